This is an optimization exercise on Yosys and OpenROAD, whose aim is small area, a short achievable clock period and few clock cycles per item, not a production implementation.
In this exercise RTL edits were held to simulation tests only and were not proved equivalent to the original.
Order is by start time. A run may have started before the one above it ended, and the first run may already hold edits.
Not every run is shown, and edits may drop behaviour that the tests do not exercise.

==> design/flow/design.v <==
module gtd_tone (
    input  wire         clk,
    input  wire         rst,             
    input  wire [15:0]  cfg_n,           
    input  wire [2:0]   cfg_nt,          
    input  wire [17:0]  cfg_coeff0,
    input  wire [17:0]  cfg_coeff1,
    input  wire [17:0]  cfg_coeff2,
    input  wire [17:0]  cfg_coeff3,
    input  wire         cfg_line_src,    
    input  wire         cfg_slice_inv,
    input  wire         in_valid,
    output wire         in_ready,
    input  wire [15:0]  in_sample,
    input  wire         clear,
    output reg          res_valid,
    output reg          res_kind,        
    output reg  [1:0]   res_sym,
    output reg          res_level,
    output reg          res_level_valid,
    output wire [255:0] res_power        
);
    localparam [2:0] S_IDLE = 3'd0,
                     S_LANE = 3'd1,
                     S_PWR  = 3'd2,
                     S_DEC  = 3'd3;
    reg  [2:0]         state;
    reg  [1:0]         lane;
    reg  [1:0]         step;
    reg                clear_pend;
    reg  signed [47:0] s1 [0:3];
    reg  signed [47:0] s2 [0:3];
    reg  [15:0]        wcnt;
    reg  signed [31:0] ssum;
    reg  signed [15:0] x_reg;
    reg  signed [65:0] c_s1;             
    reg  signed [115:0] acc;             
    reg  [63:0]        pwr [0:3];
    wire [15:0] n_eff  = (cfg_n == 16'd0) ? 16'd1 : cfg_n;
    wire [2:0]  nt_eff = (cfg_nt == 3'd0) ? 3'd1 : (cfg_nt > 3'd4) ? 3'd4 : cfg_nt;
    reg  signed [17:0] coeff;
    always @* begin
        case (lane)
            2'd0: coeff = cfg_coeff0;
            2'd1: coeff = cfg_coeff1;
            2'd2: coeff = cfg_coeff2;
            default: coeff = cfg_coeff3;
        endcase
    end
    wire signed [47:0] s1_l = s1[lane];
    wire signed [47:0] s2_l = s2[lane];
    reg  signed [65:0]  mul_a;
    reg  signed [47:0]  mul_b;
    wire signed [113:0] prod = mul_a * mul_b;
    always @* begin
        mul_a = {{48{coeff[17]}}, coeff};
        mul_b = s1_l;
        if (state == S_PWR) begin
            case (step)
                2'd0: begin mul_a = {{18{s1_l[47]}}, s1_l}; mul_b = s1_l; end
                2'd1: begin mul_a = {{18{s2_l[47]}}, s2_l}; mul_b = s2_l; end
                2'd2: begin mul_a = {{48{coeff[17]}}, coeff}; mul_b = s1_l; end
                default: begin mul_a = c_s1; mul_b = s2_l; end
            endcase
        end
    end
    wire [47:0] v_new = {{32{x_reg[15]}}, x_reg} + prod[61:14] - s2_l;
    wire signed [115:0] t_full = (acc <<< 14) - {{2{prod[113]}}, prod};
    wire signed [101:0] t_shr  = t_full[115:14];
    wire [63:0] p_clamp = t_shr[101]           ? 64'd0 :
                          (|t_shr[100:64])     ? {64{1'b1}} :
                                                 t_shr[63:0];
    wire signed [31:0] ssum_next = ssum + {{16{in_sample[15]}}, in_sample};
    wire [15:0]        wcnt_next = wcnt + 16'd1;
    reg [1:0]  dec;
    reg [63:0] best;
    integer    j;
    always @* begin
        dec  = 2'd0;
        best = pwr[0];
        for (j = 1; j < 4; j = j + 1) begin
            if (j < nt_eff && pwr[j] > best) begin
                dec  = j[1:0];
                best = pwr[j];
            end
        end
    end
    assign in_ready  = (state == S_IDLE);
    assign res_power = {pwr[3], pwr[2], pwr[1], pwr[0]};
    integer k;
    always @(posedge clk) begin
        res_valid <= 1'b0;
        if (rst) begin
            state           <= S_IDLE;
            lane            <= 2'd0;
            step            <= 2'd0;
            clear_pend      <= 1'b0;
            wcnt            <= 16'd0;
            ssum            <= 32'sd0;
            x_reg           <= 16'sd0;
            c_s1            <= 66'sd0;
            acc             <= 116'sd0;
            res_kind        <= 1'b0;
            res_sym         <= 2'd0;
            res_level       <= 1'b0;
            res_level_valid <= 1'b0;
            for (k = 0; k < 4; k = k + 1) begin
                s1[k]  <= 48'sd0;
                s2[k]  <= 48'sd0;
                pwr[k] <= 64'd0;
            end
        end else begin
            case (state)
                S_IDLE: begin
                    if (clear) begin
                        wcnt <= 16'd0;
                        ssum <= 32'sd0;
                        for (k = 0; k < 4; k = k + 1) begin
                            s1[k] <= 48'sd0;
                            s2[k] <= 48'sd0;
                        end
                    end else if (in_valid) begin
                        if (cfg_line_src) begin
                            if (wcnt_next >= n_eff) begin
                                wcnt            <= 16'd0;
                                ssum            <= 32'sd0;
                                res_valid       <= 1'b1;
                                res_kind        <= 1'b1;
                                res_level       <= (ssum_next > 32'sd0) ^ cfg_slice_inv;
                                res_level_valid <= 1'b1;
                            end else begin
                                wcnt <= wcnt_next;
                                ssum <= ssum_next;
                            end
                        end else begin
                            x_reg <= in_sample;
                            lane  <= 2'd0;
                            state <= S_LANE;
                        end
                    end
                end
                S_LANE: begin
                    if (clear) clear_pend <= 1'b1;
                    s2[lane] <= s1_l;
                    s1[lane] <= v_new;
                    lane     <= lane + 2'd1;
                    if (lane == 2'd3) begin
                        if (wcnt_next >= n_eff) begin
                            wcnt  <= 16'd0;
                            step  <= 2'd0;
                            state <= S_PWR;
                        end else begin
                            wcnt  <= wcnt_next;
                            state <= S_IDLE;
                            if (clear || clear_pend) begin
                                clear_pend <= 1'b0;
                                wcnt <= 16'd0;
                                ssum <= 32'sd0;
                                for (k = 0; k < 4; k = k + 1) begin
                                    s1[k] <= 48'sd0;
                                    s2[k] <= 48'sd0;
                                end
                            end
                        end
                    end
                end
                S_PWR: begin
                    step <= step + 2'd1;
                    case (step)
                        2'd0: acc  <= {{2{prod[113]}}, prod};
                        2'd1: acc  <= acc + {{2{prod[113]}}, prod};
                        2'd2: c_s1 <= prod[65:0];
                        default: begin
                            pwr[lane] <= p_clamp;
                            lane      <= lane + 2'd1;
                            if (lane == 2'd3) state <= S_DEC;
                        end
                    endcase
                end
                default: begin  
                    res_valid       <= 1'b1;
                    res_kind        <= 1'b0;
                    res_sym         <= dec;
                    res_level       <= (dec == 2'd0);
                    res_level_valid <= (nt_eff == 3'd2);
                    clear_pend      <= 1'b0;
                    wcnt            <= 16'd0;
                    ssum            <= 32'sd0;
                    for (k = 0; k < 4; k = k + 1) begin
                        s1[k] <= 48'sd0;
                        s2[k] <= 48'sd0;
                    end
                    state <= S_IDLE;
                end
            endcase
        end
    end
endmodule
==> design/flow/run.sh <==
#!/bin/bash
# synth_recipe.tcl (not shown) runs the flow's synth.tcl, then flattens the netlist and writes it again
# the make line also repeats each setting of config.mk as NAME=value (left out here)
make -C /OpenROAD-flow-scripts/flow DESIGN_CONFIG=/design/flow/config.mk WORK_HOME=/design/flow/orfs CLKGATE_MAP_FILE= SYNTH_SCRIPT=/design/flow/synth_recipe.tcl finish
==> design/flow/config.mk <==
export PLATFORM = sky130hd
export DESIGN_NAME = gtd_tone
export DESIGN_NICKNAME = gtd_tone
export VERILOG_FILES = /design/flow/design.v
export SDC_FILE = /design/flow/constraint.sdc
export NUM_CORES = 4
export LEC_CHECK = 0
export CAP_MARGIN = 20
export CORE_MARGIN = 2
export CORE_UTILIZATION = 25
export PLACE_DENSITY = 0.45
export SLEW_MARGIN = 20
==> design/flow/constraint.sdc <==
create_clock -name core_clock -period 20.0 [get_ports {clk}]
set_input_delay 4.0000 -clock core_clock [delete_from_list [all_inputs] [get_ports {clk}]]
set_output_delay 4.0000 -clock core_clock [all_outputs]
set_load 0.01 [all_outputs]
==> out/qor.csv, run 1 <==
stage,metric,value,unit
outcome,status,timing/DRC/antenna clean,
synth,Most used DFF post-synth,dfxtp_1,
finish,biggest regs,"pwr x256, s1 x192, s2 x192",
drt,number of routed nets with antenna violations,0,
drt,Pre-antenna DRT Iters,7,
worst_setup_path,Setup crit start kind,primary input,
sta,Worst-Margin Slew,1220,ps
sta,Slew HR,0.183,
worst_setup_path,Critical Path Fanout Max,43,
synth,post-synthesis mux area share,0.0259,
sta,Max Fclk,51.2,MHz
sta,Final WS setup,485,ps
global_routing,grt ovf,0,
global_routing,largest net degree at the start of global routing,130,
drt,drt drc,0,
synth,post-synthesis adder-cell area fraction,0.478,
place,Final HPWL DP,584000,µm
sta,fin. max-slew vios,0,
global_routing,first-pass GRT wire length,1020000,µm
floorplan,die area,649000,µm²
worst_setup_path,Worst R2R End,pwr[3][36],
finish,layout cell share with drive strength beyond 1,0.121,
clock_network,TritonCTS clock tree,built,
finish,Layout Nets,23600,
finish,max FFs per register,256,
global_routing,initial antenna violation count,46,
synth,Async SR Flop Fraction,0,
clock_network,CTS Buf Count,100,
clock_network,H-tree depth,3,
synth,Post-Syn Area per Cell,8.92,µm²
sta,RSZ-0062 raised after global routing,no,
synth,sequential cell area fraction in the yosys report,0.126,
worst_setup_path,Worst setup endpoint,pwr[3][36],
finish,largest reg by FF count,pwr,
drt,final WL,705000,µm
synth,syn nets,22300,
sta,crit share post-route,0.976,
run,Max Cap Viol,0,
place,PortBufs,375,
floorplan,I/O Pins,376,
place,gpl congestion,0.936,
clock_network,clk buf depth,3,
worst_setup_path,Crit. Startpoint,cfg_coeff1[17],
sta,final-report setup violation count,0,
worst_setup_path,Worst R2R Setup Slack,2440,ps
synth,"EDFF count, synth",256,
synth,post-synthesis compound-gate area fraction,0.113,
drt,via count,135000,
sta,Worst Clk Skew,91.2,ps
synth,XOR/XNOR Fraction of Synth Area,0.0206,
floorplan,initial core utilization,0.251,
worst_setup_path,Crit path arrival time,19960,ps
drt,routed vias/inst,4.82,
worst_setup_path,CP required,20450,ps
drt,detailed-route wire length per cell,25.2,µm
worst_setup_path,Worst setup EP type,register,
clock_network,clock sink count,887,
global_routing,vias in the first global route,141000,
synth,Unique masters post-synth,87,
clock_network,clk slew on worst S/H paths,70,ps
synth,Ys Warns,1,
worst_setup_path,R2R cell count,60,
drt,Iteration-0 DRC Markers,11100,
worst_setup_path,critical path class,in -> reg,
worst_hold_path,min-delay worst type,reg -> reg,
synth,"Cell Area, Synth",161000,µm²
clock_network,CTS Hold Bufs,0,
place,Place WS,-1710,ps
synth,largest family of logic cells by synthesized area,adder cells,
sta,Fin. Hold Viols,0,
worst_setup_path,"Largest stage delay, worst path",780,ps
floorplan,DIE WIDTH,806,µm
finish,Filler Cell Count,68400,
finish,area taken by multi-input logic gates,124000,µm²
finish,"Area growth, synth to finish",19.2,%
floorplan,CORE AREA,641000,µm²
sta,Tmin final,19510,ps
synth,Synth Register Bits,887,
finish,Finished Layout Cells,28000,
floorplan,die height,806,µm
floorplan,Row Count,294,
worst_setup_path,R2R Path Start,step[0],
global_routing,total track usage,0.215,
synth,Post-Synthesis Cells,18000,
worst_setup_path,CP max-delay cell,fa_1,
clock_network,CTS Root Cell,clkbuf_16,
place,DP Cell Count,27800,
finish,FF+latch area,20300,µm²
synth,simple-gate share of the synthesized area,0.130,
clock_network,Skew-Pair Late Insertion Delay,780,ps
-- synthesized netlist by cell type, types with 74 or more instances --
master | n | area [µm²]
inv_1 | 3442 | 12900
a21o_1 | 299 | 2240
nand2b_1 | 97 | 607
a211oi_1 | 118 | 886
nand2_1 | 2626 | 9860
a22o_1 | 263 | 2300
o21a_1 | 77 | 578
a21oi_1 | 866 | 4330
xnor2_1 | 237 | 2080
dfxtp_1 | 631 | 12600
nor3_1 | 116 | 581
mux2i_1 | 140 | 1400
fa_1 | 3317 | 66400
mux4_2 | 96 | 2160
buf_1 | 80 | 300
nor2b_1 | 74 | 463
a22oi_1 | 147 | 1100
edfxtp_1 | 256 | 7690
clkbuf_1 | 933 | 3500
o21bai_1 | 92 | 691
nor2_1 | 1702 | 6390
nand4_1 | 137 | 857
o21ai_0 | 391 | 1960
nand3_1 | 111 | 556
ha_1 | 838 | 10500
xor2_1 | 139 | 1220
-- layout make-up --
cell class | instances | share of cell area
diodes | 23 | 0.000301
clock buffers | 126 | 0.0144
clock inverters | 57 | 0.00423
inverters | 3443 | 0.0675
multi-input cells | 12600 | 0.650
flip-flops and latches | 887 | 0.106
well taps | 8584 | 0.0561
repair buffers | 2224 | 0.102
-- worst max-delay path, delay by kind of cell --
family | cells | cell delay (ps)
and+or+nand+nor | 11 | 2160
adders and majority gates | 11 | 5610
AOI/OAI and AO/OA | 23 | 4660
buffers and inverters | 16 | 3120
xor gates and xnor gates | 1 | 280
-- cell usage in the layout, fill, tap and decap left out, drive strengths merged, types with 118 or more instances in the layout --
cell	n
a211oi	118
clkdlybuf4s50	374
clkbuf	126
xor2	139
ha	838
inv	3446
xnor2	237
mux2i	140
nand4	137
a22o	263
a21o	299
nor2	1702
edfxtp	256
o21ai	412
fa	3317
a21oi	866
buf	1850
a22oi	147
nand2	2627
dfxtp	631
-- timing repair --
item | 4_1_cts | 5_1_grt
pin swaps | 0 | 1
hold endpoints to repair | 0 | 0
setup endpoints to repair | 256 | 256
gates resized for setup | 5 | 30
setup buffers | 0 | 1
-- worst min path at each step --
stage                     startpoint        end  slack [ps]  cells after the start
after floorplan            s1[2][31]  s1[2][31]         420                      2
after global placement     s1[2][44]  s1[2][44]         430                      2
after CTS                  s1[0][31]  s1[0][31]         460                      2
after global routing       s1[3][41]  s1[3][41]         480                      2
after detailed placement   s1[0][44]  s1[0][44]         440                      2
final                      s1[0][31]  s1[0][31]         460                      2
-- metal layers --
layer / global-route usage / part of all wire / vias up
met5: 0 / 0.00013 / -
met4: 0.0831 / 0.047 / 14
li1: - / - / 58900
met3: 0.0348 / 0.068 / 1007
met2: 0.353 / 0.47 / 4665
met1: 0.283 / 0.42 / 70400
-- through the flow --
stage,setup TNS [ps],utilization,hold WS [ps],cell area (µm²)
2_1_floorplan,0,-,420,161000
3_3_place_gp,-431110,0.293,430,188000
3_5_place_dp,-420690,0.293,441,188000
4_1_cts,0,0.299,458,191000
5_1_grt,0,0.299,477,191000
6_report,0,0.299,459,192000
-- kinds of logic (layout without fill, tap and decap cells) --
logic type / Yosys count / after routing
compound gates: 2738 / 2738
buf+inv: 4487 / 5850
other cells: 0 / 23
flops: 887 / 887
fa+ha+maj: 4156 / 4156
mux: 289 / 289
xor+xnor: 377 / 377
simple gates: 5086 / 5086
Testbench counts, summed over its fixed seeds: cycles 52,088, samples 9,600.
Power of run 1 is not shown: default switching activity piles up to over one toggle a cycle in this logic, so the estimate is an artifact.
## Run 2: large edit since run 1, in outline
design/flow/design.v: 198 -> 1673 lines; modules unchanged: 0
  gtd_tone: edited, 198 -> 221 lines
  gtd_unit: new, 964 lines, shown in part
  gtd_comb: new, 488 lines, not shown
==> module gtd_tone as of run 2 <==
module gtd_tone (
    input  wire         clk,
    input  wire         rst,             
    input  wire [15:0]  cfg_n,
    input  wire [2:0]   cfg_nt,
    input  wire [17:0]  cfg_coeff0,
    input  wire [17:0]  cfg_coeff1,
    input  wire [17:0]  cfg_coeff2,
    input  wire [17:0]  cfg_coeff3,
    input  wire         cfg_line_src,
    input  wire         cfg_slice_inv,
    input  wire         in_valid,
    output wire         in_ready,
    input  wire [15:0]  in_sample,
    input  wire         clear,
    output reg          res_valid,
    output reg          res_kind,
    output reg  [1:0]   res_sym,
    output reg          res_level,
    output reg          res_level_valid,
    output wire [255:0] res_power
);
    reg         rdy;
    reg  [15:0] wc;
    reg         wfirst;
    reg  [15:0] n_r;
    reg  [2:0]  nt_r;
    reg         inv_r;
    reg  [15:0] x_r;
    reg         v_r, last_r, src_r;
    wire [15:0] n_eff  = (cfg_n == 16'd0) ? 16'd1 : cfg_n;
    wire [2:0]  nt_eff = (cfg_nt == 3'd0) ? 3'd1 : (cfg_nt > 3'd4) ? 3'd4 : cfg_nt;
    wire [15:0] wc_p1  = wc + 16'd1;
    wire        is_last = wfirst ? (cfg_n[15:1] == 15'd0) : (wc_p1 >= n_r);
    wire        accept  = in_valid & rdy;
    assign in_ready = rdy;
    reg  [47:0] s1_0, s1_1, s1_2, s1_3;
    reg  [47:0] s2_0, s2_1, s2_2, s2_3;
    reg  [17:0] a0, a1, a2, a3;
    reg         flip3;
    reg  [1:0]  lsel;
    reg  [3:0]  pstep;       
    reg  [3:0]  cstep;       
    reg         dec_go;
    wire smode = (pstep == 4'd0);
    wire acyc  = pstep[0];
    reg  [47:0] s2_l;
    always @* begin
        case (lsel)
            2'd0: s2_l = s2_0;
            2'd1: s2_l = s2_1;
            2'd2: s2_l = s2_2;
            default: s2_l = s2_3;
        endcase
    end
    wire [47:0] z3 = smode ? s2_3 : s2_l;
    wire [65:0] r0, r1, r2, r3;
    gtd_unit u0 (.a(a0), .flip(1'b0), .b(s1_0), .z(s2_0), .zen(smode), .zinv(smode),
                 .x(x_r), .xen(smode), .r(r0));
    gtd_unit u1 (.a(a1), .flip(1'b0), .b(s1_1), .z(s2_1), .zen(smode), .zinv(smode),
                 .x(x_r), .xen(smode), .r(r1));
    gtd_unit u2 (.a(a2), .flip(1'b0), .b(s1_2), .z(s2_2), .zen(smode), .zinv(smode),
                 .x(x_r), .xen(smode), .r(r2));
    gtd_unit u3 (.a(a3), .flip(flip3), .b(s1_3), .z(z3), .zen(smode | acyc), .zinv(smode),
                 .x(x_r), .xen(smode), .r(r3));
    wire [47:0] v0 = r0[61:14];
    wire [47:0] v1 = r1[61:14];
    wire [47:0] v2 = r2[61:14];
    wire [47:0] v3 = r3[61:14];
    reg  [64:0] q0, q1, q2, q3;
    reg  [94:0] acc;
    reg  [63:0] p0, p1, p2, p3;
    wire [114:0] t;
    gtd_comb cmb (.q0(q0), .q1(q1), .q2(q2), .q3(q3), .q3en(~cstep[0]),
                  .acc(acc), .acen(~cstep[0]), .t(t));
    wire [63:0] p_new = t[114] ? 64'd0 : (|t[113:78]) ? {64{1'b1}} : t[77:14];
    assign res_power = {p3, p2, p1, p0};
    wire g10 = p1 > p0, g20 = p2 > p0, g30 = p3 > p0;
    wire g21 = p2 > p1, g31 = p3 > p1, g32 = p3 > p2;
    wire e1 = (nt_r > 3'd1), e2 = (nt_r > 3'd2), e3 = (nt_r > 3'd3);
    wire d1 = e1 & g10 & ~(e2 & g21) & ~(e3 & g31);
    wire d2 = e2 & g20 & g21 & ~(e3 & g32);
    wire d3 = e3 & g30 & g31 & g32;
    wire [1:0] dec = d3 ? 2'd3 : d2 ? 2'd2 : d1 ? 2'd1 : 2'd0;
    reg  [31:0] ssum;
    wire [31:0] ssum_n = ssum + {{16{x_r[15]}}, x_r};
    wire        start_pw = v_r & last_r & ~src_r;
    wire [3:0]  pstep_n  = (pstep != 4'd0) ? ((pstep == 4'd8) ? 4'd0 : pstep + 4'd1)
                                           : (start_pw ? 4'd1 : 4'd0);
    wire        upd      = v_r & ~src_r;
    wire        keep     = v_r & last_r;      
    reg         rst_r, clear_r;
    wire        zero_l   = rst_r | (pstep == 4'd8) | (clear_r & smode);
    reg  [47:0] s1_sel;
    always @* begin
        case (pstep_n[2:1])
            2'd0: s1_sel = v0;       
            2'd1: s1_sel = p1[47:0];    
            2'd2: s1_sel = p2[47:0];
            default: s1_sel = p3[47:0];
        endcase
    end
    reg  [17:0] c_sel;
    always @* begin
        case (pstep_n[2:1])
            2'd0: c_sel = cfg_coeff0;
            2'd1: c_sel = cfg_coeff1;
            2'd2: c_sel = cfg_coeff2;
            default: c_sel = cfg_coeff3;
        endcase
    end
    always @(posedge clk) begin
        rst_r   <= rst;
        clear_r <= clear;
        n_r   <= n_eff;
        nt_r  <= nt_eff;
        inv_r <= cfg_slice_inv;
        q0 <= r0[64:0];
        q1 <= r1[64:0];
        q2 <= r2[64:0];
        q3 <= r3[64:0];
        res_valid <= 1'b0;
        if (rst) begin
            rdy    <= 1'b1;
            wc     <= 16'd0;
            wfirst <= 1'b1;
            v_r    <= 1'b0;
            last_r <= 1'b0;
            src_r  <= 1'b0;
            pstep  <= 4'd0;
            cstep  <= 4'd0;
            dec_go <= 1'b0;
            ssum   <= 32'd0;
        end else begin
            if (pstep == 4'd7 && n_r > 16'd2) rdy <= 1'b1;
            if (dec_go) rdy <= 1'b1;
            v_r <= accept;
            if (accept) begin
                x_r    <= in_sample;
                last_r <= is_last;
                src_r  <= cfg_line_src;
                if (is_last) begin
                    wc     <= 16'd0;
                    wfirst <= 1'b1;
                    if (!cfg_line_src) rdy <= 1'b0;
                end else begin
                    wc     <= wc_p1;
                    wfirst <= 1'b0;
                end
            end else if (clear) begin
                wc     <= 16'd0;
                wfirst <= 1'b1;
            end
            pstep  <= pstep_n;
            cstep  <= pstep;
            dec_go <= (cstep == 4'd8);
            if (v_r & src_r) begin
                if (last_r) begin
                    ssum            <= 32'd0;
                    res_valid       <= 1'b1;
                    res_kind        <= 1'b1;
                    res_level       <= (~ssum_n[31] & (|ssum_n)) ^ inv_r;
                    res_level_valid <= 1'b1;
                end else begin
                    ssum <= ssum_n;
                end
            end
            if (clear & ~keep) ssum <= 32'd0;
            if (dec_go) begin
                res_valid       <= 1'b1;
                res_kind        <= 1'b0;
                res_sym         <= dec;
                res_level       <= (dec == 2'd0);
                res_level_valid <= (nt_r == 3'd2);
            end
        end
        if (zero_l) begin
            s1_0 <= 48'd0; s1_1 <= 48'd0; s1_2 <= 48'd0; s1_3 <= 48'd0;
            s2_0 <= 48'd0; s2_1 <= 48'd0; s2_2 <= 48'd0; s2_3 <= 48'd0;
        end else begin
            if (upd) begin
                s2_0 <= s1_0; s2_1 <= s1_1; s2_2 <= s1_2; s2_3 <= s1_3;
            end
            if (pstep_n != 4'd0) begin
                if (pstep_n[0]) begin
                    s1_0 <= s1_sel; s1_1 <= s1_sel; s1_2 <= s1_sel; s1_3 <= s1_sel;
                end else begin
                    s1_0 <= s2_l; s1_1 <= s2_l; s1_2 <= s2_l; s1_3 <= s2_l;
                end
            end else if (upd) begin
                s1_0 <= v0; s1_1 <= v1; s1_2 <= v2; s1_3 <= v3;
            end
        end
        if (rst || pstep_n == 4'd0) begin
            a0 <= cfg_coeff0; a1 <= cfg_coeff1; a2 <= cfg_coeff2; a3 <= cfg_coeff3;
            flip3 <= 1'b0;
        end else if (pstep_n[0]) begin
            a0    <= {1'b0, s1_sel[16:0]};
            a1    <= {1'b0, s1_sel[33:17]};
            a2    <= {{4{s1_sel[47]}}, s1_sel[47:34]};
            a3    <= c_sel;
            flip3 <= 1'b1;
            lsel  <= pstep_n[2:1];
        end else begin
            a0    <= {1'b0, r3[16:0]};
            a1    <= {1'b0, r3[33:17]};
            a2    <= {1'b0, r3[50:34]};
            a3    <= {{3{r3[65]}}, r3[65:51]};
            flip3 <= 1'b0;
        end
        if (cstep[0]) acc <= t[94:0];
        if (start_pw) begin
            p0 <= {16'd0, v0}; p1 <= {16'd0, v1}; p2 <= {16'd0, v2}; p3 <= {16'd0, v3};
        end else begin
            if (cstep == 4'd2) p0 <= p_new;
            if (cstep == 4'd4) p1 <= p_new;
            if (cstep == 4'd6) p2 <= p_new;
            if (cstep == 4'd8) p3 <= p_new;
        end
    end
endmodule
==> module gtd_unit as of run 2, first 29 of 964 lines <==
module gtd_unit (
    input  wire [17:0] a,
    input  wire        flip,
    input  wire [47:0] b,
    input  wire [47:0] z,
    input  wire        zen,
    input  wire        zinv,
    input  wire [15:0] x,
    input  wire        xen,
    output wire [65:0] r
);
    wire [18:0] ae = {a, 1'b0};
    wire [48:0] be = {b[47], b};
    wire [8:0] one, two, neg;
    genvar i, j;
    generate for (i = 0; i < 9; i = i + 1) begin : enc
        assign one[i] = ae[2*i+1] ^ ae[2*i];
        assign two[i] = (ae[2*i+2] & ~ae[2*i+1] & ~ae[2*i]) | (~ae[2*i+2] & ae[2*i+1] & ae[2*i]);
        assign neg[i] = ae[2*i+2] ^ flip;
    end endgenerate
    wire [48:0] pp [0:8];
    generate for (i = 0; i < 9; i = i + 1) begin : ppg
        assign pp[i][0] = (one[i] & be[0]) ^ neg[i];
        for (j = 1; j < 49; j = j + 1) begin : bt
            assign pp[i][j] = ((one[i] & be[j]) | (two[i] & be[j-1])) ^ neg[i];
        end
    end endgenerate
    wire [47:0] zr = ({48{zen}} & z) ^ {48{zinv}};
    wire [15:0] xr = {16{xen}} & x;
--- a/design/flow/config.mk
+++ b/design/flow/config.mk
@@ -8,5 +8,5 @@
 export CAP_MARGIN = 20
 export CORE_MARGIN = 2
-export CORE_UTILIZATION = 25
-export PLACE_DENSITY = 0.45
+export CORE_UTILIZATION = 36
+export PLACE_DENSITY = 0.5
 export SLEW_MARGIN = 20
==> run 2 against run 1 <==
Net effect: the layout now fails its checks (capacitance limit, slew limit); core utilization is 9.8 points higher; worst hold slack got worse by 56 ps; sequential share of layout area rose by 3.8 points; first-iteration DRC count increased by 140%; synthesized cell count grew 20%; area after synthesis increased by 4.8%; largest cell class unchanged; highest routed layer unchanged.
==> out/qor.csv, run 2 <==
stage,metric,value,unit,change
outcome,status,"complete, but fails checks",,
outcome,SO Faults,"capacitance limit, slew limit",,
drt,Pre-antenna DRT Iters,8,,+1
finish,Layout Nets,23800,,+1.2%
clock_network,TritonCTS clock tree,built,,
finish,post-layout instance area,185000,µm²,-3.3%
clock_network,H-tree depth,4,,+1
global_routing,grt ovf,0,,unchanged
synth,"EDFF count, synth",310,,+21%
drt,detailed-route wire length per cell,36.6,µm,+45%
sta,crit share post-route,0.520,,-0.456
finish,Filler Cell Count,48400,,-29%
worst_setup_path,Setup crit start kind,register,,
sta,Slew HR,-0.0456,,-0.229
synth,Post-Syn Area per Cell,7.76,µm²,-13%
sta,Fin. Hold Viols,0,,unchanged
run,Max Cap Viol,1,,+1
worst_setup_path,CP max-delay cell,and2_1,,
place,Final HPWL DP,754000,µm,+29%
clock_network,clk slew on worst S/H paths,60,ps,about the same
finish,"commonest non-fill, non-tap cell in the layout",nand2_1,,
worst_setup_path,WP buf/inv,3,,-13
synth,Area contributors post-synth,"fa_1, dfxtp_1, ha_1",,
global_routing,largest net degree at the start of global routing,172,,+32%
floorplan,I/O Pins,376,,unchanged
clock_network,CTS Hold Bufs,0,,unchanged
synth,Unique masters post-synth,105,,+21%
synth,most common cell in the netlist,nand2_1,,
finish,"Area growth, synth to finish",9.92,%,
drt,drt drc,0,,unchanged
synth,syn nets,24700,,+11%
floorplan,initial core utilization,0.361,,+0.110
floorplan,Row Count,251,,-15%
global_routing,total track usage,0.411,,+0.196
worst_hold_path,hold path depth,0,,-2
clock_network,CTS Root Cell,clkbuf_16,,
floorplan,die height,688,µm,-15%
sta,final-report setup violation count,0,,unchanged
synth,Post-Synthesis Cells,21700,,+20%
worst_setup_path,Worst R2R Setup Slack,9600,ps,+7160 ps
finish,most frequent cells in the layout,"nand2_1, inv_1, a21oi_1, fa_1, o21ai_0",,
drt,number of routed nets with antenna violations,0,,unchanged
clock_network,clock sink count,1175,,+32%
worst_setup_path,"Largest stage delay, worst path",1050,ps,+270 ps
worst_setup_path,R2R cell count,26,,-57%
global_routing,vias in the first global route,162000,,+14%
floorplan,DIE WIDTH,688,µm,-15%
clock_network,CTS Buf Count,155,,+55%
place,gpl congestion,1.06,,+13%
worst_setup_path,Critical Path Fanout Max,21,,-51%
worst_hold_path,hold path start,q0[2],,
floorplan,die area,474000,µm²,-27%
drt,final WL,1000000,µm,+42%
clock_network,CTS resizes,0,,-5
worst_setup_path,Worst R2R End,s1_0[46],,
global_routing,first-pass GRT wire length,1360000,µm,+34%
drt,routed vias/inst,6.35,,+32%
synth,Synth Register Bits,1175,,+32%
sta,Tmin final,10400,ps,-9110 ps
global_routing,initial antenna violation count,199,,+330%
worst_setup_path,Worst path depth,26,,-58%
worst_setup_path,CP required,20810,ps,+360 ps
worst_setup_path,Crit path arrival time,11220,ps,-8740 ps
drt,via count,174000,,+29%
synth,Ys Warns,2,,+1
synth,Most used DFF post-synth,dfxtp_1,,
finish,layout cell share with drive strength beyond 1,0.0723,,-0.0491
sta,setup TNS,0,ps,unchanged
finish,largest reg by FF count,acc,,
sta,RSZ-0062 raised after global routing,no,,
clock_network,clk buf depth,4,,+1
place,Area after DPL,179000,µm²,-4.5%
synth,sequential cell area fraction in the yosys report,0.158,,+0.0316
sta,Worst-Margin Slew,1560,ps,+341 ps
clock_network,Skew-Pair Late Insertion Delay,970,ps,+190 ps
floorplan,CORE AREA,467000,µm²,-27%
synth,Async SR Flop Fraction,0,,unchanged
synth,commonest cells in the netlist,"nand2_1, inv_1, a21oi_1",,
synth,"Cell Area, Synth",168000,µm²,+4.8%
drt,Iteration-0 DRC Markers,26000,,+140%
worst_setup_path,cell family with most CP delay,adder cells,,
synth,Yosys top cell by area,fa_1,,
worst_setup_path,Crit path top cell by count,fa_1,,
clock_network,setup bufs post-CTS,0,,unchanged
worst_hold_path,min-delay worst type,reg -> reg,,
synth,Yosys top cell area share,0.205,,-0.209
finish,max FFs per register,95,,-63%
sta,fin. max-slew vios,2,,+2
worst_setup_path,R2R Path Start,pstep[0],,
sta,Max Fclk,96.1,MHz,+88%
worst_setup_path,critical path class,reg -> reg,,
worst_setup_path,Worst setup EP type,register,,
place,PortBufs,375,,unchanged
worst_hold_path,WHS Endpoint,acc[2],,
sta,Worst Clk Skew,103,ps,+11.6 ps
run 2: kinds of logic after synthesis:
logic type,Yosys count,share of synthesized area
AOI/OAI and AO/OA,6246,0.238
xor gates and xnor gates,935,0.0486
adders and majority gates,2853,0.288
buffers and inverters,4407,0.0986
DFF,1175,0.158
muxes,270,0.0220
and+or+nand+nor,5824,0.146
run 2: final cells by class:
| cell class | count | area, µm² | share of cell area |
|---|---|---|---|
| inverters | 2336 | 8770 | 0.0473 |
| flip-flops and latches | 1175 | 26700 | 0.144 |
| clock buffers | 208 | 4370 | 0.0236 |
| well taps | 6198 | 7750 | 0.0419 |
| multi-input cells | 16100 | 127000 | 0.686 |
| repair buffers | 1090 | 9180 | 0.0496 |
| clock inverters | 70 | 825 | 0.00445 |
| diodes | 195 | 488 | 0.00263 |
run 2: layer usage:
metal	vias up	track usage	part of all wire
met1	86800	0.523	0.38
met3	2676	0.144	0.13
met4	97	0.280	0.083
met2	12700	0.581	0.40
li1	71800	-	-
met5	-	0.00214	0.00095
run 2: worst max path at each step:
| stage | startpoint | end | slack, ps |
|---|---|---|---|
| floorplan | cstep[0] | p0[40] | 11120 |
| global placement | pstep[0] | a1[1] | 9480 |
| detailed placement | pstep[0] | s1_2[46] | 9950 |
| CTS | pstep[0] | s1_1[46] | 9880 |
| global route | pstep[0] | s1_2[36] | 9430 |
| finish | pstep[0] | s1_0[46] | 9600 |
run 2: metrics by stage:
| stage | instances | hold WS, ps | setup WS, ps | utilization |
|---|---|---|---|---|
| after floorplan | 21700 | 386 | 11120 | - |
| after global placement | 26900 | 389 | 9480 | 0.384 |
| after detailed placement | 26900 | 390 | 9950 | 0.384 |
| after CTS | 27200 | 407 | 9880 | 0.396 |
| after global routing | 27300 | 411 | 9430 | 0.396 |
| final | 27400 | 403 | 9600 | 0.397 |
Testbench counts for the RTL of run 2, summed over its fixed seeds: cycles 11,552, samples 9,600.
Power of run 2 is left out for the same reason.
==> run 3: too many edits to list; what changed since run 2 <==
design/flow/design.v: 1673 -> 2661 lines; modules unchanged: 0
  gtd_tone: edited, 221 -> 251 lines
  gtd_unit: edited, 964 -> 963 lines
  gtd_unit3: new, 963 lines, shown in part
  gtd_comb: edited, 488 -> 484 lines, not shown
==> module gtd_tone as of run 3 <==
module gtd_tone (
    input  wire         clk,
    input  wire         rst,             
    input  wire [15:0]  cfg_n,
    input  wire [2:0]   cfg_nt,
    input  wire [17:0]  cfg_coeff0,
    input  wire [17:0]  cfg_coeff1,
    input  wire [17:0]  cfg_coeff2,
    input  wire [17:0]  cfg_coeff3,
    input  wire         cfg_line_src,
    input  wire         cfg_slice_inv,
    input  wire         in_valid,
    output wire         in_ready,
    input  wire [15:0]  in_sample,
    input  wire         clear,
    output reg          res_valid,
    output reg          res_kind,
    output reg  [1:0]   res_sym,
    output reg          res_level,
    output reg          res_level_valid,
    output wire [255:0] res_power
);
    function [8:0] odd;
        input [17:0] v;
        odd = {v[17], v[15], v[13], v[11], v[9], v[7], v[5], v[3], v[1]};
    endfunction
    reg         rdy;
    reg  [15:0] wc;
    reg         wfirst;
    reg  [15:0] n_r;
    reg  [2:0]  nt_r;
    reg         inv_r;
    reg  [15:0] x_r;         
    reg         v_r, last_r, src_r;
    reg         rst_r, clear_r;
    reg         wdec;        
    wire [15:0] n_eff  = (cfg_n == 16'd0) ? 16'd1 : cfg_n;
    wire [2:0]  nt_eff = (cfg_nt == 3'd0) ? 3'd1 : (cfg_nt > 3'd4) ? 3'd4 : cfg_nt;
    wire [15:0] wc_p1  = wc + 16'd1;
    wire        is_last = wfirst ? (cfg_n[15:1] == 15'd0) : (wc_p1 >= n_r);
    wire        accept  = in_valid & rdy;
    assign in_ready = rdy;
    reg  [47:0] s1_0, s1_1, s1_2, s1_3;
    reg  [47:0] s2_0, s2_1, s2_2, s2_3;
    reg  [17:0] a0, a1, a2, a3;
    reg  [8:0]  ng3;         
    reg         smode_r, zen3_r, acyc_r;
    reg  [1:0]  lsel;        
    reg  [3:0]  pstep;       
    reg  [3:0]  cstep;       
    reg         dec_go;
    wire smode = smode_r;    
    reg  [47:0] s2_l;
    always @* begin
        case (lsel)
            2'd0: s2_l = s2_0;
            2'd1: s2_l = s2_1;
            2'd2: s2_l = s2_2;
            default: s2_l = s2_3;
        endcase
    end
    wire [47:0] z3 = smode ? s2_3 : s2_l;
    wire [65:0] r0, r1, r2, r3;
    gtd_unit u0 (.a(a0), .ng(odd(a0)), .b(s1_0), .z(s2_0), .zen(smode), .zinv(smode),
                 .x(x_r), .r(r0));
    gtd_unit u1 (.a(a1), .ng(odd(a1)), .b(s1_1), .z(s2_1), .zen(smode), .zinv(smode),
                 .x(x_r), .r(r1));
    gtd_unit u2 (.a(a2), .ng(odd(a2)), .b(s1_2), .z(s2_2), .zen(smode), .zinv(smode),
                 .x(x_r), .r(r2));
    gtd_unit3 u3 (.a(a3), .ng(ng3), .b(s1_3), .z(z3), .zen(zen3_r), .zinv(smode),
                 .x(x_r), .r(r3));
    wire [47:0] v0 = r0[61:14];
    wire [47:0] v1 = r1[61:14];
    wire [47:0] v2 = r2[61:14];
    wire [47:0] v3 = r3[61:14];
    reg  [64:0] q0, q1, q2, q3;
    reg  [65:0] rr;
    reg  [94:0] acc_e, acc_o;
    reg  [63:0] p0, p1, p2, p3;
    reg         n0, n1, n2, n3, o0, o1, o2, o3;
    wire        cb = (cstep == 4'd4) | (cstep == 4'd6) | (cstep == 4'd8) | (cstep == 4'd9);
    wire        ce = (cstep == 4'd4) | (cstep == 4'd8);
    wire [94:0] acc_in = cb ? (ce ? acc_e : acc_o) : 95'd0;
    wire [114:0] t;
    gtd_comb cmb (.q0(q0), .q1(q1), .q2(q2), .q3(q3), .acc(acc_in), .t(t));
    wire [63:0] p_new = t[77:14];
    wire        n_new = t[114];
    wire        o_new = |t[113:78];
    wire [63:0] c0 = n0 ? 64'd0 : o0 ? {64{1'b1}} : p0;
    wire [63:0] c1 = n1 ? 64'd0 : o1 ? {64{1'b1}} : p1;
    wire [63:0] c2 = n2 ? 64'd0 : o2 ? {64{1'b1}} : p2;
    wire [63:0] c3 = n3 ? 64'd0 : o3 ? {64{1'b1}} : p3;
    assign res_power = {p3, p2, p1, p0};
    wire g10 = c1 > c0, g20 = c2 > c0, g30 = c3 > c0;
    wire g21 = c2 > c1, g31 = c3 > c1, g32 = c3 > c2;
    wire e1 = (nt_r > 3'd1), e2 = (nt_r > 3'd2), e3 = (nt_r > 3'd3);
    wire d1 = e1 & g10 & ~(e2 & g21) & ~(e3 & g31);
    wire d2 = e2 & g20 & g21 & ~(e3 & g32);
    wire d3 = e3 & g30 & g31 & g32;
    wire [1:0] dec = d3 ? 2'd3 : d2 ? 2'd2 : d1 ? 2'd1 : 2'd0;
    reg  [31:0] ssum;
    wire [31:0] ssum_n = ssum + {{16{x_r[15]}}, x_r};
    wire        start_pw = v_r & last_r & ~src_r;
    wire [3:0]  pstep_n  = (pstep != 4'd0) ? ((pstep == 4'd9) ? 4'd0 : pstep + 4'd1)
                                           : (start_pw ? 4'd1 : 4'd0);
    wire        upd      = v_r & ~src_r;
    wire        zero_l   = rst_r | (pstep == 4'd9) | (clear_r & smode);
    reg         na, nb;
    reg  [1:0]  la;
    reg  [47:0] bval;        
    always @* begin
        na = 1'b0; nb = 1'b0; la = 2'd0;
        bval = s1_0;
        case (pstep_n)
            4'd2: begin na = 1'b1; la = 2'd0; bval = s1_0; end
            4'd3: begin na = 1'b1; la = 2'd1; bval = p1[47:0]; end
            4'd4: begin nb = 1'b1; bval = s2_0; end
            4'd5: begin na = 1'b1; la = 2'd2; bval = p2[47:0]; end
            4'd6: begin nb = 1'b1; bval = s2_1; end
            4'd7: begin na = 1'b1; la = 2'd3; bval = p3[47:0]; end
            4'd8: begin nb = 1'b1; bval = s2_2; end
            4'd9: begin nb = 1'b1; bval = s2_3; end
            default: ;
        endcase
    end
    reg  [17:0] c_sel;
    always @* begin
        case (la)
            2'd0: c_sel = cfg_coeff0;
            2'd1: c_sel = cfg_coeff1;
            2'd2: c_sel = cfg_coeff2;
            default: c_sel = cfg_coeff3;
        endcase
    end
    wire [17:0] rtop = {{3{rr[65]}}, rr[65:51]};
    always @(posedge clk) begin
        rst_r   <= rst;
        clear_r <= clear;
        n_r   <= n_eff;
        nt_r  <= nt_eff;
        inv_r <= cfg_slice_inv;
        x_r   <= (accept & ~rst) ? in_sample : 16'd0;
        q0 <= r0[64:0];
        q1 <= r1[64:0];
        q2 <= r2[64:0];
        q3 <= acyc_r ? 65'd0 : r3[64:0];    
        if (acyc_r) rr <= r3;
        res_valid <= 1'b0;
        smode_r   <= rst | (pstep_n == 4'd0);
        zen3_r    <= rst | (pstep_n == 4'd0) | na;
        acyc_r    <= ~rst & na;
        if (rst) begin
            rdy    <= 1'b1;
            wdec   <= 1'b0;
            wc     <= 16'd0;
            wfirst <= 1'b1;
            v_r    <= 1'b0;
            last_r <= 1'b0;
            src_r  <= 1'b0;
            pstep  <= 4'd0;
            cstep  <= 4'd0;
            dec_go <= 1'b0;
            ssum   <= 32'd0;
        end else begin
            if (pstep == 4'd8) begin
                if (n_r > 16'd1) rdy <= 1'b1;
                else wdec <= 1'b1;
            end
            if (dec_go & wdec) begin
                rdy  <= 1'b1;
                wdec <= 1'b0;
            end
            v_r <= accept;
            if (accept) begin
                last_r <= is_last;
                src_r  <= cfg_line_src;
                if (is_last) begin
                    wc     <= 16'd0;
                    wfirst <= 1'b1;
                    if (!cfg_line_src) rdy <= 1'b0;
                end else begin
                    wc     <= wc_p1;
                    wfirst <= 1'b0;
                end
            end else if (clear) begin
                wc     <= 16'd0;
                wfirst <= 1'b1;
            end
            pstep  <= pstep_n;
            cstep  <= pstep;
            dec_go <= (cstep == 4'd9);
            if (v_r & src_r) begin
                if (last_r) begin
                    ssum            <= 32'd0;
                    res_valid       <= 1'b1;
                    res_kind        <= 1'b1;
                    res_level       <= (~ssum_n[31] & (|ssum_n)) ^ inv_r;
                    res_level_valid <= 1'b1;
                end else begin
                    ssum <= ssum_n;
                end
            end
            if (clear & ~(v_r & last_r)) ssum <= 32'd0;
            if (dec_go) begin
                res_valid       <= 1'b1;
                res_kind        <= 1'b0;
                res_sym         <= dec;
                res_level       <= (dec == 2'd0);
                res_level_valid <= (nt_r == 3'd2);
            end
        end
        if (zero_l) begin
            s1_0 <= 48'd0; s1_1 <= 48'd0; s1_2 <= 48'd0; s1_3 <= 48'd0;
            s2_0 <= 48'd0; s2_1 <= 48'd0; s2_2 <= 48'd0; s2_3 <= 48'd0;
        end else if (na | nb) begin
            s1_0 <= bval; s1_1 <= bval; s1_2 <= bval; s1_3 <= bval;
        end else if (upd) begin
            s1_0 <= v0; s1_1 <= v1; s1_2 <= v2; s1_3 <= v3;
            s2_0 <= s1_0; s2_1 <= s1_1; s2_2 <= s1_2; s2_3 <= s1_3;
        end
        if (na) begin
            a0   <= {1'b0, bval[16:0]};
            a1   <= {1'b0, bval[33:17]};
            a2   <= {{4{bval[47]}}, bval[47:34]};
            a3   <= c_sel;
            ng3  <= ~odd(c_sel);
            lsel <= la;
        end else if (nb) begin
            a0   <= {1'b0, rr[16:0]};
            a1   <= {1'b0, rr[33:17]};
            a2   <= {1'b0, rr[50:34]};
            a3   <= rtop;
            ng3  <= odd(rtop);
        end else begin
            a0 <= cfg_coeff0; a1 <= cfg_coeff1; a2 <= cfg_coeff2; a3 <= cfg_coeff3;
            ng3 <= odd(cfg_coeff3);
        end
        if (cstep == 4'd2 || cstep == 4'd5) acc_e <= t[94:0];
        if (cstep == 4'd3 || cstep == 4'd7) acc_o <= t[94:0];
        if (pstep == 4'd1) begin
            p0 <= {16'd0, s1_0}; p1 <= {16'd0, s1_1}; p2 <= {16'd0, s1_2}; p3 <= {16'd0, s1_3};
            n0 <= 1'b0; n1 <= 1'b0; n2 <= 1'b0; n3 <= 1'b0;
            o0 <= 1'b0; o1 <= 1'b0; o2 <= 1'b0; o3 <= 1'b0;
        end else begin
            if (cstep == 4'd4) begin p0 <= p_new; n0 <= n_new; o0 <= o_new; end else p0 <= c0;
            if (cstep == 4'd6) begin p1 <= p_new; n1 <= n_new; o1 <= o_new; end else p1 <= c1;
            if (cstep == 4'd8) begin p2 <= p_new; n2 <= n_new; o2 <= o_new; end else p2 <= c2;
            if (cstep == 4'd9) begin p3 <= p_new; n3 <= n_new; o3 <= o_new; end else p3 <= c3;
        end
    end
endmodule
==> module gtd_unit, changes in run 3 <==
@@ -1,5 +1,5 @@
 module gtd_unit (
     input  wire [17:0] a,
-    input  wire        flip,
+    input  wire [8:0]  ng,
     input  wire [47:0] b,
     input  wire [47:0] z,
@@ -7,5 +7,4 @@
     input  wire        zinv,
     input  wire [15:0] x,
-    input  wire        xen,
     output wire [65:0] r
 );
@@ -17,5 +16,5 @@
         assign one[i] = ae[2*i+1] ^ ae[2*i];
         assign two[i] = (ae[2*i+2] & ~ae[2*i+1] & ~ae[2*i]) | (~ae[2*i+2] & ae[2*i+1] & ae[2*i]);
-        assign neg[i] = ae[2*i+2] ^ flip;
+        assign neg[i] = ng[i];
     end endgenerate
     wire [48:0] pp [0:8];
@@ -27,5 +26,5 @@
     end endgenerate
     wire [47:0] zr = ({48{zen}} & z) ^ {48{zinv}};
-    wire [15:0] xr = {16{xen}} & x;
+    wire [15:0] xr = x;
     wire u_1, u_2, u_3, u_4, u_5, u_6, u_7, u_8, u_9, u_10, u_11, u_12, u_13, u_14, u_15, u_16, u_17, u_18, u_19, u_20, u_21, u_22, u_23, u_24, u_25, u_26, u_27, u_28, u_29, u_30, u_31, u_32, u_33, u_34, u_35, u_36, u_37, u_38, u_39, u_40, u_41, u_42, u_43, u_44, u_45, u_46, u_47, u_48, u_49, u_50, u_51, u_52, u_53, u_54, u_55, u_56, u_57, u_58, u_59, u_60, u_61, u_62, u_63, u_64, u_65, u_66, u_67, u_68, u_69, u_70, u_71, u_72, u_73, u_74, u_75, u_76, u_77, u_78, u_79, u_80, u_81, u_82, u_83, u_84, u_85, u_86, u_87, u_88, u_89, u_90, u_91, u_92, u_93, u_94, u_95, u_96, u_97, u_98, u_99, u_100, u_101, u_102, u_103, u_104, u_105, u_106, u_107, u_108, u_109, u_110, u_111, u_112, u_113, u_114, u_115, u_116, u_117, u_118, u_119, u_120, u_121, u_122, u_123, u_124, u_125, u_126, u_127, u_128, u_129, u_130, u_131, u_132, u_133, u_134, u_135, u_136, u_137, u_138, u_139, u_140, u_141, u_142, u_143, u_144, u_145, u_146, u_147, u_148, u_149, u_150, u_151, u_152, u_153, u_154, u_155, u_156, u_157, u_158, u_159, u_160, u_161, u_162, u_163, u_164, u_165, u_166, u_167, u_168, u_169, u_170, u_171, u_172, u_173, u_174, u_175, u_176, u_177, u_178, u_179, u_180, u_181, u_182, u_183, u_184, u_185, u_186, u_187, u_188, u_189, u_190, u_191, u_192, u_193, u_194, u_195, u_196, u_197, u_198, u_199, u_200, u_201, u_202, u_203, u_204, u_205, u_206, u_207, u_208, u_209, u_210, u_211, u_212, u_213, u_214, u_215, u_216, u_217, u_218, u_219, u_220, u_221, u_222, u_223, u_224, u_225, u_226, u_227, u_228, u_229, u_230, u_231, u_232, u_233, u_234, u_235, u_236, u_237, u_238, u_239, u_240, u_241, u_242, u_243, u_244, u_245, u_246, u_247, u_248, u_249, u_250, u_251, u_252, u_253, u_254, u_255, u_256, u_257, u_258, u_259, u_260, u_261, u_262, u_263, u_264, u_265, u_266, u_267, u_268, u_269, u_270, u_271, u_272, u_273, u_274, u_275, u_276, u_277, u_278, u_279, u_280, u_281, u_282, u_283, u_284, u_285, u_286, u_287, u_288, u_289, u_290, u_291, u_292, u_293, u_294, u_295, u_296, u_297, u_298, u_299, u_300, u_301, u_302, u_303, u_304, u_305, u_306, u_307, u_308, u_309, u_310, u_311, u_312, u_313, u_314, u_315, u_316, u_317, u_318, u_319, u_320, u_321, u_322, u_323, u_324, u_325, u_326, u_327, u_328, u_329, u_330, u_331, u_332, u_333, u_334, u_335, u_336, u_337, u_338, u_339, u_340, u_341, u_342, u_343, u_344, u_345, u_346, u_347, u_348, u_349, u_350, u_351, u_352, u_353, u_354, u_355, u_356, u_357, u_358, u_359, u_360, u_361, u_362, u_363, u_364, u_365, u_366, u_367, u_368, u_369, u_370, u_371, u_372, u_373, u_374, u_375, u_376, u_377, u_378, u_379, u_380, u_381, u_382, u_383, u_384, u_385, u_386, u_387, u_388, u_389, u_390, u_391, u_392, u_393, u_394, u_395, u_396, u_397, u_398, u_399, u_400, u_401, u_402, u_403, u_404, u_405, u_406, u_407, u_408, u_409, u_410, u_411, u_412, u_413, u_414, u_415, u_416, u_417, u_418, u_419, u_420, u_421, u_422, u_423, u_424, u_425, u_426, u_427, u_428, u_429, u_430, u_431, u_432, u_433, u_434, u_435, u_436, u_437, u_438, u_439, u_440, u_441, u_442, u_443, u_444, u_445, u_446, u_447, u_448, u_449, u_450, u_451, u_452, u_453, u_454, u_455, u_456, u_457, u_458, u_459, u_460, u_461, u_462, u_463, u_464, u_465, u_466, u_467, u_468, u_469, u_470, u_471, u_472, u_473, u_474, u_475, u_476, u_477, u_478, u_479, u_480, u_481, u_482, u_483, u_484, u_485, u_486, u_487, u_488, u_489, u_490, u_491, u_492, u_493, u_494, u_495, u_496, u_497, u_498, u_499, u_500, u_501, u_502, u_503, u_504, u_505, u_506, u_507, u_508, u_509, u_510, u_511, u_512, u_513, u_514, u_515, u_516, u_517, u_518, u_519, u_520, u_521, u_522, u_523, u_524, u_525, u_526, u_527, u_528, u_529, u_530, u_531, u_532, u_533, u_534, u_535, u_536, u_537, u_538, u_539, u_540, u_541, u_542, u_543, u_544, u_545, u_546, u_547, u_548, u_549, u_550, u_551, u_552, u_553, u_554, u_555, u_556, u_557, u_558, u_559, u_560, u_561, u_562, u_563, u_564, u_565, u_566, u_567, u_568, u_569, u_570, u_571, u_572, u_573, u_574, u_575, u_576, u_577, u_578, u_579, u_580, u_581, u_582, u_583, u_584, u_585, u_586, u_587, u_588, u_589, u_590, u_591, u_592, u_593, u_594, u_595, u_596, u_597, u_598, u_599, u_600, u_601, u_602, u_603, u_604, u_605, u_606, u_607, u_608, u_609, u_610, u_611, u_612, u_613, u_614, u_615, u_616, u_617, u_618, u_619, u_620, u_621, u_622, u_623, u_624, u_625, u_626, u_627, u_628, u_629, u_630, u_631, u_632, u_633, u_634, u_635, u_636, u_637, u_638, u_639, u_640, u_641, u_642, u_643, u_644, u_645, u_646, u_647, u_648, u_649, u_650, u_651, u_652, u_653, u_654, u_655, u_656, u_657, u_658, u_659, u_660, u_661, u_662, u_663, u_664, u_665, u_666, u_667, u_668, u_669, u_670, u_671, u_672, u_673, u_674, u_675, u_676, u_677, u_678, u_679, u_680, u_681, u_682, u_683, u_684, u_685, u_686, u_687, u_688, u_689, u_690, u_691, u_692, u_693, u_694, u_695, u_696, u_697, u_698, u_699, u_700, u_701, u_702, u_703, u_704, u_705, u_706, u_707, u_708, u_709, u_710, u_711, u_712, u_713, u_714, u_715, u_716, u_717, u_718, u_719, u_720, u_721, u_722, u_723, u_724, u_725, u_726, u_727, u_728, u_729, u_730, u_731, u_732, u_733, u_734, u_735, u_736, u_737, u_738, u_739, u_740, u_741, u_742, u_743, u_744, u_745, u_746, u_747, u_748, u_749, u_750, u_751, u_752, u_753, u_754, u_755, u_756, u_757, u_758, u_759, u_760, u_761, u_762, u_763, u_764, u_765, u_766, u_767, u_768, u_769, u_770, u_771, u_772, u_773, u_774, u_775, u_776, u_777, u_778, u_779, u_780, u_781, u_782, u_783, u_784, u_785, u_786, u_787, u_788, u_789, u_790, u_791, u_792, u_793, u_794, u_795, u_796, u_797, u_798, u_799, u_800, u_801, u_802, u_803, u_804, u_805, u_806, u_807, u_808, u_809, u_810, u_811, u_812, u_813, u_814, u_815, u_816, u_817, u_818, u_819, u_820, u_821, u_822, u_823, u_824, u_825, u_826, u_827, u_828, u_829, u_830, u_831, u_832, u_833, u_834, u_835, u_836, u_837, u_838, u_839, u_840, u_841, u_842, u_843, u_844, u_845, u_846, u_847, u_848, u_849, u_850, u_851, u_852, u_853, u_854, u_855, u_856, u_857, u_858, u_859, u_860, u_861, u_862, u_863, u_864, u_865, u_866, u_867, u_868, u_869, u_870, u_871, u_872, u_873, u_874, u_875, u_876, u_877, u_878, u_879, u_880, u_881, u_882, u_883, u_884, u_885, u_886, u_887, u_888, u_889, u_890, u_891, u_892, u_893, u_894, u_895, u_896, u_897, u_898, u_899, u_900, u_901, u_902, u_903, u_904, u_905, u_906, u_907, u_908, u_909, u_910, u_911, u_912, u_913, u_914, u_915, u_916, u_917, u_918, u_919, u_920, u_921, u_922, u_923, u_924, u_925, u_926, u_927, u_928, u_929, u_930;
     assign u_1 = zinv ^ xr[0] ^ zr[0];
==> module gtd_unit3 as of run 3, first 28 of 963 lines <==
module gtd_unit3 (
    input  wire [17:0] a,
    input  wire [8:0]  ng,
    input  wire [47:0] b,
    input  wire [47:0] z,
    input  wire        zen,
    input  wire        zinv,
    input  wire [15:0] x,
    output wire [65:0] r
);
    wire [18:0] ae = {a, 1'b0};
    wire [48:0] be = {b[47], b};
    wire [8:0] one, two, neg;
    genvar i, j;
    generate for (i = 0; i < 9; i = i + 1) begin : enc
        assign one[i] = ae[2*i+1] ^ ae[2*i];
        assign two[i] = (ae[2*i+2] & ~ae[2*i+1] & ~ae[2*i]) | (~ae[2*i+2] & ae[2*i+1] & ae[2*i]);
        assign neg[i] = ng[i];
    end endgenerate
    wire [48:0] pp [0:8];
    generate for (i = 0; i < 9; i = i + 1) begin : ppg
        assign pp[i][0] = (one[i] & be[0]) ^ neg[i];
        for (j = 1; j < 49; j = j + 1) begin : bt
            assign pp[i][j] = ((one[i] & be[j]) | (two[i] & be[j-1])) ^ neg[i];
        end
    end endgenerate
    wire [47:0] zr = ({48{zen}} & z) ^ {48{zinv}};
    wire [15:0] xr = x;
==> design/flow/config.mk (replaced) <==
export PLATFORM = sky130hd
export DESIGN_NAME = gtd_tone
export DESIGN_NICKNAME = gtd_tone
export VERILOG_FILES = /design/flow/design.v
export SDC_FILE = /design/flow/constraint.sdc
export NUM_CORES = 4
export LEC_CHECK = 0
export ABC_AREA = 1
export CAP_MARGIN = 30
export CORE_MARGIN = 2
export CORE_UTILIZATION = 30
export PLACE_DENSITY = 0.45
export SLEW_MARGIN = 30
==> run 3 against run 2 <==
Net effect: now clean on timing, DRC and antenna; critical path depth decreased by 1; core utilization shrank 5.9 points; area after synthesis down 0.58%; maximum frequency is 6.9% higher; clock skew increased by 2.5 ps; non-clock buffer count decreased by 119; final cell count up 7.6%; count of clock-buffer cells in the layout rose by 38; sequential share of layout area up 1.4 points; die area is 19% higher; worst setup slack gained 670 ps; critical endpoint is now s1_3[20]; flip-flop and latch count grew 181.
==> out/qor.csv, run 3 <==
stage,metric,value,unit,change
synth,sequential cell area fraction in the yosys report,0.178,,+0.0197
finish,post-layout util,0.338,,-0.0589
clock_network,clock sink count,1356,,+15%
sta,Fin. Hold Viols,0,,unchanged
sta,Max Fclk,103,MHz,+6.9%
sta,setup TNS,0,ps,unchanged
finish,"Area growth, synth to finish",12.3,%,
finish,biggest regs,"acc_e x95, acc_o x95, rr x66",,
place,gpl congestion,1.11,,+4.3%
global_routing,largest net degree at the start of global routing,202,,+17%
clock_network,CTS Root Cell,clkbuf_16,,
clock_network,CTS Buf Count,177,,+14%
floorplan,initial core utilization,0.301,,-0.0600
clock_network,clk slew on worst S/H paths,60,ps,about the same
floorplan,die area,564000,µm²,+19%
finish,"commonest non-fill, non-tap cell in the layout",inv_1,,
worst_setup_path,CP max-delay cell,o221ai_1,,
global_routing,total track usage,0.387,,-0.0237
synth,Synth Register Bits,1356,,+15%
clock_network,clk buf depth,4,,unchanged
synth,Unique masters post-synth,57,,-46%
synth,Async SR Flop Fraction,0,,unchanged
drt,via count,170000,,-2.3%
finish,post-layout instance area,188000,µm²,+1.5%
place,Area after DPL,181000,µm²,+1.1%
synth,syn nets,24900,,+1.0%
place,Final HPWL DP,888000,µm,+18%
place,PortBufs,375,,unchanged
synth,"EDFF count, synth",263,,-15%
floorplan,I/O Pins,376,,unchanged
clock_network,TritonCTS clock tree,built,,
synth,Yosys top cell by area,fa_1,,
clock_network,CTS resizes,0,,unchanged
floorplan,CORE AREA,556000,µm²,+19%
synth,Yosys top cell area share,0.206,,+0.00132
worst_setup_path,Crit path arrival time,10620,ps,-600 ps
synth,Post-Syn Area per Cell,7.63,µm²,-1.7%
clock_network,setup bufs post-CTS,0,,unchanged
synth,Post-Synthesis Cells,22000,,+1.1%
global_routing,first-pass GRT wire length,1480000,µm,+8.7%
floorplan,DIE WIDTH,751,µm,+9.2%
clock_network,Skew-Pair Late Insertion Delay,1010,ps,+40 ps
drt,Pre-antenna DRT Iters,8,,unchanged
synth,"Cell Area, Synth",168000,µm²,-0.58%
worst_setup_path,CP required,20890,ps,+80 ps
worst_hold_path,min-delay worst type,reg -> reg,,
drt,number of routed nets with antenna violations,0,,unchanged
global_routing,vias in the first global route,161000,,-0.62%
outcome,status,timing/DRC/antenna clean,,
sta,Worst Clk Skew,105,ps,+2.53 ps
synth,most common cell in the netlist,inv_1,,
sta,Worst-Margin Slew,1310,ps,-251 ps
run,Max Cap Viol,0,,-1
floorplan,die height,751,µm,+9.2%
drt,drt drc,0,,unchanged
floorplan,Row Count,274,,+9.2%
synth,Most used DFF post-synth,dfxtp_1,,
sta,crit share post-route,0.487,,-0.0334
synth,Ys Warns,3,,+1
place,Place WS,10850,ps,+904 ps
global_routing,grt ovf,0,,unchanged
sta,RSZ-0062 raised after global routing,no,,
clock_network,CTS Hold Bufs,0,,unchanged
sta,Slew HR,0.126,,+0.171
worst_setup_path,Setup crit start kind,register,,
drt,Iteration-0 DRC Markers,24700,,-5.2%
sta,Tmin final,9740,ps,-668 ps
clock_network,H-tree depth,4,,unchanged
worst_setup_path,Crit path top cell by count,nand2_1,,
sta,Final WS setup,10260,ps,+668 ps
worst_setup_path,Critical Path Fanout Max,65,,+210%
drt,routed vias/inst,5.77,,-9.1%
finish,layout cell share with drive strength beyond 1,0.0576,,-0.0147
synth,commonest cells in the netlist,"inv_1, nand2_1, xor2_1",,
global_routing,initial antenna violation count,214,,+7.5%
finish,most frequent cells in the layout,"inv_1, nand2_1, xor2_1, o22ai_1, fa_1",,
drt,final WL,1130000,µm,+13%
sta,fin. max-slew vios,0,,-2
worst_setup_path,WP buf/inv,5,,+2
worst_setup_path,"Largest stage delay, worst path",790,ps,-260 ps
worst_setup_path,critical path class,reg -> reg,,
worst_setup_path,Worst setup EP type,register,,
worst_setup_path,cell family with most CP delay,adder cells,,
synth,Area contributors post-synth,"fa_1, dfxtp_1, xor2_1",,
sta,final-report setup violation count,0,,unchanged
drt,detailed-route wire length per cell,38.4,µm,+4.9%
finish,Layout Nets,24700,,+3.4%
-- run 3: cell count changes after synthesis, moves of 387 or more --
cell and change:
nand2_1 -1025, clkbuf_1 -454, a221oi_1 -406, xor2_1 +1539, nor2_1 +411, inv_1 +1650
a22oi_1 -1077, a21oi_1 -572, o22ai_1 +1791, xnor2_1 -387
-- run 3: kinds of logic after synthesis --
group	count (synthesis)	share of synthesized area
DFF	1356	0.178
and+or+nand+nor	4848	0.117
xor gates and xnor gates	2087	0.109
AOI/OAI and AO/OA	5377	0.184
adders and majority gates	2845	0.290
buffers and inverters	5443	0.122
-- run 3: per-stage QoR --
stage               hold slack, ps  cells
global route                   442  29400
global placement               411  29000
floorplan                      404  22000
CTS                            426  29300
finish                         425  29500
detailed placement             413  29000
-- run 3: final cells by class --
class | instances | area, µm²
fillers | 59800 | 368000
multi-input cells | 15200 | 119000
flip-flops and latches | 1356 | 29800
inverters | 4036 | 15200
well taps | 7452 | 9320
repair buffers | 971 | 8480
clock buffers | 246 | 5100
clock inverters | 83 | 902
diodes | 169 | 423
-- run 3: path summary, 6_finish.rpt --
kind	to	cells past startpoint	startpoint	slack, ps
min reg2reg	acc_e[1]	0	q0[1]	420
max	s1_3[20]	25	smode_r	10260
max reg2reg	s1_3[20]	25	smode_r	10260
min	acc_e[1]	0	q0[1]	420
-- run 3: layer usage --
metal / part of all wire / GRT usage / vias up
met2: 0.40 / 0.543 / 11300
li1: - / - / 70800
met5: 0.0013 / 0.00471 / -
met3: 0.13 / 0.146 / 2416
met4: 0.078 / 0.251 / 110
met1: 0.40 / 0.494 / 85400
Testbench counts for the RTL of run 3, summed over its fixed seeds: cycles 11,792, samples 9,600.
Power of run 3 is left out for the same reason.
==> run 4: changes to the inputs <==
--- a/design/flow/design.v
+++ b/design/flow/design.v
@@ -21,7 +21,17 @@
     output wire [255:0] res_power
 );
-    function [8:0] odd;
+    function [26:0] enc;
         input [17:0] v;
-        odd = {v[17], v[15], v[13], v[11], v[9], v[7], v[5], v[3], v[1]};
+        input        f;
+        integer i;
+        reg [18:0] e;
+        begin
+            e = {v, 1'b0};
+            for (i = 0; i < 9; i = i + 1) begin
+                enc[i]      = e[2*i+1] ^ e[2*i];
+                enc[9 + i]  = (e[2*i+2] & ~e[2*i+1] & ~e[2*i]) | (~e[2*i+2] & e[2*i+1] & e[2*i]);
+                enc[18 + i] = e[2*i+2] ^ f;
+            end
+        end
     endfunction
     reg         rdy;
@@ -43,6 +53,5 @@
     reg  [47:0] s1_0, s1_1, s1_2, s1_3;
     reg  [47:0] s2_0, s2_1, s2_2, s2_3;
-    reg  [17:0] a0, a1, a2, a3;
-    reg  [8:0]  ng3;         
+    reg  [26:0] bd0, bd1, bd2, bd3;   
     reg         smode_r, zen3_r, acyc_r;
     reg  [1:0]  lsel;        
@@ -62,11 +71,11 @@
     wire [47:0] z3 = smode ? s2_3 : s2_l;
     wire [65:0] r0, r1, r2, r3;
-    gtd_unit u0 (.a(a0), .ng(odd(a0)), .b(s1_0), .z(s2_0), .zen(smode), .zinv(smode),
+    gtd_unit u0 (.e(bd0), .b(s1_0), .z(s2_0), .zen(smode), .zinv(smode),
                  .x(x_r), .r(r0));
-    gtd_unit u1 (.a(a1), .ng(odd(a1)), .b(s1_1), .z(s2_1), .zen(smode), .zinv(smode),
+    gtd_unit u1 (.e(bd1), .b(s1_1), .z(s2_1), .zen(smode), .zinv(smode),
                  .x(x_r), .r(r1));
-    gtd_unit u2 (.a(a2), .ng(odd(a2)), .b(s1_2), .z(s2_2), .zen(smode), .zinv(smode),
+    gtd_unit u2 (.e(bd2), .b(s1_2), .z(s2_2), .zen(smode), .zinv(smode),
                  .x(x_r), .r(r2));
-    gtd_unit3 u3 (.a(a3), .ng(ng3), .b(s1_3), .z(z3), .zen(zen3_r), .zinv(smode),
+    gtd_unit3 u3 (.e(bd3), .b(s1_3), .z(z3), .zen(zen3_r), .zinv(smode),
                  .x(x_r), .r(r3));
     wire [47:0] v0 = r0[61:14];
@@ -76,10 +85,7 @@
     reg  [64:0] q0, q1, q2, q3;
     reg  [65:0] rr;
-    reg  [94:0] acc_e, acc_o;
+    reg  [94:0] acc_s, acc_in;
     reg  [63:0] p0, p1, p2, p3;
     reg         n0, n1, n2, n3, o0, o1, o2, o3;
-    wire        cb = (cstep == 4'd4) | (cstep == 4'd6) | (cstep == 4'd8) | (cstep == 4'd9);
-    wire        ce = (cstep == 4'd4) | (cstep == 4'd8);
-    wire [94:0] acc_in = cb ? (ce ? acc_e : acc_o) : 95'd0;
     wire [114:0] t;
     gtd_comb cmb (.q0(q0), .q1(q1), .q2(q2), .q3(q3), .acc(acc_in), .t(t));
@@ -220,22 +226,20 @@
         end
         if (na) begin
-            a0   <= {1'b0, bval[16:0]};
-            a1   <= {1'b0, bval[33:17]};
-            a2   <= {{4{bval[47]}}, bval[47:34]};
-            a3   <= c_sel;
-            ng3  <= ~odd(c_sel);
+            bd0  <= enc({1'b0, bval[16:0]}, 1'b0);
+            bd1  <= enc({1'b0, bval[33:17]}, 1'b0);
+            bd2  <= enc({{4{bval[47]}}, bval[47:34]}, 1'b0);
+            bd3  <= enc(c_sel, 1'b1);
             lsel <= la;
         end else if (nb) begin
-            a0   <= {1'b0, rr[16:0]};
-            a1   <= {1'b0, rr[33:17]};
-            a2   <= {1'b0, rr[50:34]};
-            a3   <= rtop;
-            ng3  <= odd(rtop);
+            bd0  <= enc({1'b0, rr[16:0]}, 1'b0);
+            bd1  <= enc({1'b0, rr[33:17]}, 1'b0);
+            bd2  <= enc({1'b0, rr[50:34]}, 1'b0);
+            bd3  <= enc(rtop, 1'b0);
         end else begin
-            a0 <= cfg_coeff0; a1 <= cfg_coeff1; a2 <= cfg_coeff2; a3 <= cfg_coeff3;
-            ng3 <= odd(cfg_coeff3);
+            bd0 <= enc(cfg_coeff0, 1'b0); bd1 <= enc(cfg_coeff1, 1'b0);
+            bd2 <= enc(cfg_coeff2, 1'b0); bd3 <= enc(cfg_coeff3, 1'b0);
         end
-        if (cstep == 4'd2 || cstep == 4'd5) acc_e <= t[94:0];
-        if (cstep == 4'd3 || cstep == 4'd7) acc_o <= t[94:0];
+        if (cstep == 4'd2 || cstep == 4'd3 || cstep == 4'd5 || cstep == 4'd7) acc_s <= t[94:0];
+        acc_in <= (cstep == 4'd3 || cstep == 4'd5 || cstep == 4'd7 || cstep == 4'd8) ? acc_s : 95'd0;
         if (pstep == 4'd1) begin
             p0 <= {16'd0, s1_0}; p1 <= {16'd0, s1_1}; p2 <= {16'd0, s1_2}; p3 <= {16'd0, s1_3};
@@ -251,6 +255,5 @@
 endmodule
 module gtd_unit (
-    input  wire [17:0] a,
-    input  wire [8:0]  ng,
+    input  wire [26:0] e,       
     input  wire [47:0] b,
     input  wire [47:0] z,
@@ -260,13 +263,7 @@
     output wire [65:0] r
 );
-    wire [18:0] ae = {a, 1'b0};
     wire [48:0] be = {b[47], b};
-    wire [8:0] one, two, neg;
+    wire [8:0] one = e[8:0], two = e[17:9], neg = e[26:18];
     genvar i, j;
-    generate for (i = 0; i < 9; i = i + 1) begin : enc
-        assign one[i] = ae[2*i+1] ^ ae[2*i];
-        assign two[i] = (ae[2*i+2] & ~ae[2*i+1] & ~ae[2*i]) | (~ae[2*i+2] & ae[2*i+1] & ae[2*i]);
-        assign neg[i] = ng[i];
-    end endgenerate
     wire [48:0] pp [0:8];
     generate for (i = 0; i < 9; i = i + 1) begin : ppg
@@ -1214,6 +1211,5 @@
 endmodule
 module gtd_unit3 (
-    input  wire [17:0] a,
-    input  wire [8:0]  ng,
+    input  wire [26:0] e,       
     input  wire [47:0] b,
     input  wire [47:0] z,
@@ -1223,13 +1219,7 @@
     output wire [65:0] r
 );
-    wire [18:0] ae = {a, 1'b0};
     wire [48:0] be = {b[47], b};
-    wire [8:0] one, two, neg;
+    wire [8:0] one = e[8:0], two = e[17:9], neg = e[26:18];
     genvar i, j;
-    generate for (i = 0; i < 9; i = i + 1) begin : enc
-        assign one[i] = ae[2*i+1] ^ ae[2*i];
-        assign two[i] = (ae[2*i+2] & ~ae[2*i+1] & ~ae[2*i]) | (~ae[2*i+2] & ae[2*i+1] & ae[2*i]);
-        assign neg[i] = ng[i];
-    end endgenerate
     wire [48:0] pp [0:8];
     generate for (i = 0; i < 9; i = i + 1) begin : ppg
==> run 4 against run 3 <==
Net effect: still clean on timing, DRC and antenna; wire length rose by 4.0%; global-route usage rose by 1.1 points; non-clock buffer count is 2 higher; register-to-register slack better by 1300 ps; via count up 1.9%; worst setup slack better by 1300 ps; maximum frequency increased by 15%; core utilization down 0.11 points; count of clock-buffer cells in the layout rose by 12; sequential share of layout area shrank 0.27 points; design area up 0.34%.
==> out/qor.csv, run 4 <==
stage,metric,value,unit,change
place,gpl congestion,1.11,,+0.49%
worst_setup_path,cells along the critical path,inv_4 > nand2_1 > inv_2 > buf_4 > o21ai_0 > o221ai_1 > xor2_1 > fa_1 > inv_1 > fa_1 > fa_1 > fa_1 > ha_1 > nand2_1 > nor2_1 > inv_1 > nor4_1 > nand3_1 > nand3_1 > a21o_1 > xor2_1 > nand2_1 > a21oi_1,,
floorplan,I/O Pins,376,,unchanged
clock_network,Skew-Pair Late Insertion Delay,1000,ps,about the same
drt,number of routed nets with antenna violations,0,,unchanged
clock_network,CTS resizes,0,,unchanged
drt,drt drc,0,,unchanged
global_routing,layer with the highest usage,met2,,
clock_network,TritonCTS clock tree,built,,
finish,Layout Nets,24900,,+0.94%
worst_setup_path,R2R cell count,23,,-8.0%
clock_network,H-tree depth,4,,unchanged
place,DP Cell Count,29200,,+0.86%
worst_setup_path,Crit path arrival time,9330,ps,-1290 ps
floorplan,die area,568000,µm²,+0.60%
clock_network,CTS Buf Count,187,,+5.6%
worst_setup_path,R2R Path Start,smode_r,,
worst_hold_path,hold path start,q0[5],,
worst_setup_path,Setup crit start kind,register,,
clock_network,clk slew on worst S/H paths,60,ps,about the same
global_routing,initial antenna violation count,249,,+16%
worst_setup_path,CP required,20880,ps,about the same
synth,most common cell in the netlist,inv_1,,
global_routing,GR Util met1,0.496,,+0.00184
drt,Pre-antenna DRT Iters,7,,-1
finish,post-layout util,0.337,,-0.00111
drt,routed vias/inst,5.84,,+1.1%
clock_network,CTS Hold Bufs,0,,unchanged
sta,Tmin final,8450,ps,-1290 ps
synth,syn nets,25100,,+0.84%
sta,Fin. Hold Viols,0,,unchanged
worst_setup_path,Worst R2R Setup Slack,11550,ps,+1290 ps
global_routing,first-pass GRT wire length,1530000,µm,+3.5%
synth,Ys Warns,3,,unchanged
sta,Worst Clk Skew,77.8,ps,-27.5 ps
sta,Max Fclk,118,MHz,+15%
outcome,status,timing/DRC/antenna clean,,
run,Max Cap Viol,0,,unchanged
floorplan,initial core utilization,0.301,,about the same
sta,RSZ-0062 raised after global routing,no,,
worst_setup_path,CP max-delay cell,o221ai_1,,
synth,Most used DFF post-synth,dfxtp_1,,
clock_network,clock sink count,1383,,+2.0%
finish,biggest regs,"acc_in x95, acc_s x95, rr x66",,
worst_hold_path,min-delay worst type,reg -> reg,,
worst_setup_path,Crit path top cell by count,fa_1,,
synth,"EDFF count, synth",168,,-36%
global_routing,vias in the first global route,164000,,+2.1%
synth,Unique masters post-synth,65,,+14%
sta,Worst-Margin Slew,1300,ps,-4.71 ps
worst_hold_path,WHS Endpoint,acc_s[5],,
global_routing,met2 Use GR,0.557,,+0.0137
worst_setup_path,critical path class,reg -> reg,,
synth,Yosys top cell area share,0.205,,-0.00123
worst_setup_path,cell family with most CP delay,adder cells,,
synth,sequential cell area fraction in the yosys report,0.174,,-0.00350
sta,Hold Slack,401,ps,-23.5 ps
clock_network,setup bufs post-CTS,0,,unchanged
worst_setup_path,"Largest stage delay, worst path",770,ps,-20 ps
drt,detailed-route wire length per cell,39.6,µm,+3.1%
drt,Iteration-0 DRC Markers,25200,,+2.0%
sta,setup TNS,0,ps,unchanged
synth,Area contributors post-synth,"fa_1, dfxtp_1, xor2_1",,
finish,FF+latch area,29400,µm²,-1.4%
finish,layout cell share with drive strength beyond 1,0.0537,,-0.00386
worst_setup_path,WP buf/inv,5,,unchanged
finish,"Area growth, synth to finish",12.0,%,
floorplan,die height,753,µm,+0.30%
floorplan,Row Count,275,,+0.36%
finish,Finished Layout Cells,29700,,+0.81%
synth,Post-Synthesis Cells,22200,,+0.93%
drt,final WL,1180000,µm,+4.0%
place,Final HPWL DP,932000,µm,+5.0%
worst_setup_path,Critical Path Fanout Max,56,,-14%
synth,Post-Syn Area per Cell,7.60,µm²,-0.33%
clock_network,CTS Root Cell,clkbuf_16,,
global_routing,total track usage,0.399,,+0.0115
worst_setup_path,Worst R2R End,s1_3[42],,
sta,crit share post-route,0.422,,-0.0643
synth,"Cell Area, Synth",169000,µm²,+0.60%
finish,most frequent cells in the layout,"inv_1, nand2_1, xor2_1, o22ai_1, fa_1",,
finish,Filler Cell Count,60700,,+1.4%
floorplan,CORE AREA,560000,µm²,+0.67%
synth,Synth Register Bits,1383,,+2.0%
finish,"commonest non-fill, non-tap cell in the layout",inv_1,,
worst_setup_path,Worst setup EP type,register,,
drt,via count,173000,,+1.9%
clock_network,clk buf depth,4,,unchanged
sta,Slew HR,0.110,,-0.0161
synth,Yosys top cell by area,fa_1,,
synth,Async SR Flop Fraction,0,,unchanged
global_routing,M3 GR Usage,0.163,,+0.0168
floorplan,DIE WIDTH,753,µm,+0.30%
finish,area taken by multi-input logic gates,119000,µm²,+0.33%
global_routing,largest net degree at the start of global routing,172,,-15%
sta,final-report setup violation count,0,,unchanged
synth,commonest cells in the netlist,"inv_1, nand2_1, xor2_1",,
global_routing,grt ovf,0,,unchanged
sta,fin. max-slew vios,0,,unchanged
worst_setup_path,Worst path depth,23,,-8.0%
worst_hold_path,hold path depth,0,,unchanged
place,PortBufs,375,,unchanged
## run 4: layer usage
metal / share of wire / wire length [µm] / up-vias
li1: - / - / 71500
met5: 0.00069 / 807 / -
met2: 0.40 / 466000 / 12200
met1: 0.39 / 456000 / 86700
met4: 0.084 / 98800 / 112
met3: 0.13 / 155000 / 2789
## run 4: kinds of logic after synthesis
family	count (synthesis)	share of synthesized area
AO/OA/AOI/OAI	5530	0.187
XOR/XNOR	2159	0.112
multiplexers	8	0.000483
buffers and inverters	5506	0.123
adder cells (fa/ha/maj)	2850	0.288
flip-flops	1383	0.174
AND/OR/NAND/NOR	4725	0.114
## run 4: layout make-up
class / count / share of cell area
multi-input combinational: 15300 / 0.632
sequential: 1383 / 0.156
inverter: 4109 / 0.0818
tap: 7479 / 0.0496
timing repair buffer: 973 / 0.0450
clock buffer: 258 / 0.0286
clock inverter: 84 / 0.00539
antenna: 150 / 0.00199
## run 4: how the worst max path moves through the flow
stage / from / end / slack, ps
floorplan: cstep[2] / acc_s[0] / 11930
global placement: smode_r / s1_3[42] / 11870
detailed placement: smode_r / s1_3[42] / 11860
CTS: smode_r / s1_3[42] / 11840
global route: smode_r / s1_3[42] / 11450
finish: smode_r / s1_3[42] / 11550
## run 4: per-stage QoR
step	setup WS (ps)	cell area, µm²
6_report	11550	189000
5_1_grt	11450	188000
4_1_cts	11840	188000
3_5_place_dp	11860	182000
3_3_place_gp	11870	181000
2_1_floorplan	11930	169000
Testbench counts for the RTL of run 4, summed over its fixed seeds: cycles 11,792, samples 9,600.
Power of run 4 is left out for the same reason.
==> run 5: changes to the inputs <==
--- a/design/flow/design.v
+++ b/design/flow/design.v
@@ -55,19 +55,8 @@
     reg  [26:0] bd0, bd1, bd2, bd3;   
     reg         smode_r, zen3_r, acyc_r;
-    reg  [1:0]  lsel;        
     reg  [3:0]  pstep;       
     reg  [3:0]  cstep;       
     reg         dec_go;
     wire smode = smode_r;    
-    reg  [47:0] s2_l;
-    always @* begin
-        case (lsel)
-            2'd0: s2_l = s2_0;
-            2'd1: s2_l = s2_1;
-            2'd2: s2_l = s2_2;
-            default: s2_l = s2_3;
-        endcase
-    end
-    wire [47:0] z3 = smode ? s2_3 : s2_l;
     wire [65:0] r0, r1, r2, r3;
     gtd_unit u0 (.e(bd0), .b(s1_0), .z(s2_0), .zen(smode), .zinv(smode),
@@ -77,5 +66,5 @@
     gtd_unit u2 (.e(bd2), .b(s1_2), .z(s2_2), .zen(smode), .zinv(smode),
                  .x(x_r), .r(r2));
-    gtd_unit3 u3 (.e(bd3), .b(s1_3), .z(z3), .zen(zen3_r), .zinv(smode),
+    gtd_unit u3 (.e(bd3), .b(s1_3), .z(s2_3), .zen(zen3_r), .zinv(smode),
                  .x(x_r), .r(r3));
     wire [47:0] v0 = r0[61:14];
@@ -98,11 +87,21 @@
     wire [63:0] c3 = n3 ? 64'd0 : o3 ? {64{1'b1}} : p3;
     assign res_power = {p3, p2, p1, p0};
-    wire g10 = c1 > c0, g20 = c2 > c0, g30 = c3 > c0;
-    wire g21 = c2 > c1, g31 = c3 > c1, g32 = c3 > c2;
-    wire e1 = (nt_r > 3'd1), e2 = (nt_r > 3'd2), e3 = (nt_r > 3'd3);
-    wire d1 = e1 & g10 & ~(e2 & g21) & ~(e3 & g31);
-    wire d2 = e2 & g20 & g21 & ~(e3 & g32);
-    wire d3 = e3 & g30 & g31 & g32;
-    wire [1:0] dec = d3 ? 2'd3 : d2 ? 2'd2 : d1 ? 2'd1 : 2'd0;
+    reg  [1:0]  dbest;
+    wire [1:0]  dk = (cstep == 4'd7) ? 2'd1 : (cstep == 4'd9) ? 2'd2 : 2'd3;
+    reg  [63:0] cand, best;
+    always @* begin
+        case (dk)
+            2'd1: cand = c1;
+            2'd2: cand = c2;
+            default: cand = c3;
+        endcase
+        case (dbest)
+            2'd0: best = c0;
+            2'd1: best = c1;
+            default: best = c2;
+        endcase
+    end
+    wire [1:0]  dnext = ({1'b0, dk} < nt_r && cand > best) ? dk : dbest;
+    wire [1:0]  dec = dnext;     
     reg  [31:0] ssum;
     wire [31:0] ssum_n = ssum + {{16{x_r[15]}}, x_r};
@@ -121,10 +120,10 @@
             4'd2: begin na = 1'b1; la = 2'd0; bval = s1_0; end
             4'd3: begin na = 1'b1; la = 2'd1; bval = p1[47:0]; end
-            4'd4: begin nb = 1'b1; bval = s2_0; end
+            4'd4: begin nb = 1'b1; bval = s2_2; end      
             4'd5: begin na = 1'b1; la = 2'd2; bval = p2[47:0]; end
-            4'd6: begin nb = 1'b1; bval = s2_1; end
+            4'd6: begin nb = 1'b1; bval = s2_2; end      
             4'd7: begin na = 1'b1; la = 2'd3; bval = p3[47:0]; end
-            4'd8: begin nb = 1'b1; bval = s2_2; end
-            4'd9: begin nb = 1'b1; bval = s2_3; end
+            4'd8: begin nb = 1'b1; bval = s2_2; end      
+            4'd9: begin nb = 1'b1; bval = s2_3; end      
             default: ;
         endcase
@@ -193,4 +192,6 @@
                 wfirst <= 1'b1;
             end
+            if (cstep == 4'd6) dbest <= 2'd0;
+            if (cstep == 4'd7 || cstep == 4'd9) dbest <= dnext;
             pstep  <= pstep_n;
             cstep  <= pstep;
@@ -221,4 +222,7 @@
         end else if (na | nb) begin
             s1_0 <= bval; s1_1 <= bval; s1_2 <= bval; s1_3 <= bval;
+            if (na) begin
+                s2_3 <= s2_0; s2_0 <= s2_1; s2_1 <= s2_2; s2_2 <= s2_3;
+            end
         end else if (upd) begin
             s1_0 <= v0; s1_1 <= v1; s1_2 <= v2; s1_3 <= v3;
@@ -230,5 +234,4 @@
             bd2  <= enc({{4{bval[47]}}, bval[47:34]}, 1'b0);
             bd3  <= enc(c_sel, 1'b1);
-            lsel <= la;
         end else if (nb) begin
             bd0  <= enc({1'b0, rr[16:0]}, 1'b0);
@@ -1204,960 +1207,4 @@
     assign u_927 = ~pp[7][48] ^ pp[8][46] ^ u_806;
     assign u_928 = (~pp[7][48] & pp[8][46]) | (~pp[7][48] & u_806) | (pp[8][46] & u_806);
-    assign u_929 = 1'b1 ^ pp[8][47];
-    assign u_930 = 1'b1 & pp[8][47];
-    wire [65:0] s0 = {1'b1, u_930, u_928, u_926, u_924, u_922, u_920, u_918, u_916, u_914, u_912, u_910, u_908, u_906, u_904, u_902, u_900, u_898, u_896, u_894, u_892, u_890, u_888, u_886, u_884, u_882, u_880, u_878, u_876, u_874, u_872, u_870, u_868, u_866, u_864, u_862, u_860, u_858, u_856, u_854, u_852, u_850, u_848, u_846, u_844, u_842, u_840, u_838, u_836, u_834, u_832, u_830, u_828, u_826, u_824, u_822, u_820, u_818, u_816, u_814, u_812, u_810, u_808, u_807, pp[0][1], neg[0]};
-    wire [65:0] s1 = {1'b0, ~pp[8][48], u_929, u_927, u_925, u_923, u_921, u_919, u_917, u_915, u_913, u_911, u_909, u_907, u_905, u_903, u_901, u_899, u_897, u_895, u_893, u_891, u_889, u_887, u_885, u_883, u_881, u_879, u_877, u_875, u_873, u_871, u_869, u_867, u_865, u_863, u_861, u_859, u_857, u_855, u_853, u_851, u_849, u_847, u_845, u_843, u_841, u_839, u_837, u_835, u_833, u_831, u_829, u_827, u_825, u_823, u_821, u_819, u_817, u_815, u_813, u_811, u_809, pp[1][0], 1'b0, pp[0][0]};
-    assign r = s0 + s1;
-endmodule
-module gtd_unit3 (
-    input  wire [26:0] e,       
-    input  wire [47:0] b,
-    input  wire [47:0] z,
-    input  wire        zen,
-    input  wire        zinv,
-    input  wire [15:0] x,
-    output wire [65:0] r
-);
-    wire [48:0] be = {b[47], b};
-    wire [8:0] one = e[8:0], two = e[17:9], neg = e[26:18];
-    genvar i, j;
-    wire [48:0] pp [0:8];
-    generate for (i = 0; i < 9; i = i + 1) begin : ppg
-        assign pp[i][0] = (one[i] & be[0]) ^ neg[i];
-        for (j = 1; j < 49; j = j + 1) begin : bt
-            assign pp[i][j] = ((one[i] & be[j]) | (two[i] & be[j-1])) ^ neg[i];
-        end
-    end endgenerate
-    wire [47:0] zr = ({48{zen}} & z) ^ {48{zinv}};
-    wire [15:0] xr = x;
-    wire u_1, u_2, u_3, u_4, u_5, u_6, u_7, u_8, u_9, u_10, u_11, u_12, u_13, u_14, u_15, u_16, u_17, u_18, u_19, u_20, u_21, u_22, u_23, u_24, u_25, u_26, u_27, u_28, u_29, u_30, u_31, u_32, u_33, u_34, u_35, u_36, u_37, u_38, u_39, u_40, u_41, u_42, u_43, u_44, u_45, u_46, u_47, u_48, u_49, u_50, u_51, u_52, u_53, u_54, u_55, u_56, u_57, u_58, u_59, u_60, u_61, u_62, u_63, u_64, u_65, u_66, u_67, u_68, u_69, u_70, u_71, u_72, u_73, u_74, u_75, u_76, u_77, u_78, u_79, u_80, u_81, u_82, u_83, u_84, u_85, u_86, u_87, u_88, u_89, u_90, u_91, u_92, u_93, u_94, u_95, u_96, u_97, u_98, u_99, u_100, u_101, u_102, u_103, u_104, u_105, u_106, u_107, u_108, u_109, u_110, u_111, u_112, u_113, u_114, u_115, u_116, u_117, u_118, u_119, u_120, u_121, u_122, u_123, u_124, u_125, u_126, u_127, u_128, u_129, u_130, u_131, u_132, u_133, u_134, u_135, u_136, u_137, u_138, u_139, u_140, u_141, u_142, u_143, u_144, u_145, u_146, u_147, u_148, u_149, u_150, u_151, u_152, u_153, u_154, u_155, u_156, u_157, u_158, u_159, u_160, u_161, u_162, u_163, u_164, u_165, u_166, u_167, u_168, u_169, u_170, u_171, u_172, u_173, u_174, u_175, u_176, u_177, u_178, u_179, u_180, u_181, u_182, u_183, u_184, u_185, u_186, u_187, u_188, u_189, u_190, u_191, u_192, u_193, u_194, u_195, u_196, u_197, u_198, u_199, u_200, u_201, u_202, u_203, u_204, u_205, u_206, u_207, u_208, u_209, u_210, u_211, u_212, u_213, u_214, u_215, u_216, u_217, u_218, u_219, u_220, u_221, u_222, u_223, u_224, u_225, u_226, u_227, u_228, u_229, u_230, u_231, u_232, u_233, u_234, u_235, u_236, u_237, u_238, u_239, u_240, u_241, u_242, u_243, u_244, u_245, u_246, u_247, u_248, u_249, u_250, u_251, u_252, u_253, u_254, u_255, u_256, u_257, u_258, u_259, u_260, u_261, u_262, u_263, u_264, u_265, u_266, u_267, u_268, u_269, u_270, u_271, u_272, u_273, u_274, u_275, u_276, u_277, u_278, u_279, u_280, u_281, u_282, u_283, u_284, u_285, u_286, u_287, u_288, u_289, u_290, u_291, u_292, u_293, u_294, u_295, u_296, u_297, u_298, u_299, u_300, u_301, u_302, u_303, u_304, u_305, u_306, u_307, u_308, u_309, u_310, u_311, u_312, u_313, u_314, u_315, u_316, u_317, u_318, u_319, u_320, u_321, u_322, u_323, u_324, u_325, u_326, u_327, u_328, u_329, u_330, u_331, u_332, u_333, u_334, u_335, u_336, u_337, u_338, u_339, u_340, u_341, u_342, u_343, u_344, u_345, u_346, u_347, u_348, u_349, u_350, u_351, u_352, u_353, u_354, u_355, u_356, u_357, u_358, u_359, u_360, u_361, u_362, u_363, u_364, u_365, u_366, u_367, u_368, u_369, u_370, u_371, u_372, u_373, u_374, u_375, u_376, u_377, u_378, u_379, u_380, u_381, u_382, u_383, u_384, u_385, u_386, u_387, u_388, u_389, u_390, u_391, u_392, u_393, u_394, u_395, u_396, u_397, u_398, u_399, u_400, u_401, u_402, u_403, u_404, u_405, u_406, u_407, u_408, u_409, u_410, u_411, u_412, u_413, u_414, u_415, u_416, u_417, u_418, u_419, u_420, u_421, u_422, u_423, u_424, u_425, u_426, u_427, u_428, u_429, u_430, u_431, u_432, u_433, u_434, u_435, u_436, u_437, u_438, u_439, u_440, u_441, u_442, u_443, u_444, u_445, u_446, u_447, u_448, u_449, u_450, u_451, u_452, u_453, u_454, u_455, u_456, u_457, u_458, u_459, u_460, u_461, u_462, u_463, u_464, u_465, u_466, u_467, u_468, u_469, u_470, u_471, u_472, u_473, u_474, u_475, u_476, u_477, u_478, u_479, u_480, u_481, u_482, u_483, u_484, u_485, u_486, u_487, u_488, u_489, u_490, u_491, u_492, u_493, u_494, u_495, u_496, u_497, u_498, u_499, u_500, u_501, u_502, u_503, u_504, u_505, u_506, u_507, u_508, u_509, u_510, u_511, u_512, u_513, u_514, u_515, u_516, u_517, u_518, u_519, u_520, u_521, u_522, u_523, u_524, u_525, u_526, u_527, u_528, u_529, u_530, u_531, u_532, u_533, u_534, u_535, u_536, u_537, u_538, u_539, u_540, u_541, u_542, u_543, u_544, u_545, u_546, u_547, u_548, u_549, u_550, u_551, u_552, u_553, u_554, u_555, u_556, u_557, u_558, u_559, u_560, u_561, u_562, u_563, u_564, u_565, u_566, u_567, u_568, u_569, u_570, u_571, u_572, u_573, u_574, u_575, u_576, u_577, u_578, u_579, u_580, u_581, u_582, u_583, u_584, u_585, u_586, u_587, u_588, u_589, u_590, u_591, u_592, u_593, u_594, u_595, u_596, u_597, u_598, u_599, u_600, u_601, u_602, u_603, u_604, u_605, u_606, u_607, u_608, u_609, u_610, u_611, u_612, u_613, u_614, u_615, u_616, u_617, u_618, u_619, u_620, u_621, u_622, u_623, u_624, u_625, u_626, u_627, u_628, u_629, u_630, u_631, u_632, u_633, u_634, u_635, u_636, u_637, u_638, u_639, u_640, u_641, u_642, u_643, u_644, u_645, u_646, u_647, u_648, u_649, u_650, u_651, u_652, u_653, u_654, u_655, u_656, u_657, u_658, u_659, u_660, u_661, u_662, u_663, u_664, u_665, u_666, u_667, u_668, u_669, u_670, u_671, u_672, u_673, u_674, u_675, u_676, u_677, u_678, u_679, u_680, u_681, u_682, u_683, u_684, u_685, u_686, u_687, u_688, u_689, u_690, u_691, u_692, u_693, u_694, u_695, u_696, u_697, u_698, u_699, u_700, u_701, u_702, u_703, u_704, u_705, u_706, u_707, u_708, u_709, u_710, u_711, u_712, u_713, u_714, u_715, u_716, u_717, u_718, u_719, u_720, u_721, u_722, u_723, u_724, u_725, u_726, u_727, u_728, u_729, u_730, u_731, u_732, u_733, u_734, u_735, u_736, u_737, u_738, u_739, u_740, u_741, u_742, u_743, u_744, u_745, u_746, u_747, u_748, u_749, u_750, u_751, u_752, u_753, u_754, u_755, u_756, u_757, u_758, u_759, u_760, u_761, u_762, u_763, u_764, u_765, u_766, u_767, u_768, u_769, u_770, u_771, u_772, u_773, u_774, u_775, u_776, u_777, u_778, u_779, u_780, u_781, u_782, u_783, u_784, u_785, u_786, u_787, u_788, u_789, u_790, u_791, u_792, u_793, u_794, u_795, u_796, u_797, u_798, u_799, u_800, u_801, u_802, u_803, u_804, u_805, u_806, u_807, u_808, u_809, u_810, u_811, u_812, u_813, u_814, u_815, u_816, u_817, u_818, u_819, u_820, u_821, u_822, u_823, u_824, u_825, u_826, u_827, u_828, u_829, u_830, u_831, u_832, u_833, u_834, u_835, u_836, u_837, u_838, u_839, u_840, u_841, u_842, u_843, u_844, u_845, u_846, u_847, u_848, u_849, u_850, u_851, u_852, u_853, u_854, u_855, u_856, u_857, u_858, u_859, u_860, u_861, u_862, u_863, u_864, u_865, u_866, u_867, u_868, u_869, u_870, u_871, u_872, u_873, u_874, u_875, u_876, u_877, u_878, u_879, u_880, u_881, u_882, u_883, u_884, u_885, u_886, u_887, u_888, u_889, u_890, u_891, u_892, u_893, u_894, u_895, u_896, u_897, u_898, u_899, u_900, u_901, u_902, u_903, u_904, u_905, u_906, u_907, u_908, u_909, u_910, u_911, u_912, u_913, u_914, u_915, u_916, u_917, u_918, u_919, u_920, u_921, u_922, u_923, u_924, u_925, u_926, u_927, u_928, u_929, u_930;
-    assign u_1 = zinv ^ xr[0] ^ neg[7];
-    assign u_2 = (zinv & xr[0]) | (zinv & neg[7]) | (xr[0] & neg[7]);
-    assign u_3 = pp[0][14] ^ pp[1][12];
-    assign u_4 = pp[0][14] & pp[1][12];
-    assign u_5 = xr[1] ^ pp[0][15] ^ pp[1][13];
-    assign u_6 = (xr[1] & pp[0][15]) | (xr[1] & pp[1][13]) | (pp[0][15] & pp[1][13]);
-    assign u_7 = pp[2][11] ^ pp[3][9];
-    assign u_8 = pp[2][11] & pp[3][9];
-    assign u_9 = xr[2] ^ neg[8] ^ pp[0][16];
-    assign u_10 = (xr[2] & neg[8]) | (xr[2] & pp[0][16]) | (neg[8] & pp[0][16]);
-    assign u_11 = pp[1][14] ^ pp[2][12] ^ pp[3][10];
-    assign u_12 = (pp[1][14] & pp[2][12]) | (pp[1][14] & pp[3][10]) | (pp[2][12] & pp[3][10]);
-    assign u_13 = pp[4][8] ^ pp[5][6];
-    assign u_14 = pp[4][8] & pp[5][6];
-    assign u_15 = xr[3] ^ pp[0][17] ^ pp[1][15];
-    assign u_16 = (xr[3] & pp[0][17]) | (xr[3] & pp[1][15]) | (pp[0][17] & pp[1][15]);
-    assign u_17 = pp[2][13] ^ pp[3][11] ^ pp[4][9];
-    assign u_18 = (pp[2][13] & pp[3][11]) | (pp[2][13] & pp[4][9]) | (pp[3][11] & pp[4][9]);
-    assign u_19 = pp[5][7] ^ pp[6][5];
-    assign u_20 = pp[5][7] & pp[6][5];
-    assign u_21 = xr[4] ^ pp[0][18] ^ pp[1][16];
-    assign u_22 = (xr[4] & pp[0][18]) | (xr[4] & pp[1][16]) | (pp[0][18] & pp[1][16]);
-    assign u_23 = pp[2][14] ^ pp[3][12] ^ pp[4][10];
-    assign u_24 = (pp[2][14] & pp[3][12]) | (pp[2][14] & pp[4][10]) | (pp[3][12] & pp[4][10]);
-    assign u_25 = pp[5][8] ^ pp[6][6];
-    assign u_26 = pp[5][8] & pp[6][6];
-    assign u_27 = xr[5] ^ pp[0][19] ^ pp[1][17];
-    assign u_28 = (xr[5] & pp[0][19]) | (xr[5] & pp[1][17]) | (pp[0][19] & pp[1][17]);
-    assign u_29 = pp[2][15] ^ pp[3][13] ^ pp[4][11];
-    assign u_30 = (pp[2][15] & pp[3][13]) | (pp[2][15] & pp[4][11]) | (pp[3][13] & pp[4][11]);
-    assign u_31 = pp[5][9] ^ pp[6][7];
-    assign u_32 = pp[5][9] & pp[6][7];
-    assign u_33 = xr[6] ^ pp[0][20] ^ pp[1][18];
-    assign u_34 = (xr[6] & pp[0][20]) | (xr[6] & pp[1][18]) | (pp[0][20] & pp[1][18]);
-    assign u_35 = pp[2][16] ^ pp[3][14] ^ pp[4][12];
-    assign u_36 = (pp[2][16] & pp[3][14]) | (pp[2][16] & pp[4][12]) | (pp[3][14] & pp[4][12]);
-    assign u_37 = pp[5][10] ^ pp[6][8];
-    assign u_38 = pp[5][10] & pp[6][8];
-    assign u_39 = xr[7] ^ pp[0][21] ^ pp[1][19];
-    assign u_40 = (xr[7] & pp[0][21]) | (xr[7] & pp[1][19]) | (pp[0][21] & pp[1][19]);
-    assign u_41 = pp[2][17] ^ pp[3][15] ^ pp[4][13];
-    assign u_42 = (pp[2][17] & pp[3][15]) | (pp[2][17] & pp[4][13]) | (pp[3][15] & pp[4][13]);
-    assign u_43 = pp[5][11] ^ pp[6][9];
-    assign u_44 = pp[5][11] & pp[6][9];
-    assign u_45 = xr[8] ^ pp[0][22] ^ pp[1][20];
-    assign u_46 = (xr[8] & pp[0][22]) | (xr[8] & pp[1][20]) | (pp[0][22] & pp[1][20]);
-    assign u_47 = pp[2][18] ^ pp[3][16] ^ pp[4][14];
-    assign u_48 = (pp[2][18] & pp[3][16]) | (pp[2][18] & pp[4][14]) | (pp[3][16] & pp[4][14]);
-    assign u_49 = pp[5][12] ^ pp[6][10];
-    assign u_50 = pp[5][12] & pp[6][10];
-    assign u_51 = xr[9] ^ pp[0][23] ^ pp[1][21];
-    assign u_52 = (xr[9] & pp[0][23]) | (xr[9] & pp[1][21]) | (pp[0][23] & pp[1][21]);
-    assign u_53 = pp[2][19] ^ pp[3][17] ^ pp[4][15];
-    assign u_54 = (pp[2][19] & pp[3][17]) | (pp[2][19] & pp[4][15]) | (pp[3][17] & pp[4][15]);
-    assign u_55 = pp[5][13] ^ pp[6][11];
-    assign u_56 = pp[5][13] & pp[6][11];
-    assign u_57 = xr[10] ^ pp[0][24] ^ pp[1][22];
-    assign u_58 = (xr[10] & pp[0][24]) | (xr[10] & pp[1][22]) | (pp[0][24] & pp[1][22]);
-    assign u_59 = pp[2][20] ^ pp[3][18] ^ pp[4][16];
-    assign u_60 = (pp[2][20] & pp[3][18]) | (pp[2][20] & pp[4][16]) | (pp[3][18] & pp[4][16]);
-    assign u_61 = pp[5][14] ^ pp[6][12];
-    assign u_62 = pp[5][14] & pp[6][12];
-    assign u_63 = xr[11] ^ pp[0][25] ^ pp[1][23];
-    assign u_64 = (xr[11] & pp[0][25]) | (xr[11] & pp[1][23]) | (pp[0][25] & pp[1][23]);
-    assign u_65 = pp[2][21] ^ pp[3][19] ^ pp[4][17];
-    assign u_66 = (pp[2][21] & pp[3][19]) | (pp[2][21] & pp[4][17]) | (pp[3][19] & pp[4][17]);
-    assign u_67 = pp[5][15] ^ pp[6][13];
-    assign u_68 = pp[5][15] & pp[6][13];
-    assign u_69 = xr[12] ^ pp[0][26] ^ pp[1][24];
-    assign u_70 = (xr[12] & pp[0][26]) | (xr[12] & pp[1][24]) | (pp[0][26] & pp[1][24]);
-    assign u_71 = pp[2][22] ^ pp[3][20] ^ pp[4][18];
-    assign u_72 = (pp[2][22] & pp[3][20]) | (pp[2][22] & pp[4][18]) | (pp[3][20] & pp[4][18]);
-    assign u_73 = pp[5][16] ^ pp[6][14];
-    assign u_74 = pp[5][16] & pp[6][14];
-    assign u_75 = xr[13] ^ pp[0][27] ^ pp[1][25];
-    assign u_76 = (xr[13] & pp[0][27]) | (xr[13] & pp[1][25]) | (pp[0][27] & pp[1][25]);
-    assign u_77 = pp[2][23] ^ pp[3][21] ^ pp[4][19];
-    assign u_78 = (pp[2][23] & pp[3][21]) | (pp[2][23] & pp[4][19]) | (pp[3][21] & pp[4][19]);
-    assign u_79 = pp[5][17] ^ pp[6][15];
-    assign u_80 = pp[5][17] & pp[6][15];
-    assign u_81 = xr[14] ^ pp[0][28] ^ pp[1][26];
-    assign u_82 = (xr[14] & pp[0][28]) | (xr[14] & pp[1][26]) | (pp[0][28] & pp[1][26]);
-    assign u_83 = pp[2][24] ^ pp[3][22] ^ pp[4][20];
-    assign u_84 = (pp[2][24] & pp[3][22]) | (pp[2][24] & pp[4][20]) | (pp[3][22] & pp[4][20]);
-    assign u_85 = pp[5][18] ^ pp[6][16];
-    assign u_86 = pp[5][18] & pp[6][16];
-    assign u_87 = 1'b1 ^ ~xr[15] ^ pp[0][29];
-    assign u_88 = (1'b1 & ~xr[15]) | (1'b1 & pp[0][29]) | (~xr[15] & pp[0][29]);
-    assign u_89 = pp[1][27] ^ pp[2][25] ^ pp[3][23];
-    assign u_90 = (pp[1][27] & pp[2][25]) | (pp[1][27] & pp[3][23]) | (pp[2][25] & pp[3][23]);
-    assign u_91 = pp[4][21] ^ pp[5][19] ^ pp[6][17];
-    assign u_92 = (pp[4][21] & pp[5][19]) | (pp[4][21] & pp[6][17]) | (pp[5][19] & pp[6][17]);
-    assign u_93 = 1'b1 ^ pp[0][30] ^ pp[1][28];
-    assign u_94 = (1'b1 & pp[0][30]) | (1'b1 & pp[1][28]) | (pp[0][30] & pp[1][28]);
-    assign u_95 = pp[2][26] ^ pp[3][24] ^ pp[4][22];
-    assign u_96 = (pp[2][26] & pp[3][24]) | (pp[2][26] & pp[4][22]) | (pp[3][24] & pp[4][22]);
-    assign u_97 = pp[5][20] ^ pp[6][18];
-    assign u_98 = pp[5][20] & pp[6][18];
-    assign u_99 = 1'b1 ^ pp[0][31] ^ pp[1][29];
-    assign u_100 = (1'b1 & pp[0][31]) | (1'b1 & pp[1][29]) | (pp[0][31] & pp[1][29]);
-    assign u_101 = pp[2][27] ^ pp[3][25] ^ pp[4][23];
-    assign u_102 = (pp[2][27] & pp[3][25]) | (pp[2][27] & pp[4][23]) | (pp[3][25] & pp[4][23]);
-    assign u_103 = pp[5][21] ^ pp[6][19];
-    assign u_104 = pp[5][21] & pp[6][19];
-    assign u_105 = 1'b1 ^ pp[0][32] ^ pp[1][30];
-    assign u_106 = (1'b1 & pp[0][32]) | (1'b1 & pp[1][30]) | (pp[0][32] & pp[1][30]);
-    assign u_107 = pp[2][28] ^ pp[3][26] ^ pp[4][24];
-    assign u_108 = (pp[2][28] & pp[3][26]) | (pp[2][28] & pp[4][24]) | (pp[3][26] & pp[4][24]);
-    assign u_109 = pp[5][22] ^ pp[6][20];
-    assign u_110 = pp[5][22] & pp[6][20];
-    assign u_111 = 1'b1 ^ pp[0][33] ^ pp[1][31];
-    assign u_112 = (1'b1 & pp[0][33]) | (1'b1 & pp[1][31]) | (pp[0][33] & pp[1][31]);
-    assign u_113 = pp[2][29] ^ pp[3][27] ^ pp[4][25];
-    assign u_114 = (pp[2][29] & pp[3][27]) | (pp[2][29] & pp[4][25]) | (pp[3][27] & pp[4][25]);
-    assign u_115 = pp[5][23] ^ pp[6][21];
-    assign u_116 = pp[5][23] & pp[6][21];
-    assign u_117 = 1'b1 ^ pp[0][34] ^ pp[1][32];
-    assign u_118 = (1'b1 & pp[0][34]) | (1'b1 & pp[1][32]) | (pp[0][34] & pp[1][32]);
-    assign u_119 = pp[2][30] ^ pp[3][28] ^ pp[4][26];
-    assign u_120 = (pp[2][30] & pp[3][28]) | (pp[2][30] & pp[4][26]) | (pp[3][28] & pp[4][26]);
-    assign u_121 = pp[5][24] ^ pp[6][22];
-    assign u_122 = pp[5][24] & pp[6][22];
-    assign u_123 = 1'b1 ^ pp[0][35] ^ pp[1][33];
-    assign u_124 = (1'b1 & pp[0][35]) | (1'b1 & pp[1][33]) | (pp[0][35] & pp[1][33]);
-    assign u_125 = pp[2][31] ^ pp[3][29] ^ pp[4][27];
-    assign u_126 = (pp[2][31] & pp[3][29]) | (pp[2][31] & pp[4][27]) | (pp[3][29] & pp[4][27]);
-    assign u_127 = pp[5][25] ^ pp[6][23];
-    assign u_128 = pp[5][25] & pp[6][23];
-    assign u_129 = 1'b1 ^ pp[0][36] ^ pp[1][34];
-    assign u_130 = (1'b1 & pp[0][36]) | (1'b1 & pp[1][34]) | (pp[0][36] & pp[1][34]);
-    assign u_131 = pp[2][32] ^ pp[3][30] ^ pp[4][28];
-    assign u_132 = (pp[2][32] & pp[3][30]) | (pp[2][32] & pp[4][28]) | (pp[3][30] & pp[4][28]);
-    assign u_133 = pp[5][26] ^ pp[6][24];
-    assign u_134 = pp[5][26] & pp[6][24];
-    assign u_135 = 1'b1 ^ pp[0][37] ^ pp[1][35];
-    assign u_136 = (1'b1 & pp[0][37]) | (1'b1 & pp[1][35]) | (pp[0][37] & pp[1][35]);
-    assign u_137 = pp[2][33] ^ pp[3][31] ^ pp[4][29];
-    assign u_138 = (pp[2][33] & pp[3][31]) | (pp[2][33] & pp[4][29]) | (pp[3][31] & pp[4][29]);
-    assign u_139 = pp[5][27] ^ pp[6][25];
-    assign u_140 = pp[5][27] & pp[6][25];
-    assign u_141 = 1'b1 ^ pp[0][38] ^ pp[1][36];
-    assign u_142 = (1'b1 & pp[0][38]) | (1'b1 & pp[1][36]) | (pp[0][38] & pp[1][36]);
-    assign u_143 = pp[2][34] ^ pp[3][32] ^ pp[4][30];
-    assign u_144 = (pp[2][34] & pp[3][32]) | (pp[2][34] & pp[4][30]) | (pp[3][32] & pp[4][30]);
-    assign u_145 = pp[5][28] ^ pp[6][26];
-    assign u_146 = pp[5][28] & pp[6][26];
-    assign u_147 = 1'b1 ^ pp[0][39] ^ pp[1][37];
-    assign u_148 = (1'b1 & pp[0][39]) | (1'b1 & pp[1][37]) | (pp[0][39] & pp[1][37]);
-    assign u_149 = pp[2][35] ^ pp[3][33] ^ pp[4][31];
-    assign u_150 = (pp[2][35] & pp[3][33]) | (pp[2][35] & pp[4][31]) | (pp[3][33] & pp[4][31]);
-    assign u_151 = pp[5][29] ^ pp[6][27];
-    assign u_152 = pp[5][29] & pp[6][27];
-    assign u_153 = 1'b1 ^ pp[0][40] ^ pp[1][38];
-    assign u_154 = (1'b1 & pp[0][40]) | (1'b1 & pp[1][38]) | (pp[0][40] & pp[1][38]);
-    assign u_155 = pp[2][36] ^ pp[3][34] ^ pp[4][32];
-    assign u_156 = (pp[2][36] & pp[3][34]) | (pp[2][36] & pp[4][32]) | (pp[3][34] & pp[4][32]);
-    assign u_157 = pp[5][30] ^ pp[6][28];
-    assign u_158 = pp[5][30] & pp[6][28];
-    assign u_159 = 1'b1 ^ pp[0][41] ^ pp[1][39];
-    assign u_160 = (1'b1 & pp[0][41]) | (1'b1 & pp[1][39]) | (pp[0][41] & pp[1][39]);
-    assign u_161 = pp[2][37] ^ pp[3][35] ^ pp[4][33];
-    assign u_162 = (pp[2][37] & pp[3][35]) | (pp[2][37] & pp[4][33]) | (pp[3][35] & pp[4][33]);
-    assign u_163 = pp[5][31] ^ pp[6][29];
-    assign u_164 = pp[5][31] & pp[6][29];
-    assign u_165 = 1'b1 ^ pp[0][42] ^ pp[1][40];
-    assign u_166 = (1'b1 & pp[0][42]) | (1'b1 & pp[1][40]) | (pp[0][42] & pp[1][40]);
-    assign u_167 = pp[2][38] ^ pp[3][36] ^ pp[4][34];
-    assign u_168 = (pp[2][38] & pp[3][36]) | (pp[2][38] & pp[4][34]) | (pp[3][36] & pp[4][34]);
-    assign u_169 = pp[5][32] ^ pp[6][30];
-    assign u_170 = pp[5][32] & pp[6][30];
-    assign u_171 = 1'b1 ^ pp[0][43] ^ pp[1][41];
-    assign u_172 = (1'b1 & pp[0][43]) | (1'b1 & pp[1][41]) | (pp[0][43] & pp[1][41]);
-    assign u_173 = pp[2][39] ^ pp[3][37] ^ pp[4][35];
-    assign u_174 = (pp[2][39] & pp[3][37]) | (pp[2][39] & pp[4][35]) | (pp[3][37] & pp[4][35]);
-    assign u_175 = pp[5][33] ^ pp[6][31];
-    assign u_176 = pp[5][33] & pp[6][31];
-    assign u_177 = 1'b1 ^ pp[0][44] ^ pp[1][42];
-    assign u_178 = (1'b1 & pp[0][44]) | (1'b1 & pp[1][42]) | (pp[0][44] & pp[1][42]);
-    assign u_179 = pp[2][40] ^ pp[3][38] ^ pp[4][36];
-    assign u_180 = (pp[2][40] & pp[3][38]) | (pp[2][40] & pp[4][36]) | (pp[3][38] & pp[4][36]);
-    assign u_181 = pp[5][34] ^ pp[6][32];
-    assign u_182 = pp[5][34] & pp[6][32];
-    assign u_183 = 1'b1 ^ pp[0][45] ^ pp[1][43];
-    assign u_184 = (1'b1 & pp[0][45]) | (1'b1 & pp[1][43]) | (pp[0][45] & pp[1][43]);
-    assign u_185 = pp[2][41] ^ pp[3][39] ^ pp[4][37];
-    assign u_186 = (pp[2][41] & pp[3][39]) | (pp[2][41] & pp[4][37]) | (pp[3][39] & pp[4][37]);
-    assign u_187 = pp[5][35] ^ pp[6][33];
-    assign u_188 = pp[5][35] & pp[6][33];
-    assign u_189 = 1'b1 ^ pp[0][46] ^ pp[1][44];
-    assign u_190 = (1'b1 & pp[0][46]) | (1'b1 & pp[1][44]) | (pp[0][46] & pp[1][44]);
-    assign u_191 = pp[2][42] ^ pp[3][40] ^ pp[4][38];
-    assign u_192 = (pp[2][42] & pp[3][40]) | (pp[2][42] & pp[4][38]) | (pp[3][40] & pp[4][38]);
-    assign u_193 = pp[5][36] ^ pp[6][34];
-    assign u_194 = pp[5][36] & pp[6][34];
-    assign u_195 = 1'b1 ^ pp[0][47] ^ pp[1][45];
-    assign u_196 = (1'b1 & pp[0][47]) | (1'b1 & pp[1][45]) | (pp[0][47] & pp[1][45]);
-    assign u_197 = pp[2][43] ^ pp[3][41] ^ pp[4][39];
-    assign u_198 = (pp[2][43] & pp[3][41]) | (pp[2][43] & pp[4][39]) | (pp[3][41] & pp[4][39]);
-    assign u_199 = pp[5][37] ^ pp[6][35];
-    assign u_200 = pp[5][37] & pp[6][35];
-    assign u_201 = ~pp[0][48] ^ pp[1][46] ^ pp[2][44];
-    assign u_202 = (~pp[0][48] & pp[1][46]) | (~pp[0][48] & pp[2][44]) | (pp[1][46] & pp[2][44]);
-    assign u_203 = pp[3][42] ^ pp[4][40] ^ pp[5][38];
-    assign u_204 = (pp[3][42] & pp[4][40]) | (pp[3][42] & pp[5][38]) | (pp[4][40] & pp[5][38]);
-    assign u_205 = 1'b1 ^ pp[1][47] ^ pp[2][45];
-    assign u_206 = (1'b1 & pp[1][47]) | (1'b1 & pp[2][45]) | (pp[1][47] & pp[2][45]);
-    assign u_207 = pp[3][43] ^ pp[4][41];
-    assign u_208 = pp[3][43] & pp[4][41];
-    assign u_209 = ~pp[1][48] ^ pp[2][46] ^ pp[3][44];
-    assign u_210 = (~pp[1][48] & pp[2][46]) | (~pp[1][48] & pp[3][44]) | (pp[2][46] & pp[3][44]);
-    assign u_211 = 1'b1 ^ pp[2][47];
-    assign u_212 = 1'b1 & pp[2][47];
-    assign u_213 = neg[5] ^ pp[0][10];
-    assign u_214 = neg[5] & pp[0][10];
-    assign u_215 = pp[0][11] ^ pp[1][9];
-    assign u_216 = pp[0][11] & pp[1][9];
-    assign u_217 = neg[6] ^ pp[0][12] ^ pp[1][10];
-    assign u_218 = (neg[6] & pp[0][12]) | (neg[6] & pp[1][10]) | (pp[0][12] & pp[1][10]);
-    assign u_219 = pp[2][8] ^ pp[3][6];
-    assign u_220 = pp[2][8] & pp[3][6];
-    assign u_221 = pp[0][13] ^ pp[1][11] ^ pp[2][9];
-    assign u_222 = (pp[0][13] & pp[1][11]) | (pp[0][13] & pp[2][9]) | (pp[1][11] & pp[2][9]);
-    assign u_223 = pp[3][7] ^ pp[4][5];
-    assign u_224 = pp[3][7] & pp[4][5];
-    assign u_225 = u_1 ^ pp[2][10] ^ pp[3][8];
-    assign u_226 = (u_1 & pp[2][10]) | (u_1 & pp[3][8]) | (pp[2][10] & pp[3][8]);
-    assign u_227 = pp[4][6] ^ pp[5][4] ^ pp[6][2];
-    assign u_228 = (pp[4][6] & pp[5][4]) | (pp[4][6] & pp[6][2]) | (pp[5][4] & pp[6][2]);
-    assign u_229 = pp[7][0] ^ u_3;
-    assign u_230 = pp[7][0] & u_3;
-    assign u_231 = u_2 ^ pp[4][7] ^ pp[5][5];
-    assign u_232 = (u_2 & pp[4][7]) | (u_2 & pp[5][5]) | (pp[4][7] & pp[5][5]);
-    assign u_233 = pp[6][3] ^ pp[7][1] ^ u_4;
-    assign u_234 = (pp[6][3] & pp[7][1]) | (pp[6][3] & u_4) | (pp[7][1] & u_4);
-    assign u_235 = u_5 ^ u_7 ^ zr[1];
-    assign u_236 = (u_5 & u_7) | (u_5 & zr[1]) | (u_7 & zr[1]);
-    assign u_237 = pp[6][4] ^ pp[7][2] ^ pp[8][0];
-    assign u_238 = (pp[6][4] & pp[7][2]) | (pp[6][4] & pp[8][0]) | (pp[7][2] & pp[8][0]);
-    assign u_239 = u_6 ^ u_8 ^ u_9;
-    assign u_240 = (u_6 & u_8) | (u_6 & u_9) | (u_8 & u_9);
-    assign u_241 = u_11 ^ u_13 ^ zr[2];
-    assign u_242 = (u_11 & u_13) | (u_11 & zr[2]) | (u_13 & zr[2]);
-    assign u_243 = pp[7][3] ^ pp[8][1] ^ u_10;
-    assign u_244 = (pp[7][3] & pp[8][1]) | (pp[7][3] & u_10) | (pp[8][1] & u_10);
-    assign u_245 = u_12 ^ u_14 ^ u_15;
-    assign u_246 = (u_12 & u_14) | (u_12 & u_15) | (u_14 & u_15);
-    assign u_247 = u_17 ^ u_19 ^ zr[3];
-    assign u_248 = (u_17 & u_19) | (u_17 & zr[3]) | (u_19 & zr[3]);
-    assign u_249 = pp[7][4] ^ pp[8][2] ^ u_16;
-    assign u_250 = (pp[7][4] & pp[8][2]) | (pp[7][4] & u_16) | (pp[8][2] & u_16);
-    assign u_251 = u_18 ^ u_20 ^ u_21;
-    assign u_252 = (u_18 & u_20) | (u_18 & u_21) | (u_20 & u_21);
-    assign u_253 = u_23 ^ u_25 ^ zr[4];
-    assign u_254 = (u_23 & u_25) | (u_23 & zr[4]) | (u_25 & zr[4]);
-    assign u_255 = pp[7][5] ^ pp[8][3] ^ u_22;
-    assign u_256 = (pp[7][5] & pp[8][3]) | (pp[7][5] & u_22) | (pp[8][3] & u_22);
-    assign u_257 = u_24 ^ u_26 ^ u_27;
-    assign u_258 = (u_24 & u_26) | (u_24 & u_27) | (u_26 & u_27);
-    assign u_259 = u_29 ^ u_31 ^ zr[5];
-    assign u_260 = (u_29 & u_31) | (u_29 & zr[5]) | (u_31 & zr[5]);
-    assign u_261 = pp[7][6] ^ pp[8][4] ^ u_28;
-    assign u_262 = (pp[7][6] & pp[8][4]) | (pp[7][6] & u_28) | (pp[8][4] & u_28);
-    assign u_263 = u_30 ^ u_32 ^ u_33;
-    assign u_264 = (u_30 & u_32) | (u_30 & u_33) | (u_32 & u_33);
-    assign u_265 = u_35 ^ u_37 ^ zr[6];
-    assign u_266 = (u_35 & u_37) | (u_35 & zr[6]) | (u_37 & zr[6]);
-    assign u_267 = pp[7][7] ^ pp[8][5] ^ u_34;
-    assign u_268 = (pp[7][7] & pp[8][5]) | (pp[7][7] & u_34) | (pp[8][5] & u_34);
-    assign u_269 = u_36 ^ u_38 ^ u_39;
-    assign u_270 = (u_36 & u_38) | (u_36 & u_39) | (u_38 & u_39);
-    assign u_271 = u_41 ^ u_43 ^ zr[7];
-    assign u_272 = (u_41 & u_43) | (u_41 & zr[7]) | (u_43 & zr[7]);
-    assign u_273 = pp[7][8] ^ pp[8][6] ^ u_40;
-    assign u_274 = (pp[7][8] & pp[8][6]) | (pp[7][8] & u_40) | (pp[8][6] & u_40);
-    assign u_275 = u_42 ^ u_44 ^ u_45;
-    assign u_276 = (u_42 & u_44) | (u_42 & u_45) | (u_44 & u_45);
-    assign u_277 = u_47 ^ u_49 ^ zr[8];
-    assign u_278 = (u_47 & u_49) | (u_47 & zr[8]) | (u_49 & zr[8]);
-    assign u_279 = pp[7][9] ^ pp[8][7] ^ u_46;
-    assign u_280 = (pp[7][9] & pp[8][7]) | (pp[7][9] & u_46) | (pp[8][7] & u_46);
-    assign u_281 = u_48 ^ u_50 ^ u_51;
-    assign u_282 = (u_48 & u_50) | (u_48 & u_51) | (u_50 & u_51);
-    assign u_283 = u_53 ^ u_55 ^ zr[9];
-    assign u_284 = (u_53 & u_55) | (u_53 & zr[9]) | (u_55 & zr[9]);
-    assign u_285 = pp[7][10] ^ pp[8][8] ^ u_52;
-    assign u_286 = (pp[7][10] & pp[8][8]) | (pp[7][10] & u_52) | (pp[8][8] & u_52);
-    assign u_287 = u_54 ^ u_56 ^ u_57;
-    assign u_288 = (u_54 & u_56) | (u_54 & u_57) | (u_56 & u_57);
-    assign u_289 = u_59 ^ u_61 ^ zr[10];
-    assign u_290 = (u_59 & u_61) | (u_59 & zr[10]) | (u_61 & zr[10]);
-    assign u_291 = pp[7][11] ^ pp[8][9] ^ u_58;
-    assign u_292 = (pp[7][11] & pp[8][9]) | (pp[7][11] & u_58) | (pp[8][9] & u_58);
-    assign u_293 = u_60 ^ u_62 ^ u_63;
-    assign u_294 = (u_60 & u_62) | (u_60 & u_63) | (u_62 & u_63);
-    assign u_295 = u_65 ^ u_67 ^ zr[11];
-    assign u_296 = (u_65 & u_67) | (u_65 & zr[11]) | (u_67 & zr[11]);
-    assign u_297 = pp[7][12] ^ pp[8][10] ^ u_64;
-    assign u_298 = (pp[7][12] & pp[8][10]) | (pp[7][12] & u_64) | (pp[8][10] & u_64);
-    assign u_299 = u_66 ^ u_68 ^ u_69;
-    assign u_300 = (u_66 & u_68) | (u_66 & u_69) | (u_68 & u_69);
-    assign u_301 = u_71 ^ u_73 ^ zr[12];
-    assign u_302 = (u_71 & u_73) | (u_71 & zr[12]) | (u_73 & zr[12]);
-    assign u_303 = pp[7][13] ^ pp[8][11] ^ u_70;
-    assign u_304 = (pp[7][13] & pp[8][11]) | (pp[7][13] & u_70) | (pp[8][11] & u_70);
-    assign u_305 = u_72 ^ u_74 ^ u_75;
-    assign u_306 = (u_72 & u_74) | (u_72 & u_75) | (u_74 & u_75);
-    assign u_307 = u_77 ^ u_79 ^ zr[13];
-    assign u_308 = (u_77 & u_79) | (u_77 & zr[13]) | (u_79 & zr[13]);
-    assign u_309 = pp[7][14] ^ pp[8][12] ^ u_76;
-    assign u_310 = (pp[7][14] & pp[8][12]) | (pp[7][14] & u_76) | (pp[8][12] & u_76);
-    assign u_311 = u_78 ^ u_80 ^ u_81;
-    assign u_312 = (u_78 & u_80) | (u_78 & u_81) | (u_80 & u_81);
-    assign u_313 = u_83 ^ u_85 ^ zr[14];
-    assign u_314 = (u_83 & u_85) | (u_83 & zr[14]) | (u_85 & zr[14]);
-    assign u_315 = pp[7][15] ^ pp[8][13] ^ u_82;
-    assign u_316 = (pp[7][15] & pp[8][13]) | (pp[7][15] & u_82) | (pp[8][13] & u_82);
-    assign u_317 = u_84 ^ u_86 ^ u_87;
-    assign u_318 = (u_84 & u_86) | (u_84 & u_87) | (u_86 & u_87);
-    assign u_319 = u_89 ^ u_91 ^ zr[15];
-    assign u_320 = (u_89 & u_91) | (u_89 & zr[15]) | (u_91 & zr[15]);
-    assign u_321 = pp[7][16] ^ pp[8][14] ^ u_88;
-    assign u_322 = (pp[7][16] & pp[8][14]) | (pp[7][16] & u_88) | (pp[8][14] & u_88);
-    assign u_323 = u_90 ^ u_92 ^ u_93;
-    assign u_324 = (u_90 & u_92) | (u_90 & u_93) | (u_92 & u_93);
-    assign u_325 = u_95 ^ u_97 ^ zr[16];
-    assign u_326 = (u_95 & u_97) | (u_95 & zr[16]) | (u_97 & zr[16]);
-    assign u_327 = pp[7][17] ^ pp[8][15] ^ u_94;
-    assign u_328 = (pp[7][17] & pp[8][15]) | (pp[7][17] & u_94) | (pp[8][15] & u_94);
-    assign u_329 = u_96 ^ u_98 ^ u_99;
-    assign u_330 = (u_96 & u_98) | (u_96 & u_99) | (u_98 & u_99);
-    assign u_331 = u_101 ^ u_103 ^ zr[17];
-    assign u_332 = (u_101 & u_103) | (u_101 & zr[17]) | (u_103 & zr[17]);
-    assign u_333 = pp[7][18] ^ pp[8][16] ^ u_100;
-    assign u_334 = (pp[7][18] & pp[8][16]) | (pp[7][18] & u_100) | (pp[8][16] & u_100);
-    assign u_335 = u_102 ^ u_104 ^ u_105;
-    assign u_336 = (u_102 & u_104) | (u_102 & u_105) | (u_104 & u_105);
-    assign u_337 = u_107 ^ u_109 ^ zr[18];
-    assign u_338 = (u_107 & u_109) | (u_107 & zr[18]) | (u_109 & zr[18]);
-    assign u_339 = pp[7][19] ^ pp[8][17] ^ u_106;
-    assign u_340 = (pp[7][19] & pp[8][17]) | (pp[7][19] & u_106) | (pp[8][17] & u_106);
-    assign u_341 = u_108 ^ u_110 ^ u_111;
-    assign u_342 = (u_108 & u_110) | (u_108 & u_111) | (u_110 & u_111);
-    assign u_343 = u_113 ^ u_115 ^ zr[19];
-    assign u_344 = (u_113 & u_115) | (u_113 & zr[19]) | (u_115 & zr[19]);
-    assign u_345 = pp[7][20] ^ pp[8][18] ^ u_112;
-    assign u_346 = (pp[7][20] & pp[8][18]) | (pp[7][20] & u_112) | (pp[8][18] & u_112);
-    assign u_347 = u_114 ^ u_116 ^ u_117;
-    assign u_348 = (u_114 & u_116) | (u_114 & u_117) | (u_116 & u_117);
-    assign u_349 = u_119 ^ u_121 ^ zr[20];
-    assign u_350 = (u_119 & u_121) | (u_119 & zr[20]) | (u_121 & zr[20]);
-    assign u_351 = pp[7][21] ^ pp[8][19] ^ u_118;
-    assign u_352 = (pp[7][21] & pp[8][19]) | (pp[7][21] & u_118) | (pp[8][19] & u_118);
-    assign u_353 = u_120 ^ u_122 ^ u_123;
-    assign u_354 = (u_120 & u_122) | (u_120 & u_123) | (u_122 & u_123);
-    assign u_355 = u_125 ^ u_127 ^ zr[21];
-    assign u_356 = (u_125 & u_127) | (u_125 & zr[21]) | (u_127 & zr[21]);
-    assign u_357 = pp[7][22] ^ pp[8][20] ^ u_124;
-    assign u_358 = (pp[7][22] & pp[8][20]) | (pp[7][22] & u_124) | (pp[8][20] & u_124);
-    assign u_359 = u_126 ^ u_128 ^ u_129;
-    assign u_360 = (u_126 & u_128) | (u_126 & u_129) | (u_128 & u_129);
-    assign u_361 = u_131 ^ u_133 ^ zr[22];
-    assign u_362 = (u_131 & u_133) | (u_131 & zr[22]) | (u_133 & zr[22]);
-    assign u_363 = pp[7][23] ^ pp[8][21] ^ u_130;
-    assign u_364 = (pp[7][23] & pp[8][21]) | (pp[7][23] & u_130) | (pp[8][21] & u_130);
-    assign u_365 = u_132 ^ u_134 ^ u_135;
-    assign u_366 = (u_132 & u_134) | (u_132 & u_135) | (u_134 & u_135);
-    assign u_367 = u_137 ^ u_139 ^ zr[23];
-    assign u_368 = (u_137 & u_139) | (u_137 & zr[23]) | (u_139 & zr[23]);
-    assign u_369 = pp[7][24] ^ pp[8][22] ^ u_136;
-    assign u_370 = (pp[7][24] & pp[8][22]) | (pp[7][24] & u_136) | (pp[8][22] & u_136);
-    assign u_371 = u_138 ^ u_140 ^ u_141;
-    assign u_372 = (u_138 & u_140) | (u_138 & u_141) | (u_140 & u_141);
-    assign u_373 = u_143 ^ u_145 ^ zr[24];
-    assign u_374 = (u_143 & u_145) | (u_143 & zr[24]) | (u_145 & zr[24]);
-    assign u_375 = pp[7][25] ^ pp[8][23] ^ u_142;
-    assign u_376 = (pp[7][25] & pp[8][23]) | (pp[7][25] & u_142) | (pp[8][23] & u_142);
-    assign u_377 = u_144 ^ u_146 ^ u_147;
-    assign u_378 = (u_144 & u_146) | (u_144 & u_147) | (u_146 & u_147);
-    assign u_379 = u_149 ^ u_151 ^ zr[25];
-    assign u_380 = (u_149 & u_151) | (u_149 & zr[25]) | (u_151 & zr[25]);
-    assign u_381 = pp[7][26] ^ pp[8][24] ^ u_148;
-    assign u_382 = (pp[7][26] & pp[8][24]) | (pp[7][26] & u_148) | (pp[8][24] & u_148);
-    assign u_383 = u_150 ^ u_152 ^ u_153;
-    assign u_384 = (u_150 & u_152) | (u_150 & u_153) | (u_152 & u_153);
-    assign u_385 = u_155 ^ u_157 ^ zr[26];
-    assign u_386 = (u_155 & u_157) | (u_155 & zr[26]) | (u_157 & zr[26]);
-    assign u_387 = pp[7][27] ^ pp[8][25] ^ u_154;
-    assign u_388 = (pp[7][27] & pp[8][25]) | (pp[7][27] & u_154) | (pp[8][25] & u_154);
-    assign u_389 = u_156 ^ u_158 ^ u_159;
-    assign u_390 = (u_156 & u_158) | (u_156 & u_159) | (u_158 & u_159);
-    assign u_391 = u_161 ^ u_163 ^ zr[27];
-    assign u_392 = (u_161 & u_163) | (u_161 & zr[27]) | (u_163 & zr[27]);
-    assign u_393 = pp[7][28] ^ pp[8][26] ^ u_160;
-    assign u_394 = (pp[7][28] & pp[8][26]) | (pp[7][28] & u_160) | (pp[8][26] & u_160);
-    assign u_395 = u_162 ^ u_164 ^ u_165;
-    assign u_396 = (u_162 & u_164) | (u_162 & u_165) | (u_164 & u_165);
-    assign u_397 = u_167 ^ u_169 ^ zr[28];
-    assign u_398 = (u_167 & u_169) | (u_167 & zr[28]) | (u_169 & zr[28]);
-    assign u_399 = pp[7][29] ^ pp[8][27] ^ u_166;
-    assign u_400 = (pp[7][29] & pp[8][27]) | (pp[7][29] & u_166) | (pp[8][27] & u_166);
-    assign u_401 = u_168 ^ u_170 ^ u_171;
-    assign u_402 = (u_168 & u_170) | (u_168 & u_171) | (u_170 & u_171);
-    assign u_403 = u_173 ^ u_175 ^ zr[29];
-    assign u_404 = (u_173 & u_175) | (u_173 & zr[29]) | (u_175 & zr[29]);
-    assign u_405 = pp[7][30] ^ pp[8][28] ^ u_172;
-    assign u_406 = (pp[7][30] & pp[8][28]) | (pp[7][30] & u_172) | (pp[8][28] & u_172);
-    assign u_407 = u_174 ^ u_176 ^ u_177;
-    assign u_408 = (u_174 & u_176) | (u_174 & u_177) | (u_176 & u_177);
-    assign u_409 = u_179 ^ u_181 ^ zr[30];
-    assign u_410 = (u_179 & u_181) | (u_179 & zr[30]) | (u_181 & zr[30]);
-    assign u_411 = pp[7][31] ^ pp[8][29] ^ u_178;
-    assign u_412 = (pp[7][31] & pp[8][29]) | (pp[7][31] & u_178) | (pp[8][29] & u_178);
-    assign u_413 = u_180 ^ u_182 ^ u_183;
-    assign u_414 = (u_180 & u_182) | (u_180 & u_183) | (u_182 & u_183);
-    assign u_415 = u_185 ^ u_187 ^ zr[31];
-    assign u_416 = (u_185 & u_187) | (u_185 & zr[31]) | (u_187 & zr[31]);
-    assign u_417 = pp[7][32] ^ pp[8][30] ^ u_184;
-    assign u_418 = (pp[7][32] & pp[8][30]) | (pp[7][32] & u_184) | (pp[8][30] & u_184);
-    assign u_419 = u_186 ^ u_188 ^ u_189;
-    assign u_420 = (u_186 & u_188) | (u_186 & u_189) | (u_188 & u_189);
-    assign u_421 = u_191 ^ u_193 ^ zr[32];
-    assign u_422 = (u_191 & u_193) | (u_191 & zr[32]) | (u_193 & zr[32]);
-    assign u_423 = pp[7][33] ^ pp[8][31] ^ u_190;
-    assign u_424 = (pp[7][33] & pp[8][31]) | (pp[7][33] & u_190) | (pp[8][31] & u_190);
-    assign u_425 = u_192 ^ u_194 ^ u_195;
-    assign u_426 = (u_192 & u_194) | (u_192 & u_195) | (u_194 & u_195);
-    assign u_427 = u_197 ^ u_199 ^ zr[33];
-    assign u_428 = (u_197 & u_199) | (u_197 & zr[33]) | (u_199 & zr[33]);
-    assign u_429 = pp[6][36] ^ pp[7][34] ^ pp[8][32];
-    assign u_430 = (pp[6][36] & pp[7][34]) | (pp[6][36] & pp[8][32]) | (pp[7][34] & pp[8][32]);
-    assign u_431 = u_196 ^ u_198 ^ u_200;
-    assign u_432 = (u_196 & u_198) | (u_196 & u_200) | (u_198 & u_200);
-    assign u_433 = u_201 ^ u_203 ^ zr[34];
-    assign u_434 = (u_201 & u_203) | (u_201 & zr[34]) | (u_203 & zr[34]);
-    assign u_435 = pp[5][39] ^ pp[6][37] ^ pp[7][35];
-    assign u_436 = (pp[5][39] & pp[6][37]) | (pp[5][39] & pp[7][35]) | (pp[6][37] & pp[7][35]);
-    assign u_437 = pp[8][33] ^ u_202 ^ u_204;
-    assign u_438 = (pp[8][33] & u_202) | (pp[8][33] & u_204) | (u_202 & u_204);
-    assign u_439 = u_205 ^ u_207 ^ zr[35];
-    assign u_440 = (u_205 & u_207) | (u_205 & zr[35]) | (u_207 & zr[35]);
-    assign u_441 = pp[4][42] ^ pp[5][40] ^ pp[6][38];
-    assign u_442 = (pp[4][42] & pp[5][40]) | (pp[4][42] & pp[6][38]) | (pp[5][40] & pp[6][38]);
-    assign u_443 = pp[7][36] ^ pp[8][34] ^ u_206;
-    assign u_444 = (pp[7][36] & pp[8][34]) | (pp[7][36] & u_206) | (pp[8][34] & u_206);
-    assign u_445 = u_208 ^ u_209 ^ zr[36];
-    assign u_446 = (u_208 & u_209) | (u_208 & zr[36]) | (u_209 & zr[36]);
-    assign u_447 = pp[3][45] ^ pp[4][43] ^ pp[5][41];
-    assign u_448 = (pp[3][45] & pp[4][43]) | (pp[3][45] & pp[5][41]) | (pp[4][43] & pp[5][41]);
-    assign u_449 = pp[6][39] ^ pp[7][37] ^ pp[8][35];
-    assign u_450 = (pp[6][39] & pp[7][37]) | (pp[6][39] & pp[8][35]) | (pp[7][37] & pp[8][35]);
-    assign u_451 = u_210 ^ u_211 ^ zr[37];
-    assign u_452 = (u_210 & u_211) | (u_210 & zr[37]) | (u_211 & zr[37]);
-    assign u_453 = ~pp[2][48] ^ pp[3][46] ^ pp[4][44];
-    assign u_454 = (~pp[2][48] & pp[3][46]) | (~pp[2][48] & pp[4][44]) | (pp[3][46] & pp[4][44]);
-    assign u_455 = pp[5][42] ^ pp[6][40] ^ pp[7][38];
-    assign u_456 = (pp[5][42] & pp[6][40]) | (pp[5][42] & pp[7][38]) | (pp[6][40] & pp[7][38]);
-    assign u_457 = pp[8][36] ^ u_212 ^ zr[38];
-    assign u_458 = (pp[8][36] & u_212) | (pp[8][36] & zr[38]) | (u_212 & zr[38]);
-    assign u_459 = 1'b1 ^ pp[3][47] ^ pp[4][45];
-    assign u_460 = (1'b1 & pp[3][47]) | (1'b1 & pp[4][45]) | (pp[3][47] & pp[4][45]);
-    assign u_461 = pp[5][43] ^ pp[6][41] ^ pp[7][39];
-    assign u_462 = (pp[5][43] & pp[6][41]) | (pp[5][43] & pp[7][39]) | (pp[6][41] & pp[7][39]);
-    assign u_463 = pp[8][37] ^ zr[39];
-    assign u_464 = pp[8][37] & zr[39];
-    assign u_465 = ~pp[3][48] ^ pp[4][46] ^ pp[5][44];
-    assign u_466 = (~pp[3][48] & pp[4][46]) | (~pp[3][48] & pp[5][44]) | (pp[4][46] & pp[5][44]);
-    assign u_467 = pp[6][42] ^ pp[7][40] ^ pp[8][38];
-    assign u_468 = (pp[6][42] & pp[7][40]) | (pp[6][42] & pp[8][38]) | (pp[7][40] & pp[8][38]);
-    assign u_469 = 1'b1 ^ pp[4][47] ^ pp[5][45];
-    assign u_470 = (1'b1 & pp[4][47]) | (1'b1 & pp[5][45]) | (pp[4][47] & pp[5][45]);
-    assign u_471 = pp[6][43] ^ pp[7][41];
-    assign u_472 = pp[6][43] & pp[7][41];
-    assign u_473 = ~pp[4][48] ^ pp[5][46] ^ pp[6][44];
-    assign u_474 = (~pp[4][48] & pp[5][46]) | (~pp[4][48] & pp[6][44]) | (pp[5][46] & pp[6][44]);
-    assign u_475 = 1'b1 ^ pp[5][47];
-    assign u_476 = 1'b1 & pp[5][47];
-    assign u_477 = neg[3] ^ pp[0][6];
-    assign u_478 = neg[3] & pp[0][6];
-    assign u_479 = pp[0][7] ^ pp[1][5];
-    assign u_480 = pp[0][7] & pp[1][5];
-    assign u_481 = neg[4] ^ pp[0][8] ^ pp[1][6];
-    assign u_482 = (neg[4] & pp[0][8]) | (neg[4] & pp[1][6]) | (pp[0][8] & pp[1][6]);
-    assign u_483 = pp[2][4] ^ pp[3][2];
-    assign u_484 = pp[2][4] & pp[3][2];
-    assign u_485 = pp[0][9] ^ pp[1][7] ^ pp[2][5];
-    assign u_486 = (pp[0][9] & pp[1][7]) | (pp[0][9] & pp[2][5]) | (pp[1][7] & pp[2][5]);
-    assign u_487 = pp[3][3] ^ pp[4][1];
-    assign u_488 = pp[3][3] & pp[4][1];
-    assign u_489 = pp[1][8] ^ pp[2][6] ^ pp[3][4];
-    assign u_490 = (pp[1][8] & pp[2][6]) | (pp[1][8] & pp[3][4]) | (pp[2][6] & pp[3][4]);
-    assign u_491 = pp[4][2] ^ pp[5][0] ^ u_213;
-    assign u_492 = (pp[4][2] & pp[5][0]) | (pp[4][2] & u_213) | (pp[5][0] & u_213);
-    assign u_493 = pp[2][7] ^ pp[3][5] ^ pp[4][3];
-    assign u_494 = (pp[2][7] & pp[3][5]) | (pp[2][7] & pp[4][3]) | (pp[3][5] & pp[4][3]);
-    assign u_495 = pp[5][1] ^ u_214 ^ u_215;
-    assign u_496 = (pp[5][1] & u_214) | (pp[5][1] & u_215) | (u_214 & u_215);
-    assign u_497 = pp[4][4] ^ pp[5][2] ^ pp[6][0];
-    assign u_498 = (pp[4][4] & pp[5][2]) | (pp[4][4] & pp[6][0]) | (pp[5][2] & pp[6][0]);
-    assign u_499 = u_216 ^ u_217 ^ u_219;
-    assign u_500 = (u_216 & u_217) | (u_216 & u_219) | (u_217 & u_219);
-    assign u_501 = pp[5][3] ^ pp[6][1] ^ u_218;
-    assign u_502 = (pp[5][3] & pp[6][1]) | (pp[5][3] & u_218) | (pp[6][1] & u_218);
-    assign u_503 = u_220 ^ u_221 ^ u_223;
-    assign u_504 = (u_220 & u_221) | (u_220 & u_223) | (u_221 & u_223);
-    assign u_505 = u_222 ^ u_224 ^ u_225;
-    assign u_506 = (u_222 & u_224) | (u_222 & u_225) | (u_224 & u_225);
-    assign u_507 = u_227 ^ zr[0] ^ u_229;
-    assign u_508 = (u_227 & zr[0]) | (u_227 & u_229) | (zr[0] & u_229);
-    assign u_509 = u_226 ^ u_228 ^ u_231;
-    assign u_510 = (u_226 & u_228) | (u_226 & u_231) | (u_228 & u_231);
-    assign u_511 = u_230 ^ u_233 ^ u_235;
-    assign u_512 = (u_230 & u_233) | (u_230 & u_235) | (u_233 & u_235);
-    assign u_513 = u_232 ^ u_237 ^ u_234;
-    assign u_514 = (u_232 & u_237) | (u_232 & u_234) | (u_237 & u_234);
-    assign u_515 = u_236 ^ u_239 ^ u_241;
-    assign u_516 = (u_236 & u_239) | (u_236 & u_241) | (u_239 & u_241);
-    assign u_517 = u_238 ^ u_240 ^ u_242;
-    assign u_518 = (u_238 & u_240) | (u_238 & u_242) | (u_240 & u_242);
-    assign u_519 = u_243 ^ u_245 ^ u_247;
-    assign u_520 = (u_243 & u_245) | (u_243 & u_247) | (u_245 & u_247);
-    assign u_521 = u_244 ^ u_246 ^ u_248;
-    assign u_522 = (u_244 & u_246) | (u_244 & u_248) | (u_246 & u_248);
-    assign u_523 = u_249 ^ u_251 ^ u_253;
-    assign u_524 = (u_249 & u_251) | (u_249 & u_253) | (u_251 & u_253);
-    assign u_525 = u_250 ^ u_252 ^ u_254;
-    assign u_526 = (u_250 & u_252) | (u_250 & u_254) | (u_252 & u_254);
-    assign u_527 = u_255 ^ u_257 ^ u_259;
-    assign u_528 = (u_255 & u_257) | (u_255 & u_259) | (u_257 & u_259);
-    assign u_529 = u_256 ^ u_258 ^ u_260;
-    assign u_530 = (u_256 & u_258) | (u_256 & u_260) | (u_258 & u_260);
-    assign u_531 = u_261 ^ u_263 ^ u_265;
-    assign u_532 = (u_261 & u_263) | (u_261 & u_265) | (u_263 & u_265);
-    assign u_533 = u_262 ^ u_264 ^ u_266;
-    assign u_534 = (u_262 & u_264) | (u_262 & u_266) | (u_264 & u_266);
-    assign u_535 = u_267 ^ u_269 ^ u_271;
-    assign u_536 = (u_267 & u_269) | (u_267 & u_271) | (u_269 & u_271);
-    assign u_537 = u_268 ^ u_270 ^ u_272;
-    assign u_538 = (u_268 & u_270) | (u_268 & u_272) | (u_270 & u_272);
-    assign u_539 = u_273 ^ u_275 ^ u_277;
-    assign u_540 = (u_273 & u_275) | (u_273 & u_277) | (u_275 & u_277);
-    assign u_541 = u_274 ^ u_276 ^ u_278;
-    assign u_542 = (u_274 & u_276) | (u_274 & u_278) | (u_276 & u_278);
-    assign u_543 = u_279 ^ u_281 ^ u_283;
-    assign u_544 = (u_279 & u_281) | (u_279 & u_283) | (u_281 & u_283);
-    assign u_545 = u_280 ^ u_282 ^ u_284;
-    assign u_546 = (u_280 & u_282) | (u_280 & u_284) | (u_282 & u_284);
-    assign u_547 = u_285 ^ u_287 ^ u_289;
-    assign u_548 = (u_285 & u_287) | (u_285 & u_289) | (u_287 & u_289);
-    assign u_549 = u_286 ^ u_288 ^ u_290;
-    assign u_550 = (u_286 & u_288) | (u_286 & u_290) | (u_288 & u_290);
-    assign u_551 = u_291 ^ u_293 ^ u_295;
-    assign u_552 = (u_291 & u_293) | (u_291 & u_295) | (u_293 & u_295);
-    assign u_553 = u_292 ^ u_294 ^ u_296;
-    assign u_554 = (u_292 & u_294) | (u_292 & u_296) | (u_294 & u_296);
-    assign u_555 = u_297 ^ u_299 ^ u_301;
-    assign u_556 = (u_297 & u_299) | (u_297 & u_301) | (u_299 & u_301);
-    assign u_557 = u_298 ^ u_300 ^ u_302;
-    assign u_558 = (u_298 & u_300) | (u_298 & u_302) | (u_300 & u_302);
-    assign u_559 = u_303 ^ u_305 ^ u_307;
-    assign u_560 = (u_303 & u_305) | (u_303 & u_307) | (u_305 & u_307);
-    assign u_561 = u_304 ^ u_306 ^ u_308;
-    assign u_562 = (u_304 & u_306) | (u_304 & u_308) | (u_306 & u_308);
-    assign u_563 = u_309 ^ u_311 ^ u_313;
-    assign u_564 = (u_309 & u_311) | (u_309 & u_313) | (u_311 & u_313);
-    assign u_565 = u_310 ^ u_312 ^ u_314;
-    assign u_566 = (u_310 & u_312) | (u_310 & u_314) | (u_312 & u_314);
-    assign u_567 = u_315 ^ u_317 ^ u_319;
-    assign u_568 = (u_315 & u_317) | (u_315 & u_319) | (u_317 & u_319);
-    assign u_569 = u_316 ^ u_318 ^ u_320;
-    assign u_570 = (u_316 & u_318) | (u_316 & u_320) | (u_318 & u_320);
-    assign u_571 = u_321 ^ u_323 ^ u_325;
-    assign u_572 = (u_321 & u_323) | (u_321 & u_325) | (u_323 & u_325);
-    assign u_573 = u_322 ^ u_324 ^ u_326;
-    assign u_574 = (u_322 & u_324) | (u_322 & u_326) | (u_324 & u_326);
-    assign u_575 = u_327 ^ u_329 ^ u_331;
-    assign u_576 = (u_327 & u_329) | (u_327 & u_331) | (u_329 & u_331);
-    assign u_577 = u_328 ^ u_330 ^ u_332;
-    assign u_578 = (u_328 & u_330) | (u_328 & u_332) | (u_330 & u_332);
-    assign u_579 = u_333 ^ u_335 ^ u_337;
-    assign u_580 = (u_333 & u_335) | (u_333 & u_337) | (u_335 & u_337);
-    assign u_581 = u_334 ^ u_336 ^ u_338;
-    assign u_582 = (u_334 & u_336) | (u_334 & u_338) | (u_336 & u_338);
-    assign u_583 = u_339 ^ u_341 ^ u_343;
-    assign u_584 = (u_339 & u_341) | (u_339 & u_343) | (u_341 & u_343);
-    assign u_585 = u_340 ^ u_342 ^ u_344;
-    assign u_586 = (u_340 & u_342) | (u_340 & u_344) | (u_342 & u_344);
-    assign u_587 = u_345 ^ u_347 ^ u_349;
-    assign u_588 = (u_345 & u_347) | (u_345 & u_349) | (u_347 & u_349);
-    assign u_589 = u_346 ^ u_348 ^ u_350;
-    assign u_590 = (u_346 & u_348) | (u_346 & u_350) | (u_348 & u_350);
-    assign u_591 = u_351 ^ u_353 ^ u_355;
-    assign u_592 = (u_351 & u_353) | (u_351 & u_355) | (u_353 & u_355);
-    assign u_593 = u_352 ^ u_354 ^ u_356;
-    assign u_594 = (u_352 & u_354) | (u_352 & u_356) | (u_354 & u_356);
-    assign u_595 = u_357 ^ u_359 ^ u_361;
-    assign u_596 = (u_357 & u_359) | (u_357 & u_361) | (u_359 & u_361);
-    assign u_597 = u_358 ^ u_360 ^ u_362;
-    assign u_598 = (u_358 & u_360) | (u_358 & u_362) | (u_360 & u_362);
-    assign u_599 = u_363 ^ u_365 ^ u_367;
-    assign u_600 = (u_363 & u_365) | (u_363 & u_367) | (u_365 & u_367);
-    assign u_601 = u_364 ^ u_366 ^ u_368;
-    assign u_602 = (u_364 & u_366) | (u_364 & u_368) | (u_366 & u_368);
-    assign u_603 = u_369 ^ u_371 ^ u_373;
-    assign u_604 = (u_369 & u_371) | (u_369 & u_373) | (u_371 & u_373);
-    assign u_605 = u_370 ^ u_372 ^ u_374;
-    assign u_606 = (u_370 & u_372) | (u_370 & u_374) | (u_372 & u_374);
-    assign u_607 = u_375 ^ u_377 ^ u_379;
-    assign u_608 = (u_375 & u_377) | (u_375 & u_379) | (u_377 & u_379);
-    assign u_609 = u_376 ^ u_378 ^ u_380;
-    assign u_610 = (u_376 & u_378) | (u_376 & u_380) | (u_378 & u_380);
-    assign u_611 = u_381 ^ u_383 ^ u_385;
-    assign u_612 = (u_381 & u_383) | (u_381 & u_385) | (u_383 & u_385);
-    assign u_613 = u_382 ^ u_384 ^ u_386;
-    assign u_614 = (u_382 & u_384) | (u_382 & u_386) | (u_384 & u_386);
-    assign u_615 = u_387 ^ u_389 ^ u_391;
-    assign u_616 = (u_387 & u_389) | (u_387 & u_391) | (u_389 & u_391);
-    assign u_617 = u_388 ^ u_390 ^ u_392;
-    assign u_618 = (u_388 & u_390) | (u_388 & u_392) | (u_390 & u_392);
-    assign u_619 = u_393 ^ u_395 ^ u_397;
-    assign u_620 = (u_393 & u_395) | (u_393 & u_397) | (u_395 & u_397);
-    assign u_621 = u_394 ^ u_396 ^ u_398;
-    assign u_622 = (u_394 & u_396) | (u_394 & u_398) | (u_396 & u_398);
-    assign u_623 = u_399 ^ u_401 ^ u_403;
-    assign u_624 = (u_399 & u_401) | (u_399 & u_403) | (u_401 & u_403);
-    assign u_625 = u_400 ^ u_402 ^ u_404;
-    assign u_626 = (u_400 & u_402) | (u_400 & u_404) | (u_402 & u_404);
-    assign u_627 = u_405 ^ u_407 ^ u_409;
-    assign u_628 = (u_405 & u_407) | (u_405 & u_409) | (u_407 & u_409);
-    assign u_629 = u_406 ^ u_408 ^ u_410;
-    assign u_630 = (u_406 & u_408) | (u_406 & u_410) | (u_408 & u_410);
-    assign u_631 = u_411 ^ u_413 ^ u_415;
-    assign u_632 = (u_411 & u_413) | (u_411 & u_415) | (u_413 & u_415);
-    assign u_633 = u_412 ^ u_414 ^ u_416;
-    assign u_634 = (u_412 & u_414) | (u_412 & u_416) | (u_414 & u_416);
-    assign u_635 = u_417 ^ u_419 ^ u_421;
-    assign u_636 = (u_417 & u_419) | (u_417 & u_421) | (u_419 & u_421);
-    assign u_637 = u_418 ^ u_420 ^ u_422;
-    assign u_638 = (u_418 & u_420) | (u_418 & u_422) | (u_420 & u_422);
-    assign u_639 = u_423 ^ u_425 ^ u_427;
-    assign u_640 = (u_423 & u_425) | (u_423 & u_427) | (u_425 & u_427);
-    assign u_641 = u_429 ^ u_424 ^ u_426;
-    assign u_642 = (u_429 & u_424) | (u_429 & u_426) | (u_424 & u_426);
-    assign u_643 = u_428 ^ u_431 ^ u_433;
-    assign u_644 = (u_428 & u_431) | (u_428 & u_433) | (u_431 & u_433);
-    assign u_645 = u_430 ^ u_435 ^ u_432;
-    assign u_646 = (u_430 & u_435) | (u_430 & u_432) | (u_435 & u_432);
-    assign u_647 = u_434 ^ u_437 ^ u_439;
-    assign u_648 = (u_434 & u_437) | (u_434 & u_439) | (u_437 & u_439);
-    assign u_649 = u_436 ^ u_441 ^ u_438;
-    assign u_650 = (u_436 & u_441) | (u_436 & u_438) | (u_441 & u_438);
-    assign u_651 = u_440 ^ u_443 ^ u_445;
-    assign u_652 = (u_440 & u_443) | (u_440 & u_445) | (u_443 & u_445);
-    assign u_653 = u_442 ^ u_447 ^ u_449;
-    assign u_654 = (u_442 & u_447) | (u_442 & u_449) | (u_447 & u_449);
-    assign u_655 = u_444 ^ u_446 ^ u_451;
-    assign u_656 = (u_444 & u_446) | (u_444 & u_451) | (u_446 & u_451);
-    assign u_657 = u_448 ^ u_450 ^ u_453;
-    assign u_658 = (u_448 & u_450) | (u_448 & u_453) | (u_450 & u_453);
-    assign u_659 = u_455 ^ u_452 ^ u_457;
-    assign u_660 = (u_455 & u_452) | (u_455 & u_457) | (u_452 & u_457);
-    assign u_661 = u_454 ^ u_456 ^ u_459;
-    assign u_662 = (u_454 & u_456) | (u_454 & u_459) | (u_456 & u_459);
-    assign u_663 = u_461 ^ u_458 ^ u_463;
-    assign u_664 = (u_461 & u_458) | (u_461 & u_463) | (u_458 & u_463);
-    assign u_665 = u_460 ^ u_462 ^ u_465;
-    assign u_666 = (u_460 & u_462) | (u_460 & u_465) | (u_462 & u_465);
-    assign u_667 = u_467 ^ zr[40] ^ u_464;
-    assign u_668 = (u_467 & zr[40]) | (u_467 & u_464) | (zr[40] & u_464);
-    assign u_669 = pp[8][39] ^ u_466 ^ u_468;
-    assign u_670 = (pp[8][39] & u_466) | (pp[8][39] & u_468) | (u_466 & u_468);
-    assign u_671 = u_469 ^ u_471 ^ zr[41];
-    assign u_672 = (u_469 & u_471) | (u_469 & zr[41]) | (u_471 & zr[41]);
-    assign u_673 = pp[7][42] ^ pp[8][40] ^ u_470;
-    assign u_674 = (pp[7][42] & pp[8][40]) | (pp[7][42] & u_470) | (pp[8][40] & u_470);
-    assign u_675 = u_472 ^ u_473 ^ zr[42];
-    assign u_676 = (u_472 & u_473) | (u_472 & zr[42]) | (u_473 & zr[42]);
-    assign u_677 = pp[6][45] ^ pp[7][43] ^ pp[8][41];
-    assign u_678 = (pp[6][45] & pp[7][43]) | (pp[6][45] & pp[8][41]) | (pp[7][43] & pp[8][41]);
-    assign u_679 = u_474 ^ u_475 ^ zr[43];
-    assign u_680 = (u_474 & u_475) | (u_474 & zr[43]) | (u_475 & zr[43]);
-    assign u_681 = ~pp[5][48] ^ pp[6][46] ^ pp[7][44];
-    assign u_682 = (~pp[5][48] & pp[6][46]) | (~pp[5][48] & pp[7][44]) | (pp[6][46] & pp[7][44]);
-    assign u_683 = pp[8][42] ^ u_476 ^ zr[44];
-    assign u_684 = (pp[8][42] & u_476) | (pp[8][42] & zr[44]) | (u_476 & zr[44]);
-    assign u_685 = 1'b1 ^ pp[6][47] ^ pp[7][45];
-    assign u_686 = (1'b1 & pp[6][47]) | (1'b1 & pp[7][45]) | (pp[6][47] & pp[7][45]);
-    assign u_687 = pp[8][43] ^ zr[45];
-    assign u_688 = pp[8][43] & zr[45];
-    assign u_689 = ~pp[6][48] ^ pp[7][46] ^ pp[8][44];
-    assign u_690 = (~pp[6][48] & pp[7][46]) | (~pp[6][48] & pp[8][44]) | (pp[7][46] & pp[8][44]);
-    assign u_691 = neg[2] ^ pp[0][4];
-    assign u_692 = neg[2] & pp[0][4];
-    assign u_693 = pp[0][5] ^ pp[1][3];
-    assign u_694 = pp[0][5] & pp[1][3];
-    assign u_695 = pp[1][4] ^ pp[2][2] ^ pp[3][0];
-    assign u_696 = (pp[1][4] & pp[2][2]) | (pp[1][4] & pp[3][0]) | (pp[2][2] & pp[3][0]);
-    assign u_697 = pp[2][3] ^ pp[3][1] ^ u_478;
-    assign u_698 = (pp[2][3] & pp[3][1]) | (pp[2][3] & u_478) | (pp[3][1] & u_478);
-    assign u_699 = pp[4][0] ^ u_480 ^ u_481;
-    assign u_700 = (pp[4][0] & u_480) | (pp[4][0] & u_481) | (u_480 & u_481);
-    assign u_701 = u_482 ^ u_484 ^ u_485;
-    assign u_702 = (u_482 & u_484) | (u_482 & u_485) | (u_484 & u_485);
-    assign u_703 = u_486 ^ u_488 ^ u_489;
-    assign u_704 = (u_486 & u_488) | (u_486 & u_489) | (u_488 & u_489);
-    assign u_705 = u_490 ^ u_493 ^ u_492;
-    assign u_706 = (u_490 & u_493) | (u_490 & u_492) | (u_493 & u_492);
-    assign u_707 = u_494 ^ u_497 ^ u_496;
-    assign u_708 = (u_494 & u_497) | (u_494 & u_496) | (u_497 & u_496);
-    assign u_709 = u_498 ^ u_500 ^ u_501;
-    assign u_710 = (u_498 & u_500) | (u_498 & u_501) | (u_500 & u_501);
-    assign u_711 = u_502 ^ u_504 ^ u_505;
-    assign u_712 = (u_502 & u_504) | (u_502 & u_505) | (u_504 & u_505);
-    assign u_713 = u_506 ^ u_509 ^ u_508;
-    assign u_714 = (u_506 & u_509) | (u_506 & u_508) | (u_509 & u_508);
-    assign u_715 = u_510 ^ u_513 ^ u_512;
-    assign u_716 = (u_510 & u_513) | (u_510 & u_512) | (u_513 & u_512);
-    assign u_717 = u_514 ^ u_516 ^ u_517;
-    assign u_718 = (u_514 & u_516) | (u_514 & u_517) | (u_516 & u_517);
-    assign u_719 = u_518 ^ u_520 ^ u_521;
-    assign u_720 = (u_518 & u_520) | (u_518 & u_521) | (u_520 & u_521);
-    assign u_721 = u_522 ^ u_524 ^ u_525;
-    assign u_722 = (u_522 & u_524) | (u_522 & u_525) | (u_524 & u_525);
-    assign u_723 = u_526 ^ u_528 ^ u_529;
-    assign u_724 = (u_526 & u_528) | (u_526 & u_529) | (u_528 & u_529);
-    assign u_725 = u_530 ^ u_532 ^ u_533;
-    assign u_726 = (u_530 & u_532) | (u_530 & u_533) | (u_532 & u_533);
-    assign u_727 = u_534 ^ u_536 ^ u_537;
-    assign u_728 = (u_534 & u_536) | (u_534 & u_537) | (u_536 & u_537);
-    assign u_729 = u_538 ^ u_540 ^ u_541;
-    assign u_730 = (u_538 & u_540) | (u_538 & u_541) | (u_540 & u_541);
-    assign u_731 = u_542 ^ u_544 ^ u_545;
-    assign u_732 = (u_542 & u_544) | (u_542 & u_545) | (u_544 & u_545);
-    assign u_733 = u_546 ^ u_548 ^ u_549;
-    assign u_734 = (u_546 & u_548) | (u_546 & u_549) | (u_548 & u_549);
-    assign u_735 = u_550 ^ u_552 ^ u_553;
-    assign u_736 = (u_550 & u_552) | (u_550 & u_553) | (u_552 & u_553);
-    assign u_737 = u_554 ^ u_556 ^ u_557;
-    assign u_738 = (u_554 & u_556) | (u_554 & u_557) | (u_556 & u_557);
-    assign u_739 = u_558 ^ u_560 ^ u_561;
-    assign u_740 = (u_558 & u_560) | (u_558 & u_561) | (u_560 & u_561);
-    assign u_741 = u_562 ^ u_564 ^ u_565;
-    assign u_742 = (u_562 & u_564) | (u_562 & u_565) | (u_564 & u_565);
-    assign u_743 = u_566 ^ u_568 ^ u_569;
-    assign u_744 = (u_566 & u_568) | (u_566 & u_569) | (u_568 & u_569);
-    assign u_745 = u_570 ^ u_572 ^ u_573;
-    assign u_746 = (u_570 & u_572) | (u_570 & u_573) | (u_572 & u_573);
-    assign u_747 = u_574 ^ u_576 ^ u_577;
-    assign u_748 = (u_574 & u_576) | (u_574 & u_577) | (u_576 & u_577);
-    assign u_749 = u_578 ^ u_580 ^ u_581;
-    assign u_750 = (u_578 & u_580) | (u_578 & u_581) | (u_580 & u_581);
-    assign u_751 = u_582 ^ u_584 ^ u_585;
-    assign u_752 = (u_582 & u_584) | (u_582 & u_585) | (u_584 & u_585);
-    assign u_753 = u_586 ^ u_588 ^ u_589;
-    assign u_754 = (u_586 & u_588) | (u_586 & u_589) | (u_588 & u_589);
-    assign u_755 = u_590 ^ u_592 ^ u_593;
-    assign u_756 = (u_590 & u_592) | (u_590 & u_593) | (u_592 & u_593);
-    assign u_757 = u_594 ^ u_596 ^ u_597;
-    assign u_758 = (u_594 & u_596) | (u_594 & u_597) | (u_596 & u_597);
-    assign u_759 = u_598 ^ u_600 ^ u_601;
-    assign u_760 = (u_598 & u_600) | (u_598 & u_601) | (u_600 & u_601);
-    assign u_761 = u_602 ^ u_604 ^ u_605;
-    assign u_762 = (u_602 & u_604) | (u_602 & u_605) | (u_604 & u_605);
-    assign u_763 = u_606 ^ u_608 ^ u_609;
-    assign u_764 = (u_606 & u_608) | (u_606 & u_609) | (u_608 & u_609);
-    assign u_765 = u_610 ^ u_612 ^ u_613;
-    assign u_766 = (u_610 & u_612) | (u_610 & u_613) | (u_612 & u_613);
-    assign u_767 = u_614 ^ u_616 ^ u_617;
-    assign u_768 = (u_614 & u_616) | (u_614 & u_617) | (u_616 & u_617);
-    assign u_769 = u_618 ^ u_620 ^ u_621;
-    assign u_770 = (u_618 & u_620) | (u_618 & u_621) | (u_620 & u_621);
-    assign u_771 = u_622 ^ u_624 ^ u_625;
-    assign u_772 = (u_622 & u_624) | (u_622 & u_625) | (u_624 & u_625);
-    assign u_773 = u_626 ^ u_628 ^ u_629;
-    assign u_774 = (u_626 & u_628) | (u_626 & u_629) | (u_628 & u_629);
-    assign u_775 = u_630 ^ u_632 ^ u_633;
-    assign u_776 = (u_630 & u_632) | (u_630 & u_633) | (u_632 & u_633);
-    assign u_777 = u_634 ^ u_636 ^ u_637;
-    assign u_778 = (u_634 & u_636) | (u_634 & u_637) | (u_636 & u_637);
-    assign u_779 = u_638 ^ u_640 ^ u_641;
-    assign u_780 = (u_638 & u_640) | (u_638 & u_641) | (u_640 & u_641);
-    assign u_781 = u_642 ^ u_645 ^ u_644;
-    assign u_782 = (u_642 & u_645) | (u_642 & u_644) | (u_645 & u_644);
-    assign u_783 = u_646 ^ u_649 ^ u_648;
-    assign u_784 = (u_646 & u_649) | (u_646 & u_648) | (u_649 & u_648);
-    assign u_785 = u_653 ^ u_650 ^ u_652;
-    assign u_786 = (u_653 & u_650) | (u_653 & u_652) | (u_650 & u_652);
-    assign u_787 = u_654 ^ u_657 ^ u_656;
-    assign u_788 = (u_654 & u_657) | (u_654 & u_656) | (u_657 & u_656);
-    assign u_789 = u_658 ^ u_661 ^ u_660;
-    assign u_790 = (u_658 & u_661) | (u_658 & u_660) | (u_661 & u_660);
-    assign u_791 = u_662 ^ u_665 ^ u_664;
-    assign u_792 = (u_662 & u_665) | (u_662 & u_664) | (u_665 & u_664);
-    assign u_793 = u_666 ^ u_669 ^ u_671;
-    assign u_794 = (u_666 & u_669) | (u_666 & u_671) | (u_669 & u_671);
-    assign u_795 = u_670 ^ u_672 ^ u_673;
-    assign u_796 = (u_670 & u_672) | (u_670 & u_673) | (u_672 & u_673);
-    assign u_797 = u_677 ^ u_674 ^ u_676;
-    assign u_798 = (u_677 & u_674) | (u_677 & u_676) | (u_674 & u_676);
-    assign u_799 = u_678 ^ u_681 ^ u_680;
-    assign u_800 = (u_678 & u_681) | (u_678 & u_680) | (u_681 & u_680);
-    assign u_801 = u_682 ^ u_685 ^ u_684;
-    assign u_802 = (u_682 & u_685) | (u_682 & u_684) | (u_685 & u_684);
-    assign u_803 = u_686 ^ u_689 ^ zr[46];
-    assign u_804 = (u_686 & u_689) | (u_686 & zr[46]) | (u_689 & zr[46]);
-    assign u_805 = pp[7][47] ^ pp[8][45] ^ u_690;
-    assign u_806 = (pp[7][47] & pp[8][45]) | (pp[7][47] & u_690) | (pp[8][45] & u_690);
-    assign u_807 = neg[1] ^ pp[0][2];
-    assign u_808 = neg[1] & pp[0][2];
-    assign u_809 = pp[0][3] ^ pp[1][1];
-    assign u_810 = pp[0][3] & pp[1][1];
-    assign u_811 = pp[1][2] ^ pp[2][0] ^ u_691;
-    assign u_812 = (pp[1][2] & pp[2][0]) | (pp[1][2] & u_691) | (pp[2][0] & u_691);
-    assign u_813 = pp[2][1] ^ u_692 ^ u_693;
-    assign u_814 = (pp[2][1] & u_692) | (pp[2][1] & u_693) | (u_692 & u_693);
-    assign u_815 = u_694 ^ u_695 ^ u_477;
-    assign u_816 = (u_694 & u_695) | (u_694 & u_477) | (u_695 & u_477);
-    assign u_817 = u_696 ^ u_479 ^ u_697;
-    assign u_818 = (u_696 & u_479) | (u_696 & u_697) | (u_479 & u_697);
-    assign u_819 = u_483 ^ u_698 ^ u_699;
-    assign u_820 = (u_483 & u_698) | (u_483 & u_699) | (u_698 & u_699);
-    assign u_821 = u_487 ^ u_700 ^ u_701;
-    assign u_822 = (u_487 & u_700) | (u_487 & u_701) | (u_700 & u_701);
-    assign u_823 = u_702 ^ u_703 ^ u_491;
-    assign u_824 = (u_702 & u_703) | (u_702 & u_491) | (u_703 & u_491);
-    assign u_825 = u_704 ^ u_495 ^ u_705;
-    assign u_826 = (u_704 & u_495) | (u_704 & u_705) | (u_495 & u_705);
-    assign u_827 = u_499 ^ u_706 ^ u_707;
-    assign u_828 = (u_499 & u_706) | (u_499 & u_707) | (u_706 & u_707);
-    assign u_829 = u_503 ^ u_708 ^ u_709;
-    assign u_830 = (u_503 & u_708) | (u_503 & u_709) | (u_708 & u_709);
-    assign u_831 = u_710 ^ u_711 ^ u_507;
-    assign u_832 = (u_710 & u_711) | (u_710 & u_507) | (u_711 & u_507);
-    assign u_833 = u_712 ^ u_511 ^ u_713;
-    assign u_834 = (u_712 & u_511) | (u_712 & u_713) | (u_511 & u_713);
-    assign u_835 = u_515 ^ u_714 ^ u_715;
-    assign u_836 = (u_515 & u_714) | (u_515 & u_715) | (u_714 & u_715);
-    assign u_837 = u_519 ^ u_716 ^ u_717;
-    assign u_838 = (u_519 & u_716) | (u_519 & u_717) | (u_716 & u_717);
-    assign u_839 = u_523 ^ u_718 ^ u_719;
-    assign u_840 = (u_523 & u_718) | (u_523 & u_719) | (u_718 & u_719);
-    assign u_841 = u_527 ^ u_720 ^ u_721;
-    assign u_842 = (u_527 & u_720) | (u_527 & u_721) | (u_720 & u_721);
-    assign u_843 = u_531 ^ u_722 ^ u_723;
-    assign u_844 = (u_531 & u_722) | (u_531 & u_723) | (u_722 & u_723);
-    assign u_845 = u_535 ^ u_724 ^ u_725;
-    assign u_846 = (u_535 & u_724) | (u_535 & u_725) | (u_724 & u_725);
-    assign u_847 = u_539 ^ u_726 ^ u_727;
-    assign u_848 = (u_539 & u_726) | (u_539 & u_727) | (u_726 & u_727);
-    assign u_849 = u_543 ^ u_728 ^ u_729;
-    assign u_850 = (u_543 & u_728) | (u_543 & u_729) | (u_728 & u_729);
-    assign u_851 = u_547 ^ u_730 ^ u_731;
-    assign u_852 = (u_547 & u_730) | (u_547 & u_731) | (u_730 & u_731);
-    assign u_853 = u_551 ^ u_732 ^ u_733;
-    assign u_854 = (u_551 & u_732) | (u_551 & u_733) | (u_732 & u_733);
-    assign u_855 = u_555 ^ u_734 ^ u_735;
-    assign u_856 = (u_555 & u_734) | (u_555 & u_735) | (u_734 & u_735);
-    assign u_857 = u_559 ^ u_736 ^ u_737;
-    assign u_858 = (u_559 & u_736) | (u_559 & u_737) | (u_736 & u_737);
-    assign u_859 = u_563 ^ u_738 ^ u_739;
-    assign u_860 = (u_563 & u_738) | (u_563 & u_739) | (u_738 & u_739);
-    assign u_861 = u_567 ^ u_740 ^ u_741;
-    assign u_862 = (u_567 & u_740) | (u_567 & u_741) | (u_740 & u_741);
-    assign u_863 = u_571 ^ u_742 ^ u_743;
-    assign u_864 = (u_571 & u_742) | (u_571 & u_743) | (u_742 & u_743);
-    assign u_865 = u_575 ^ u_744 ^ u_745;
-    assign u_866 = (u_575 & u_744) | (u_575 & u_745) | (u_744 & u_745);
-    assign u_867 = u_579 ^ u_746 ^ u_747;
-    assign u_868 = (u_579 & u_746) | (u_579 & u_747) | (u_746 & u_747);
-    assign u_869 = u_583 ^ u_748 ^ u_749;
-    assign u_870 = (u_583 & u_748) | (u_583 & u_749) | (u_748 & u_749);
-    assign u_871 = u_587 ^ u_750 ^ u_751;
-    assign u_872 = (u_587 & u_750) | (u_587 & u_751) | (u_750 & u_751);
-    assign u_873 = u_591 ^ u_752 ^ u_753;
-    assign u_874 = (u_591 & u_752) | (u_591 & u_753) | (u_752 & u_753);
-    assign u_875 = u_595 ^ u_754 ^ u_755;
-    assign u_876 = (u_595 & u_754) | (u_595 & u_755) | (u_754 & u_755);
-    assign u_877 = u_599 ^ u_756 ^ u_757;
-    assign u_878 = (u_599 & u_756) | (u_599 & u_757) | (u_756 & u_757);
-    assign u_879 = u_603 ^ u_758 ^ u_759;
-    assign u_880 = (u_603 & u_758) | (u_603 & u_759) | (u_758 & u_759);
-    assign u_881 = u_607 ^ u_760 ^ u_761;
-    assign u_882 = (u_607 & u_760) | (u_607 & u_761) | (u_760 & u_761);
-    assign u_883 = u_611 ^ u_762 ^ u_763;
-    assign u_884 = (u_611 & u_762) | (u_611 & u_763) | (u_762 & u_763);
-    assign u_885 = u_615 ^ u_764 ^ u_765;
-    assign u_886 = (u_615 & u_764) | (u_615 & u_765) | (u_764 & u_765);
-    assign u_887 = u_619 ^ u_766 ^ u_767;
-    assign u_888 = (u_619 & u_766) | (u_619 & u_767) | (u_766 & u_767);
-    assign u_889 = u_623 ^ u_768 ^ u_769;
-    assign u_890 = (u_623 & u_768) | (u_623 & u_769) | (u_768 & u_769);
-    assign u_891 = u_627 ^ u_770 ^ u_771;
-    assign u_892 = (u_627 & u_770) | (u_627 & u_771) | (u_770 & u_771);
-    assign u_893 = u_631 ^ u_772 ^ u_773;
-    assign u_894 = (u_631 & u_772) | (u_631 & u_773) | (u_772 & u_773);
-    assign u_895 = u_635 ^ u_774 ^ u_775;
-    assign u_896 = (u_635 & u_774) | (u_635 & u_775) | (u_774 & u_775);
-    assign u_897 = u_639 ^ u_776 ^ u_777;
-    assign u_898 = (u_639 & u_776) | (u_639 & u_777) | (u_776 & u_777);
-    assign u_899 = u_643 ^ u_778 ^ u_779;
-    assign u_900 = (u_643 & u_778) | (u_643 & u_779) | (u_778 & u_779);
-    assign u_901 = u_647 ^ u_780 ^ u_781;
-    assign u_902 = (u_647 & u_780) | (u_647 & u_781) | (u_780 & u_781);
-    assign u_903 = u_651 ^ u_782 ^ u_783;
-    assign u_904 = (u_651 & u_782) | (u_651 & u_783) | (u_782 & u_783);
-    assign u_905 = u_655 ^ u_784 ^ u_785;
-    assign u_906 = (u_655 & u_784) | (u_655 & u_785) | (u_784 & u_785);
-    assign u_907 = u_659 ^ u_786 ^ u_787;
-    assign u_908 = (u_659 & u_786) | (u_659 & u_787) | (u_786 & u_787);
-    assign u_909 = u_663 ^ u_788 ^ u_789;
-    assign u_910 = (u_663 & u_788) | (u_663 & u_789) | (u_788 & u_789);
-    assign u_911 = u_667 ^ u_790 ^ u_791;
-    assign u_912 = (u_667 & u_790) | (u_667 & u_791) | (u_790 & u_791);
-    assign u_913 = u_668 ^ u_793 ^ u_792;
-    assign u_914 = (u_668 & u_793) | (u_668 & u_792) | (u_793 & u_792);
-    assign u_915 = u_675 ^ u_794 ^ u_795;
-    assign u_916 = (u_675 & u_794) | (u_675 & u_795) | (u_794 & u_795);
-    assign u_917 = u_679 ^ u_796 ^ u_797;
-    assign u_918 = (u_679 & u_796) | (u_679 & u_797) | (u_796 & u_797);
-    assign u_919 = u_683 ^ u_798 ^ u_799;
-    assign u_920 = (u_683 & u_798) | (u_683 & u_799) | (u_798 & u_799);
-    assign u_921 = u_687 ^ u_800 ^ u_801;
-    assign u_922 = (u_687 & u_800) | (u_687 & u_801) | (u_800 & u_801);
-    assign u_923 = u_688 ^ u_803 ^ u_802;
-    assign u_924 = (u_688 & u_803) | (u_688 & u_802) | (u_803 & u_802);
-    assign u_925 = ~zr[47] ^ u_804 ^ u_805;
-    assign u_926 = (~zr[47] & u_804) | (~zr[47] & u_805) | (u_804 & u_805);
-    assign u_927 = ~pp[7][48] ^ pp[8][46] ^ u_806;
-    assign u_928 = (~pp[7][48] & pp[8][46]) | (~pp[7][48] & u_806) | (pp[8][46] & u_806);
     assign u_929 = 1'b1 ^ pp[8][47];
     assign u_930 = 1'b1 & pp[8][47];
--- a/design/flow/config.mk
+++ b/design/flow/config.mk
@@ -9,5 +9,5 @@
 export CAP_MARGIN = 30
 export CORE_MARGIN = 2
-export CORE_UTILIZATION = 30
-export PLACE_DENSITY = 0.45
+export CORE_UTILIZATION = 36
+export PLACE_DENSITY = 0.5
 export SLEW_MARGIN = 30
==> run 5 against run 4 <==
Net effect: worst hold slack better by 0.51 ps; design area fell by 3.7%; core utilization increased by 6.5 points; largest cell class unchanged; first-iteration DRC count grew 6.2%; flip-flop and latch count unchanged; non-clock buffer count fell by 61; synthesized cell count down 1.7%; critical endpoint is now s1_3[34]; maximum frequency fell by 1.0%; area after synthesis shrank 2.9%; clock skew increased by 51 ps; highest routed layer unchanged.
==> out/qor.csv, run 5 <==
stage,metric,value,unit,change
synth,Synth Register Bits,1383,,unchanged
worst_setup_path,Crit path arrival time,9370,ps,+40 ps
worst_setup_path,Worst R2R End,s1_3[34],,
finish,layout cell share with drive strength beyond 1,0.0531,,-0.000572
worst_setup_path,Worst setup EP type,register,,
place,Final HPWL DP,893000,µm,-4.1%
sta,Hold Slack,402,ps,+0.509 ps
clock_network,setup bufs post-CTS,0,,unchanged
drt,Iteration-0 DRC Markers,26700,,+6.2%
sta,Fin. Hold Viols,0,,unchanged
synth,Yosys top cell by area,fa_1,,
clock_network,CTS resizes,0,,unchanged
run,Max Cap Viol,0,,unchanged
place,PortBufs,375,,unchanged
sta,Tmin final,8540,ps,+88.9 ps
drt,final WL,1120000,µm,-5.2%
sta,RSZ-0062 raised after global routing,no,,
synth,XOR/XNOR Fraction of Synth Area,0.115,,+0.00312
worst_setup_path,R2R Path Start,s1_3[15],,
floorplan,die area,460000,µm²,-19%
synth,Area contributors post-synth,"fa_1, dfxtp_1, xor2_1",,
worst_setup_path,critical path class,reg -> reg,,
synth,"Cell Area, Synth",164000,µm²,-2.9%
sta,Slew HR,0.163,,+0.0528
drt,met1 wire length,417000,µm,-8.6%
drt,detailed-route wire length per cell,40.0,µm,+0.93%
outcome,status,timing/DRC/antenna clean,,
place,Place WS,11710,ps,-154 ps
clock_network,CTS Buf Count,187,,unchanged
finish,Layout Nets,24200,,-2.6%
drt,top layer in use,met5,,
clock_network,clock sink count,1383,,unchanged
drt,met2 WL,444000,µm,-4.7%
drt,Met3 Wirelength,144000,µm,-7.6%
clock_network,CTS Hold Bufs,0,,unchanged
synth,Yosys top cell area share,0.211,,+0.00597
global_routing,first-pass GRT wire length,1470000,µm,-4.4%
synth,post-synthesis compound-gate area fraction,0.181,,-0.00687
sta,setup TNS,0,ps,unchanged
sta,Final WS setup,11460,ps,-88.9 ps
floorplan,Row Count,247,,-10%
sta,crit share post-route,0.427,,+0.00444
sta,fin. max-slew vios,0,,unchanged
worst_setup_path,Worst setup endpoint,s1_3[34],,
finish,most frequent cells in the layout,"inv_1, nand2_1, xor2_1, o22ai_1, fa_1",,
global_routing,vias in the first global route,159000,,-2.6%
synth,most common cell in the netlist,inv_1,,
drt,routed vias/inst,6.08,,+4.1%
clock_network,TritonCTS clock tree,built,,
clock_network,CTS Root Cell,clkbuf_16,,
synth,Post-Syn Area per Cell,7.51,µm²,-1.2%
finish,Filler Cell Count,48000,,-21%
finish,FF+latch area,29400,µm²,about the same
drt,drt drc,0,,unchanged
worst_setup_path,Crit. Startpoint,s1_3[15],,
floorplan,CORE AREA,453000,µm²,-19%
finish,"commonest non-fill, non-tap cell in the layout",inv_1,,
worst_setup_path,Worst R2R Setup Slack,11460,ps,-90 ps
synth,"EDFF count, synth",168,,unchanged
synth,commonest cells in the netlist,"inv_1, nand2_1, xor2_1",,
place,DP Cell Count,27400,,-6.3%
synth,sequential cell area fraction in the yosys report,0.179,,+0.00518
sta,Worst Clk Skew,128,ps,+50.5 ps
clock_network,H-tree depth,4,,unchanged
drt,number of routed nets with antenna violations,0,,unchanged
clock_network,clk buf depth,4,,unchanged
sta,final-report setup violation count,0,,unchanged
synth,post-synthesis mux area share,0,,-0.000483
clock_network,Skew-Pair Late Insertion Delay,1050,ps,+50 ps
finish,area taken by multi-input logic gates,115000,µm²,-3.3%
floorplan,die height,678,µm,-10%
drt,via count,170000,,-2.2%
synth,Most used DFF post-synth,dfxtp_1,,
synth,Unique masters post-synth,54,,-17%
synth,Async SR Flop Fraction,0,,unchanged
global_routing,total track usage,0.469,,+0.0704
sta,Worst-Margin Slew,1250,ps,-49.8 ps
floorplan,DIE WIDTH,678,µm,-10%
global_routing,grt ovf,0,,unchanged
global_routing,largest net degree at the start of global routing,223,,+30%
finish,biggest regs,"acc_in x95, acc_s x95, rr x66",,
synth,simple-gate share of the synthesized area,0.132,,+0.0177
finish,Finished Layout Cells,27900,,-6.1%
drt,Pre-antenna DRT Iters,8,,+1
worst_setup_path,Setup crit start kind,register,,
synth,post-synthesis adder-cell area fraction,0.272,,-0.0160
sta,Max Fclk,117,MHz,-1.0%
place,gpl congestion,1.09,,-1.8%
synth,largest family of logic cells by synthesized area,adder cells,,
synth,Post-Synthesis Cells,21800,,-1.7%
clock_network,clk slew on worst S/H paths,70,ps,about the same
worst_hold_path,min-delay worst type,reg -> reg,,
synth,syn nets,24400,,-2.8%
finish,"Area growth, synth to finish",11.1,%,
worst_setup_path,CP required,20830,ps,-50 ps
synth,Ys Warns,2,,-1
global_routing,initial antenna violation count,233,,-6.4%
floorplan,initial core utilization,0.361,,+0.0606
floorplan,I/O Pins,376,,unchanged
worst_setup_path,R2R cell count,22,,-4.3%
worst_setup_path,Critical Path Fanout Max,18,,-68%
-- run 5: worst min-delay path by stage --
stage,start,to,slack (ps),cells past startpoint
global placement,q0[8],acc_s[8],390,0
global route,q0[10],acc_s[10],410,0
CTS,q0[3],acc_s[3],400,0
finish,acc_s[29],acc_in[29],400,2
detailed placement,q0[3],acc_s[3],390,0
floorplan,q0[0],acc_s[0],390,0
-- run 5: cell families after synthesis --
group	count (synthesis)
compound gates	5134
xor+xnor	2155
fa+ha+maj	2529
buf+inv	5220
flops	1383
simple gates	5366
-- run 5: metrics by stage --
step | instance area [µm²] | utilization
after global placement | 174000 | 0.385
final | 182000 | 0.401
after floorplan | 164000 | -
after global routing | 181000 | 0.401
after detailed placement | 175000 | 0.386
after CTS | 181000 | 0.400
-- run 5: layout make-up --
type                    count  share of cell area
multi-input cells       15200               0.634
flip-flops and latches   1383               0.162
inverters                3927              0.0814
repair buffers            912              0.0437
well taps                5976              0.0411
clock buffers             254              0.0291
clock inverters            92             0.00681
diodes                    168             0.00231
-- run 5: metal layers --
layer / track usage / up-vias
met5: 0.000521 / -
met4: 0.376 / 92
met3: 0.168 / 2658
met2: 0.656 / 12200
met1: 0.579 / 84700
li1: - / 69900
-- run 5: worst max-delay path, cell delays in order (launching register included) --
cell and delay [ps]:
dfxtp_1 770, clkinv_1 980, o22ai_1 470, xor2_1 300
fa_1 480, fa_1 510, inv_1 50, fa_1 380
fa_1 490, inv_1 50, fa_1 490, inv_1 60
ha_1 420, a21oi_1 300, o21ai_0 240, a21oi_1 280
o211ai_1 170, nand2_1 110, nand3_1 480, xnor2_1 830
inv_1 180, nand2_1 240, a21oi_1 100
Testbench counts for the RTL of run 5, summed over its fixed seeds: cycles 11,792, samples 9,600.
Power of run 5 is left out for the same reason.
==> run 6: changes to the inputs <==
==> design/flow/flow/run.sh (new file) <==
#!/bin/bash
set -euo pipefail
bash standard.sh SETUP_SLACK_MARGIN=14 MATCH_CELL_FOOTPRINT=0 finish > standard.log 2>&1
==> design/flow/standard.sh (new file) <==
#!/bin/bash
# synth_recipe.tcl (not shown) runs the flow's synth.tcl, then flattens the netlist and writes it again
# the make line also repeats each setting of config.mk as NAME=value (left out here)
make -C /OpenROAD-flow-scripts/flow DESIGN_CONFIG=/design/flow/config.mk WORK_HOME=/design/flow/orfs CLKGATE_MAP_FILE= SYNTH_SCRIPT=/design/flow/synth_recipe.tcl "${@:-finish}"
removed: design/flow/run.sh
==> run 6 against run 5 <==
Net effect: critical path depth is the same; count of clock-buffer cells in the layout decreased by 16; non-clock buffer count is 641 higher; core utilization up 4.4 points; via count rose by 3.8%; final cell count increased by 2.3%; design area is 11% higher; maximum frequency up 36%; area after synthesis stayed put.
==> out/qor.csv, run 6 <==
stage,metric,value,unit,change
floorplan,initial core utilization,0.361,,unchanged
synth,syn nets,24400,,unchanged
sta,setup TNS,0,ps,unchanged
sta,Worst Clk Skew,161,ps,+32.3 ps
finish,Filler Cell Count,46100,,-3.8%
synth,commonest cells in the netlist,"inv_1, nand2_1, xor2_1",,
floorplan,CORE AREA,453000,µm²,unchanged
worst_hold_path,min-delay worst type,reg -> reg,,
drt,Pre-antenna DRT Iters,10,,+2
drt,detailed-route wire length per cell,39.6,µm,-1.1%
worst_setup_path,Worst setup EP type,register,,
outcome,status,timing/DRC/antenna clean,,
synth,sequential cell area fraction in the yosys report,0.179,,unchanged
sta,Tmin final,6280,ps,-2260 ps
synth,Area contributors post-synth,"fa_1, dfxtp_1, xor2_1",,
place,gpl congestion,1.12,,+2.6%
finish,Layout Nets,24900,,+2.7%
worst_setup_path,Setup crit start kind,register,,
sta,crit share post-route,0.314,,-0.113
synth,most common cell in the netlist,inv_1,,
global_routing,initial antenna violation count,255,,+9.4%
finish,layout cell share with drive strength beyond 1,0.164,,+0.111
finish,biggest regs,"acc_in x95, acc_s x95, rr x66",,
clock_network,Skew-Pair Late Insertion Delay,1070,ps,+20 ps
finish,area taken by multi-input logic gates,125000,µm²,+8.4%
sta,fin. max-slew vios,0,,unchanged
worst_setup_path,Crit path top cell by count,fa_1,,
worst_setup_path,Crit. Startpoint,smode_r,,
sta,Fin. Hold Viols,0,,unchanged
worst_setup_path,R2R Path Start,smode_r,,
sta,final-report setup violation count,0,,unchanged
sta,Slew HR,0.176,,+0.0137
drt,drt drc,0,,unchanged
finish,"Area growth, synth to finish",23.3,%,
synth,Synth Register Bits,1383,,unchanged
finish,FF+latch area,30200,µm²,+2.9%
worst_setup_path,CP required,20890,ps,+60 ps
drt,Iteration-0 DRC Markers,26100,,-2.6%
clock_network,H-tree depth,4,,unchanged
worst_setup_path,cells along the critical path,buf_12 > buf_12 > clkinv_16 > o21ai_2 > buf_4 > o21ai_0 > nand2_2 > fa_1 > fa_1 > fa_1 > inv_1 > fa_1 > ha_4 > a21oi_1 > inv_1 > a31oi_1 > inv_1 > a21oi_1 > nand2_1 > xor2_1 > nand2_1 > a31oi_1,,
run,Max Cap Viol,0,,unchanged
finish,"commonest non-fill, non-tap cell in the layout",inv_1,,
synth,Yosys top cell by area,fa_1,,
global_routing,vias in the first global route,163000,,+2.2%
sta,Worst-Margin Slew,1230,ps,-20.6 ps
synth,"EDFF count, synth",168,,unchanged
finish,most frequent cells in the layout,"inv_1, nand2_1, xor2_1, fa_1, o22ai_1",,
synth,Unique masters post-synth,54,,unchanged
clock_network,CTS Root Cell,clkbuf_16,,
worst_setup_path,CP max-delay cell,xor2_1,,
clock_network,clock sink count,1383,,unchanged
clock_network,CTS Hold Bufs,0,,unchanged
global_routing,grt ovf,0,,unchanged
floorplan,die area,460000,µm²,unchanged
clock_network,CTS Buf Count,185,,-1.1%
place,PortBufs,375,,unchanged
synth,Most used DFF post-synth,dfxtp_1,,
drt,via count,176000,,+3.8%
global_routing,largest net degree at the start of global routing,209,,-6.3%
worst_setup_path,critical path class,reg -> reg,,
synth,Yosys top cell area share,0.211,,unchanged
drt,number of routed nets with antenna violations,0,,unchanged
synth,Ys Warns,2,,unchanged
clock_network,TritonCTS clock tree,built,,
sta,RSZ-0062 raised after global routing,yes,,
synth,Post-Synthesis Cells,21800,,unchanged
floorplan,DIE WIDTH,678,µm,unchanged
worst_setup_path,Crit path arrival time,7170,ps,-2200 ps
sta,Max Fclk,159,MHz,+36%
floorplan,I/O Pins,376,,unchanged
place,Final HPWL DP,861000,µm,-3.6%
drt,routed vias/inst,6.17,,+1.5%
clock_network,clk slew on worst S/H paths,60,ps,about the same
worst_setup_path,"Largest stage delay, worst path",690,ps,-290 ps
global_routing,first-pass GRT wire length,1470000,µm,about the same
worst_hold_path,hold path start,q0[4],,
floorplan,Row Count,247,,unchanged
synth,Async SR Flop Fraction,0,,unchanged
worst_setup_path,Critical Path Fanout Max,10,,-8
synth,Post-Syn Area per Cell,7.51,µm²,unchanged
clock_network,clk buf depth,4,,unchanged
drt,final WL,1130000,µm,+1.2%
synth,"Cell Area, Synth",164000,µm²,unchanged
floorplan,die height,678,µm,unchanged
global_routing,total track usage,0.468,,-0.00154
-- run 6: cells by family (layout without fill, tap and decap cells) --
group                    after synthesis  count (layout)  synth area share
AO/OA/AOI/OAI                       5134            5134             0.181
XOR/XNOR                            2155            2155             0.115
adder cells (fa/ha/maj)             2529            2529             0.272
buffers and inverters               5220            5819             0.120
flip-flops                          1383            1383             0.179
other                                  0             165                 0
AND/OR/NAND/NOR                     5366            5369             0.132
-- run 6: layout make-up --
type	instances	share of cell area
repair inverters	3	0.000304
clock inverters	98	0.00665
clock buffers	238	0.0257
well taps	5976	0.0371
flip-flops and latches	1383	0.150
inverters	3927	0.0760
multi-input cells	15200	0.619
repair buffers	1553	0.0831
diodes	165	0.00205
-- run 6: layer usage --
metal | vias up | routed length (µm) | GRT usage
met5 | - | 1290 | 0.00489
met4 | 128 | 124000 | 0.393
met3 | 3667 | 166000 | 0.200
met2 | 13900 | 432000 | 0.638
met1 | 87100 | 406000 | 0.562
li1 | 71300 | - | -
-- run 6: worst paths after layout --
check,end,slack [ps],depth (start not counted)
max,s1_2[1],13720,22
min reg2reg,acc_s[4],390,0
max reg2reg,s1_2[1],13720,22
min,acc_s[4],390,0
-- run 6: through the flow --
stage,worst slack (ps),hold WS [ps],instance area (µm²),std cells,util
after floorplan,14390,386,164000,21800,-
after global placement,11880,386,174000,27400,0.385
after detailed placement,12070,389,175000,27400,0.385
after CTS,13870,378,192000,28000,0.425
after global routing,13730,405,201000,28400,0.445
final,13720,393,202000,28500,0.446
-- run 6: timing repair --
action                                   CTS  global route
gates cloned                              43            32
resized for setup                       2175          1425
endpoints found under the setup margin   776           403
setup buffers                            290           297
pin swaps                                171           560
-- run 6: worst max-delay path: cells and delay by family (launching register included) --
kind / cells / cell delay (ps)
fa+ha+maj: 5 / 2420
xor+xnor: 1 / 690
flops: 1 / 360
simple gates: 3 / 890
compound gates: 6 / 980
buf+inv: 7 / 770
Power of run 6 is left out for the same reason.
==> run 7: changes to the inputs <==
==> design/flow/flow/run.sh (replaced) <==
#!/bin/bash
set -euo pipefail
bash standard.sh SETUP_SLACK_MARGIN=13.5 MATCH_CELL_FOOTPRINT=0 finish > standard.log 2>&1
==> run 7 against run 6 <==
Net effect: synthesized cell count unchanged; critical path type unchanged; worst setup slack got worse by 390 ps; critical path depth increased by 1; clock skew increased by 11 ps; die area unchanged; non-clock buffer count decreased by 485; core utilization decreased by 3.2 points; highest routed layer unchanged; sequential share of layout area increased by 0.80 points; first-iteration DRC count decreased by 3.7%; largest cell class unchanged; maximum frequency decreased by 5.8%; count of clock-buffer cells in the layout unchanged; area after synthesis unchanged; still clean.
==> out/qor.csv, run 7 <==
stage,metric,value,unit,change
synth,Post-Synthesis Cells,21800,,unchanged
worst_hold_path,hold path start,q0[4],,
clock_network,TritonCTS clock tree,built,,
clock_network,CTS Hold Bufs,0,,unchanged
synth,most common cell in the netlist,inv_1,,
synth,largest family of logic cells by synthesized area,adder cells,,
synth,Post-Syn Area per Cell,7.51,µm²,unchanged
synth,XOR/XNOR Fraction of Synth Area,0.115,,unchanged
sta,Slew HR,0.192,,+0.0154
sta,RSZ-0062 raised after global routing,yes,,
sta,fin. max-slew vios,0,,unchanged
worst_hold_path,min-delay worst type,reg -> reg,,
clock_network,CTS Root Cell,clkbuf_16,,
synth,post-synthesis adder-cell area fraction,0.272,,unchanged
clock_network,CTS Buf Count,185,,unchanged
synth,post-synthesis mux area share,0,,unchanged
synth,"Cell Area, Synth",164000,µm²,unchanged
floorplan,initial core utilization,0.361,,unchanged
sta,Max Fclk,150,MHz,-5.8%
synth,Area contributors post-synth,"fa_1, dfxtp_1, xor2_1",,
synth,"EDFF count, synth",168,,unchanged
outcome,status,timing/DRC/antenna clean,,
global_routing,largest net degree at the start of global routing,209,,unchanged
place,gpl congestion,1.12,,unchanged
worst_setup_path,CP required,20910,ps,+20 ps
worst_setup_path,R2R Path Start,smode_r,,
worst_setup_path,Critical Path Fanout Max,37,,+27
finish,"Area growth, synth to finish",14.4,%,
synth,Ys Warns,2,,unchanged
finish,biggest regs,"acc_in x95, acc_s x95, rr x66",,
drt,final WL,1090000,µm,-3.1%
synth,syn nets,24400,,unchanged
worst_hold_path,hold path depth,0,,unchanged
synth,Most used DFF post-synth,dfxtp_1,,
floorplan,die height,678,µm,unchanged
global_routing,grt ovf,0,,unchanged
finish,"commonest non-fill, non-tap cell in the layout",inv_1,,
sta,Worst Clk Skew,171,ps,+10.7 ps
worst_setup_path,critical path class,reg -> reg,,
worst_setup_path,cell family with most CP delay,adder cells,,
sta,Tmin final,6670,ps,+387 ps
synth,sequential cell area fraction in the yosys report,0.179,,unchanged
drt,routed vias/inst,6.10,,-1.1%
drt,detailed-route wire length per cell,39.0,µm,-1.5%
place,Final HPWL DP,861000,µm,unchanged
finish,Filler Cell Count,47300,,+2.6%
global_routing,total track usage,0.458,,-0.00973
drt,Pre-antenna DRT Iters,9,,-1
finish,Layout Nets,24400,,-2.0%
worst_setup_path,Worst R2R Setup Slack,13330,ps,-390 ps
floorplan,die area,460000,µm²,unchanged
finish,most frequent cells in the layout,"inv_1, nand2_1, xor2_1, o22ai_1, fa_1",,
sta,Worst-Margin Slew,1210,ps,-24.8 ps
floorplan,DIE WIDTH,678,µm,unchanged
worst_setup_path,Worst R2R End,s1_2[44],,
finish,layout cell share with drive strength beyond 1,0.0852,,-0.0792
sta,Fin. Hold Viols,0,,unchanged
synth,commonest cells in the netlist,"inv_1, nand2_1, xor2_1",,
worst_setup_path,Crit path arrival time,7580,ps,+410 ps
synth,Yosys top cell by area,fa_1,,
floorplan,I/O Pins,376,,unchanged
worst_setup_path,"Largest stage delay, worst path",740,ps,+50 ps
worst_hold_path,WHS Endpoint,acc_s[4],,
worst_setup_path,Worst setup EP type,register,,
clock_network,clock sink count,1383,,unchanged
floorplan,Row Count,247,,unchanged
worst_setup_path,cells along the critical path,clkinv_16 > nor2_2 > fa_1 > inv_1 > fa_1 > fa_1 > inv_1 > fa_1 > fa_1 > ha_2 > nand2_1 > nor2_1 > inv_1 > nor2_1 > inv_1 > nor2_1 > nand3_1 > nand3_4 > inv_1 > o21bai_1 > xor2_1 > nand2_1 > a31oi_1,,
run,Max Cap Viol,0,,unchanged
sta,final-report setup violation count,0,,unchanged
floorplan,CORE AREA,453000,µm²,unchanged
clock_network,clk buf depth,4,,unchanged
worst_setup_path,CP max-delay cell,nor2_2,,
clock_network,H-tree depth,4,,unchanged
place,PortBufs,375,,unchanged
drt,number of routed nets with antenna violations,0,,unchanged
synth,Async SR Flop Fraction,0,,unchanged
drt,drt drc,0,,unchanged
sta,crit share post-route,0.333,,+0.0193
worst_setup_path,WP buf/inv,6,,-1
synth,Yosys top cell area share,0.211,,unchanged
synth,Unique masters post-synth,54,,unchanged
global_routing,vias in the first global route,160000,,-1.6%
global_routing,first-pass GRT wire length,1440000,µm,-1.9%
clock_network,clk slew on worst S/H paths,60,ps,about the same
synth,Synth Register Bits,1383,,unchanged
synth,simple-gate share of the synthesized area,0.132,,unchanged
worst_setup_path,Setup crit start kind,register,,
clock_network,Skew-Pair Late Insertion Delay,1080,ps,about the same
global_routing,initial antenna violation count,249,,-2.4%
synth,post-synthesis compound-gate area fraction,0.181,,unchanged
drt,via count,171000,,-2.7%
sta,Hold Slack,395,ps,+2.40 ps
drt,Iteration-0 DRC Markers,25100,,-3.7%
worst_setup_path,R2R cell count,23,,+4.5%
sta,setup TNS,0,ps,unchanged
## run 7: cell counts after synthesis
Identical to the previous run, type by type.
## run 7: through the flow
step / cells / area [µm²] / setup slack [ps] / utilization
2_1_floorplan: 21800 / 164000 / 14390 / -
3_3_place_gp: 27400 / 174000 / 11880 / 0.385
3_5_place_dp: 27400 / 175000 / 12070 / 0.385
4_1_cts: 27800 / 184000 / 13430 / 0.406
5_1_grt: 27900 / 187000 / 13320 / 0.413
6_report: 28100 / 187000 / 13330 / 0.413
## run 7: cell families (layout without fill, tap and decap cells)
group | Yosys count | in the layout
adders and majority gates | 2529 | 2529
DFF | 1383 | 1383
AOI/OAI and AO/OA | 5134 | 5134
xor gates and xnor gates | 2155 | 2155
and+or+nand+nor | 5366 | 5367
other | 0 | 184
buffers and inverters | 5220 | 5332
## run 7: worst register-to-register path: stages (launching register included)
cell	delay [ps]
dfxtp_4	460
clkinv_16	150
nor2_2	860
fa_1	560
inv_1	80
fa_1	450
fa_1	430
inv_1	90
fa_1	410
fa_1	490
ha_2	450
nand2_1	130
nor2_1	150
inv_1	90
nor2_1	100
inv_1	70
nor2_1	260
nand3_1	180
nand3_4	230
inv_1	70
o21bai_1	290
xor2_1	300
nand2_1	80
a31oi_1	180
## run 7: worst max-delay path by stage
stage / startpoint / to / slack, ps / cells after the start
after global placement: smode_r / q3[49] / 11880 / 23
after global routing: bd2[9] / s1_2[44] / 13320 / 23
after CTS: bd0[0] / s1_0[3] / 13430 / 22
after floorplan: bd1[20] / s1_1[44] / 14390 / 22
after detailed placement: smode_r / s1_3[30] / 12070 / 21
final: smode_r / s1_2[44] / 13330 / 23
## run 7: repair_timing
action / 4_1_cts / 5_1_grt
gates resized for setup: 534 / 560
pin swaps: 14 / 37
endpoints found under the hold margin: 0 / 0
setup buffers: 96 / 67
setup endpoints to repair: 459 / 348
cloned: 4 / 6
## run 7: layer usage
metal | GRT usage | up-vias | wire (µm)
met2 | 0.626 | 13000 | 423000
met5 | 0.00177 | - | 1150
met3 | 0.193 | 3199 | 156000
met4 | 0.377 | 124 | 115000
met1 | 0.555 | 84700 | 398000
li1 | - | 70200 | -
## run 7: cell type report
type / count / area, µm² / area share
multi-input cells: 15200 / 118000 / 0.629
clock buffers: 238 / 5180 / 0.0276
diodes: 184 / 460 / 0.00246
well taps: 5976 / 7480 / 0.0399
clock inverters: 98 / 1340 / 0.00716
repair inverters: 1 / 11.3 / 0.0000602
flip-flops and latches: 1383 / 29600 / 0.158
repair buffers: 1068 / 10400 / 0.0553
inverters: 3927 / 15100 / 0.0808
Power of run 7 is left out for the same reason.
==> run 8: changes to the inputs <==
==> design/flow/flow/run.sh (replaced) <==
#!/bin/bash
set -euo pipefail
bash standard.sh SETUP_SLACK_MARGIN=14 MATCH_CELL_FOOTPRINT=0 cts > standard_cts.log 2>&1
bash standard.sh MATCH_CELL_FOOTPRINT=0 finish > standard_finish.log 2>&1
==> run 8 against run 7 <==
Net effect: die area stayed put; worst hold slack worse by 9.2 ps; global-route usage grew 0.97 points; area after synthesis is the same; count of clock-buffer cells in the layout unchanged; design area rose by 2.9%; wire length up 1.7%; synthesized cell count unchanged; flip-flop and latch count unchanged; sequential share of layout area decreased by 0.15 points; via count increased by 1.3%; maximum frequency rose by 0.98%.
==> out/qor.csv, run 8 <==
stage,metric,value,unit,change
finish,layout cell share with drive strength beyond 1,0.113,,+0.0283
global_routing,vias in the first global route,163000,,+1.7%
worst_hold_path,hold path start,q0[4],,
drt,drt drc,0,,unchanged
drt,Iteration-0 DRC Markers,26100,,+3.9%
finish,Filler Cell Count,46900,,-0.92%
floorplan,DIE WIDTH,678,µm,unchanged
clock_network,CTS Root Cell,clkbuf_16,,
worst_setup_path,Worst R2R End,res_level,,
sta,Fin. Hold Viols,0,,unchanged
worst_setup_path,R2R cell count,20,,-13%
floorplan,I/O Pins,376,,unchanged
worst_hold_path,hold path depth,0,,unchanged
sta,Worst-Margin Slew,1200,ps,-7.40 ps
place,PortBufs,375,,unchanged
sta,Slew HR,0.198,,+0.00618
floorplan,die area,460000,µm²,unchanged
floorplan,die height,678,µm,unchanged
worst_setup_path,Crit path arrival time,7310,ps,-270 ps
synth,Synth Register Bits,1383,,unchanged
finish,"commonest non-fill, non-tap cell in the layout",inv_1,,
place,Final HPWL DP,861000,µm,unchanged
drt,number of routed nets with antenna violations,0,,unchanged
worst_setup_path,Crit. Startpoint,cstep[3],,
clock_network,CTS Buf Count,185,,unchanged
synth,"Cell Area, Synth",164000,µm²,unchanged
sta,Worst Clk Skew,165,ps,-6.09 ps
finish,area taken by multi-input logic gates,120000,µm²,+1.8%
worst_hold_path,WHS Endpoint,acc_s[4],,
clock_network,clk slew on worst S/H paths,60,ps,about the same
worst_setup_path,Worst setup EP type,register,,
drt,routed vias/inst,6.15,,+0.76%
finish,most frequent cells in the layout,"inv_1, nand2_1, xor2_1, o22ai_1, fa_1",,
drt,final WL,1110000,µm,+1.7%
synth,commonest cells in the netlist,"inv_1, nand2_1, xor2_1",,
worst_hold_path,min-delay worst type,reg -> reg,,
global_routing,initial antenna violation count,248,,-0.40%
global_routing,first-pass GRT wire length,1470000,µm,+2.0%
sta,fin. max-slew vios,0,,unchanged
clock_network,Skew-Pair Late Insertion Delay,1080,ps,about the same
synth,most common cell in the netlist,inv_1,,
finish,biggest regs,"acc_in x95, acc_s x95, rr x66",,
synth,Area contributors post-synth,"fa_1, dfxtp_1, xor2_1",,
worst_setup_path,CP required,20710,ps,-200 ps
worst_setup_path,critical path class,reg -> reg,,
synth,Most used DFF post-synth,dfxtp_1,,
worst_setup_path,R2R Path Start,cstep[3],,
global_routing,grt ovf,0,,unchanged
drt,via count,174000,,+1.3%
synth,Post-Syn Area per Cell,7.51,µm²,unchanged
synth,"EDFF count, synth",168,,unchanged
synth,Post-Synthesis Cells,21800,,unchanged
global_routing,largest net degree at the start of global routing,209,,unchanged
sta,Tmin final,6600,ps,-64.6 ps
floorplan,CORE AREA,453000,µm²,unchanged
place,gpl congestion,1.12,,unchanged
global_routing,total track usage,0.468,,+0.00973
outcome,status,timing/DRC/antenna clean,,
finish,"Area growth, synth to finish",17.8,%,
sta,final-report setup violation count,0,,unchanged
sta,crit share post-route,0.330,,-0.00323
synth,Yosys top cell area share,0.211,,unchanged
run,Max Cap Viol,0,,unchanged
clock_network,H-tree depth,4,,unchanged
sta,Max Fclk,151,MHz,+0.98%
worst_setup_path,Worst R2R Setup Slack,13400,ps,+60 ps
sta,RSZ-0062 raised after global routing,no,,
clock_network,clock sink count,1383,,unchanged
synth,sequential cell area fraction in the yosys report,0.179,,unchanged
synth,Ys Warns,2,,unchanged
synth,syn nets,24400,,unchanged
finish,FF+latch area,30100,µm²,+2.0%
worst_setup_path,Setup crit start kind,register,,
drt,detailed-route wire length per cell,39.4,µm,+1.2%
clock_network,CTS Hold Bufs,0,,unchanged
synth,Async SR Flop Fraction,0,,unchanged
sta,setup TNS,0,ps,unchanged
clock_network,clk buf depth,4,,unchanged
drt,Pre-antenna DRT Iters,10,,+1
worst_setup_path,Critical Path Fanout Max,25,,-32%
synth,Unique masters post-synth,54,,unchanged
floorplan,Row Count,247,,unchanged
floorplan,initial core utilization,0.361,,unchanged
clock_network,TritonCTS clock tree,built,,
synth,Yosys top cell by area,fa_1,,
finish,Layout Nets,24600,,+0.66%
[run 8: cell counts after synthesis]
Identical to the previous run, type by type.
[run 8: worst max-delay path by stage]
stage	end	slack, ps	cells after the start
3_5_place_dp	s1_3[30]	12070	21
6_report	res_level	13400	20
5_1_grt	s1_2[15]	13510	26
4_1_cts	s1_2[15]	13870	26
2_1_floorplan	s1_1[44]	14390	22
3_3_place_gp	q3[49]	11880	23
[run 8: cells by family (layout without fill, tap and decap cells)]
| group | after synthesis | count (layout) | synth area share |
|---|---|---|---|
| AOI/OAI and AO/OA | 5134 | 5134 | 0.181 |
| xor gates and xnor gates | 2155 | 2155 | 0.115 |
| adders and majority gates | 2529 | 2529 | 0.272 |
| buffers and inverters | 5220 | 5491 | 0.120 |
| DFF | 1383 | 1383 | 0.179 |
| other | 0 | 172 | 0 |
| and+or+nand+nor | 5366 | 5368 | 0.132 |
[run 8: critical path, stage by stage (launching register included)]
cell and delay (ps):
dfxtp_2 610, inv_1 180, nor2_4 400, nand3_4 450, inv_2 370, nor2_4 50, buf_4 290, o21ai_0 250
o21ai_0 120, ha_1 360, nand4_1 220, nor4_1 530, inv_1 150, o221ai_2 440, nor2_1 350, nand2_1 190
nand2_1 90, nand2_1 70, nand2_1 630, nand3_1 340, nand2_1 70
[run 8: per-stage QoR]
stage | instances | instance area [µm²] | setup slack (ps) | util | hold slack (ps)
finish | 28200 | 193000 | 13400 | 0.426 | 386
CTS | 28000 | 192000 | 13870 | 0.425 | 378
global route | 28100 | 192000 | 13510 | 0.425 | 405
detailed placement | 27400 | 175000 | 12070 | 0.385 | 389
floorplan | 21800 | 164000 | 14390 | - | 386
global placement | 27400 | 174000 | 11880 | 0.385 | 386
[run 8: layout make-up]
cell class,count,share of cell area
Multi-Input combinational cell,15200,0.622
Sequential cell,1383,0.156
Inverter,3927,0.0790
Timing Repair Buffer,1225,0.0678
Tap cell,5976,0.0388
Clock buffer,238,0.0269
Clock inverter,98,0.00696
Antenna cell,172,0.00223
Timing Repair inverter,3,0.000227
[run 8: what timing repair did]
action	in CTS	in global routing
setup buffers	290	0
gates resized for setup	2175	0
setup endpoints to repair	776	0
[run 8: layer usage]
metal / wire length [µm] / share of wire / global-route usage
met5: 981 / 0.00088 / 0.00489
met2: 430000 / 0.39 / 0.638
met3: 159000 / 0.14 / 0.200
met1: 405000 / 0.36 / 0.562
met4: 117000 / 0.11 / 0.393
Power of run 8 is left out for the same reason.
==> run 9: changes to the inputs <==
--- a/design/flow/config.mk
+++ b/design/flow/config.mk
@@ -7,7 +7,7 @@
 export LEC_CHECK = 0
 export ABC_AREA = 1
-export CAP_MARGIN = 30
+export CAP_MARGIN = 20
 export CORE_MARGIN = 2
 export CORE_UTILIZATION = 36
 export PLACE_DENSITY = 0.5
-export SLEW_MARGIN = 30
+export SLEW_MARGIN = 20
==> run 9 against run 8 <==
Net effect: still clean; via count decreased by 0.36%; final cell count about the same; global-route usage about the same; maximum frequency increased by 1.7%; design area increased by 0.14%; register-to-register slack improved by 110 ps; first-iteration DRC count increased by 0.16%; die area unchanged; critical path depth unchanged; worst setup slack improved by 110 ps; flip-flop and latch count unchanged; synthesized cell count unchanged; largest cell class unchanged; highest routed layer unchanged.
==> out/qor.csv, run 9 <==
stage,metric,value,unit,change
outcome,status,timing/DRC/antenna clean,,
clock_network,clock sink count,1383,,unchanged
sta,RSZ-0062 raised after global routing,no,,
floorplan,DIE WIDTH,678,µm,unchanged
sta,fin. max-slew vios,0,,unchanged
drt,via count,173000,,-0.36%
worst_setup_path,CP required,20720,ps,about the same
sta,Final WS setup,13510,ps,+109 ps
drt,drt drc,0,,unchanged
worst_setup_path,WP buf/inv,4,,unchanged
sta,Slew HR,0.114,,-0.0837
floorplan,I/O Pins,376,,unchanged
finish,"commonest non-fill, non-tap cell in the layout",inv_1,,
synth,post-synthesis compound-gate area fraction,0.181,,unchanged
synth,Most used DFF post-synth,dfxtp_1,,
global_routing,total track usage,0.468,,about the same
synth,post-synthesis mux area share,0,,unchanged
sta,setup TNS,0,ps,unchanged
place,PortBufs,375,,unchanged
floorplan,die height,678,µm,unchanged
place,Place WS,11820,ps,-251 ps
global_routing,vias in the first global route,163000,,+0.15%
place,Final HPWL DP,861000,µm,about the same
synth,Yosys top cell by area,fa_1,,
run,Max Cap Viol,0,,unchanged
finish,Layout Nets,24600,,+0.10%
drt,Iteration-0 DRC Markers,26100,,+0.16%
worst_hold_path,min-delay worst type,reg -> reg,,
sta,Tmin final,6490,ps,-109 ps
worst_setup_path,Crit path top cell by count,nand2_1,,
clock_network,clk slew on worst S/H paths,60,ps,about the same
synth,Post-Syn Area per Cell,7.51,µm²,unchanged
sta,crit share post-route,0.325,,-0.00546
finish,"Area growth, synth to finish",17.9,%,
synth,largest family of logic cells by synthesized area,adder cells,,
worst_setup_path,critical path class,reg -> reg,,
finish,layout cell share with drive strength beyond 1,0.113,,about the same
global_routing,first-pass GRT wire length,1470000,µm,about the same
sta,Max Fclk,154,MHz,+1.7%
worst_setup_path,Setup crit start kind,register,,
synth,Async SR Flop Fraction,0,,unchanged
sta,Worst-Margin Slew,1320,ps,+122 ps
clock_network,H-tree depth,4,,unchanged
worst_setup_path,"Largest stage delay, worst path",640,ps,about the same
clock_network,clk buf depth,4,,unchanged
sta,Worst Clk Skew,183,ps,+18.1 ps
worst_setup_path,Critical Path Fanout Max,25,,unchanged
sta,final-report setup violation count,0,,unchanged
synth,commonest cells in the netlist,"inv_1, nand2_1, xor2_1",,
drt,Pre-antenna DRT Iters,10,,unchanged
finish,biggest regs,"acc_in x95, acc_s x95, rr x66",,
clock_network,TritonCTS clock tree,built,,
synth,sequential cell area fraction in the yosys report,0.179,,unchanged
synth,Ys Warns,2,,unchanged
floorplan,initial core utilization,0.361,,unchanged
synth,Post-Synthesis Cells,21800,,unchanged
synth,Yosys top cell area share,0.211,,unchanged
floorplan,CORE AREA,453000,µm²,unchanged
synth,simple-gate share of the synthesized area,0.132,,unchanged
synth,Synth Register Bits,1383,,unchanged
synth,Area contributors post-synth,"fa_1, dfxtp_1, xor2_1",,
finish,most frequent cells in the layout,"inv_1, nand2_1, xor2_1, o22ai_1, fa_1",,
clock_network,CTS Buf Count,187,,+1.1%
worst_setup_path,cell family with most CP delay,simple AND/OR/NAND/NOR gates,,
global_routing,initial antenna violation count,242,,-2.4%
synth,XOR/XNOR Fraction of Synth Area,0.115,,unchanged
synth,Unique masters post-synth,54,,unchanged
synth,most common cell in the netlist,inv_1,,
finish,post-layout util,0.426,,+0.000586
drt,detailed-route wire length per cell,39.4,µm,about the same
synth,"EDFF count, synth",168,,unchanged
floorplan,Row Count,247,,unchanged
floorplan,die area,460000,µm²,unchanged
sta,Fin. Hold Viols,0,,unchanged
global_routing,grt ovf,0,,unchanged
worst_setup_path,Crit path arrival time,7220,ps,-90 ps
worst_setup_path,Worst setup EP type,register,,
drt,number of routed nets with antenna violations,0,,unchanged
worst_setup_path,CP max-delay cell,dfxtp_2,,
global_routing,largest net degree at the start of global routing,209,,unchanged
drt,routed vias/inst,6.13,,-0.35%
synth,post-synthesis adder-cell area fraction,0.272,,unchanged
place,gpl congestion,1.12,,unchanged
clock_network,Skew-Pair Late Insertion Delay,1100,ps,+20 ps
synth,syn nets,24400,,unchanged
finish,Filler Cell Count,47100,,+0.48%
worst_setup_path,cells along the critical path,inv_1 > nor2_4 > nand3_4 > inv_2 > nor2_4 > buf_4 > o21ai_0 > o21ai_0 > ha_1 > nand4_1 > nor4_1 > inv_1 > o221ai_2 > nor2_1 > nand2_1 > nand2_1 > nand2_1 > nand2_1 > nand3_1 > nand2_1,,
clock_network,CTS Root Cell,clkbuf_16,,
drt,final WL,1110000,µm,about the same
synth,"Cell Area, Synth",164000,µm²,unchanged
run 9: cell types whose count changed in the layout (fill, tap and decap cells not counted), sizes merged:
cell           delta
clkbuf           +18
clkinv            +3
inv               -9
clkdlybuf4s50     +6
clkinvlp          +3
dlymetal6s2s      -4
bufinv            -7
buf              +22
diode            -33
run 9: worst min-delay path: stages (launching register included):
cell,delay [ps]
edfxtp_1,320
nand2_1,50
inv_1,40
run 9: repair_timing:
item | in CTS | in global routing
gates resized for setup | 2232 | 0
endpoints found under the setup margin | 771 | 0
hold buffers | 0 | 0
setup buffers | 317 | 0
run 9: layout make-up:
cell class,instances,area [µm²],share of cell area
multi-input cells,15200,120000,0.620
flip-flops and latches,1383,30200,0.156
inverters,3927,15300,0.0790
repair buffers,1249,13500,0.0698
well taps,5976,7480,0.0387
clock buffers,256,5440,0.0282
clock inverters,89,1060,0.00552
diodes,139,348,0.00180
repair inverters,2,31.3,0.000162
run 9: metrics by stage:
| step | instance area, µm² | instances | hold slack [ps] |
|---|---|---|---|
| finish | 193000 | 28200 | 321 |
| global route | 193000 | 28100 | 360 |
| CTS | 193000 | 28100 | 327 |
| detailed placement | 174000 | 27400 | 389 |
| global placement | 174000 | 27400 | 386 |
| floorplan | 164000 | 21800 | 386 |
run 9: path summary, 6_finish.rpt:
kind,startpoint,to,slack (ps),cells after the start
worst min register to register,acc_s[36],acc_in[36],320,2
worst max-delay path,cstep[3],res_level,13510,20
worst min-delay path,acc_s[36],acc_in[36],320,2
worst max register to register,cstep[3],res_level,13510,20
run 9: logic make-up (layout without fill, tap and decap cells):
family | after synthesis | after routing
AND/OR/NAND/NOR | 5366 | 5368
buffers and inverters | 5220 | 5523
AO/OA/AOI/OAI | 5134 | 5134
adder cells (fa/ha/maj) | 2529 | 2529
XOR/XNOR | 2155 | 2155
flip-flops | 1383 | 1383
other | 0 | 139
run 9: per-layer routing:
metal | GRT usage | part of all wire | up-vias
met5 | 0 | 0.00074 | -
met4 | 0.409 | 0.11 | 112
met3 | 0.202 | 0.15 | 3246
met2 | 0.631 | 0.38 | 13300
met1 | 0.561 | 0.36 | 85600
li1 | - | - | 70600
Power of run 9 is left out for the same reason.
==> run 10: changes to the inputs <==
==> design/flow/flow/run.sh (replaced) <==
#!/bin/bash
set -euo pipefail
bash standard.sh SETUP_SLACK_MARGIN=13.5 MATCH_CELL_FOOTPRINT=0 finish > standard.log 2>&1
==> run 10 against run 9 <==
Net effect: register-to-register slack lost 140 ps; sequential share of layout area grew 0.15 points; maximum frequency shrank 2.1%; wire length shrank 1.4%; critical path depth is the same; flip-flop and latch count is the same; core utilization shrank 1.2 points; global-route usage shrank 0.86 points; non-clock buffer count shrank 160; design area shrank 2.9%; largest cell class unchanged; highest routed layer unchanged.
==> out/qor.csv, run 10 <==
stage,metric,value,unit,change
finish,Filler Cell Count,47500,,+0.88%
worst_setup_path,Worst setup EP type,register,,
global_routing,initial antenna violation count,241,,-0.41%
synth,Unique masters post-synth,54,,unchanged
floorplan,I/O Pins,376,,unchanged
worst_setup_path,cells along the critical path,inv_2 > buf_6 > o22ai_1 > xor2_1 > fa_1 > fa_1 > fa_1 > inv_1 > fa_1 > fa_1 > ha_1 > a21oi_1 > o21ai_1 > a21oi_1 > o21ai_0 > a21oi_1 > nand2_1 > nand2_1 > nand3_1 > a21oi_1,,
synth,Post-Synthesis Cells,21800,,unchanged
drt,drt drc,0,,unchanged
worst_setup_path,Worst path depth,20,,unchanged
clock_network,CTS Root Cell,clkbuf_16,,
place,PortBufs,375,,unchanged
worst_setup_path,"Largest stage delay, worst path",500,ps,-140 ps
worst_setup_path,cell family with most CP delay,adder cells,,
synth,Post-Syn Area per Cell,7.51,µm²,unchanged
synth,syn nets,24400,,unchanged
synth,Most used DFF post-synth,dfxtp_1,,
place,Final HPWL DP,861000,µm,unchanged
floorplan,CORE AREA,453000,µm²,unchanged
finish,most frequent cells in the layout,"inv_1, nand2_1, xor2_1, o22ai_1, fa_1",,
clock_network,CTS Buf Count,187,,unchanged
floorplan,die height,678,µm,unchanged
clock_network,clk slew on worst S/H paths,60,ps,about the same
synth,sequential cell area fraction in the yosys report,0.179,,unchanged
place,gpl congestion,1.12,,unchanged
worst_hold_path,hold path depth,2,,unchanged
synth,Async SR Flop Fraction,0,,unchanged
synth,"Cell Area, Synth",164000,µm²,unchanged
drt,final WL,1100000,µm,-1.4%
synth,Synth Register Bits,1383,,unchanged
sta,crit share post-route,0.332,,+0.00697
synth,most common cell in the netlist,inv_1,,
floorplan,die area,460000,µm²,unchanged
worst_setup_path,WP buf/inv,3,,-1
worst_setup_path,Setup crit start kind,register,,
global_routing,vias in the first global route,161000,,-1.7%
finish,Layout Nets,24400,,-0.66%
global_routing,first-pass GRT wire length,1440000,µm,-1.7%
sta,Fin. Hold Viols,0,,unchanged
sta,Tmin final,6630,ps,+139 ps
sta,setup TNS,0,ps,unchanged
drt,routed vias/inst,6.11,,-0.36%
drt,detailed-route wire length per cell,39.0,µm,-0.92%
finish,"Area growth, synth to finish",14.5,%,
clock_network,H-tree depth,4,,unchanged
global_routing,total track usage,0.459,,-0.00865
run,Max Cap Viol,0,,unchanged
drt,Pre-antenna DRT Iters,9,,-1
synth,Ys Warns,2,,unchanged
sta,final-report setup violation count,0,,unchanged
synth,Yosys top cell by area,fa_1,,
sta,Slew HR,0.0885,,-0.0258
clock_network,clk buf depth,4,,unchanged
clock_network,clock sink count,1383,,unchanged
floorplan,DIE WIDTH,678,µm,unchanged
finish,biggest regs,"acc_in x95, acc_s x95, rr x66",,
synth,Yosys top cell area share,0.211,,unchanged
finish,post-layout util,0.414,,-0.0123
sta,fin. max-slew vios,0,,unchanged
synth,Area contributors post-synth,"fa_1, dfxtp_1, xor2_1",,
finish,layout cell share with drive strength beyond 1,0.0863,,-0.0272
worst_setup_path,Crit path arrival time,7640,ps,+420 ps
worst_setup_path,CP max-delay cell,fa_1,,
worst_setup_path,CP required,21000,ps,+280 ps
worst_setup_path,Worst R2R Setup Slack,13370,ps,-140 ps
global_routing,grt ovf,0,,unchanged
global_routing,largest net degree at the start of global routing,209,,unchanged
worst_setup_path,R2R cell count,20,,unchanged
sta,Worst Clk Skew,179,ps,-4.03 ps
floorplan,Row Count,247,,unchanged
sta,Max Fclk,151,MHz,-2.1%
clock_network,TritonCTS clock tree,built,,
synth,"EDFF count, synth",168,,unchanged
worst_hold_path,min-delay worst type,reg -> reg,,
clock_network,Skew-Pair Late Insertion Delay,1090,ps,about the same
drt,Iteration-0 DRC Markers,24800,,-4.9%
drt,number of routed nets with antenna violations,0,,unchanged
finish,"commonest non-fill, non-tap cell in the layout",inv_1,,
drt,via count,171000,,-0.87%
outcome,status,timing/DRC/antenna clean,,
synth,commonest cells in the netlist,"inv_1, nand2_1, xor2_1",,
worst_setup_path,critical path class,reg -> reg,,
floorplan,initial core utilization,0.361,,unchanged
worst_setup_path,Critical Path Fanout Max,18,,-28%
worst_setup_path,Crit path top cell by count,fa_1,,
sta,RSZ-0062 raised after global routing,yes,,
sta,Worst-Margin Slew,1360,ps,+40.9 ps
run 10: cell counts after synthesis:
No cell type changed its count.
run 10: timing repair:
item                       CTS  global route
resized for setup          581           542
pin swaps                   11            43
hold buffers                 0             0
cloned                       4             9
setup endpoints to repair  482           352
hold endpoints to repair     0             0
setup buffers              114            71
run 10: cells by family after synthesis:
| kind of cell | count (synthesis) | synth area share |
|---|---|---|
| and+or+nand+nor | 5366 | 0.132 |
| adders and majority gates | 2529 | 0.272 |
| buffers and inverters | 5220 | 0.120 |
| DFF | 1383 | 0.179 |
| xor gates and xnor gates | 2155 | 0.115 |
| AOI/OAI and AO/OA | 5134 | 0.181 |
run 10: metrics by stage:
stage	setup WS, ps	instance area [µm²]	cells	hold slack [ps]
2_1_floorplan	14390	164000	21800	386
5_1_grt	13370	187000	27900	364
3_3_place_gp	11880	174000	27400	386
6_report	13370	187000	28100	335
3_5_place_dp	11820	174000	27400	389
4_1_cts	13430	184000	27800	327
run 10: worst register-to-register path, delay by kind of cell (launching register included):
kind,cells,cell delay (ps)
adders and majority gates,6,2790
AOI/OAI and AO/OA,7,1990
xor gates and xnor gates,1,220
buffers and inverters,3,610
and+or+nand+nor,3,550
DFF,1,390
run 10: metal layers:
layer,global-route usage,vias to the layer above,share of wire,wire (µm)
met5,0,-,0.00085,932
met4,0.378,110,0.11,115000
met3,0.192,3190,0.14,155000
met2,0.628,13100,0.39,424000
met1,0.556,84600,0.37,401000
li1,-,70300,-,-
run 10: worst paths after layout:
kind | startpoint | end
min reg2reg | acc_s[36] | acc_in[36]
max reg2reg | s1_0[31] | s1_0[31]
max | s1_0[31] | s1_0[31]
min | acc_s[36] | acc_in[36]
run 10: cell type report:
class / instances / area, µm² / area share
antenna: 157 / 393 / 0.00210
clock buffer: 256 / 5440 / 0.0290
clock inverter: 89 / 1060 / 0.00568
inverter: 3927 / 15100 / 0.0808
multi-input combinational: 15200 / 118000 / 0.628
sequential: 1383 / 29600 / 0.158
tap: 5976 / 7480 / 0.0399
timing repair buffer: 1089 / 10600 / 0.0568
timing repair inverter: 1 / 11.3 / 0.0000601
Power of run 10 is left out for the same reason.

what the ideal ports hide:
No port has a modelled driver above. Below, the same layouts with a new extraction and two added sets of constraints. Step 1 sets driving cells, clkbuf_16 on the clock port and buf_2 on the other inputs (assumed; they add their load-dependent delay and slew). Step 2 also shifts input and output timing later by t, the mid clock arrival at the registers, as if the neighbouring blocks saw the same clock. Three values: ideal, step 1, step 2; two values: the first two.
run	t (ns)	setup slack, ns	hold WS [ns]	worst slew at a driven data input, ns	pins driven straight from the clock port
run 1	0.828	0.485 / 0.561 / -0.266	0.459 / 0.459 / 0.459	0.15	1
run 2	1.028	9.596 / 9.596 / 9.596	0.403 / 0.403 / 0.403	0.16	1
run 3	1.066	10.264 / 10.264 / 10.264	0.425 / 0.425 / 0.425	0.10	1
run 4	1.090	11.551 / 11.551 / 11.551	0.401 / 0.401 / 0.401	0.25	1
run 5	1.109	11.462 / 11.462 / 11.462	0.402 / 0.402 / 0.402	0.22	1
run 6	1.111	13.718 / 13.718 / 12.874	0.393 / 0.393 / 0.393	0.19	1
run 7	1.115	13.331 / 13.303 / 13.125	0.395 / 0.395 / 0.395	0.19	1
run 8	1.109	13.396 / 13.396 / 12.838	0.386 / 0.386 / 0.386	0.19	1
run 9	1.127	13.505 / 13.505 / 12.847	0.321 / 0.321 / 0.321	0.19	1
run 10	1.119	13.366 / 13.273 / 12.933	0.335 / 0.335 / 0.335	0.19	1
With both steps, setup timing fails in run 1, where it was met with ideal ports. The setup slack of run 6, which loses most, moves by 0.000 ns with the drivers and by -0.844 ns with both steps.
